Source: an optimization exercise on an open RTL-to-GDS flow (aim: small area, a short achievable clock period and few clock cycles). Production flows keep margins and buffers that such runs may drop. RTL that was checked went through simulation tests only; none was proved equivalent to the original. The runs stand in the order in which they began. Some may have run side by side, so a run need not build on the results above it, and the first need not be the original design. Some runs may be left out. An edit can pass the tests and still lose a function that they never use. For runs 7 to 12, 19, 20 and 22, only the layout was checked, not whether the RTL still works.

$ cat flow/run.sh
#!/bin/bash
# synth_recipe.tcl (not shown) runs the flow's synth.tcl, then flattens the netlist and writes it again
# the make line also repeats each setting of config.mk as NAME=value (left out here)
make -C /OpenROAD-flow-scripts/flow DESIGN_CONFIG=/design/flow/config.mk WORK_HOME=/design/flow/orfs CLKGATE_MAP_FILE= SYNTH_SCRIPT=/design/flow/synth_recipe.tcl finish
$ cat flow/config.mk
export PLATFORM = sky130hd
export DESIGN_NAME = palidx4_engine
export DESIGN_NICKNAME = palidx4_engine
export VERILOG_FILES = /design/flow/design.v
export SDC_FILE = /design/flow/constraint.sdc
export NUM_CORES = 4
export LEC_CHECK = 0
export CAP_MARGIN = 20
export CORE_MARGIN = 2
export CORE_UTILIZATION = 40
export SLEW_MARGIN = 20
$ cat flow/constraint.sdc
create_clock -name core_clock -period 11.0 [get_ports {clk}]
set_input_delay 2.2000 -clock core_clock [delete_from_list [all_inputs] [get_ports {clk}]]
set_output_delay 2.2000 -clock core_clock [all_outputs]
set_load 0.01 [all_outputs]
$ cat flow/design.v
module palidx4_engine (
    input  wire        clk,
    input  wire        rst,
    input  wire        start,
    input  wire [1:0]  op,
    input  wire [15:0] len,
    input  wire        transp_en,
    input  wire [31:0] transp_color,
    input  wire [31:0] start_index,
    input  wire        pix_valid,
    input  wire [31:0] pix_data,
    output wire        pix_ready,
    output reg         out_valid,
    output reg  [7:0]  out_byte,
    output wire        busy,
    output reg         done,
    output reg  [3:0]  err,
    output reg  [15:0] err_info,
    output wire [4:0]  pal_count
);
    localparam OP_BUILD  = 2'd0;
    localparam OP_MAP4   = 2'd1;
    localparam OP_PALSER = 2'd2;
    localparam OP_PACK16 = 2'd3;
    localparam S_IDLE   = 3'd0;
    localparam S_BUILD  = 3'd1;
    localparam S_MAP4   = 3'd2;
    localparam S_PALSER = 3'd3;
    localparam S_PACK16 = 3'd4;
    localparam ERR_NONE            = 4'd0;
    localparam ERR_PAL_OVERFLOW    = 4'd3;
    localparam ERR_COLOR_NOT_FOUND = 4'd4;
    localparam ERR_START_INDEX     = 4'd5;
    localparam PAL_MAX = 16;
    function [4:0] scale5;
        input [7:0] c;
        reg [15:0] p;
        begin
            p = c * 16'd31;
            scale5 = p / 16'd255;
        end
    endfunction
    function [15:0] to_packed16;
        input [31:0] w;
        begin
            to_packed16 = {1'b0, scale5(w[15:8]), scale5(w[23:16]), scale5(w[31:24])};
        end
    endfunction
    function [15:0] to_packed16a;
        input [31:0] w;
        begin
            to_packed16a = {(w[7:0] != 8'd0), scale5(w[15:8]), scale5(w[23:16]), scale5(w[31:24])};
        end
    endfunction
    reg [2:0]  state;
    reg [15:0] remaining;      
    reg [15:0] pix_idx;        
    reg [31:0] start_idx_q;
    reg [31:0] pal [0:PAL_MAX-1];
    reg [4:0]  cnt;
    reg        ovf_seen;
    reg [15:0] ovf_idx;
    reg        have_lo;
    reg [3:0]  lo_nib;
    reg        nf_seen;
    reg [15:0] nf_idx;
    reg        si_seen;
    reg [15:0] si_idx;
    reg [4:0]  ser_j;
    reg        ser_hi;
    reg        p16_hi;
    reg [7:0]  p16_byte;
    assign busy      = (state != S_IDLE);
    assign pal_count = cnt;
    assign pix_ready = ((state == S_BUILD) || (state == S_MAP4) ||
                        ((state == S_PACK16) && !p16_hi)) && (remaining != 16'd0);
    wire take = pix_valid && pix_ready;
    reg        hit;
    reg [3:0]  hit_idx;
    integer    k;
    always @(*) begin
        hit     = 1'b0;
        hit_idx = 4'd0;
        for (k = PAL_MAX - 1; k >= 0; k = k - 1) begin
            if ((k < cnt) && (pal[k] == pix_data)) begin
                hit     = 1'b1;
                hit_idx = k[3:0];
            end
        end
    end
    wire [32:0] sum       = {29'd0, hit_idx} + {1'b0, start_idx_q};
    wire        idx_high  = (start_idx_q != 32'd0) && (sum >= 33'd16);
    wire [15:0] ser_word  = to_packed16(pal[ser_j[3:0]]);
    wire [15:0] p16_word  = to_packed16a(pix_data);
    always @(posedge clk) begin
        if (rst) begin
            state     <= S_IDLE;
            cnt       <= 5'd0;
            done      <= 1'b0;
            out_valid <= 1'b0;
            out_byte  <= 8'd0;
            err       <= ERR_NONE;
            err_info  <= 16'd0;
            remaining <= 16'd0;
            pix_idx   <= 16'd0;
            p16_hi    <= 1'b0;
        end else begin
            done      <= 1'b0;
            out_valid <= 1'b0;
            case (state)
            S_IDLE: begin
                if (start) begin
                    remaining   <= len;
                    pix_idx     <= 16'd0;
                    start_idx_q <= start_index;
                    ovf_seen    <= 1'b0;
                    have_lo     <= 1'b0;
                    nf_seen     <= 1'b0;
                    si_seen     <= 1'b0;
                    ser_j       <= 5'd0;
                    ser_hi      <= 1'b0;
                    p16_hi      <= 1'b0;
                    case (op)
                    OP_BUILD: begin
                        state <= S_BUILD;
                        if (transp_en) begin
                            pal[0] <= transp_color;
                            cnt    <= 5'd1;
                        end else begin
                            cnt    <= 5'd0;
                        end
                    end
                    OP_MAP4:   state <= S_MAP4;
                    OP_PALSER: state <= S_PALSER;
                    default:   state <= S_PACK16;
                    endcase
                end
            end
            S_BUILD: begin
                if (remaining == 16'd0) begin
                    state    <= S_IDLE;
                    done     <= 1'b1;
                    err      <= ovf_seen ? ERR_PAL_OVERFLOW : ERR_NONE;
                    err_info <= ovf_seen ? ovf_idx : 16'd0;
                    if (ovf_seen)
                        cnt <= 5'd0;
                end else if (take) begin
                    remaining <= remaining - 16'd1;
                    pix_idx   <= pix_idx + 16'd1;
                    if (!ovf_seen && !hit) begin
                        if (cnt == PAL_MAX) begin
                            ovf_seen <= 1'b1;
                            ovf_idx  <= pix_idx;
                        end else begin
                            pal[cnt[3:0]] <= pix_data;
                            cnt           <= cnt + 5'd1;
                        end
                    end
                end
            end
            S_MAP4: begin
                if (remaining == 16'd0) begin
                    state    <= S_IDLE;
                    done     <= 1'b1;
                    err      <= nf_seen ? ERR_COLOR_NOT_FOUND :
                                si_seen ? ERR_START_INDEX : ERR_NONE;
                    err_info <= nf_seen ? nf_idx : si_seen ? si_idx : 16'd0;
                end else if (take) begin
                    remaining <= remaining - 16'd1;
                    pix_idx   <= pix_idx + 16'd1;
                    if (!hit && !nf_seen) begin
                        nf_seen <= 1'b1;
                        nf_idx  <= pix_idx;
                    end
                    if (hit && idx_high && !si_seen) begin
                        si_seen <= 1'b1;
                        si_idx  <= pix_idx;
                    end
                    if (!have_lo) begin
                        lo_nib  <= sum[3:0];
                        have_lo <= 1'b1;
                    end else begin
                        out_valid <= 1'b1;
                        out_byte  <= {sum[3:0], lo_nib};
                        have_lo   <= 1'b0;
                    end
                end
            end
            S_PALSER: begin
                if (ser_j == cnt) begin
                    state    <= S_IDLE;
                    done     <= 1'b1;
                    err      <= ERR_NONE;
                    err_info <= 16'd0;
                end else begin
                    out_valid <= 1'b1;
                    if (!ser_hi) begin
                        out_byte <= ser_word[7:0];
                        ser_hi   <= 1'b1;
                    end else begin
                        out_byte <= ser_word[15:8];
                        ser_hi   <= 1'b0;
                        ser_j    <= ser_j + 5'd1;
                    end
                end
            end
            S_PACK16: begin
                if (p16_hi) begin
                    out_valid <= 1'b1;
                    out_byte  <= p16_byte;
                    p16_hi    <= 1'b0;
                end else if (remaining == 16'd0) begin
                    state    <= S_IDLE;
                    done     <= 1'b1;
                    err      <= ERR_NONE;
                    err_info <= 16'd0;
                end else if (take) begin
                    remaining <= remaining - 16'd1;
                    out_valid <= 1'b1;
                    out_byte  <= p16_word[7:0];
                    p16_byte  <= p16_word[15:8];
                    p16_hi    <= 1'b1;
                end
            end
            default: state <= S_IDLE;
            endcase
        end
    end
endmodule
==> qor.yml, run 1 <==
grt_overflow_total: 0
cts_resized: 0
period_share: 0.897
worstMarginPinSlew_ps: 1180
vias: 35100
multi_input_area_mm2: 0.0244
slew_headroom: 0.206
first_iter_violations: 4520
regArea_mm2: 0.0199
clk_pin_slew_ps: 60
rsz0062_at_grt: "false"
ant_nets: 0
path_max_fanout: 11
fin_nets: 4506
arrival_ps: 10410
top_regs: "pal x512, start_idx_q x32"
ios: 156
start_util: 0.404
place.gp.congestion: 1.04
grt_pass1_wl_um: 231000
synth_area_mm2: 0.0455
core_area_mm2: 0.113
critPathCaptureType: "register"
cts_sinks: 688
hold_viol: 0
globalRouteTotalUtil: 0.271
grt_max_degree: 54
post-cts-setup-buffers: 0
crit_slowest_cell: "clkdlybuf4s50_1"
drive_gt1_frac: 0.112
routedWlPerCell_um: 28.4
die-height_um: 341
most-common-layout-cells: "edfxtp_1, xnor2_1, xor2_1, nor2_1, nand2_1"
avgViaCountPerCell: 6.17
period_minus_slack_ps: 9860
ys.flop_type: "edfxtp_1"
areaGrowthSynthToFinish_pct: 13.1
synth_nets: 4359
synth-edff-count: 614
ys_seq_area_frac: 0.438
cp.buffers_inverters: 4
worst-endpoint-required_ps: 11540
max_cap_viol_count: 0
layout_commonest_cell: "edfxtp_1"
rows: 123
drc_errors: 0
syn_area_per_cell_um2: 11.4
cts_hold_buf: 0
h-tree-depth: 3
ys.warnings.count: 1
startpoint: "pix_data[25]"
clock_latency_ps: 660
dpl.hpwl_um: 122000
grt_antenna_before_repair: 5
worst_slack_ps: 1140
die_area_mm2: 0.116
cts_tree: "done"
grt_pass1_vias: 32900
dp_slack_ps: 703
hold_path.class: "register to register"
cts_buffer_depth: 3
totalWireLength_um: 161000
critPathLaunchType: "input pin"
crit_family: "simple AND/OR/NAND/NOR gates"
fillers: 10400
setup_viol: 0
worst-setup-path-type: "input pin to register"
ys_ff_latch: 688
critPathMaxStageDelay_ps: 900
cts_inserted_buffers: 75
setup-tns-final_ps: 0
port_buffers: 154
regMostFlops: "pal"
max_freq_mhz: 101
die_width_um: 341
drv_slew: 0
cts_root_buffer: "clkbuf_16"
async_flop_share: 0
synth.distinct_cells: 122
synth_cells: 3987
clock_skew_ps: 55.0
min_from: "err[2]$_SDFFE_PP0P_"
status: "complete, no violations"
largest_reg_flops: 512
first_pass_iters: 6
[synthesized netlist by cell type, types with 17 or more instances]
cell type,instances,area (um2)
nor2b_1,35,219
or3_1,32,200
o21a_1,31,233
o31ai_1,20,150
and3_1,38,238
or4_1,19,143
nor2_1,231,867
dfxtp_1,74,1480
nor4_1,99,619
fa_1,103,2060
nand2_1,194,728
and2_1,29,181
inv_1,160,601
mux2i_1,22,220
clkbuf_1,153,574
o211ai_1,29,218
nor3_1,101,505
a21o_1,36,270
a211oi_1,74,556
a222oi_1,17,170
o21ai_0,139,696
a21oi_1,152,761
xnor2_1,334,2930
mux4_2,119,2680
nand4_1,110,688
nand2b_1,27,169
xor2_1,297,2600
edfxtp_1,614,18400
o2111ai_1,17,149
nand3_1,95,475
a31oi_1,46,288
ha_1,150,1880
mux2_2,30,338
[cell type report]
type | count | area share
clock buffer | 98 | 0.0392
inverter | 161 | 0.0117
clock inverter | 35 | 0.00671
multi-input combinational | 2957 | 0.475
timing repair buffer | 251 | 0.0431
tap | 1500 | 0.0365
antenna | 4 | 0.000195
sequential | 688 | 0.387
[layer usage]
metal / share of wire / global-route usage / vias to the layer above
met4: 0.059 / 0.134 / 2
met5: 0.000087 / 0 / -
met1: 0.40 / 0.363 / 17400
met3: 0.10 / 0.0585 / 374
met2: 0.44 / 0.416 / 1945
li1: - / - / 15400
[cell families (layout without fill, tap and decap cells)]
family | after synthesis | in the layout | synth area share
other | 1 | 5 | 0.0000825
and+or+nand+nor | 1117 | 1117 | 0.131
buffers and inverters | 342 | 545 | 0.0288
adders and majority gates | 259 | 259 | 0.0880
DFF | 688 | 688 | 0.438
xor gates and xnor gates | 634 | 634 | 0.123
muxes | 171 | 171 | 0.0712
AOI/OAI and AO/OA | 775 | 775 | 0.120
[tightest hold or removal path: stages (launching register included)]
cell	delay, ps
dfxtp_1	310
nand2b_1	70
a21oi_1	60
[per-stage QoR]
step           instance area, um2   util  hold slack [ps]  std cells
2_1_floorplan               45500      -              454       3987
3_3_place_gp                49000  0.435              461       5556
3_5_place_dp                49000  0.435              472       5556
4_1_cts                     51400  0.456              482       5689
5_1_grt                     51400  0.456              503       5690
6_report                    51400  0.457              480       5694
[final timing paths]
check | endpoint | slack, ps | cells after the start
worst min-delay path | err[2]$_SDFFE_PP0P_ | 480 | 2
worst min register to register | err[2]$_SDFFE_PP0P_ | 480 | 2
worst max register to register | out_byte[0]$_SDFFE_PP0P_ | 1250 | 30
worst max-delay path | out_byte[1]$_SDFFE_PP0P_ | 1140 | 27
Testbench counts, summed over its fixed seeds: cycles 29,730.
Power of run 1 is not shown: the default activity estimate is doubtful for this run.
==> run 2, diff against run 1 <==
==> flow/design.v (replaced) <==
module palidx4_engine (
    input  wire        clk,
    input  wire        rst,
    input  wire        start,
    input  wire [1:0]  op,
    input  wire [15:0] len,
    input  wire        transp_en,
    input  wire [31:0] transp_color,
    input  wire [31:0] start_index,
    input  wire        pix_valid,
    input  wire [31:0] pix_data,
    output wire        pix_ready,
    output reg         out_valid,
    output reg  [7:0]  out_byte,
    output wire        busy,
    output reg         done,
    output reg  [3:0]  err,
    output wire [15:0] err_info,
    output wire [4:0]  pal_count
);
    localparam OP_BUILD  = 2'd0;
    localparam OP_MAP4   = 2'd1;
    localparam OP_PALSER = 2'd2;
    localparam OP_PACK16 = 2'd3;
    function [4:0] scale5;
        input [7:0] c;
        reg [12:0] p, q;
        begin
            p = {c, 5'd0} - {5'd0, c};
            q = p + 13'd1 + {8'd0, p[12:8]};
            scale5 = q[12:8];
        end
    endfunction
    reg        busy_q;
    reg        m_build, m_map, m_pal, m_pack;    
    reg        pr_q;                             
    reg [31:0] pix_q;                            
    reg        pv_q;                             
    reg        tins_q;                           
    reg        hp_q;                             
    reg [15:0] rem;                              
    reg [15:0] idx;                              
    reg [15:0] eidx;                             
    reg        e1_seen;                          
    reg        si_seen;                          
    reg [3:0]  si_lo;
    reg        si_big;
    reg        have_lo;
    reg [3:0]  lo_nib;
    reg [4:0]  q;                                
    reg        ph;                               
    reg [7:0]  hi_reg;
    reg [4:0]  cnt;
    reg [31:0] pal [0:15];
    assign busy      = busy_q;
    assign pix_ready = pr_q;
    assign err_info  = eidx;
    assign pal_count = cnt;
    wire take_cmd = start & ~busy_q;
    reg [15:0] vmask;
    reg [15:0] match;
    integer k;
    always @(*) begin
        for (k = 0; k < 16; k = k + 1) begin
            vmask[k] = ({1'b0, cnt} + k) >= 6'd16;
            match[k] = vmask[k] & (pal[k] == pix_q);
        end
    end
    wire hit = |match;
    wire [3:0] pos = {|match[15:8], |{match[15:12], match[7:4]},
                      |{match[15:14], match[11:10], match[7:6], match[3:2]},
                      |{match[15], match[13], match[11], match[9], match[7], match[5], match[3], match[1]}};
    wire [5:0] c2   = {1'b0, cnt} + {2'b0, si_lo};
    wire [5:0] ssum = c2 + {2'd0, pos};
    wire [3:0] s_nib = ssum[3:0];
    wire si_hi = si_big | ssum[5];
    wire rem0 = (rem == 16'd0);
    wire rem1 = (rem == 16'd1);
    wire b_new  = m_build & pv_q & ~hit & ~e1_seen;
    wire full   = cnt[4];
    wire ins    = (b_new & ~full) | tins_q;
    wire ovf    = b_new & full;
    wire nf     = m_map & pv_q & ~hit;
    wire sie    = m_map & pv_q & hit & si_hi;
    wire e1_now = ovf | nf;
    wire e1_any = e1_seen | e1_now;
    wire si_any = si_seen | sie;
    wire [3:0] cntm1   = cnt[3:0] - 4'd1;
    wire pal_last      = q[4] & ph & (q[3:0] == cntm1);
    wire pal_rot       = m_pal & ~(cnt == 5'd0) & (~q[4] | ph);
    wire finish = busy_q & (
                  ((m_build | m_map) & (rem0 | (pv_q & rem1))) |
                  (m_pal & ((cnt == 5'd0) | pal_last)) |
                  (m_pack & rem0));
    wire [31:0] cw = m_pal ? pal[0] : pix_q;
    wire [4:0]  r5 = scale5(cw[31:24]);
    wire [4:0]  g5 = scale5(cw[23:16]);
    wire [4:0]  b5 = scale5(cw[15:8]);
    wire        a1 = m_pal ? 1'b0 : (cw[7:0] != 8'd0);
    integer i;
    wire shift = ins | pal_rot;
    always @(posedge clk) begin
        if (shift) begin
            for (i = 0; i < 15; i = i + 1)
                pal[i] <= pal[i + 1];
            pal[15] <= m_pal ? pal[0] : pix_q;
        end
    end
    always @(posedge clk) begin
        pix_q  <= busy_q ? pix_data : transp_color;
        hi_reg <= {a1, b5, g5[4:3]};
        if (!busy_q) begin
            rem    <= len;
            si_lo  <= start_index[3:0];
            si_big <= |start_index[31:4];
            q      <= cnt;
        end else begin
            rem <= rem - {15'd0, pv_q};
            if (pal_rot)
                q <= q + 5'd1;
        end
        idx     <= busy_q ? idx + {15'd0, pv_q} : 16'd0;
        if (busy_q & ((e1_now & ~e1_seen) | (sie & ~si_seen & ~e1_seen)))
            eidx <= idx;
        e1_seen <= busy_q & e1_any;
        si_seen <= busy_q & si_any;
        have_lo <= busy_q & (have_lo ^ (m_map & pv_q));
        if (pv_q & ~have_lo)
            lo_nib <= s_nib;
        ph      <= busy_q & m_pal & q[4] & ~ph;
        hp_q    <= busy_q & m_pack & pv_q;
        err     <= e1_any ? (m_build ? 4'd3 : 4'd4) : (si_any ? 4'd5 : 4'd0);
        if (m_map & pv_q & have_lo)
            out_byte <= {s_nib, lo_nib};
        else if (hp_q)
            out_byte <= hi_reg;
        else if (m_pal & ph)
            out_byte <= {1'b0, b5, g5[4:3]};
        else
            out_byte <= {g5[2:0], r5};
    end
    always @(posedge clk) begin
        if (rst) begin
            busy_q    <= 1'b0;
            m_build   <= 1'b0;
            m_map     <= 1'b0;
            m_pal     <= 1'b0;
            m_pack    <= 1'b0;
            pr_q      <= 1'b0;
            pv_q      <= 1'b0;
            tins_q    <= 1'b0;
            done      <= 1'b0;
            out_valid <= 1'b0;
            cnt       <= 5'd0;
        end else begin
            pv_q      <= pix_valid & pr_q;
            done      <= finish;
            out_valid <= busy_q & ((m_map & pv_q & have_lo) | hp_q |
                                   (m_pal & q[4] & (cnt != 5'd0)) | (m_pack & pv_q));
            tins_q    <= take_cmd & (op == OP_BUILD) & transp_en;
            if (take_cmd) begin
                busy_q  <= 1'b1;
                m_build <= (op == OP_BUILD);
                m_map   <= (op == OP_MAP4);
                m_pal   <= (op == OP_PALSER);
                m_pack  <= (op == OP_PACK16);
                pr_q    <= (op != OP_PALSER);
                if (op == OP_BUILD)
                    cnt <= 5'd0;
            end else begin
                if (finish) begin
                    busy_q  <= 1'b0;
                    m_build <= 1'b0;
                    m_map   <= 1'b0;
                    m_pal   <= 1'b0;
                    m_pack  <= 1'b0;
                end
                pr_q <= busy_q & ~finish & ~(m_pack & pix_valid & pr_q);
                if (finish & m_build & e1_any)
                    cnt <= 5'd0;
                else if (ins)
                    cnt <= cnt + 5'd1;
            end
        end
    end
endmodule
==> qor.yml, run 2 <==
yosysMostFrequentCell: "edfxtp_1"
clk_pin_slew_ps: 70  # about the same
period_minus_slack_ps: 6260  # -3600 ps
whs_endpoint: "eidx[0]$_DFFE_PP_"
hold_viol: 0  # unchanged
ys_seq_area_frac: 0.634  # +0.196
fin_nets: 2405  # -47%
worstMarginPinSlew_ps: 1040  # -142 ps
path_max_fanout: 76  # +65
ant_nets: 0  # unchanged
fillers: 6309  # -39%
cts_resized: 0  # unchanged
die_width_um: 273  # -20%
max_freq_mhz: 160  # +57%
worst-endpoint-required_ps: 11230  # -310 ps
cts_tree: "done"
synth_top_area_cell: "edfxtp_1"
drv_slew: 0  # unchanged
period_share: 0.569  # -0.327
ios: 156  # unchanged
synth_top_area_frac: 0.563  # +0.157
cts_hold_buf: 0  # unchanged
totalWireLength_um: 87200  # -46%
largest_reg_flops: 512  # unchanged
clock_latency_ps: 620  # -40 ps
h-tree-depth: 3  # unchanged
cts_root_buffer: "clkbuf_16"
routedWlPerCell_um: 26.8  # -5.3%
critPathLaunchType: "register"
max_cap_viol_count: 0  # unchanged
clock_skew_ps: 27.1  # -27.9 ps
cts_sinks: 645  # -6.3%
cts_buffer_depth: 3  # unchanged
synth_cells: 2074  # -48%
place.gp.congestion: 0.928  # -10%
core_area_mm2: 0.0715  # -37%
cts_inserted_buffers: 69  # -8.0%
rows: 98  # -20%
worst-setup-path-type: "register to register"
layout_commonest_cell: "edfxtp_1"
most-common-layout-cells: "edfxtp_1, xor2_1, xnor2_1, clkdlybuf4s50_1, dfxtp_1"
r2r_slack_ps: 4740  # +3490 ps
min_from: "idx[0]$_SDFF_PN0_"
post-cts-setup-buffers: 0  # unchanged
first_iter_violations: 1852  # -59%
reg2regPathDepth: 12  # -60%
areaGrowthSynthToFinish_pct: 16.8
synth.distinct_cells: 76  # -38%
rsz0062_at_grt: "false"
top_regs: "pal x512, pix_q x32"
grt_pass1_wl_um: 125000  # -46%
vias: 17800  # -49%
status: "complete, no violations"
synth_common_cells: "edfxtp_1, xor2_1, xnor2_1"
dpl.hpwl_um: 60100  # -51%
start_util: 0.404  # +0.000803
synth_area_mm2: 0.0289  # -36%
synthTopCellsByArea: "edfxtp_1, xor2_1, xnor2_1"
antenna_cells: 0  # -4
drive_gt1_frac: 0.0948  # -0.0176
synth-edff-count: 542  # -12%
r2r-start: "cnt[0]$_SDFFE_PP0P_"
grt_pass1_vias: 17800  # -46%
worst_hold_slack_ps: 443  # -36.5 ps
grt_antenna_before_repair: 2  # -3
whs_path_depth: 0  # -2
slew_headroom: 0.302  # +0.0957
globalRouteTotalUtil: 0.233  # -0.0381
rr_endpoint: "pal[0][25]$_DFFE_PP_"
ys.warnings.count: 2  # +1
async_flop_share: 0  # unchanged
grt_max_degree: 216  # +300%
arrival_ps: 6500  # -3910 ps
first_pass_iters: 7  # +1
critPathCaptureType: "register"
hold_path.class: "register to register"
synth_nets: 2233  # -49%
drc_errors: 0  # unchanged
die-height_um: 273  # -20%
ys_ff_latch: 645  # -6.3%
die_area_mm2: 0.0744  # -36%
setup_viol: 0  # unchanged
setup-tns-final_ps: 0  # unchanged
avgViaCountPerCell: 5.47  # -11%
regMostFlops: "pal"
grt_overflow_total: 0  # unchanged
syn_area_per_cell_um2: 13.9  # +22%
port_buffers: 154  # unchanged
ys.flop_type: "edfxtp_1"
-- run 2: logic make-up (layout without fill, tap and decap cells) --
family	count (synthesis)	in the layout	synth area share
compound gates	157	157	0.0372
mux	68	68	0.0256
other cells	1	1	0.000130
buf+inv	156	382	0.0248
flops	645	645	0.634
simple gates	420	420	0.0814
fa+ha+maj	40	40	0.0186
xor+xnor	587	587	0.178
-- run 2: worst max path at each step --
stage / from / slack, ps / to
final: cnt[0]$_SDFFE_PP0P_ / 4740 / pal[0][25]$_DFFE_PP_
after global routing: cnt[1]$_SDFFE_PP0P_ / 4260 / pal[0][11]$_DFFE_PP_
after CTS: cnt[0]$_SDFFE_PP0P_ / 4780 / pal[0][25]$_DFFE_PP_
after detailed placement: cnt[1]$_SDFFE_PP0P_ / 4800 / pal[1][25]$_DFFE_PP_
after global placement: cnt[1]$_SDFFE_PP0P_ / 5020 / eidx[5]$_DFFE_PP_
after floorplan: cnt[1]$_SDFFE_PP0P_ / 1030 / pal[0][0]$_DFFE_PP_
-- run 2: layout make-up --
type | count | area [um2] | share of cell area
clock buffer | 91 | 1940 | 0.0575
clock inverter | 34 | 289 | 0.00856
inverter | 58 | 220 | 0.00652
multi-input combinational | 1273 | 9870 | 0.292
sequential | 645 | 18300 | 0.543
tap | 950 | 1190 | 0.0352
timing repair buffer | 199 | 1910 | 0.0566
-- run 2: per-layer routing --
metal / track usage / part of all wire / vias to the layer above
met5: 0 / 0.00032 / -
met1: 0.314 / 0.43 / 9093
met2: 0.395 / 0.49 / 685
met3: 0.0314 / 0.059 / 109
li1: - / - / 7889
met4: 0.0613 / 0.022 / 4
-- run 2: per-stage QoR --
stage | util | instance area [um2] | cells | setup WS (ps)
4_1_cts | 0.472 | 33700 | 3249 | 4780
5_1_grt | 0.472 | 33800 | 3250 | 4260
2_1_floorplan | - | 28900 | 2074 | 1030
6_report | 0.472 | 33800 | 3250 | 4740
3_3_place_gp | 0.441 | 31500 | 3124 | 5020
3_5_place_dp | 0.441 | 31500 | 3124 | 4800
-- run 2: worst max-delay path, cell delays in order (launching register included) --
cell and delay [ps]:
dfxtp_1 640, inv_1 190, ha_1 360, nor4_4 280
a21oi_1 70, o311ai_0 470, o31a_1 300, nand3_1 140
or3_1 620, o31ai_4 390, nand2b_4 760, buf_4 890
buf_4 660
Testbench counts for the RTL of run 2, summed over its fixed seeds: cycles 30,153.
Power of run 2 is not shown: the default activity estimate is doubtful for this run.
==> run 3, diff against run 2 <==
--- a/flow/config.mk
+++ b/flow/config.mk
@@ -9,3 +9,4 @@
 export CORE_MARGIN = 2
 export CORE_UTILIZATION = 40
+export SETUP_SLACK_MARGIN = 5
 export SLEW_MARGIN = 20
==> qor.yml, run 3 <==
first_iter_violations: 1873  # +1.1%
ys_ff_latch: 645  # unchanged
globalRouteTotalUtil: 0.231  # -0.00171
cts_root_buffer: "clkbuf_16"
grt_antenna_before_repair: 2  # unchanged
crit_chain: "buf_4, xor2_1, nor4_1, nand4_1, nor4_1, a311o_1, or4_1, fa_1, inv_1, fa_1, nor2b_1, o21ai_0, nand2_1, inv_1, o21ai_0, a21oi_1, nor3_4"
path_max_fanout: 16  # -79%
die_width_um: 273  # unchanged
cts_buffer_depth: 3  # unchanged
detailed_place.area_mm2: 0.0316  # +0.20%
cts_hold_buf: 0  # unchanged
setup-tns-final_ps: 0  # unchanged
postLayoutCellArea_mm2: 0.0338  # about the same
final_cells: 3247  # -0.092%
max_cap_viol_count: 0  # unchanged
ant_nets: 0  # unchanged
dpl.hpwl_um: 59500  # -0.90%
period_share: 0.483  # -0.0862
max_freq_mhz: 188  # +18%
crit_slowest_cell: "dfxtp_1"
grt_pass1_vias: 18300  # +2.8%
synth.distinct_cells: 76  # unchanged
async_flop_share: 0  # unchanged
grt_max_degree: 185  # -14%
grt_overflow_total: 0  # unchanged
synth_cells: 2074  # unchanged
grt_pass1_wl_um: 125000  # -0.25%
critPathLaunchType: "register"
reg2regPathDepth: 17  # +5
worst-endpoint-required_ps: 11250  # +20 ps
post-cts-setup-buffers: 0  # unchanged
die_area_mm2: 0.0744  # unchanged
ios: 156  # unchanged
port_buffers: 154  # unchanged
synth_top_area_cell: "edfxtp_1"
slew_headroom: 0.170  # -0.132
drc_errors: 0  # unchanged
hold_path.class: "register to register"
clock_skew_ps: 27.2  # +0.0800 ps
rows: 98  # unchanged
cts_tree: "done"
worst-setup-path-type: "register to register"
drv_slew: 0  # unchanged
ys.flop_type: "edfxtp_1"
synth_nets: 2233  # unchanged
regMostFlops: "pal"
top_regs: "pal x512, pix_q x32"
ys_seq_area_frac: 0.634  # unchanged
cts_inserted_buffers: 70  # +1.4%
placed_cells: 3121  # -0.096%
synth_common_cells: "edfxtp_1, xor2_1, xnor2_1"
areaGrowthSynthToFinish_pct: 16.8  # about the same
hold_viol: 0  # unchanged
synth_top_area_frac: 0.563  # unchanged
most-common-layout-cells: "edfxtp_1, xor2_1, xnor2_1, clkdlybuf4s50_1"
first_pass_iters: 8  # +1
place.gp.congestion: 0.933  # +0.56%
setup_viol: 0  # unchanged
h-tree-depth: 3  # unchanged
worst_hold_slack_ps: 436  # -7.27 ps
drive_gt1_frac: 0.0972  # +0.00239
whs_path_depth: 0  # unchanged
largest_reg_flops: 512  # unchanged
syn_area_per_cell_um2: 13.9  # unchanged
totalWireLength_um: 86200  # -1.2%
die-height_um: 273  # unchanged
cts_resized: 0  # unchanged
clock_latency_ps: 620  # about the same
critPathMaxStageDelay_ps: 680  # -210 ps
rsz0062_at_grt: "false"
cts_sinks: 645  # unchanged
core_area_mm2: 0.0715  # unchanged
synthTopCellsByArea: "edfxtp_1, xor2_1, xnor2_1"
clk_pin_slew_ps: 60  # about the same
ys.warnings.count: 2  # unchanged
routedWlPerCell_um: 26.5  # -1.1%
synth-edff-count: 542  # unchanged
layout_commonest_cell: "edfxtp_1"
worstMarginPinSlew_ps: 1230  # +196 ps
fin_nets: 2402  # -0.12%
critPathCaptureType: "register"
status: "complete, no violations"
start_util: 0.404  # unchanged
vias: 17900  # +0.93%
synth_area_mm2: 0.0289  # unchanged
arrival_ps: 5560  # -940 ps
period_minus_slack_ps: 5310  # -948 ps
yosysMostFrequentCell: "edfxtp_1"
fillers: 6164  # -2.3%
avgViaCountPerCell: 5.53  # +1.0%
-- run 3: routing by layer --
metal	track usage	up-vias	share of wire
met5	0	-	0
met4	0.0810	0	0.032
met3	0.0447	166	0.073
met2	0.386	831	0.48
met1	0.301	9052	0.41
li1	-	7897	-
-- run 3: worst paths after layout --
check,startpoint,slack (ps),to
max,pix_q[7]$_DFF_P_,5690,eidx[14]$_DFFE_PP_
min,idx[0]$_SDFF_PN0_,440,eidx[0]$_DFFE_PP_
max reg2reg,pix_q[7]$_DFF_P_,5690,eidx[14]$_DFFE_PP_
min reg2reg,idx[0]$_SDFF_PN0_,440,eidx[0]$_DFFE_PP_
-- run 3: cell type report --
cell class	count	area, um2	share of cell area
well taps	950	1190	0.0352
flip-flops and latches	645	18400	0.543
clock inverters	36	295	0.00874
diodes	2	5.00	0.000148
multi-input cells	1273	9910	0.293
repair buffers	195	1890	0.0561
inverters	58	225	0.00667
clock buffers	88	1900	0.0563
-- run 3: kinds of logic (layout without fill, tap and decap cells) --
family,Yosys count,after routing,share of synthesized area
buf+inv,156,377,0.0248
fa+ha+maj,40,40,0.0186
xor+xnor,587,587,0.178
flops,645,645,0.634
mux,68,68,0.0256
compound gates,157,157,0.0372
other cells,1,3,0.000130
simple gates,420,420,0.0814
-- run 3: worst max-delay path: cells and delay by family (launching register included) --
kind	cells	cell delay (ps)
AND/OR/NAND/NOR	7	2300
XOR/XNOR	1	130
flip-flops	1	680
adder cells (fa/ha/maj)	2	630
buffers and inverters	3	460
AO/OA/AOI/OAI	4	710
-- run 3: per-stage QoR --
stage                     setup WS (ps)  utilization
after global placement             5480        0.441
after detailed placement           5790        0.442
after floorplan                    4520            -
final                              5690        0.472
after global routing               5340        0.472
after CTS                          5770        0.472
Power of run 3 is not shown: the default activity estimate is doubtful for this run.
==> run 4, diff against run 3 <==
--- a/flow/design.v
+++ b/flow/design.v
@@ -25,9 +25,17 @@
     function [4:0] scale5;
         input [7:0] c;
-        reg [12:0] p, q;
+        reg ge;
         begin
-            p = {c, 5'd0} - {5'd0, c};
-            q = p + 13'd1 + {8'd0, p[12:8]};
-            scale5 = q[12:8];
+            case (c[2:0])
+            3'd0:    ge = c[7:3] >= 5'd1;
+            3'd1:    ge = c[7:3] >= 5'd5;
+            3'd2:    ge = c[7:3] >= 5'd9;
+            3'd3:    ge = c[7:3] >= 5'd14;
+            3'd4:    ge = c[7:3] >= 5'd18;
+            3'd5:    ge = c[7:3] >= 5'd23;
+            3'd6:    ge = c[7:3] >= 5'd27;
+            default: ge = 1'b0;
+            endcase
+            scale5 = c[7:3] - {4'd0, ge};
         end
     endfunction
@@ -58,21 +66,26 @@
     assign pal_count = cnt;
     wire take_cmd = start & ~busy_q;
-    reg [15:0] vmask;
+    wire [5:0] c2 = {1'b0, cnt} + {2'b0, si_lo};
+    reg [15:0] vmask, simask;
     reg [15:0] match;
+    reg [15:0] eq_in;
+    reg [15:0] eq_q;
+    reg        byp_q, sh_q;
+    wire [15:0] eq_adj = sh_q ? {byp_q, eq_q[15:1]} : eq_q;
     integer k;
     always @(*) begin
         for (k = 0; k < 16; k = k + 1) begin
-            vmask[k] = ({1'b0, cnt} + k) >= 6'd16;
-            match[k] = vmask[k] & (pal[k] == pix_q);
-        end
-    end
-    wire hit = |match;
+            vmask[k]  = ({1'b0, cnt} + k) >= 6'd16;
+            simask[k] = si_big | ((c2 + k) >= 6'd32);
+            eq_in[k]  = (pal[k] == pix_data);
+            match[k]  = vmask[k] & eq_adj[k];
+        end
+    end
+    wire hit   = |match;
+    wire si_hi = |(match & simask);
     wire [3:0] pos = {|match[15:8], |{match[15:12], match[7:4]},
                       |{match[15:14], match[11:10], match[7:6], match[3:2]},
                       |{match[15], match[13], match[11], match[9], match[7], match[5], match[3], match[1]}};
-    wire [5:0] c2   = {1'b0, cnt} + {2'b0, si_lo};
-    wire [5:0] ssum = c2 + {2'd0, pos};
-    wire [3:0] s_nib = ssum[3:0];
-    wire si_hi = si_big | ssum[5];
+    wire [3:0] s_nib = c2[3:0] + pos;
     wire rem0 = (rem == 16'd0);
     wire rem1 = (rem == 16'd1);
@@ -82,5 +95,5 @@
     wire ovf    = b_new & full;
     wire nf     = m_map & pv_q & ~hit;
-    wire sie    = m_map & pv_q & hit & si_hi;
+    wire sie    = m_map & pv_q & si_hi;
     wire e1_now = ovf | nf;
     wire e1_any = e1_seen | e1_now;
@@ -109,4 +122,7 @@
     always @(posedge clk) begin
         pix_q  <= busy_q ? pix_data : transp_color;
+        eq_q   <= eq_in;
+        byp_q  <= (pix_data == pix_q);
+        sh_q   <= shift;
         hi_reg <= {a1, b5, g5[4:3]};
         if (!busy_q) begin
==> flow/flow/run.sh (new file) <==
#!/bin/bash
# Standard ORFS layout, with repair_timing aimed at a tighter setup target.
set -euo pipefail
bash standard.sh SETUP_SLACK_MARGIN=7.6 finish > standard_flow.log 2>&1
==> flow/standard.sh (new file) <==
#!/bin/bash
# synth_recipe.tcl (not shown) runs the flow's synth.tcl, then flattens the netlist and writes it again
# the make line also repeats each setting of config.mk as NAME=value (left out here)
make -C /OpenROAD-flow-scripts/flow DESIGN_CONFIG=/design/flow/config.mk WORK_HOME=/design/flow/orfs CLKGATE_MAP_FILE= SYNTH_SCRIPT=/design/flow/synth_recipe.tcl "${@:-finish}"
--- a/flow/config.mk
+++ b/flow/config.mk
@@ -9,4 +9,3 @@
 export CORE_MARGIN = 2
 export CORE_UTILIZATION = 40
-export SETUP_SLACK_MARGIN = 5
 export SLEW_MARGIN = 20
removed: flow/run.sh
==> qor.yml, run 4 <==
drv_slew: 0  # unchanged
routedWlPerCell_um: 26.0  # -2.1%
drc_errors: 0  # unchanged
regMostFlops: "pal"
largest_reg_flops: 512  # unchanged
fin_nets: 2494  # +3.8%
vias: 18200  # +1.7%
cts_buffer_depth: 3  # unchanged
cts_root_buffer: "clkbuf_16"
max_freq_mhz: 293  # +56%
first_iter_violations: 2033  # +8.5%
layout_commonest_cell: "xor2_1"
grt_pass1_wl_um: 122000  # -2.0%
synth_top_area_cell: "edfxtp_1"
synth_cells: 2109  # +1.7%
ios: 156  # unchanged
die_area_mm2: 0.0753  # +1.2%
dpl.hpwl_um: 56800  # -4.6%
status: "complete, no violations"
rsz0062_at_grt: "true"
period_minus_slack_ps: 3410  # -1900 ps
cts_tree: "done"
crit_family: "simple AND/OR/NAND/NOR gates"
rows: 99  # +1.0%
synth_area_mm2: 0.0293  # +1.3%
synth_common_cells: "xor2_1, edfxtp_1, nor4_1"
most-common-layout-cells: "xor2_1, edfxtp_1, nor4_1, clkdlybuf4s50_1, dfxtp_1"
worst-endpoint-required_ps: 11500  # +250 ps
ys.warnings.count: 2  # unchanged
totalWireLength_um: 87600  # +1.6%
crit_slowest_cell: "clkdlybuf4s50_1"
period_share: 0.310  # -0.173
synth.distinct_cells: 82  # +7.9%
ys.flop_type: "edfxtp_1"
worst-setup-path-type: "input pin to register"
worstMarginPinSlew_ps: 945  # -288 ps
path_max_fanout: 18  # +2
final_util: 0.494  # +0.0212
setup_viol: 0  # unchanged
critPathMaxStageDelay_ps: 500  # -180 ps
hold_viol: 0  # unchanged
synth_top_area_frac: 0.556  # -0.00696
start_util: 0.402  # -0.00184
die-height_um: 274  # +0.62%
final_cells: 3370  # +3.8%
grt_antenna_before_repair: 1  # -1
globalRouteTotalUtil: 0.227  # -0.00474
arrival_ps: 3920  # -1640 ps
hold_path.class: "register to register"
max_cap_viol_count: 0  # unchanged
avgViaCountPerCell: 5.41  # -2.0%
first_pass_iters: 5  # -3
grt_max_degree: 91  # -51%
ys_ff_latch: 663  # +2.8%
cts_inserted_buffers: 73  # +4.3%
die_width_um: 274  # +0.62%
synth-edff-count: 542  # unchanged
core_area_mm2: 0.0727  # +1.7%
areaGrowthSynthToFinish_pct: 22.6
port_buffers: 154  # unchanged
critPathLaunchType: "input pin"
slew_headroom: 0.370  # +0.200
h-tree-depth: 3  # unchanged
drive_gt1_frac: 0.160  # +0.0625
antenna_cells: 0  # -2
async_flop_share: 0  # unchanged
synth_nets: 2251  # +0.81%
clk_pin_slew_ps: 60  # about the same
cts_sinks: 663  # +2.8%
top_regs: "pal x512, pix_q x32"
clock_latency_ps: 620  # about the same
yosysMostFrequentCell: "xor2_1"
grt_pass1_vias: 18000  # -1.1%
crit_chain: "clkdlybuf4s50_1, buf_12, xor2_1, nor4_2, nand4_1, nor2_2"
placed_cells: 3162  # +1.3%
place.gp.congestion: 0.889  # -4.7%
setup-tns-final_ps: 0  # unchanged
cp.buffers_inverters: 2  # -1
ant_nets: 0  # unchanged
clock_skew_ps: 33.5  # +6.38 ps
critPathCaptureType: "register"
grt_overflow_total: 0  # unchanged
syn_area_per_cell_um2: 13.9  # -0.43%
ys_seq_area_frac: 0.639  # +0.00447
synthTopCellsByArea: "edfxtp_1, xor2_1, dfxtp_1"
==> run 4: path summary, 6_finish.rpt <==
| path | from | endpoint | slack [ps] | cells after the start |
|---|---|---|---|---|
| max | pix_data[17] | eq_q[13]$_DFF_P_ | 7590 | 6 |
| min | idx[0]$_SDFF_PN0_ | eidx[0]$_DFFE_PP_ | 440 | 0 |
| max reg2reg | cnt[1]$_SDFFE_PP0P_ | eidx[5]$_DFFE_PP_ | 7610 | 11 |
| min reg2reg | idx[0]$_SDFF_PN0_ | eidx[0]$_DFFE_PP_ | 440 | 0 |
==> run 4: area by class of cell <==
class	instances	area, um2
sequential	663	18700
multi-input combinational	1310	10500
inverter	39	149
clock buffer	99	1980
clock inverter	35	368
fill	6152	36800
tap	959	1200
timing repair buffer	265	2960
==> run 4: through the flow <==
stage / setup WS [ps] / area [um2] / hold WS, ps
CTS: 7560 / 35100 / 453
floorplan: 6520 / 29400 / 406
detailed placement: 5740 / 31900 / 436
global route: 7510 / 35900 / 454
finish: 7590 / 35900 / 444
global placement: 5840 / 31900 / 421
==> run 4: repair_timing <==
item	CTS	global route
pin swaps	8	19
resized for setup	241	92
setup endpoints to repair	593	454
setup buffers	22	40
cloned	9	3
hold endpoints to repair	0	0
hold buffers	0	0
==> run 4: cell families after synthesis <==
family	synth area share
AO/OA/AOI/OAI	0.0345
XOR/XNOR	0.177
adder cells (fa/ha/maj)	0.0107
buffers and inverters	0.0205
flip-flops	0.639
multiplexers	0.0336
other	0.000128
AND/OR/NAND/NOR	0.0842
==> run 4: worst reg2reg max path: cells and delay by family (launching register included) <==
| family | cells | cell delay, ps |
|---|---|---|
| buffers and inverters | 2 | 330 |
| AOI/OAI and AO/OA | 4 | 1070 |
| DFF | 1 | 370 |
| adders and majority gates | 1 | 320 |
| and+or+nand+nor | 4 | 1060 |
==> run 4: layer usage <==
metal,track usage,share of wire
met1,0.309,0.43
met2,0.354,0.47
met3,0.0504,0.081
met4,0.0799,0.026
met5,0.0128,0.0016
Testbench counts for the RTL of run 4, summed over its fixed seeds: cycles 30,153.
Power of run 4 is not shown: the default activity estimate is doubtful for this run.
==> run 5, diff against run 4 <==
==> flow/run.sh (new file) <==
#!/bin/bash
# synth_recipe.tcl (not shown) runs the flow's synth.tcl, then flattens the netlist and writes it again
# the make line also repeats each setting of config.mk as NAME=value (left out here)
make -C /OpenROAD-flow-scripts/flow DESIGN_CONFIG=/design/flow/config.mk WORK_HOME=/design/flow/orfs CLKGATE_MAP_FILE= SYNTH_SCRIPT=/design/flow/synth_recipe.tcl finish
--- a/flow/config.mk
+++ b/flow/config.mk
@@ -9,3 +9,4 @@
 export CORE_MARGIN = 2
 export CORE_UTILIZATION = 40
+export SETUP_SLACK_MARGIN = 5
 export SLEW_MARGIN = 20
removed: flow/flow/run.sh
removed: flow/standard.sh
==> qor.yml, run 5 <==
ys_seq_area_frac: 0.639  # unchanged
clock_latency_ps: 630  # about the same
avgViaCountPerCell: 5.40  # -0.17%
synth_common_cells: "xor2_1, edfxtp_1, nor4_1"
grt_pass1_vias: 17700  # -1.9%
synth_comb_area_leader: "XOR/XNOR gates"
cts_resized: 0  # -100%
grt_pass1_wl_um: 119000  # -2.9%
syn_area_per_cell_um2: 13.9  # unchanged
grt_antenna_before_repair: 0  # -1
die-height_um: 274  # unchanged
rsz0062_at_grt: "false"
cts_buffer_depth: 3  # unchanged
ys_ff_latch: 663  # unchanged
yosys-mux-area-fraction: 0.0336  # unchanged
worstMarginPinSlew_ps: 1060  # +113 ps
synth_area_mm2: 0.0293  # unchanged
post-cts-setup-buffers: 0  # -100%
setup_viol: 0  # unchanged
clock_skew_ps: 53.7  # +20.2 ps
drive_gt1_frac: 0.0920  # -0.0677
drc_errors: 0  # unchanged
synth_top_area_frac: 0.556  # unchanged
hold_viol: 0  # unchanged
synthTopCellsByArea: "edfxtp_1, xor2_1, dfxtp_1"
whs_path_depth: 0  # unchanged
largest_reg_flops: 512  # unchanged
antenna_cells: 0  # unchanged
ys.warnings.count: 2  # unchanged
synth.distinct_cells: 82  # unchanged
period_share: 0.471  # +0.161
drv_slew: 0  # unchanged
totalWireLength_um: 83400  # -4.8%
slew_headroom: 0.274  # -0.0955
ios: 156  # unchanged
grt_max_degree: 147  # +62%
synth_nets: 2251  # unchanged
rows: 99  # unchanged
reg2regPathDepth: 9  # -2
layout_commonest_cell: "xor2_1"
areaGrowthSynthToFinish_pct: 17.1
port_buffers: 154  # unchanged
synth_adder_area_share: 0.0107  # unchanged
async_flop_share: 0  # unchanged
fillers: 6356  # +3.3%
synth_xor_area_frac: 0.177  # unchanged
cts_inserted_buffers: 74  # +1.4%
top_regs: "pal x512, pix_q x32"
grt_overflow_total: 0  # unchanged
cts_root_buffer: "clkbuf_16"
synth_top_area_cell: "edfxtp_1"
path_max_fanout: 122  # +104
yosysMostFrequentCell: "xor2_1"
status: "complete, no violations"
synth-edff-count: 542  # unchanged
clk_pin_slew_ps: 60  # about the same
fin_nets: 2419  # -3.0%
most-common-layout-cells: "xor2_1, edfxtp_1, clkdlybuf4s50_1, nor4_1, dfxtp_1"
synth_cells: 2109  # unchanged
synth-compound-area-share: 0.0345  # unchanged
critPathLaunchType: "register"
period_minus_slack_ps: 5190  # +1770 ps
worst-endpoint-required_ps: 11240  # -260 ps
cts_tree: "done"
first_pass_iters: 6  # +1
setup-tns-final_ps: 0  # unchanged
ys.flop_type: "edfxtp_1"
h-tree-depth: 3  # unchanged
critPathCaptureType: "register"
hold_path.class: "register to register"
die_width_um: 274  # unchanged
regMostFlops: "pal"
vias: 17800  # -2.4%
cts_hold_buf: 0  # unchanged
cts_sinks: 663  # unchanged
final_util: 0.471  # -0.0223
routedWlPerCell_um: 25.3  # -2.6%
dpl.hpwl_um: 56700  # -0.13%
place.gp.congestion: 0.867  # -2.5%
first_iter_violations: 1833  # -9.8%
globalRouteTotalUtil: 0.218  # -0.00823
worst-setup-path-type: "register to register"
max_freq_mhz: 193  # -34%
core_area_mm2: 0.0727  # unchanged
synth-simple-area-share: 0.0842  # unchanged
arrival_ps: 5420  # +1500 ps
start_util: 0.402  # unchanged
ant_nets: 0  # unchanged
max_cap_viol_count: 0  # unchanged
die_area_mm2: 0.0753  # unchanged
==> run 5: cell counts after synthesis <==
No cell type changed its count.
==> run 5: per-layer routing <==
metal	GRT usage	vias to the layer above	share of wire
met5	0	-	0
met4	0.0741	0	0.028
met3	0.0381	132	0.071
met2	0.345	728	0.46
met1	0.303	8948	0.44
li1	-	8006	-
==> run 5: through the flow <==
step / instance area [um2] / worst slack [ps] / hold slack (ps) / std cells
after global routing: 34300 / 5420 / 462 / 3296
after floorplan: 29300 / 6150 / 406 / 2109
final: 34300 / 5810 / 435 / 3296
after global placement: 31900 / 6030 / 423 / 3160
after detailed placement: 31900 / 5820 / 423 / 3160
after CTS: 34300 / 5830 / 436 / 3296
==> run 5: worst max-delay path, stage by stage, from the launching register on <==
cell	delay (ps)
dfxtp_1	690
inv_1	210
ha_1	350
nor4b_2	340
nand3_1	200
a211o_1	390
and4b_4	370
a41oi_2	320
nand2_8	800
buf_4	910
==> run 5: kinds of logic after synthesis <==
group,Yosys count
AND/OR/NAND/NOR,446
AO/OA/AOI/OAI,151
adder cells (fa/ha/maj),24
flip-flops,663
multiplexers,92
buffers and inverters,139
other,1
XOR/XNOR,593
==> run 5: layout make-up <==
cell class / instances / area [um2] / area share
flip-flops and latches: 663 / 18700 / 0.546
multi-input cells: 1307 / 9980 / 0.291
clock buffers: 95 / 1930 / 0.0563
repair buffers: 192 / 1840 / 0.0537
well taps: 959 / 1200 / 0.0350
clock inverters: 41 / 465 / 0.0136
inverters: 39 / 146 / 0.00427
==> run 5: path summary, 6_finish.rpt <==
path | from | to | slack, ps
setup / recovery | cnt[1]$_SDFFE_PP0P_ | pal[8][9]$_DFFE_PP_ | 5810
hold / removal | idx[0]$_SDFF_PN0_ | eidx[0]$_DFFE_PP_ | 440
setup reg to reg | cnt[1]$_SDFFE_PP0P_ | pal[8][9]$_DFFE_PP_ | 5810
hold reg to reg | idx[0]$_SDFF_PN0_ | eidx[0]$_DFFE_PP_ | 440
Power of run 5 is not shown: the default activity estimate is doubtful for this run.
==> run 6, diff against run 5 <==
==> flow/flow/run.sh (new file) <==
#!/bin/bash
# Standard ORFS layout (standard.sh), with repair_timing aimed at a
# tighter setup target and plain buffers on the ports.
set -euo pipefail
bash standard.sh SETUP_SLACK_MARGIN=7.7 CORE_UTILIZATION=55 \
  "BUFFER_PORTS_ARGS=-buffer_cell sky130_fd_sc_hd__buf_2" \
  finish > standard_flow.log 2>&1
==> flow/standard.sh (new file) <==
#!/bin/bash
# synth_recipe.tcl (not shown) runs the flow's synth.tcl, then flattens the netlist and writes it again
# the make line also repeats each setting of config.mk as NAME=value (left out here)
make -C /OpenROAD-flow-scripts/flow DESIGN_CONFIG=/design/flow/config.mk WORK_HOME=/design/flow/orfs CLKGATE_MAP_FILE= SYNTH_SCRIPT=/design/flow/synth_recipe.tcl "${@:-finish}"
--- a/flow/config.mk
+++ b/flow/config.mk
@@ -9,4 +9,3 @@
 export CORE_MARGIN = 2
 export CORE_UTILIZATION = 40
-export SETUP_SLACK_MARGIN = 5
 export SLEW_MARGIN = 20
removed: flow/run.sh
==> qor.yml, run 6 <==
ys.warnings.count: 2  # unchanged
whs_path_depth: 0  # unchanged
critPathMaxStageDelay_ps: 350  # -560 ps
globalRouteTotalUtil: 0.310  # +0.0921
clock_skew_ps: 25.0  # -28.8 ps
crit_family: "flip-flops"
synth_cells: 2109  # unchanged
die_area_mm2: 0.0551  # -27%
grt_pass1_wl_um: 124000  # +4.0%
ant_nets: 0  # unchanged
postLayoutCellArea_mm2: 0.0341  # -0.63%
antenna_cells: 0  # unchanged
period_minus_slack_ps: 3390  # -1790 ps
cp.buffers_inverters: 2  # unchanged
slew_headroom: 0.0820  # -0.192
detailed_place.area_mm2: 0.0306  # -4.0%
die-height_um: 235  # -15%
synth.distinct_cells: 82  # unchanged
grt_pass1_vias: 17600  # -0.33%
cts_tree: "done"
drc_errors: 0  # unchanged
critPathCaptureType: "output pin"
vias: 18400  # +3.5%
totalWireLength_um: 86800  # +4.1%
path_max_fanout: 2  # -98%
fillers: 3903  # -39%
max_freq_mhz: 295  # +53%
cts_inserted_buffers: 70  # -5.4%
port_buffers: 154  # unchanged
yosysMostFrequentCell: "xor2_1"
synth_nets: 2251  # unchanged
status: "complete, no violations"
clock_latency_ps: 610  # -20 ps
grt_overflow_total: 0  # unchanged
cts_sinks: 663  # unchanged
first_iter_violations: 2048  # +12%
start_util: 0.557  # +0.154
cts_buffer_depth: 3  # unchanged
synth_area_mm2: 0.0293  # unchanged
multi_input_area_mm2: 0.0105  # +4.8%
worst-endpoint-required_ps: 8800  # -2440 ps
grt_antenna_before_repair: 1  # +1
regArea_mm2: 0.0187  # +0.14%
async_flop_share: 0  # unchanged
period_share: 0.308  # -0.163
hold_viol: 0  # unchanged
dpl.hpwl_um: 57200  # +0.92%
rsz0062_at_grt: "true"
reg2regPathDepth: 10  # +1
largest_reg_flops: 512  # unchanged
crit_cells: 2  # -7
crit_slowest_cell: "dfxtp_4"
cts_hold_buf: 0  # unchanged
synth_common_cells: "xor2_1, edfxtp_1, nor4_1"
rows: 84  # -15%
core_area_mm2: 0.0526  # -28%
most-common-layout-cells: "xor2_1, edfxtp_1, nor4_1, buf_2, dfxtp_1"
synth_top_area_cell: "edfxtp_1"
synth-edff-count: 542  # unchanged
place.gp.congestion: 0.881  # +1.6%
avgViaCountPerCell: 6.07  # +12%
setup_viol: 0  # unchanged
areaGrowthSynthToFinish_pct: 16.4
regMostFlops: "pal"
synthTopCellsByArea: "edfxtp_1, xor2_1, dfxtp_1"
ios: 156  # unchanged
ys_ff_latch: 663  # unchanged
drive_gt1_frac: 0.190  # +0.0981
critPathLaunchType: "register"
routedWlPerCell_um: 28.6  # +13%
fin_nets: 2443  # +0.99%
syn_area_per_cell_um2: 13.9  # unchanged
worstMarginPinSlew_ps: 1370  # +315 ps
layout_commonest_cell: "xor2_1"
max_cap_viol_count: 0  # unchanged
crit_chain: "buf_12, buf_6"
setup-tns-final_ps: 0  # unchanged
clk_pin_slew_ps: 60  # about the same
first_pass_iters: 6  # unchanged
arrival_ps: 1190  # -4230 ps
h-tree-depth: 3  # unchanged
ys_seq_area_frac: 0.639  # unchanged
grt_max_degree: 106  # -28%
die_width_um: 235  # -15%
worst-setup-path-type: "register to output pin"
synth_top_area_frac: 0.556  # unchanged
top_regs: "pal x512, pix_q x32"
hold_path.class: "register to register"
ys.flop_type: "edfxtp_1"
drv_slew: 0  # unchanged
cts_root_buffer: "clkbuf_16"
## run 6: cell counts after synthesis
No cell type changed its count.
## run 6: area by class of cell
type,instances,area share
Sequential cell,663,0.550
Clock inverter,23,0.00614
Multi-Input combinational cell,1311,0.307
Tap cell,688,0.0253
Inverter,39,0.00452
Timing Repair Buffer,216,0.0481
Clock buffer,99,0.0587
## run 6: repair_timing
action,in CTS,in global routing
setup endpoints to repair,584,528
resized for setup,106,44
endpoints found under the hold margin,0,0
pin swaps,9,13
setup buffers,31,16
cloned,8,4
## run 6: worst reg2reg max path, delay by kind of cell (launching register included)
family / cells / cell delay [ps]
buffers and inverters: 4 / 820
DFF: 1 / 370
and+or+nand+nor: 4 / 1250
AOI/OAI and AO/OA: 2 / 420
## run 6: final timing paths
path,end,slack [ps],start
worst max-delay path,pal_count[3],7610,cnt[3]$_SDFFE_PP0P_
worst min-delay path,eidx[0]$_DFFE_PP_,440,idx[0]$_SDFF_PN0_
worst max register to register,pal[4][22]$_DFFE_PP_,7780,cnt[1]$_SDFFE_PP0P_
worst min register to register,eidx[0]$_DFFE_PP_,440,idx[0]$_SDFF_PN0_
## run 6: metal layers
layer  part of all wire  vias to the layer above  GRT usage
met1               0.44                     9417      0.461
met5                  0                        -          0
li1                   -                     8071          -
met3              0.080                      118     0.0536
met2               0.46                      831      0.478
met4              0.023                        0     0.0756
## run 6: cells by family (layout without fill, tap and decap cells)
group	count (synthesis)	in the layout	synth area share
AOI/OAI and AO/OA	151	151	0.0345
xor gates and xnor gates	593	593	0.177
adders and majority gates	24	24	0.0107
buffers and inverters	139	377	0.0205
DFF	663	663	0.639
muxes	92	92	0.0336
other	1	1	0.000128
and+or+nand+nor	446	450	0.0842
## run 6: per-stage QoR
step	setup slack, ps	utilization	hold WS (ps)	cells
finish	7610	0.648	435	3039
global placement	5640	0.582	434	2858
floorplan	6520	-	406	2109
global route	7580	0.648	459	3039
detailed placement	5530	0.582	423	2858
CTS	7580	0.640	437	3019
Power of run 6 is not shown: the default activity estimate is doubtful for this run.
==> run 7, diff against run 6 <==
--- a/flow/design.v
+++ b/flow/design.v
@@ -60,10 +60,12 @@
     reg [7:0]  hi_reg;
     reg [4:0]  cnt;
+    reg [4:0]  pc_q;                             
     reg [31:0] pal [0:15];
     assign busy      = busy_q;
     assign pix_ready = pr_q;
     assign err_info  = eidx;
-    assign pal_count = cnt;
+    assign pal_count = pc_q;
     wire take_cmd = start & ~busy_q;
+    wire act = m_build | m_map | m_pal | m_pack;
     wire [5:0] c2 = {1'b0, cnt} + {2'b0, si_lo};
     reg [15:0] vmask, simask;
@@ -102,5 +104,5 @@
     wire pal_last      = q[4] & ph & (q[3:0] == cntm1);
     wire pal_rot       = m_pal & ~(cnt == 5'd0) & (~q[4] | ph);
-    wire finish = busy_q & (
+    wire finish = act & (
                   ((m_build | m_map) & (rem0 | (pv_q & rem1))) |
                   (m_pal & ((cnt == 5'd0) | pal_last)) |
@@ -121,10 +123,10 @@
     end
     always @(posedge clk) begin
-        pix_q  <= busy_q ? pix_data : transp_color;
+        pix_q  <= act ? pix_data : transp_color;
         eq_q   <= eq_in;
         byp_q  <= (pix_data == pix_q);
         sh_q   <= shift;
         hi_reg <= {a1, b5, g5[4:3]};
-        if (!busy_q) begin
+        if (!act) begin
             rem    <= len;
             si_lo  <= start_index[3:0];
@@ -136,14 +138,14 @@
                 q <= q + 5'd1;
         end
-        idx     <= busy_q ? idx + {15'd0, pv_q} : 16'd0;
-        if (busy_q & ((e1_now & ~e1_seen) | (sie & ~si_seen & ~e1_seen)))
+        idx     <= act ? idx + {15'd0, pv_q} : 16'd0;
+        if (act & ((e1_now & ~e1_seen) | (sie & ~si_seen & ~e1_seen)))
             eidx <= idx;
-        e1_seen <= busy_q & e1_any;
-        si_seen <= busy_q & si_any;
-        have_lo <= busy_q & (have_lo ^ (m_map & pv_q));
+        e1_seen <= act & e1_any;
+        si_seen <= act & si_any;
+        have_lo <= act & (have_lo ^ (m_map & pv_q));
         if (pv_q & ~have_lo)
             lo_nib <= s_nib;
-        ph      <= busy_q & m_pal & q[4] & ~ph;
-        hp_q    <= busy_q & m_pack & pv_q;
+        ph      <= act & m_pal & q[4] & ~ph;
+        hp_q    <= act & m_pack & pv_q;
         err     <= e1_any ? (m_build ? 4'd3 : 4'd4) : (si_any ? 4'd5 : 4'd0);
         if (m_map & pv_q & have_lo)
@@ -169,8 +171,11 @@
             out_valid <= 1'b0;
             cnt       <= 5'd0;
+            pc_q      <= 5'd0;
         end else begin
+            if (finish & m_build)
+                pc_q <= e1_any ? 5'd0 : cnt + {4'd0, ins};
             pv_q      <= pix_valid & pr_q;
             done      <= finish;
-            out_valid <= busy_q & ((m_map & pv_q & have_lo) | hp_q |
+            out_valid <= act & ((m_map & pv_q & have_lo) | hp_q |
                                    (m_pal & q[4] & (cnt != 5'd0)) | (m_pack & pv_q));
             tins_q    <= take_cmd & (op == OP_BUILD) & transp_en;
@@ -192,5 +197,5 @@
                     m_pack  <= 1'b0;
                 end
-                pr_q <= busy_q & ~finish & ~(m_pack & pix_valid & pr_q);
+                pr_q <= act & ~m_pal & ~finish & ~(m_pack & pix_valid & pr_q);
                 if (finish & m_build & e1_any)
                     cnt <= 5'd0;
--- a/flow/flow/run.sh
+++ b/flow/flow/run.sh
@@ -5,3 +5,4 @@
 bash standard.sh SETUP_SLACK_MARGIN=7.7 CORE_UTILIZATION=55 \
   "BUFFER_PORTS_ARGS=-buffer_cell sky130_fd_sc_hd__buf_2" \
+  CTS_CLUSTER_SIZE=20 CTS_CLUSTER_DIAMETER=60 \
   finish > standard_flow.log 2>&1
==> qor.yml, run 7 <==
status: "complete, no violations"
ys_seq_area_frac: 0.639  # about the same
dpl.hpwl_um: 57600  # +0.55%
worst_slack_ps: 7660  # +47.7 ps
grt_pass1_wl_um: 125000  # +1.4%
worst_hold_slack_ps: 437  # +1.82 ps
vias: 18900  # +2.7%
cts_tree: "done"
r2r_slack_ps: 7660  # -120 ps
globalRouteTotalUtil: 0.313  # +0.00264
clock_latency_ps: 640  # +30 ps
max_freq_mhz: 299  # +1.4%
first_iter_violations: 1880  # -8.2%
min_from: "ph$_DFF_P_"
top_regs: "pal x512, pix_q x32"
core_area_mm2: 0.0528  # +0.40%
avgViaCountPerCell: 6.08  # +0.22%
cts_inserted_buffers: 48  # -31%
r2r-start: "cnt[0]$_SDFFE_PP0P_"
period_minus_slack_ps: 3340  # -47.7 ps
clk_pin_slew_ps: 80  # +20 ps
h-tree-depth: 2  # -1
first_pass_iters: 5  # -1
critPathLaunchType: "register"
layout_commonest_cell: "xor2_1"
hold_path.class: "register to register"
arrival_ps: 3730  # +2540 ps
dp_slack_ps: 5880  # +350 ps
grt_overflow_total: 0  # unchanged
critPathCaptureType: "register"
cts_buffer_depth: 3  # unchanged
async_flop_share: 0  # unchanged
placed_cells: 2955  # +3.4%
most-common-layout-cells: "xor2_1, edfxtp_1, nand2_1, nor4_1, buf_2"
rsz0062_at_grt: "true"
grt_pass1_vias: 18400  # +4.1%
synthTopCellsByArea: "edfxtp_1, xor2_1, dfxtp_1"
path_max_fanout: 7  # +5
synth_area_mm2: 0.0294  # +0.54%
ios: 156  # unchanged
grt_antenna_before_repair: 3  # +2
synth_cells: 2207  # +4.6%
fillers: 3989  # +2.2%
synth_top_area_cell: "edfxtp_1"
areaGrowthSynthToFinish_pct: 15.2
whs_endpoint: "ph$_DFF_P_"
place.gp.congestion: 0.879  # -0.26%
synth.distinct_cells: 73  # -11%
reg2regPathDepth: 10  # unchanged
totalWireLength_um: 88500  # +1.9%
hold_viol: 0  # unchanged
port_buffers: 154  # unchanged
whs_path_depth: 1  # +1
synth_common_cells: "xor2_1, edfxtp_1, nand2_1"
largest_reg_flops: 512  # unchanged
die_area_mm2: 0.0554  # +0.53%
ys.warnings.count: 2  # unchanged
cts_sinks: 668  # +0.75%
setup_viol: 0  # unchanged
grt_max_degree: 76  # -28%
rr_endpoint: "pal[2][7]$_DFFE_PP_"
startpoint: "cnt[0]$_SDFFE_PP0P_"
drv_slew: 0  # unchanged
slew_headroom: 0.0456  # -0.0363
worstMarginPinSlew_ps: 1430  # +54.7 ps
drive_gt1_frac: 0.171  # -0.0189
die-height_um: 235  # +0.27%
ys_ff_latch: 668  # +0.75%
start_util: 0.558  # +0.000793
routedWlPerCell_um: 28.4  # -0.50%
final_cells: 3113  # +2.4%
setup-tns-final_ps: 0  # unchanged
worst-endpoint-required_ps: 11390  # +2590 ps
regMostFlops: "pal"
cts_hold_buf: 0  # unchanged
drc_errors: 0  # unchanged
syn_area_per_cell_um2: 13.3  # -3.9%
synth_nets: 2351  # +4.4%
ant_nets: 0  # unchanged
yosysMostFrequentCell: "xor2_1"
synth_top_area_frac: 0.553  # -0.00300
clock_skew_ps: 40.0  # +15.1 ps
worst-setup-path-type: "register to register"
fin_nets: 2530  # +3.6%
ys.flop_type: "edfxtp_1"
period_share: 0.304  # -0.00433
synth-edff-count: 542  # unchanged
rows: 84  # unchanged
die_width_um: 235  # +0.27%
max_cap_viol_count: 0  # unchanged
cts_root_buffer: "clkbuf_16"
[run 7: cell types whose count changed after synthesis, sizes merged, moves of 5 or more]
cell    change
nor2       -24
clkbuf     +21
nand2     +117
a211oi      -5
mux2i       -8
nand3       +7
dfxtp       +5
buf        -14
mux2       -26
a21oi      -11
o21ai      +23
[run 7: worst max-delay path by stage]
stage / endpoint / slack [ps]
final: pal[2][7]$_DFFE_PP_ / 7660
after global routing: out_byte[6]$_DFF_P_ / 7560
after CTS: err_info[12] / 7620
after detailed placement: pal[0][10]$_DFFE_PP_ / 5880
after global placement: pal[1][20]$_DFFE_PP_ / 6060
after floorplan: pal[0][0]$_DFFE_PP_ / 6210
[run 7: area by class of cell]
type / instances / area (um2) / area share
Antenna cell: 1 / 2.50 / 0.0000738
Clock buffer: 59 / 1260 / 0.0373
Tap cell: 688 / 861 / 0.0254
Sequential cell: 668 / 18800 / 0.555
Clock inverter: 29 / 250 / 0.00738
Inverter: 43 / 179 / 0.00528
Timing Repair Buffer: 231 / 2000 / 0.0591
Multi-Input combinational cell: 1394 / 10500 / 0.310
[run 7: timing repair]
| item | 4_1_cts | 5_1_grt |
|---|---|---|
| pin swaps | 9 | 17 |
| gates cloned | 15 | 10 |
| endpoints found under the setup margin | 581 | 568 |
| setup buffers | 31 | 13 |
| gates resized for setup | 77 | 69 |
[run 7: metrics by stage]
stage | util | cell area [um2]
after floorplan | - | 29600
final | 0.642 | 33900
after CTS | 0.631 | 33300
after global placement | 0.584 | 30800
after global routing | 0.642 | 33900
after detailed placement | 0.584 | 30800
[run 7: per-layer routing]
layer / share of wire / routed length [um] / vias to the layer above / track usage
met3: 0.075 / 6640 / 188 / 0.0473
met4: 0.038 / 3350 / 4 / 0.121
met2: 0.47 / 42000 / 818 / 0.509
li1: - / - / 8324 / -
met5: 0.00031 / 27 / - / 0
met1: 0.41 / 36500 / 9594 / 0.428
[run 7: critical path, stage by stage, from the launching register on]
cell and delay [ps]:
dfxtp_4 370, inv_2 70, ha_4 130, buf_4 100, or4b_1 500, nand3_1 1080
nand2_8 220, buf_12 240, buf_12 130, buf_12 120, buf_16 140
[run 7: cell families (layout without fill, tap and decap cells)]
kind of cell	after synthesis	count (layout)	synth area share
adders and majority gates	27	27	0.0118
xor gates and xnor gates	593	593	0.177
muxes	58	58	0.0207
AOI/OAI and AO/OA	164	164	0.0364
and+or+nand+nor	546	551	0.0959
DFF	668	668	0.639
buffers and inverters	150	362	0.0197
other	1	2	0.000127
Power of run 7 is not shown: the default activity estimate is doubtful for this run.
==> run 8, diff against run 7 <==
--- a/flow/design.v
+++ b/flow/design.v
@@ -43,7 +43,7 @@
     reg        m_build, m_map, m_pal, m_pack;    
     reg        pr_q;                             
-    reg [31:0] pix_q;                            
-    reg        pv_q;                             
-    reg        tins_q;                           
+    reg [31:0] pix_a, pix_b;                     
+    reg        pv_a, pv_b;                       
+    reg        tins_a, tins_b;                   
     reg        hp_q;                             
     reg [15:0] rem;                              
@@ -80,5 +80,5 @@
             vmask[k]  = ({1'b0, cnt} + k) >= 6'd16;
             simask[k] = si_big | ((c2 + k) >= 6'd32);
-            eq_in[k]  = (pal[k] == pix_data);
+            eq_in[k]  = (pal[k] == pix_a);
             match[k]  = vmask[k] & eq_adj[k];
         end
@@ -92,10 +92,10 @@
     wire rem0 = (rem == 16'd0);
     wire rem1 = (rem == 16'd1);
-    wire b_new  = m_build & pv_q & ~hit & ~e1_seen;
+    wire b_new  = m_build & pv_b & ~hit & ~e1_seen;
     wire full   = cnt[4];
-    wire ins    = (b_new & ~full) | tins_q;
+    wire ins    = (b_new & ~full) | tins_b;
     wire ovf    = b_new & full;
-    wire nf     = m_map & pv_q & ~hit;
-    wire sie    = m_map & pv_q & si_hi;
+    wire nf     = m_map & pv_b & ~hit;
+    wire sie    = m_map & pv_b & si_hi;
     wire e1_now = ovf | nf;
     wire e1_any = e1_seen | e1_now;
@@ -105,8 +105,8 @@
     wire pal_rot       = m_pal & ~(cnt == 5'd0) & (~q[4] | ph);
     wire finish = act & (
-                  ((m_build | m_map) & (rem0 | (pv_q & rem1))) |
+                  ((m_build | m_map) & ((rem0 & ~tins_a) | (pv_b & rem1))) |
                   (m_pal & ((cnt == 5'd0) | pal_last)) |
                   (m_pack & rem0));
-    wire [31:0] cw = m_pal ? pal[0] : pix_q;
+    wire [31:0] cw = m_pal ? pal[0] : pix_b;
     wire [4:0]  r5 = scale5(cw[31:24]);
     wire [4:0]  g5 = scale5(cw[23:16]);
@@ -119,11 +119,12 @@
             for (i = 0; i < 15; i = i + 1)
                 pal[i] <= pal[i + 1];
-            pal[15] <= m_pal ? pal[0] : pix_q;
+            pal[15] <= m_pal ? pal[0] : pix_b;
         end
     end
     always @(posedge clk) begin
-        pix_q  <= act ? pix_data : transp_color;
+        pix_a  <= act ? pix_data : transp_color;
+        pix_b  <= pix_a;
         eq_q   <= eq_in;
-        byp_q  <= (pix_data == pix_q);
+        byp_q  <= (pix_a == pix_b);
         sh_q   <= shift;
         hi_reg <= {a1, b5, g5[4:3]};
@@ -134,20 +135,20 @@
             q      <= cnt;
         end else begin
-            rem <= rem - {15'd0, pv_q};
+            rem <= rem - {15'd0, pv_b};
             if (pal_rot)
                 q <= q + 5'd1;
         end
-        idx     <= act ? idx + {15'd0, pv_q} : 16'd0;
+        idx     <= act ? idx + {15'd0, pv_b} : 16'd0;
         if (act & ((e1_now & ~e1_seen) | (sie & ~si_seen & ~e1_seen)))
             eidx <= idx;
         e1_seen <= act & e1_any;
         si_seen <= act & si_any;
-        have_lo <= act & (have_lo ^ (m_map & pv_q));
-        if (pv_q & ~have_lo)
+        have_lo <= act & (have_lo ^ (m_map & pv_b));
+        if (pv_b & ~have_lo)
             lo_nib <= s_nib;
         ph      <= act & m_pal & q[4] & ~ph;
-        hp_q    <= act & m_pack & pv_q;
+        hp_q    <= act & m_pack & pv_b;
         err     <= e1_any ? (m_build ? 4'd3 : 4'd4) : (si_any ? 4'd5 : 4'd0);
-        if (m_map & pv_q & have_lo)
+        if (m_map & pv_b & have_lo)
             out_byte <= {s_nib, lo_nib};
         else if (hp_q)
@@ -166,6 +167,8 @@
             m_pack    <= 1'b0;
             pr_q      <= 1'b0;
-            pv_q      <= 1'b0;
-            tins_q    <= 1'b0;
+            pv_a      <= 1'b0;
+            pv_b      <= 1'b0;
+            tins_a    <= 1'b0;
+            tins_b    <= 1'b0;
             done      <= 1'b0;
             out_valid <= 1'b0;
@@ -175,9 +178,11 @@
             if (finish & m_build)
                 pc_q <= e1_any ? 5'd0 : cnt + {4'd0, ins};
-            pv_q      <= pix_valid & pr_q;
+            pv_a      <= pix_valid & pr_q;
+            pv_b      <= pv_a & act;
+            tins_b    <= tins_a;
             done      <= finish;
-            out_valid <= act & ((m_map & pv_q & have_lo) | hp_q |
-                                   (m_pal & q[4] & (cnt != 5'd0)) | (m_pack & pv_q));
-            tins_q    <= take_cmd & (op == OP_BUILD) & transp_en;
+            out_valid <= act & ((m_map & pv_b & have_lo) | hp_q |
+                                   (m_pal & q[4] & (cnt != 5'd0)) | (m_pack & pv_b));
+            tins_a    <= take_cmd & (op == OP_BUILD) & transp_en;
             if (take_cmd) begin
                 busy_q  <= 1'b1;
--- a/flow/flow/run.sh
+++ b/flow/flow/run.sh
@@ -5,4 +5,4 @@
 bash standard.sh SETUP_SLACK_MARGIN=7.7 CORE_UTILIZATION=55 \
   "BUFFER_PORTS_ARGS=-buffer_cell sky130_fd_sc_hd__buf_2" \
-  CTS_CLUSTER_SIZE=20 CTS_CLUSTER_DIAMETER=60 \
+  CTS_CLUSTER_SIZE=50 CTS_CLUSTER_DIAMETER=80 \
   finish > standard_flow.log 2>&1
==> qor.yml, run 8 <==
status: "complete, no violations"
drc_errors: 0  # unchanged
synthTopCellsByArea: "edfxtp_1, xor2_1, dfxtp_1"
synth-edff-count: 542  # unchanged
first_pass_iters: 5  # unchanged
rsz0062_at_grt: "true"
avgViaCountPerCell: 5.80  # -4.5%
r2r_slack_ps: 7700  # +40 ps
h-tree-depth: 2  # unchanged
synth_nets: 2389  # +1.6%
die_width_um: 238  # +1.3%
clock_latency_ps: 600  # -40 ps
cts_hold_buf: 0  # unchanged
ys.warnings.count: 2  # unchanged
setup_viol: 0  # unchanged
max_cap_viol_count: 0  # unchanged
areaGrowthSynthToFinish_pct: 12.7
cts_sinks: 702  # +5.1%
crit_family: "flip-flops"
globalRouteTotalUtil: 0.252  # -0.0610
synth.distinct_cells: 78  # +6.8%
dpl.hpwl_um: 48700  # -15%
ios: 156  # unchanged
synth_top_area_cell: "edfxtp_1"
layout_commonest_cell: "xor2_1"
whs_path_depth: 1  # unchanged
worst-setup-path-type: "register to output pin"
critPathCaptureType: "output pin"
drive_gt1_frac: 0.165  # -0.00605
rows: 85  # +1.2%
worst-endpoint-required_ps: 8800  # -2590 ps
path_max_fanout: 1  # -6
routedWlPerCell_um: 23.7  # -16%
port_buffers: 154  # unchanged
regMostFlops: "pal"
largest_reg_flops: 512  # unchanged
vias: 18100  # -4.2%
worstMarginPinSlew_ps: 1140  # -286 ps
crit_slowest_cell: "edfxtp_1"
fillers: 4155  # +4.2%
synth_cells: 2245  # +1.7%
synth_common_cells: "xor2_1, edfxtp_1, dfxtp_1"
ys_ff_latch: 702  # +5.1%
place.gp.congestion: 0.838  # -4.7%
arrival_ps: 1140  # -2590 ps
critPathMaxStageDelay_ps: 410  # -670 ps
die-height_um: 238  # +1.3%
grt_max_degree: 106  # +39%
cts_inserted_buffers: 36  # -25%
cp.buffers_inverters: 1  # -5
grt_pass1_wl_um: 107000  # -15%
slew_headroom: 0.232  # +0.187
period_share: 0.304  # about the same
first_iter_violations: 1572  # -16%
most-common-layout-cells: "xor2_1, edfxtp_1, nand2_1, nor4_1, buf_2"
postLayoutCellArea_mm2: 0.0341  # +0.46%
die_area_mm2: 0.0568  # +2.6%
reg2regPathDepth: 9  # -1
grt_pass1_vias: 17100  # -7.1%
async_flop_share: 0  # unchanged
ys.flop_type: "edfxtp_1"
drv_slew: 0  # unchanged
core_area_mm2: 0.0540  # +2.4%
crit_cells: 1  # -9
clk_pin_slew_ps: 90  # about the same
period_minus_slack_ps: 3340  # -2.81 ps
syn_area_per_cell_um2: 13.5  # +0.94%
ant_nets: 0  # unchanged
critPathLaunchType: "register"
grt_overflow_total: 0  # unchanged
start_util: 0.559  # +0.00152
yosysMostFrequentCell: "xor2_1"
hold_viol: 0  # unchanged
detailed_place.area_mm2: 0.0317  # +2.8%
hold_path.class: "register to register"
synth_area_mm2: 0.0302  # +2.7%
crit_chain: "buf_2"
cts_root_buffer: "clkbuf_16"
totalWireLength_um: 74200  # -16%
ys_seq_area_frac: 0.645  # +0.00586
cts_buffer_depth: 3  # unchanged
synth_top_area_frac: 0.539  # -0.0144
fin_nets: 2546  # +0.63%
setup-tns-final_ps: 0  # unchanged
cts_tree: "done"
clock_skew_ps: 28.5  # -11.5 ps
grt_antenna_before_repair: 2  # -1
antenna_cells: 0  # -1
top_regs: "pal x512, pix_a x32, pix_b x32"
max_freq_mhz: 299  # about the same
run 8: worst paths after layout:
path,from,end
worst max-delay path,eidx[11]$_DFFE_PP_,err_info[11]
worst min register to register,ph$_DFF_P_,ph$_DFF_P_
worst min-delay path,ph$_DFF_P_,ph$_DFF_P_
worst max register to register,si_lo[3]$_DFFE_PP_,eidx[10]$_DFFE_PP_
run 8: logic make-up after synthesis:
| kind of cell | Yosys count | synth area share |
|---|---|---|
| compound gates | 173 | 0.0380 |
| xor+xnor | 598 | 0.173 |
| fa+ha+maj | 26 | 0.0112 |
| buf+inv | 142 | 0.0197 |
| flops | 702 | 0.645 |
| mux | 53 | 0.0183 |
| other cells | 1 | 0.000124 |
| simple gates | 550 | 0.0946 |
run 8: cell type report:
class	count	area, um2	share of cell area
Sequential cell	702	19500	0.573
Clock inverter	26	297	0.00871
Multi-Input combinational cell	1404	10600	0.310
Clock buffer	38	951	0.0279
Timing Repair Buffer	227	1730	0.0508
Tap cell	696	871	0.0256
Inverter	31	120	0.00353
run 8: stage by stage:
stage / setup WS, ps / std cells / utilization / hold WS [ps]
4_1_cts: 7510 / 3095 / 0.617 / 444
3_5_place_dp: 5290 / 3015 / 0.587 / 424
6_report: 7660 / 3124 / 0.630 / 451
5_1_grt: 7560 / 3124 / 0.630 / 454
2_1_floorplan: 5020 / 2245 / - / 329
3_3_place_gp: 5390 / 3014 / 0.586 / 420
run 8: timing repair:
item | 4_1_cts | 5_1_grt
gates resized for setup | 41 | 77
setup buffers | 10 | 22
endpoints found under the setup margin | 569 | 511
pin swaps | 2 | 21
gates cloned | 6 | 7
run 8: layer usage:
metal	part of all wire	track usage
met5	0	0
met4	0.024	0.0585
met3	0.058	0.0362
met2	0.45	0.381
met1	0.47	0.386
Power of run 8 is not shown: the default activity estimate is doubtful for this run.
==> run 9, diff against run 8 <==
--- a/flow/flow/run.sh
+++ b/flow/flow/run.sh
@@ -5,4 +5,4 @@
 bash standard.sh SETUP_SLACK_MARGIN=7.7 CORE_UTILIZATION=55 \
   "BUFFER_PORTS_ARGS=-buffer_cell sky130_fd_sc_hd__buf_2" \
-  CTS_CLUSTER_SIZE=50 CTS_CLUSTER_DIAMETER=80 \
+  CTS_CLUSTER_SIZE=20 CTS_CLUSTER_DIAMETER=60 \
   finish > standard_flow.log 2>&1
==> qor.yml, run 9 <==
cp.buffers_inverters: 1  # unchanged
synthTopCellsByArea: "edfxtp_1, xor2_1, dfxtp_1"
max_freq_mhz: 298  # -0.40%
max_cap_viol_count: 0  # unchanged
crit_slowest_cell: "edfxtp_1"
dp_slack_ps: 5290  # unchanged
synth_common_cells: "xor2_1, edfxtp_1, dfxtp_1"
die_width_um: 238  # unchanged
first_pass_iters: 6  # +1
detailed_place.area_mm2: 0.0317  # unchanged
setup_viol: 0  # unchanged
place.gp.congestion: 0.838  # unchanged
arrival_ps: 1150  # about the same
worst-setup-path-type: "register to output pin"
drc_errors: 0  # unchanged
synth_top_area_cell: "edfxtp_1"
r2r_slack_ps: 7750  # +50 ps
grt_pass1_wl_um: 108000  # +1.6%
worstMarginPinSlew_ps: 1140  # +0.716 ps
fillers: 4125  # -0.72%
path_max_fanout: 1  # unchanged
synth_top_area_frac: 0.539  # unchanged
cts_tree: "done"
whs_path_depth: 1  # unchanged
cts_root_buffer: "clkbuf_16"
regMostFlops: "pal"
grt_antenna_before_repair: 3  # +1
fin_nets: 2553  # +0.27%
clock_latency_ps: 620  # +20 ps
critPathCaptureType: "output pin"
routedWlPerCell_um: 23.8  # +0.34%
layout_commonest_cell: "xor2_1"
globalRouteTotalUtil: 0.257  # +0.00472
ys.flop_type: "edfxtp_1"
critPathMaxStageDelay_ps: 390  # -20 ps
dpl.hpwl_um: 48700  # unchanged
period_share: 0.305  # +0.00121
hold_viol: 0  # unchanged
final_util: 0.638  # +0.00820
grt_overflow_total: 0  # unchanged
cts_hold_buf: 0  # unchanged
yosysMostFrequentCell: "xor2_1"
status: "complete, no violations"
cts_inserted_buffers: 49  # +36%
endpoint: "err_info[11]"
avgViaCountPerCell: 5.79  # -0.17%
die-height_um: 238  # unchanged
startpoint: "eidx[11]$_DFFE_PP_"
r2r-start: "cnt[0]$_SDFFE_PP0P_"
postLayoutCellArea_mm2: 0.0345  # +1.3%
antenna_cells: 0  # unchanged
start_util: 0.559  # unchanged
cts_buffer_depth: 3  # unchanged
die_area_mm2: 0.0568  # unchanged
largest_reg_flops: 512  # unchanged
h-tree-depth: 2  # unchanged
port_buffers: 154  # unchanged
hold_path.class: "register to register"
rsz0062_at_grt: "true"
rows: 85  # unchanged
critPathLaunchType: "register"
clk_pin_slew_ps: 70  # -20 ps
areaGrowthSynthToFinish_pct: 14.2
synth.distinct_cells: 78  # unchanged
ys.warnings.count: 2  # unchanged
top_regs: "pal x512, pix_a x32, pix_b x32"
worst-endpoint-required_ps: 8800  # about the same
core_area_mm2: 0.0540  # unchanged
ys_ff_latch: 702  # unchanged
crit_family: "flip-flops"
wl_met1_um: 35200  # +0.90%
syn_area_per_cell_um2: 13.5  # unchanged
worst_slack_ps: 7650  # -13.3 ps
async_flop_share: 0  # unchanged
reg2regPathDepth: 11  # +2
ios: 156  # unchanged
drv_slew: 0  # unchanged
synth_area_mm2: 0.0302  # unchanged
grt_max_degree: 106  # unchanged
highest_layer: "met4"
drive_gt1_frac: 0.173  # +0.00798
cts_sinks: 702  # unchanged
synth_nets: 2389  # unchanged
rr_endpoint: "pal[0][30]$_DFFE_PP_"
clock_skew_ps: 24.6  # -3.86 ps
period_minus_slack_ps: 3350  # +13.3 ps
first_iter_violations: 1732  # +10%
slew_headroom: 0.232  # -0.000481
crit_chain: "buf_2"
crit_cells: 1  # unchanged
synth-edff-count: 542  # unchanged
ant_nets: 0  # unchanged
vias: 18200  # +0.50%
ys_seq_area_frac: 0.645  # unchanged
totalWireLength_um: 74900  # +1.0%
grt_pass1_vias: 17200  # +1.0%
synth_cells: 2245  # unchanged
setup-tns-final_ps: 0  # unchanged
most-common-layout-cells: "xor2_1, edfxtp_1, nand2_1, nor4_1, buf_2"
wl_met2_um: 33700  # +1.3%
wl_met3_um: 4420  # +2.7%
-- run 9: cell counts after synthesis --
Identical to the previous run, type by type.
-- run 9: final cells by class --
type | count | area, um2 | share of cell area
inverter | 31 | 120 | 0.00348
timing repair buffer | 221 | 1650 | 0.0478
multi-input combinational | 1404 | 10600 | 0.308
clock buffer | 72 | 1520 | 0.0441
tap | 696 | 871 | 0.0252
clock inverter | 19 | 171 | 0.00497
sequential | 702 | 19500 | 0.566
-- run 9: worst min-delay path by stage --
stage / start / end
2_1_floorplan: pix_a[0]$_DFF_P_ / pix_b[0]$_DFF_P_
3_3_place_gp: ph$_DFF_P_ / ph$_DFF_P_
3_5_place_dp: ph$_DFF_P_ / ph$_DFF_P_
4_1_cts: ph$_DFF_P_ / ph$_DFF_P_
5_1_grt: ph$_DFF_P_ / ph$_DFF_P_
6_report: ph$_DFF_P_ / ph$_DFF_P_
-- run 9: routing by layer --
metal  up-vias  track usage
li1       8407            -
met1      9156        0.394
met2       552        0.389
met3       106       0.0323
met4         0       0.0646
met5         -            0
-- run 9: through the flow --
stage	hold WS (ps)	instances
floorplan	329	2245
global route	451	3145
finish	443	3145
global placement	420	3014
detailed placement	424	3015
CTS	441	3126
-- run 9: logic make-up (layout without fill, tap and decap cells) --
logic type / Yosys count / count (layout) / share of synthesized area
simple gates: 550 / 552 / 0.0946
xor+xnor: 598 / 598 / 0.173
mux: 53 / 53 / 0.0183
other cells: 1 / 1 / 0.000124
fa+ha+maj: 26 / 26 / 0.0112
buf+inv: 142 / 343 / 0.0197
flops: 702 / 702 / 0.645
compound gates: 173 / 174 / 0.0380
-- run 9: timing repair --
item                       CTS  global route
setup endpoints to repair  578           229
gates resized for setup     65            70
setup buffers               13            14
pin swaps                    4            24
cloned                       7             5
-- run 9: worst register-to-register path: cells and delay by family (launching register included) --
family / cells / cell delay, ps
buffers and inverters: 4 / 890
AND/OR/NAND/NOR: 3 / 720
AO/OA/AOI/OAI: 3 / 640
flip-flops: 1 / 430
adder cells (fa/ha/maj): 1 / 200
Power of run 9 is not shown: the default activity estimate is doubtful for this run.
==> run 10, diff against run 9 <==
--- a/flow/design.v
+++ b/flow/design.v
@@ -43,11 +43,13 @@
     reg        m_build, m_map, m_pal, m_pack;    
     reg        pr_q;                             
-    reg [31:0] pix_a, pix_b;                     
-    reg        pv_a, pv_b;                       
-    reg        tins_a, tins_b;                   
+    reg [31:0] pix_q;                            
+    reg        pv_q;                             
+    reg        tins_q;                           
     reg        hp_q;                             
     reg [15:0] rem;                              
     reg [15:0] idx;                              
     reg [15:0] eidx;                             
+    reg        fix_q;                            
+    reg [15:0] ei_q;                             
     reg        e1_seen;                          
     reg        si_seen;                          
@@ -64,5 +66,5 @@
     assign busy      = busy_q;
     assign pix_ready = pr_q;
-    assign err_info  = eidx;
+    assign err_info  = ei_q;
     assign pal_count = pc_q;
     wire take_cmd = start & ~busy_q;
@@ -80,5 +82,5 @@
             vmask[k]  = ({1'b0, cnt} + k) >= 6'd16;
             simask[k] = si_big | ((c2 + k) >= 6'd32);
-            eq_in[k]  = (pal[k] == pix_a);
+            eq_in[k]  = (pal[k] == pix_data);
             match[k]  = vmask[k] & eq_adj[k];
         end
@@ -92,21 +94,22 @@
     wire rem0 = (rem == 16'd0);
     wire rem1 = (rem == 16'd1);
-    wire b_new  = m_build & pv_b & ~hit & ~e1_seen;
+    wire b_new  = m_build & pv_q & ~hit & ~e1_seen;
     wire full   = cnt[4];
-    wire ins    = (b_new & ~full) | tins_b;
+    wire ins    = (b_new & ~full) | tins_q;
     wire ovf    = b_new & full;
-    wire nf     = m_map & pv_b & ~hit;
-    wire sie    = m_map & pv_b & si_hi;
+    wire nf     = m_map & pv_q & ~hit;
+    wire sie    = m_map & pv_q & si_hi;
     wire e1_now = ovf | nf;
     wire e1_any = e1_seen | e1_now;
     wire si_any = si_seen | sie;
+    wire [15:0] eidx_nx = fix_q ? idx - 16'd1 : (act & ~e1_seen & ~si_seen) ? idx : eidx;
     wire [3:0] cntm1   = cnt[3:0] - 4'd1;
     wire pal_last      = q[4] & ph & (q[3:0] == cntm1);
     wire pal_rot       = m_pal & ~(cnt == 5'd0) & (~q[4] | ph);
     wire finish = act & (
-                  ((m_build | m_map) & ((rem0 & ~tins_a) | (pv_b & rem1))) |
+                  ((m_build | m_map) & (rem0 | (pv_q & rem1 & ~(m_map & si_seen)))) |
                   (m_pal & ((cnt == 5'd0) | pal_last)) |
                   (m_pack & rem0));
-    wire [31:0] cw = m_pal ? pal[0] : pix_b;
+    wire [31:0] cw = m_pal ? pal[0] : pix_q;
     wire [4:0]  r5 = scale5(cw[31:24]);
     wire [4:0]  g5 = scale5(cw[23:16]);
@@ -119,12 +122,11 @@
             for (i = 0; i < 15; i = i + 1)
                 pal[i] <= pal[i + 1];
-            pal[15] <= m_pal ? pal[0] : pix_b;
+            pal[15] <= m_pal ? pal[0] : pix_q;
         end
     end
     always @(posedge clk) begin
-        pix_a  <= act ? pix_data : transp_color;
-        pix_b  <= pix_a;
+        pix_q  <= act ? pix_data : transp_color;
         eq_q   <= eq_in;
-        byp_q  <= (pix_a == pix_b);
+        byp_q  <= (pix_data == pix_q);
         sh_q   <= shift;
         hi_reg <= {a1, b5, g5[4:3]};
@@ -135,20 +137,21 @@
             q      <= cnt;
         end else begin
-            rem <= rem - {15'd0, pv_b};
+            rem <= rem - {15'd0, pv_q};
             if (pal_rot)
                 q <= q + 5'd1;
         end
-        idx     <= act ? idx + {15'd0, pv_b} : 16'd0;
-        if (act & ((e1_now & ~e1_seen) | (sie & ~si_seen & ~e1_seen)))
-            eidx <= idx;
+        idx     <= act ? idx + {15'd0, pv_q} : 16'd0;
+        eidx    <= eidx_nx;
+        ei_q    <= finish ? eidx_nx : 16'd0;
+        fix_q   <= nf & si_seen & ~e1_seen;
         e1_seen <= act & e1_any;
         si_seen <= act & si_any;
-        have_lo <= act & (have_lo ^ (m_map & pv_b));
-        if (pv_b & ~have_lo)
+        have_lo <= act & (have_lo ^ (m_map & pv_q));
+        if (pv_q & ~have_lo)
             lo_nib <= s_nib;
         ph      <= act & m_pal & q[4] & ~ph;
-        hp_q    <= act & m_pack & pv_b;
+        hp_q    <= act & m_pack & pv_q;
         err     <= e1_any ? (m_build ? 4'd3 : 4'd4) : (si_any ? 4'd5 : 4'd0);
-        if (m_map & pv_b & have_lo)
+        if (m_map & pv_q & have_lo)
             out_byte <= {s_nib, lo_nib};
         else if (hp_q)
@@ -167,8 +170,6 @@
             m_pack    <= 1'b0;
             pr_q      <= 1'b0;
-            pv_a      <= 1'b0;
-            pv_b      <= 1'b0;
-            tins_a    <= 1'b0;
-            tins_b    <= 1'b0;
+            pv_q      <= 1'b0;
+            tins_q    <= 1'b0;
             done      <= 1'b0;
             out_valid <= 1'b0;
@@ -178,11 +179,9 @@
             if (finish & m_build)
                 pc_q <= e1_any ? 5'd0 : cnt + {4'd0, ins};
-            pv_a      <= pix_valid & pr_q;
-            pv_b      <= pv_a & act;
-            tins_b    <= tins_a;
+            pv_q      <= pix_valid & pr_q;
             done      <= finish;
-            out_valid <= act & ((m_map & pv_b & have_lo) | hp_q |
-                                   (m_pal & q[4] & (cnt != 5'd0)) | (m_pack & pv_b));
-            tins_a    <= take_cmd & (op == OP_BUILD) & transp_en;
+            out_valid <= act & ((m_map & pv_q & have_lo) | hp_q |
+                                   (m_pal & q[4] & (cnt != 5'd0)) | (m_pack & pv_q));
+            tins_q    <= take_cmd & (op == OP_BUILD) & transp_en;
             if (take_cmd) begin
                 busy_q  <= 1'b1;
--- a/flow/flow/run.sh
+++ b/flow/flow/run.sh
@@ -4,5 +4,5 @@
 set -euo pipefail
 bash standard.sh SETUP_SLACK_MARGIN=7.7 CORE_UTILIZATION=55 \
-  "BUFFER_PORTS_ARGS=-buffer_cell sky130_fd_sc_hd__buf_2" \
+  "BUFFER_PORTS_ARGS=-buffer_cell sky130_fd_sc_hd__buf_4" \
   CTS_CLUSTER_SIZE=20 CTS_CLUSTER_DIAMETER=60 \
   finish > standard_flow.log 2>&1
==> qor.yml, run 10 <==
status: "complete, no violations"
arrival_ps: 3820  # +2670 ps
critPathCaptureType: "register"
worst-setup-path-type: "register to register"
postLayoutCellArea_mm2: 0.0361  # +4.7%
critPathLaunchType: "register"
fillers: 3922  # -4.9%
period_minus_slack_ps: 3460  # +108 ps
ios: 156  # unchanged
ys_seq_area_frac: 0.629  # -0.0161
routedWlPerCell_um: 28.3  # +19%
synth_cells: 2321  # +3.4%
detailed_place.area_mm2: 0.0319  # +0.62%
grt_antenna_before_repair: 2  # -1
cts_sinks: 685  # -2.4%
synth_nets: 2466  # +3.2%
drive_gt1_frac: 0.187  # +0.0143
avgViaCountPerCell: 6.19  # +6.9%
synth_top_area_cell: "edfxtp_1"
hold_path.class: "register to register"
hold_viol: 0  # unchanged
first_iter_violations: 2555  # +48%
synth.distinct_cells: 78  # unchanged
met3_usage: 0.0552  # +0.0229
grt_most_used_layer: "met2"
synth_common_cells: "xor2_1, edfxtp_1, nand2_1"
clock_latency_ps: 630  # about the same
globalRouteTotalUtil: 0.319  # +0.0619
areaGrowthSynthToFinish_pct: 19.7
cts_root_buffer: "clkbuf_16"
largest_reg_flops: 512  # unchanged
grt_pass1_wl_um: 130000  # +20%
gr-usage-met2: 0.480  # +0.0905
most-common-layout-cells: "xor2_1, edfxtp_1, buf_4, nand2_1, nor4_1"
drv_slew: 0  # unchanged
max_cap_viol_count: 0  # unchanged
regMostFlops: "pal"
r2r_slack_ps: 7540  # -210 ps
setup-tns-final_ps: 0  # unchanged
grt_max_degree: 64  # -40%
core_area_mm2: 0.0540  # unchanged
top_regs: "pal x512, pix_q x32"
cts_inserted_buffers: 48  # -2.0%
synth_area_mm2: 0.0302  # about the same
met1_usage: 0.476  # +0.0823
dp_slack_ps: 5260  # -35.0 ps
ant_nets: 0  # unchanged
period_share: 0.315  # +0.00978
max_freq_mhz: 289  # -3.1%
endpoint: "pal[10][9]$_DFFE_PP_"
path_max_fanout: 6  # +5
rr_endpoint: "pal[10][9]$_DFFE_PP_"
synth_top_area_frac: 0.523  # -0.0155
slew_headroom: 0.500  # +0.268
clock_skew_ps: 30.7  # +6.04 ps
r2r-start: "cnt[1]$_SDFFE_PP0P_"
cts_tree: "done"
yosysMostFrequentCell: "xor2_1"
dpl.hpwl_um: 57800  # +19%
startpoint: "cnt[1]$_SDFFE_PP0P_"
place.gp.congestion: 0.875  # +4.4%
first_pass_iters: 7  # +1
ys_ff_latch: 685  # -2.4%
die-height_um: 238  # about the same
layout_commonest_cell: "xor2_1"
cts_buffer_depth: 3  # unchanged
fin_nets: 2684  # +5.1%
grt_pass1_vias: 19300  # +12%
ys.flop_type: "edfxtp_1"
vias: 20300  # +11%
worstMarginPinSlew_ps: 739  # -403 ps
grt_overflow_total: 0  # unchanged
port_buffers: 154  # unchanged
syn_area_per_cell_um2: 13.0  # -3.3%
async_flop_share: 0  # unchanged
rsz0062_at_grt: "true"
die_area_mm2: 0.0568  # about the same
synth-edff-count: 526  # -3.0%
setup_viol: 0  # unchanged
die_width_um: 238  # about the same
reg2regPathDepth: 15  # +4
rows: 85  # unchanged
synthTopCellsByArea: "edfxtp_1, xor2_1, dfxtp_1"
totalWireLength_um: 92600  # +24%
clk_pin_slew_ps: 80  # about the same
ys.warnings.count: 2  # unchanged
worst-endpoint-required_ps: 11350  # +2550 ps
h-tree-depth: 2  # unchanged
cts_hold_buf: 0  # unchanged
worst_slack_ps: 7540  # -108 ps
start_util: 0.559  # about the same
drc_errors: 0  # unchanged
## run 10: timing repair
| action | 4_1_cts | 5_1_grt |
|---|---|---|
| cloned | 32 | 18 |
| pin swaps | 17 | 19 |
| setup buffers | 58 | 9 |
| resized for setup | 120 | 87 |
| endpoints found under the setup margin | 568 | 512 |
## run 10: routing by layer
metal,up-vias,part of all wire
met5,-,0.00015
met4,2,0.034
met3,159,0.098
met2,1059,0.44
met1,10200,0.43
li1,8811,-
## run 10: worst max-delay path: stages, from the launching register on
cell and delay [ps]:
dfxtp_4 410, inv_4 50, ha_4 170, nor3_4 150
buf_6 130, a221oi_4 50, or4_4 570, or4b_4 510
o21bai_4 170, nand2b_4 220, buf_16 150, buf_12 130
buf_12 110, buf_12 110, buf_12 120, buf_16 120
## run 10: stage by stage
step	std cells	hold WS [ps]	utilization
after global placement	3068	416	0.590
after floorplan	2321	405	-
after detailed placement	3068	421	0.590
after global routing	3267	467	0.669
after CTS	3240	432	0.653
final	3269	443	0.669
## run 10: kinds of logic after synthesis
| kind of cell | after synthesis | synth area share |
|---|---|---|
| flip-flops | 685 | 0.629 |
| AND/OR/NAND/NOR | 594 | 0.101 |
| XOR/XNOR | 593 | 0.172 |
| AO/OA/AOI/OAI | 210 | 0.0461 |
| buffers and inverters | 153 | 0.0204 |
| multiplexers | 59 | 0.0205 |
| adder cells (fa/ha/maj) | 26 | 0.0113 |
| other | 1 | 0.000124 |
## run 10: layout make-up
cell class | count | area [um2] | share of cell area
Antenna cell | 2 | 5.00 | 0.000139
Clock buffer | 57 | 1290 | 0.0356
Clock inverter | 25 | 259 | 0.00717
Inverter | 42 | 164 | 0.00454
Multi-Input combinational cell | 1485 | 11100 | 0.307
Sequential cell | 685 | 19000 | 0.527
Tap cell | 696 | 871 | 0.0241
Timing Repair Buffer | 277 | 3440 | 0.0952
## run 10: worst min path at each step
| stage | startpoint | to | slack [ps] | cells after the start |
|---|---|---|---|---|
| 6_report | ph$_DFF_P_ | ph$_DFF_P_ | 440 | 1 |
| 5_1_grt | pal[14][21]$_DFFE_PP_ | pal[13][21]$_DFFE_PP_ | 470 | 0 |
| 4_1_cts | ph$_DFF_P_ | ph$_DFF_P_ | 430 | 1 |
| 3_5_place_dp | ph$_DFF_P_ | ph$_DFF_P_ | 420 | 1 |
| 3_3_place_gp | ph$_DFF_P_ | ph$_DFF_P_ | 420 | 1 |
| 2_1_floorplan | ph$_DFF_P_ | ph$_DFF_P_ | 400 | 1 |
Power of run 10 is not shown: the default activity estimate is doubtful for this run.
==> run 11, diff against run 10 <==
--- a/flow/flow/run.sh
+++ b/flow/flow/run.sh
@@ -4,5 +4,5 @@
 set -euo pipefail
 bash standard.sh SETUP_SLACK_MARGIN=7.7 CORE_UTILIZATION=55 \
-  "BUFFER_PORTS_ARGS=-buffer_cell sky130_fd_sc_hd__buf_4" \
+  "BUFFER_PORTS_ARGS=-buffer_cell sky130_fd_sc_hd__buf_2" \
   CTS_CLUSTER_SIZE=20 CTS_CLUSTER_DIAMETER=60 \
   finish > standard_flow.log 2>&1
==> qor.yml, run 11 <==
r2r_slack_ps: 7650  # +110 ps
rows: 85  # unchanged
wl_met1_um: 39500  # about the same
place.gp.congestion: 0.889  # +1.6%
placed_cells: 3085  # +0.55%
grt_antenna_before_repair: 0  # -2
areaGrowthSynthToFinish_pct: 18.9
yosysMostFrequentCell: "xor2_1"
clock_skew_ps: 28.8  # -1.90 ps
cts_tree: "done"
hold_viol: 0  # unchanged
cts_hold_buf: 0  # unchanged
synth_nets: 2466  # unchanged
grt_pass1_vias: 18800  # -2.9%
routedWlPerCell_um: 28.1  # -0.99%
worst-setup-path-type: "register to register"
final_cells: 3295  # +0.80%
most-common-layout-cells: "xor2_1, edfxtp_1, nand2_1, nor4_1, dfxtp_1"
worst-endpoint-required_ps: 11510  # +160 ps
synth_cells: 2321  # unchanged
arrival_ps: 3860  # +40 ps
core_area_mm2: 0.0540  # unchanged
synth-edff-count: 526  # unchanged
drv_slew: 0  # unchanged
clock_latency_ps: 630  # about the same
ios: 156  # unchanged
async_flop_share: 0  # unchanged
period_share: 0.305  # -0.0103
grt_overflow_total: 0  # unchanged
ys_seq_area_frac: 0.629  # unchanged
cts_buffer_depth: 3  # unchanged
regMostFlops: "pal"
h-tree-depth: 2  # unchanged
syn_area_per_cell_um2: 13.0  # unchanged
layout_commonest_cell: "xor2_1"
critPathCaptureType: "register"
rsz0062_at_grt: "true"
largest_reg_flops: 512  # unchanged
globalRouteTotalUtil: 0.310  # -0.00821
top_regs: "pal x512, pix_q x32"
synthTopCellsByArea: "edfxtp_1, xor2_1, dfxtp_1"
status: "complete, no violations"
ys.warnings.count: 2  # unchanged
critPathLaunchType: "register"
fin_nets: 2705  # +0.78%
drive_gt1_frac: 0.185  # -0.00279
grt_pass1_wl_um: 126000  # -2.7%
drc_errors: 0  # unchanged
hold_path.class: "register to register"
synth_area_mm2: 0.0302  # unchanged
setup_viol: 0  # unchanged
clk_pin_slew_ps: 80  # about the same
wl_met3_um: 9240  # +1.4%
die-height_um: 238  # unchanged
synth_top_area_cell: "edfxtp_1"
cts_inserted_buffers: 48  # unchanged
cts_root_buffer: "clkbuf_16"
ys.flop_type: "edfxtp_1"
totalWireLength_um: 92400  # -0.21%
cts_sinks: 685  # unchanged
synth.distinct_cells: 78  # unchanged
first_pass_iters: 6  # -1
antenna_cells: 0  # -2
synth_common_cells: "xor2_1, edfxtp_1, nand2_1"
slew_headroom: 0.359  # -0.140
vias: 20200  # -0.18%
max_cap_viol_count: 0  # unchanged
synth_top_area_frac: 0.523  # unchanged
wl_met2_um: 41400  # +1.3%
start_util: 0.559  # unchanged
dpl.hpwl_um: 57400  # -0.69%
die_area_mm2: 0.0568  # unchanged
ys_ff_latch: 685  # unchanged
ant_nets: 0  # unchanged
avgViaCountPerCell: 6.13  # -0.97%
first_iter_violations: 2317  # -9.3%
detailed_place.area_mm2: 0.0316  # -0.81%
die_width_um: 238  # unchanged
highest_layer: "met4"
grt_max_degree: 85  # +33%
worstMarginPinSlew_ps: 949  # +210 ps
port_buffers: 154  # unchanged
max_freq_mhz: 299  # +3.4%
setup-tns-final_ps: 0  # unchanged
period_minus_slack_ps: 3350  # -113 ps
path_max_fanout: 31  # +25
postLayoutCellArea_mm2: 0.0359  # -0.61%
fillers: 4003  # +2.1%
==> run 11: layout make-up <==
class	count	area (um2)	area share
multi-input cells	1486	11000	0.306
inverters	42	163	0.00453
clock buffers	61	1290	0.0360
repair buffers	297	3320	0.0926
flip-flops and latches	685	19000	0.530
well taps	696	871	0.0243
clock inverters	28	273	0.00760
==> run 11: final timing paths <==
check                   end  cells after the start                start
max          err[0]$_DFF_P_                     10  cnt[2]$_SDFFE_PP0P_
min              ph$_DFF_P_                      1           ph$_DFF_P_
max reg2reg  err[0]$_DFF_P_                     10  cnt[2]$_SDFFE_PP0P_
min reg2reg      ph$_DFF_P_                      1           ph$_DFF_P_
==> run 11: worst max-delay path: stages (launching register included) <==
cell and delay [ps]:
dfxtp_1 360, buf_12 200, ha_1 360, or2_2 380
a311oi_2 330, nor2_1 170, a22o_1 240, a222oi_1 400
a41oi_2 260, or2_2 360, a21o_1 190
==> run 11: cells by family (layout without fill, tap and decap cells) <==
kind of cell             Yosys count  after routing  synth area share
multiplexers                      59             59            0.0205
XOR/XNOR                         593            593             0.172
AND/OR/NAND/NOR                  594            597             0.101
adder cells (fa/ha/maj)           26             26            0.0113
flip-flops                       685            685             0.629
buffers and inverters            153            428            0.0204
AO/OA/AOI/OAI                    210            210            0.0461
other                              1              1          0.000124
==> run 11: repair_timing <==
item                                    in CTS  in global routing
gates cloned                                19                 52
endpoints found under the setup margin     553                525
setup buffers                               45                  5
pin swaps                                   14                  3
gates resized for setup                     87                 73
==> run 11: metrics by stage <==
stage,setup slack (ps),hold slack (ps),util
after floorplan,4620,405,-
after global placement,5930,413,0.585
after detailed placement,5890,428,0.585
after CTS,7700,438,0.638
after global routing,7590,450,0.665
final,7650,435,0.665
==> run 11: routing by layer <==
layer  global-route usage  vias up
met5                    0        -
met4               0.0657        0
met3               0.0552      135
met2                0.475     1100
met1                0.466    10100
li1                     -     8869
Power of run 11 is not shown: the default activity estimate is doubtful for this run.
==> run 12, diff against run 11 <==
--- a/flow/design.v
+++ b/flow/design.v
@@ -70,5 +70,6 @@
     wire take_cmd = start & ~busy_q;
     wire act = m_build | m_map | m_pal | m_pack;
-    wire [5:0] c2 = {1'b0, cnt} + {2'b0, si_lo};
+    reg  [5:0] c2;                               
+    reg [15:0] vm_q;                             
     reg [15:0] vmask, simask;
     reg [15:0] match;
@@ -80,5 +81,5 @@
     always @(*) begin
         for (k = 0; k < 16; k = k + 1) begin
-            vmask[k]  = ({1'b0, cnt} + k) >= 6'd16;
+            vmask[k]  = vm_q[k];
             simask[k] = si_big | ((c2 + k) >= 6'd32);
             eq_in[k]  = (pal[k] == pix_data);
@@ -127,4 +128,5 @@
     always @(posedge clk) begin
         pix_q  <= act ? pix_data : transp_color;
+        c2     <= {1'b0, cnt} + {2'b0, si_lo};
         eq_q   <= eq_in;
         byp_q  <= (pix_data == pix_q);
@@ -175,4 +177,5 @@
             out_valid <= 1'b0;
             cnt       <= 5'd0;
+            vm_q      <= 16'd0;
             pc_q      <= 5'd0;
         end else begin
@@ -191,6 +194,8 @@
                 m_pack  <= (op == OP_PACK16);
                 pr_q    <= (op != OP_PALSER);
-                if (op == OP_BUILD)
-                    cnt <= 5'd0;
+                if (op == OP_BUILD) begin
+                    cnt  <= 5'd0;
+                    vm_q <= 16'd0;
+                end
             end else begin
                 if (finish) begin
@@ -202,8 +207,11 @@
                 end
                 pr_q <= act & ~m_pal & ~finish & ~(m_pack & pix_valid & pr_q);
-                if (finish & m_build & e1_any)
-                    cnt <= 5'd0;
-                else if (ins)
-                    cnt <= cnt + 5'd1;
+                if (finish & m_build & e1_any) begin
+                    cnt  <= 5'd0;
+                    vm_q <= 16'd0;
+                end else if (ins) begin
+                    cnt  <= cnt + 5'd1;
+                    vm_q <= {1'b1, vm_q[15:1]};
+                end
             end
         end
==> qor.yml, run 12 <==
period_share: 0.304  # -0.000483
cts_inserted_buffers: 48  # unchanged
max_freq_mhz: 299  # +0.16%
synth_common_cells: "xor2_1, edfxtp_1, dfxtp_1"
rsz0062_at_grt: "true"
rr_endpoint: "out_byte[1]$_DFF_P_"
synth_cells: 2309  # -0.52%
cts_tree: "done"
most-common-layout-cells: "xor2_1, edfxtp_1, dfxtp_1, nand2_1, nor4_1"
drc_errors: 0  # unchanged
hold_viol: 0  # unchanged
die_area_mm2: 0.0572  # +0.77%
start_util: 0.554  # -0.00438
async_flop_share: 0  # unchanged
worst_slack_ps: 7660  # +5.31 ps
drv_slew: 0  # unchanged
top_regs: "pal x512, pix_q x32"
ios: 156  # unchanged
path_max_fanout: 18  # -42%
grt_antenna_before_repair: 2  # +2
reg2regPathDepth: 14  # +4
crit_slowest_cell: "nor4_1"
period_minus_slack_ps: 3340  # -5.31 ps
critPathLaunchType: "input pin"
crit_family: "simple AND/OR/NAND/NOR gates"
startpoint: "pix_data[6]"
rows: 86  # +1.2%
cts_hold_buf: 0  # unchanged
dpl.hpwl_um: 57500  # +0.28%
ys_seq_area_frac: 0.638  # +0.00962
arrival_ps: 3800  # -60 ps
hold_path.class: "register to register"
yosysMostFrequentCell: "xor2_1"
worstMarginPinSlew_ps: 826  # -124 ps
largest_reg_flops: 512  # unchanged
grt_overflow_total: 0  # unchanged
ant_nets: 0  # unchanged
first_pass_iters: 5  # -1
ys.flop_type: "edfxtp_1"
final_util: 0.623  # -0.0415
clk_pin_slew_ps: 70  # about the same
worst-setup-path-type: "input pin to register"
clock_latency_ps: 620  # about the same
globalRouteTotalUtil: 0.302  # -0.00822
totalWireLength_um: 86900  # -6.0%
grt_pass1_wl_um: 123000  # -2.8%
drive_gt1_frac: 0.146  # -0.0387
grt_max_degree: 87  # +2.4%
synth_area_mm2: 0.0304  # +0.78%
ys_ff_latch: 707  # +3.2%
critPathMaxStageDelay_ps: 440  # +40 ps
max_cap_viol_count: 0  # unchanged
die-height_um: 239  # +0.38%
routedWlPerCell_um: 27.3  # -2.7%
fin_nets: 2588  # -4.3%
fillers: 4319  # +7.9%
r2r-start: "m_pal$_SDFFE_PP0P_"
die_width_um: 239  # +0.38%
place.gp.congestion: 0.903  # +1.6%
critPathCaptureType: "register"
clock_skew_ps: 30.0  # +1.27 ps
synth.distinct_cells: 72  # -7.7%
worst-endpoint-required_ps: 11460  # -50 ps
port_buffers: 154  # unchanged
endpoint: "eq_q[4]$_DFF_P_"
grt_pass1_vias: 18100  # -3.6%
syn_area_per_cell_um2: 13.2  # +1.3%
r2r_slack_ps: 7770  # +120 ps
areaGrowthSynthToFinish_pct: 12.4
vias: 18900  # -6.4%
ys.warnings.count: 2  # unchanged
antenna_cells: 0  # unchanged
status: "complete, no violations"
slew_headroom: 0.448  # +0.0887
regMostFlops: "pal"
crit_cells: 6  # -4
cp.buffers_inverters: 2  # +1
synth_nets: 2455  # -0.45%
synth_top_area_frac: 0.519  # -0.00404
synthTopCellsByArea: "edfxtp_1, xor2_1, dfxtp_1"
synth-edff-count: 526  # unchanged
placed_cells: 3071  # -0.45%
layout_commonest_cell: "xor2_1"
synth_top_area_cell: "edfxtp_1"
crit_chain: "buf_2, buf_6, xor2_1, nor4_1, nand4_1, nor2_1"
dp_slack_ps: 6030  # +144 ps
h-tree-depth: 2  # unchanged
cts_sinks: 707  # +3.2%
core_area_mm2: 0.0549  # +1.6%
avgViaCountPerCell: 5.95  # -3.1%
setup-tns-final_ps: 0  # unchanged
setup_viol: 0  # unchanged
first_iter_violations: 1885  # -19%
cts_buffer_depth: 3  # unchanged
cts_root_buffer: "clkbuf_16"
final_cells: 3183  # -3.4%
[run 12: changes by cell type in the layout (fill, tap and decap cells not counted), moves of 9 or more]
cell       change
buf_4         -17
nor4_1         -9
dfxtp_2        -9
dfxtp_1       +33
buf_12        -12
xnor2_1       +10
nor2_1        -20
a22o_1         +9
clkbuf_16     -32
buf_16        -18
mux2i_1       -12
[run 12: worst min-delay path by stage]
stage               slack (ps)                    to                 start  cells past startpoint
floorplan                  420            ph$_DFF_P_            ph$_DFF_P_                      1
global placement           430   out_byte[1]$_DFF_P_   lo_nib[1]$_DFFE_PP_                      2
detailed placement         440   out_byte[1]$_DFF_P_   lo_nib[1]$_DFFE_PP_                      2
CTS                        460   out_byte[1]$_DFF_P_   lo_nib[1]$_DFFE_PP_                      2
global route               480  pal[6][22]$_DFFE_PP_  pal[7][22]$_DFFE_PP_                      0
finish                     460   out_byte[1]$_DFF_P_   lo_nib[1]$_DFFE_PP_                      2
[run 12: area by class of cell]
type,count,area [um2],area share
sequential,707,19400,0.568
multi-input combinational,1444,10600,0.311
timing repair buffer,196,1420,0.0416
clock buffer,61,1340,0.0393
tap,704,881,0.0258
clock inverter,26,290,0.00849
inverter,45,173,0.00505
[run 12: through the flow]
| stage | hold slack (ps) | instance area (um2) |
|---|---|---|
| after floorplan | 421 | 30600 |
| after global placement | 433 | 31800 |
| after detailed placement | 444 | 31800 |
| after CTS | 462 | 33900 |
| after global routing | 477 | 34200 |
| final | 457 | 34200 |
[run 12: repair_timing]
| action | in CTS | in global routing |
|---|---|---|
| endpoints found under the setup margin | 493 | 402 |
| cloned | 7 | 2 |
| pin swaps | 1 | 8 |
| resized for setup | 71 | 37 |
| setup buffers | 0 | 16 |
[run 12: cell families after synthesis]
logic type	share of synthesized area
fa+ha+maj	0.0123
compound gates	0.0406
buf+inv	0.0208
flops	0.638
xor+xnor	0.172
simple gates	0.0946
other cells	0.000123
mux	0.0209
[run 12: per-layer routing]
layer	vias up	GRT usage	share of wire
li1	8531	-	-
met1	9409	0.440	0.44
met4	0	0.109	0.035
met3	152	0.0765	0.092
met5	-	0	0
met2	833	0.440	0.43
[run 12: worst register-to-register path: stages (launching register included)]
cell	delay (ps)
dfxtp_2	450
buf_12	260
mux2_1	570
maj3_1	410
nor3_1	160
o22ai_1	120
ha_1	240
ha_1	210
inv_1	80
nor3_2	50
xnor2_1	190
nor2_1	70
a21oi_1	130
mux2i_1	80
o21ai_0	150
Power of run 12 is not shown: the default activity estimate is doubtful for this run.
==> run 13, diff against run 12 <==
==> flow/design.v: back to that of run 4 <==
--- a/flow/flow/run.sh
+++ b/flow/flow/run.sh
@@ -6,3 +6,4 @@
   "BUFFER_PORTS_ARGS=-buffer_cell sky130_fd_sc_hd__buf_2" \
   CTS_CLUSTER_SIZE=20 CTS_CLUSTER_DIAMETER=60 \
+  SKIP_INCREMENTAL_REPAIR=1 \
   finish > standard_flow.log 2>&1
==> qor.yml, run 13 <==
status: "complete, no violations"
critPathLaunchType: "register"
synth_common_cells: "xor2_1, edfxtp_1, nor4_1"
die-height_um: 235  # -1.9%
grt_max_degree: 106  # +22%
slew_headroom: 0.206  # -0.242
cts_root_buffer: "clkbuf_16"
rr_endpoint: "out_byte[7]$_DFF_P_"
totalWireLength_um: 85100  # -2.0%
core_area_mm2: 0.0526  # -4.2%
first_pass_iters: 5  # unchanged
setup_viol: 0  # unchanged
fin_nets: 2397  # -7.4%
grt_most_used_layer: "met2"
crit_family: "flip-flops"
crit_chain: "buf_12, buf_6"
avgViaCountPerCell: 6.04  # +1.6%
grt_pass1_vias: 17500  # -3.1%
grt_pass1_wl_um: 123000  # about the same
cts_inserted_buffers: 47  # -2.1%
most-common-layout-cells: "xor2_1, edfxtp_1, nor4_1, buf_2, dfxtp_1"
post-cts-setup-buffers: 28  # +28
reg2regPathDepth: 13  # -1
vias: 18000  # -4.9%
globalRouteTotalUtil: 0.307  # +0.00483
critPathCaptureType: "output pin"
min_from: "idx[0]$_SDFF_PN0_"
gr-usage-met2: 0.473  # +0.0330
synth_top_area_cell: "edfxtp_1"
cts_hold_buf: 0  # unchanged
cp.buffers_inverters: 2  # unchanged
syn_area_per_cell_um2: 13.9  # +5.3%
routedWlPerCell_um: 28.6  # +4.7%
drive_gt1_frac: 0.170  # +0.0237
antenna_cells: 0  # unchanged
cts_sinks: 663  # -6.2%
ios: 156  # unchanged
h-tree-depth: 2  # unchanged
synth_area_mm2: 0.0293  # -3.8%
largest_reg_flops: 512  # unchanged
top_regs: "pal x512, pix_q x32"
crit_slowest_cell: "dfxtp_4"
start_util: 0.557  # +0.00248
clock_skew_ps: 28.0  # -2.02 ps
cts_tree: "done"
port_buffers: 154  # unchanged
r2r_slack_ps: 7630  # -140 ps
clock_latency_ps: 620  # about the same
place.gp.congestion: 0.881  # -2.4%
ys_seq_area_frac: 0.639  # +0.000669
worstMarginPinSlew_ps: 1190  # +362 ps
synth.distinct_cells: 82  # +14%
arrival_ps: 1210  # -2590 ps
die_area_mm2: 0.0551  # -3.7%
max_cap_viol_count: 0  # unchanged
period_minus_slack_ps: 3410  # +61.8 ps
max_freq_mhz: 294  # -1.8%
cts_buffer_depth: 3  # unchanged
ys.warnings.count: 2  # unchanged
critPathMaxStageDelay_ps: 350  # -90 ps
hold_viol: 0  # unchanged
met1_usage: 0.456  # +0.0163
cts_resized: 106  # +49%
yosysMostFrequentCell: "xor2_1"
worst-setup-path-type: "register to output pin"
rows: 84  # -2.3%
hold_path.class: "register to register"
met3_usage: 0.0446  # -0.0319
ys.flop_type: "edfxtp_1"
clk_pin_slew_ps: 80  # about the same
synthTopCellsByArea: "edfxtp_1, xor2_1, dfxtp_1"
setup-tns-final_ps: 0  # unchanged
drc_errors: 0  # unchanged
layout_commonest_cell: "xor2_1"
period_share: 0.310  # +0.00562
dpl.hpwl_um: 57200  # -0.51%
synth_top_area_frac: 0.556  # +0.0370
regMostFlops: "pal"
ant_nets: 0  # unchanged
whs_path_depth: 0  # -2
synth-edff-count: 542  # +3.0%
r2r-start: "cnt[3]$_SDFFE_PP0P_"
synth_cells: 2109  # -8.7%
grt_overflow_total: 0  # unchanged
first_iter_violations: 2111  # +12%
die_width_um: 235  # -1.9%
areaGrowthSynthToFinish_pct: 12.7
worst-endpoint-required_ps: 8800  # -2660 ps
async_flop_share: 0  # unchanged
path_max_fanout: 2  # -16
drv_slew: 0  # unchanged
startpoint: "cnt[3]$_SDFFE_PP0P_"
whs_endpoint: "eidx[0]$_DFFE_PP_"
grt_antenna_before_repair: 0  # -2
synth_nets: 2251  # -8.3%
ys_ff_latch: 663  # -6.2%
[run 13: worst max-delay path by stage]
stage	slack, ps	depth (start not counted)	to
2_1_floorplan	6520	7	pal[0][0]$_DFFE_PP_
3_3_place_gp	5640	8	pal[6][10]$_DFFE_PP_
3_5_place_dp	5530	8	pal[6][18]$_DFFE_PP_
4_1_cts	7560	2	pal_count[3]
5_1_grt	7420	15	out_byte[1]$_DFF_P_
6_report	7590	2	pal_count[3]
[run 13: logic make-up after synthesis]
| logic type | synth area share |
|---|---|
| AO/OA/AOI/OAI | 0.0345 |
| XOR/XNOR | 0.177 |
| adder cells (fa/ha/maj) | 0.0107 |
| buffers and inverters | 0.0205 |
| flip-flops | 0.639 |
| multiplexers | 0.0336 |
| other | 0.000128 |
| AND/OR/NAND/NOR | 0.0842 |
[run 13: cell type report]
type	instances	area [um2]
clock buffer	57	1270
clock inverter	29	322
fill	4000	19600
inverter	39	149
multi-input combinational	1310	10300
sequential	663	18700
tap	688	861
timing repair buffer	194	1390
[run 13: per-stage QoR]
stage	cells	setup WS (ps)	utilization	area, um2	hold WS [ps]
after floorplan	2109	6520	-	29500	406
after global placement	2858	5640	0.582	30600	434
after detailed placement	2858	5530	0.582	30600	423
after CTS	2980	7560	0.628	33000	443
after global routing	2980	7420	0.628	33000	472
final	2980	7590	0.628	33000	445
[run 13: layer usage]
metal  share of wire  routed length, um
met4           0.027               2330
met3           0.074               6260
met5               0                  0
met1            0.44              37800
met2            0.46              38800
[run 13: worst register-to-register path: stages (launching register included)]
cell       delay [ps]
dfxtp_4           350
buf_4             140
bufbuf_16         280
nor4b_4           310
a211oi_2          170
a21oi_2           190
nand3_1            90
or4_4             470
ha_1              290
a21o_1            180
a21oi_1           170
xnor2_1            90
xor2_1            190
mux2_2            310
Testbench counts for the RTL of run 13, summed over its fixed seeds: cycles 30,153.
Power of run 13 is not shown: the default activity estimate is doubtful for this run.
==> run 14, diff against run 13 <==
==> flow/flow/run.sh (replaced) <==
#!/bin/bash
# Standard ORFS layout (standard.sh), with repair_timing aimed at a
# tighter setup target and plain buffers on the ports.
set -euo pipefail
bash standard.sh SETUP_SLACK_MARGIN=7.7 CORE_UTILIZATION=70 \
  "BUFFER_PORTS_ARGS=-buffer_cell sky130_fd_sc_hd__buf_2" \
  CTS_CLUSTER_SIZE=20 CTS_CLUSTER_DIAMETER=60 \
  finish > standard_flow.log 2>&1
==> qor.yml, run 14 <==
synth_comb_area_leader: "XOR/XNOR gates"
synth-edff-count: 542  # unchanged
period_minus_slack_ps: 3420  # +15.8 ps
die-height_um: 208  # -11%
final_cells: 2847  # -4.5%
worstMarginPinSlew_ps: 1080  # -110 ps
rsz0062_at_grt: "true"
multi_input_area_mm2: 0.0105  # +2.5%
totalWireLength_um: 85300  # +0.22%
cts_buffer_depth: 3  # unchanged
first_pass_iters: 5  # unchanged
clock_latency_ps: 600  # -20 ps
max_freq_mhz: 292  # -0.46%
critPathLaunchType: "register"
synth-compound-area-share: 0.0345  # unchanged
synth-simple-area-share: 0.0842  # unchanged
synth_xor_area_frac: 0.177  # unchanged
drive_gt1_frac: 0.189  # +0.0191
layout_commonest_cell: "xor2_1"
ys.warnings.count: 2  # unchanged
min_from: "idx[0]$_SDFF_PN0_"
detailed_place.area_mm2: 0.0304  # -0.67%
slew_headroom: 0.280  # +0.0737
arrival_ps: 1220  # about the same
top_regs: "pal x512, pix_q x32"
whs_path_depth: 0  # unchanged
largest_reg_flops: 512  # unchanged
routedWlPerCell_um: 30.0  # +4.9%
fin_nets: 2428  # +1.3%
drc_errors: 0  # unchanged
postLayoutCellArea_mm2: 0.0333  # +0.96%
regArea_mm2: 0.0187  # unchanged
vias: 19200  # +6.8%
path_max_fanout: 4  # +2
ios: 156  # unchanged
clock_skew_ps: 24.0  # -4.07 ps
status: "complete, no violations"
final_util: 0.812  # +0.184
ys_seq_area_frac: 0.639  # unchanged
first_iter_violations: 2780  # +32%
core_area_mm2: 0.0410  # -22%
yosys-mux-area-fraction: 0.0336  # unchanged
hold_viol: 0  # unchanged
port_buffers: 154  # unchanged
gr-usage-met2: 0.604  # +0.131
grt_overflow_total: 0  # unchanged
synthTopCellsByArea: "edfxtp_1, xor2_1, dfxtp_1"
met3_usage: 0.0968  # +0.0521
h-tree-depth: 2  # unchanged
synth_top_area_cell: "edfxtp_1"
async_flop_share: 0  # unchanged
die_area_mm2: 0.0435  # -21%
rows: 74  # -12%
dpl.hpwl_um: 54100  # -5.5%
die_width_um: 208  # -11%
synth_nets: 2251  # unchanged
synth_top_area_frac: 0.556  # unchanged
synth_adder_area_share: 0.0107  # unchanged
reg2regPathDepth: 14  # +1
most-common-layout-cells: "xor2_1, edfxtp_1, nor4_1, buf_2, dfxtp_1"
ys_ff_latch: 663  # unchanged
place.gp.congestion: 0.921  # +4.5%
synth_area_mm2: 0.0293  # unchanged
hold_path.class: "register to register"
ant_nets: 0  # unchanged
cts_inserted_buffers: 42  # -11%
grt_pass1_vias: 18700  # +6.6%
met1_usage: 0.523  # +0.0669
rr_endpoint: "out_byte[7]$_DFF_P_"
r2r_slack_ps: 7630  # about the same
setup_viol: 0  # unchanged
grt_most_used_layer: "met2"
yosysMostFrequentCell: "xor2_1"
worst-setup-path-type: "register to output pin"
clk_pin_slew_ps: 80  # about the same
grt_pass1_wl_um: 121000  # -1.4%
regMostFlops: "pal"
start_util: 0.714  # +0.157
avgViaCountPerCell: 6.75  # +12%
ys.flop_type: "edfxtp_1"
worst-endpoint-required_ps: 8800  # about the same
fillers: 2167  # -46%
grt_max_degree: 109  # +2.8%
synth_cells: 2109  # unchanged
synth.distinct_cells: 82  # unchanged
cts_hold_buf: 0  # unchanged
globalRouteTotalUtil: 0.386  # +0.0793
whs_endpoint: "eidx[0]$_DFFE_PP_"
synth_common_cells: "xor2_1, edfxtp_1, nor4_1"
critPathCaptureType: "output pin"
cts_sinks: 663  # unchanged
syn_area_per_cell_um2: 13.9  # unchanged
drv_slew: 0  # unchanged
max_cap_viol_count: 0  # unchanged
cts_tree: "done"
cts_root_buffer: "clkbuf_16"
period_share: 0.311  # +0.00144
grt_antenna_before_repair: 5  # +5
areaGrowthSynthToFinish_pct: 13.8
setup-tns-final_ps: 0  # unchanged
r2r-start: "cnt[0]$_SDFFE_PP0P_"
placed_cells: 2701  # -5.5%
-- run 14: cell count changes in the layout (fill, tap and decap cells not counted), moves of 5 or more --
cell,previous run,this run
buf_16,3,8
buf_4,58,83
buf_6,8,13
diode_2,0,6
mux2i_4,5,10
nor2_1,96,91
-- run 14: kinds of logic (layout without fill, tap and decap cells) --
group	after synthesis	in the layout
other cells	1	7
compound gates	151	151
simple gates	446	449
mux	92	92
fa+ha+maj	24	24
xor+xnor	593	593
flops	663	663
buf+inv	139	336
-- run 14: how the worst max path moves through the flow --
stage               cells after the start                    to                start
floorplan                               7   pal[0][0]$_DFFE_PP_  cnt[1]$_SDFFE_PP0P_
global placement                        8  pal[6][24]$_DFFE_PP_  cnt[4]$_SDFFE_PP0P_
detailed placement                      9   pal[5][9]$_DFFE_PP_  cnt[1]$_SDFFE_PP0P_
CTS                                     2          pal_count[3]  cnt[3]$_SDFFE_PP0P_
global route                           14   out_byte[7]$_DFF_P_  cnt[0]$_SDFFE_PP0P_
finish                                  2          pal_count[0]  cnt[0]$_SDFFE_PP0P_
-- run 14: worst max-delay path, cell delays in order (launching register included) --
cell and delay [ps]:
dfxtp_4 360, buf_4 140, buf_6 120
-- run 14: layer usage --
layer  vias to the layer above  routed length [um]
li1                       7992                   -
met1                      9579               31600
met2                      1379               39100
met3                       264               10500
met4                         4                4080
met5                         -                  49
-- run 14: what timing repair did --
item	in CTS	in global routing
pin swaps	15	31
endpoints found under the setup margin	581	512
gates cloned	10	4
gates resized for setup	117	57
setup buffers	44	15
-- run 14: area by class of cell --
| type | instances | area share |
|---|---|---|
| Antenna cell | 6 | 0.000451 |
| Clock buffer | 53 | 0.0354 |
| Clock inverter | 14 | 0.00597 |
| Inverter | 39 | 0.00455 |
| Multi-Input combinational cell | 1310 | 0.316 |
| Sequential cell | 663 | 0.562 |
| Tap cell | 532 | 0.0200 |
| Timing Repair Buffer | 230 | 0.0553 |
-- run 14: metrics by stage --
step	worst slack (ps)	hold WS, ps
floorplan	6520	406
global placement	5530	419
detailed placement	5340	431
CTS	7590	451
global route	7540	467
finish	7580	449
Power of run 14 is not shown: the default activity estimate is doubtful for this run.
==> run 15, diff against run 14 <==
==> flow/flow/run.sh (replaced) <==
#!/bin/bash
# Standard ORFS layout (standard.sh), with repair_timing aimed at a
# tighter setup target and plain buffers on the ports.
set -euo pipefail
bash standard.sh SETUP_SLACK_MARGIN=7.62 CORE_UTILIZATION=70 \
  "BUFFER_PORTS_ARGS=-buffer_cell sky130_fd_sc_hd__buf_2" \
  CTS_CLUSTER_SIZE=20 CTS_CLUSTER_DIAMETER=60 \
  finish > standard_flow.log 2>&1
==> qor.yml, run 15 <==
first_pass_iters: 6  # +1
antenna_cells: 0  # -6
core_area_mm2: 0.0410  # unchanged
hold_viol: 0  # unchanged
cts_buffer_depth: 3  # unchanged
synth_top_area_cell: "edfxtp_1"
fin_nets: 2410  # -0.74%
ys_seq_area_frac: 0.639  # unchanged
wl_met2_um: 38000  # -2.8%
first_iter_violations: 2475  # -11%
grt_overflow_total: 0  # unchanged
hold_path.class: "register to register"
worst-setup-path-type: "register to output pin"
grt_pass1_wl_um: 119000  # -1.9%
layout_commonest_cell: "xor2_1"
globalRouteTotalUtil: 0.378  # -0.00855
syn_area_per_cell_um2: 13.9  # unchanged
ant_nets: 0  # unchanged
most-common-layout-cells: "xor2_1, edfxtp_1, nor4_1, buf_2, dfxtp_1"
clk_pin_slew_ps: 80  # about the same
rsz0062_at_grt: "true"
synth_area_mm2: 0.0293  # unchanged
top_regs: "pal x512, pix_q x32"
synth.distinct_cells: 82  # unchanged
wl_met1_um: 31100  # -1.6%
critPathCaptureType: "output pin"
clock_latency_ps: 610  # about the same
drive_gt1_frac: 0.169  # -0.0195
clock_skew_ps: 21.9  # -2.10 ps
setup-tns-final_ps: 0  # unchanged
synthTopCellsByArea: "edfxtp_1, xor2_1, dfxtp_1"
status: "complete, no violations"
arrival_ps: 1210  # about the same
cts_inserted_buffers: 44  # +4.8%
grt_max_degree: 85  # -22%
drv_slew: 0  # unchanged
synth_nets: 2251  # unchanged
worstMarginPinSlew_ps: 1200  # +121 ps
avgViaCountPerCell: 6.63  # -1.8%
ios: 156  # unchanged
die_width_um: 208  # unchanged
path_max_fanout: 3  # -1
ys_ff_latch: 663  # unchanged
place.gp.congestion: 0.918  # -0.33%
worst-endpoint-required_ps: 8800  # about the same
yosysMostFrequentCell: "xor2_1"
rr_endpoint: "eidx[10]$_DFFE_PP_"
die-height_um: 208  # unchanged
highest_layer: "met4"
setup_viol: 0  # unchanged
start_util: 0.714  # unchanged
critPathLaunchType: "register"
routedWlPerCell_um: 29.2  # -2.4%
max_cap_viol_count: 0  # unchanged
cts_sinks: 663  # unchanged
reg2regPathDepth: 11  # -3
r2r-start: "si_lo[0]$_DFFE_PN_"
fillers: 2218  # +2.4%
regMostFlops: "pal"
whs_path_depth: 0  # unchanged
areaGrowthSynthToFinish_pct: 12.3
largest_reg_flops: 512  # unchanged
synth_top_area_frac: 0.556  # unchanged
whs_endpoint: "eidx[0]$_DFFE_PP_"
r2r_slack_ps: 7670  # +40 ps
drc_errors: 0  # unchanged
period_minus_slack_ps: 3410  # -15.7 ps
period_share: 0.310  # -0.00143
synth-edff-count: 542  # unchanged
h-tree-depth: 2  # unchanged
min_from: "idx[0]$_SDFF_PN0_"
port_buffers: 154  # unchanged
grt_pass1_vias: 18500  # -0.89%
max_freq_mhz: 294  # +0.46%
cts_tree: "done"
synth_cells: 2109  # unchanged
ys.warnings.count: 2  # unchanged
totalWireLength_um: 82900  # -2.8%
die_area_mm2: 0.0435  # unchanged
ys.flop_type: "edfxtp_1"
cts_root_buffer: "clkbuf_16"
slew_headroom: 0.199  # -0.0810
rows: 74  # unchanged
wl_met3_um: 10100  # -3.7%
synth_common_cells: "xor2_1, edfxtp_1, nor4_1"
vias: 18800  # -2.2%
multi_input_area_mm2: 0.0103  # -1.7%
dpl.hpwl_um: 53600  # -0.92%
regArea_mm2: 0.0187  # about the same
async_flop_share: 0  # unchanged
grt_antenna_before_repair: 0  # -5
==> run 15: cell counts after synthesis <==
No cell type changed its count.
==> run 15: worst max path at each step <==
stage | startpoint | endpoint | slack, ps | cells past startpoint
floorplan | cnt[1]$_SDFFE_PP0P_ | pal[0][0]$_DFFE_PP_ | 6520 | 7
global placement | cnt[4]$_SDFFE_PP0P_ | pal[15][10]$_DFFE_PP_ | 6460 | 7
detailed placement | cnt[4]$_SDFFE_PP0P_ | pal[12][9]$_DFFE_PP_ | 6450 | 7
CTS | cnt[3]$_SDFFE_PP0P_ | pal_count[3] | 7580 | 2
global route | cnt[3]$_SDFFE_PP0P_ | pal_count[3] | 7570 | 2
finish | cnt[3]$_SDFFE_PP0P_ | pal_count[3] | 7590 | 2
==> run 15: final cells by class <==
class                      instances  share of cell area
timing repair buffer             209              0.0471
clock inverter                    16             0.00617
inverter                          39             0.00453
clock buffer                      65              0.0378
multi-input combinational       1311               0.315
sequential                       663               0.570
tap                              532              0.0202
==> run 15: kinds of logic after synthesis <==
family / share of synthesized area
DFF: 0.639
xor gates and xnor gates: 0.177
and+or+nand+nor: 0.0842
AOI/OAI and AO/OA: 0.0345
buffers and inverters: 0.0205
muxes: 0.0336
adders and majority gates: 0.0107
other: 0.000128
==> run 15: what timing repair did <==
action / in CTS / in global routing
setup buffers: 22 / 17
endpoints found under the setup margin: 549 / 550
pin swaps: 3 / 8
resized for setup: 40 / 59
hold endpoints to repair: 0 / 0
gates cloned: 10 / 3
hold buffers: 0 / 0
==> run 15: layer usage <==
metal,vias up,global-route usage
met5,-,0
met4,0,0.161
met1,9260,0.516
met3,221,0.0925
li1,7992,-
met2,1324,0.585
==> run 15: stage by stage <==
step	std cells	instance area (um2)	utilization	hold slack (ps)	worst slack [ps]
3_5_place_dp	2702	30400	0.741	422	6450
4_1_cts	2815	32400	0.790	447	7580
6_report	2835	32900	0.802	443	7590
3_3_place_gp	2702	30400	0.741	422	6460
5_1_grt	2835	32900	0.802	454	7570
2_1_floorplan	2109	29400	-	406	6520
==> run 15: worst max-delay path: stages, from the launching register on <==
cell,delay (ps)
dfxtp_4,370
buf_12,130
buf_6,110
Power of run 15 is not shown: the default activity estimate is doubtful for this run.
==> run 16, diff against run 15 <==
==> flow/flow/run.sh (replaced) <==
#!/bin/bash
# Standard ORFS layout (standard.sh), with repair_timing aimed at a
# tighter setup target and plain buffers on the ports.
set -euo pipefail
bash standard.sh SETUP_SLACK_MARGIN=7.7 CORE_UTILIZATION=55 \
  "BUFFER_PORTS_ARGS=-buffer_cell sky130_fd_sc_hd__buf_2" \
  CTS_CLUSTER_SIZE=20 CTS_CLUSTER_DIAMETER=60 \
  finish > standard_flow.log 2>&1
==> qor.yml, run 16 <==
setup_viol: 0  # unchanged
path_max_fanout: 2  # -1
synth_common_cells: "xor2_1, edfxtp_1, nor4_1"
synth_nets: 2251  # unchanged
critPathLaunchType: "register"
cts_buffer_depth: 3  # unchanged
regMostFlops: "pal"
max_cap_viol_count: 0  # unchanged
worstMarginPinSlew_ps: 1170  # -27.1 ps
ys_ff_latch: 663  # unchanged
yosysMostFrequentCell: "xor2_1"
r2r-start: "cnt[0]$_SDFFE_PP0P_"
grt_pass1_wl_um: 123000  # +3.4%
status: "complete, no violations"
max_freq_mhz: 293  # about the same
most-common-layout-cells: "xor2_1, edfxtp_1, nor4_1, buf_2, dfxtp_1"
worst_hold_slack_ps: 443  # -0.222 ps
drive_gt1_frac: 0.183  # +0.0135
synth_top_area_cell: "edfxtp_1"
hold_viol: 0  # unchanged
drv_slew: 0  # unchanged
synthTopCellsByArea: "edfxtp_1, xor2_1, dfxtp_1"
ios: 156  # unchanged
hold_path.class: "register to register"
synth_area_mm2: 0.0293  # unchanged
syn_area_per_cell_um2: 13.9  # unchanged
dpl.hpwl_um: 57200  # +6.9%
avgViaCountPerCell: 6.04  # -8.9%
critPathCaptureType: "output pin"
synth.distinct_cells: 82  # unchanged
rsz0062_at_grt: "true"
port_buffers: 154  # unchanged
ys.flop_type: "edfxtp_1"
slew_headroom: 0.217  # +0.0181
worst-endpoint-required_ps: 8800  # about the same
synth_cells: 2109  # unchanged
start_util: 0.557  # -0.157
clk_pin_slew_ps: 80  # about the same
synth-edff-count: 542  # unchanged
cts_root_buffer: "clkbuf_16"
ys.warnings.count: 2  # unchanged
cts_inserted_buffers: 47  # +6.8%
totalWireLength_um: 85600  # +3.3%
die_area_mm2: 0.0551  # +27%
clock_skew_ps: 29.0  # +7.15 ps
grt_overflow_total: 0  # unchanged
grt_max_degree: 106  # +25%
drc_errors: 0  # unchanged
routedWlPerCell_um: 28.6  # -2.3%
place.gp.congestion: 0.881  # -4.0%
core_area_mm2: 0.0526  # +28%
ant_nets: 0  # unchanged
h-tree-depth: 2  # unchanged
grt_antenna_before_repair: 0  # unchanged
areaGrowthSynthToFinish_pct: 13.9
die-height_um: 235  # +13%
fin_nets: 2413  # +0.12%
clock_latency_ps: 620  # about the same
async_flop_share: 0  # unchanged
period_share: 0.310  # about the same
rows: 84  # +14%
ys_seq_area_frac: 0.639  # unchanged
vias: 18100  # -3.7%
worst-setup-path-type: "register to output pin"
layout_commonest_cell: "xor2_1"
top_regs: "pal x512, pix_q x32"
first_iter_violations: 2023  # -18%
fillers: 3961  # +79%
globalRouteTotalUtil: 0.307  # -0.0708
die_width_um: 235  # +13%
cts_sinks: 663  # unchanged
startpoint: "cnt[3]$_SDFFE_PP0P_"
first_pass_iters: 5  # -1
cts_tree: "done"
synth_top_area_frac: 0.556  # unchanged
grt_pass1_vias: 17500  # -5.3%
period_minus_slack_ps: 3410  # +3.01 ps
arrival_ps: 1210  # about the same
antenna_cells: 0  # unchanged
final_util: 0.635  # -0.167
min_from: "idx[0]$_SDFF_PN0_"
largest_reg_flops: 512  # unchanged
setup-tns-final_ps: 0  # unchanged
-- run 16: cell counts after synthesis --
Identical to the previous run, type by type.
-- run 16: cells by family after synthesis --
kind of cell               after synthesis  share of synthesized area
DFF                                    663                      0.639
xor gates and xnor gates               593                      0.177
and+or+nand+nor                        446                     0.0842
AOI/OAI and AO/OA                      151                     0.0345
buffers and inverters                  139                     0.0205
muxes                                   92                     0.0336
adders and majority gates               24                     0.0107
other                                    1                   0.000128
-- run 16: worst paths after layout --
kind                            depth (start not counted)                  end  slack [ps]
worst max register to register                         13  lo_nib[3]$_DFFE_PP_        7770
worst max-delay path                                    2         pal_count[3]        7590
worst min register to register                          0    eidx[0]$_DFFE_PP_         440
worst min-delay path                                    0    eidx[0]$_DFFE_PP_         440
-- run 16: area by class of cell --
cell class,count,area (um2),area share
flip-flops and latches,663,18700,0.562
clock buffers,57,1270,0.0380
inverters,39,154,0.00462
multi-input cells,1310,10500,0.314
repair buffers,210,1550,0.0466
clock inverters,29,322,0.00964
well taps,688,861,0.0258
-- run 16: what timing repair did --
action / 4_1_cts / 5_1_grt
gates cloned: 8 / 2
setup buffers: 28 / 14
pin swaps: 9 / 14
setup endpoints to repair: 585 / 530
resized for setup: 106 / 41
hold buffers: 0 / 0
-- run 16: through the flow --
stage | cell area, um2 | setup WS [ps] | std cells
after global placement | 30600 | 5640 | 2858
after global routing | 33300 | 7560 | 2996
after CTS | 33000 | 7560 | 2980
after floorplan | 29500 | 6520 | 2109
after detailed placement | 30600 | 5530 | 2858
final | 33300 | 7590 | 2996
-- run 16: metal layers --
metal  vias up  global-route usage  part of all wire
met5         -                   0                 0
met4         0              0.0878             0.029
met3       117              0.0446             0.078
met2       740               0.473              0.46
met1      9245               0.456              0.44
li1       7991                   -                 -
-- run 16: worst max-delay path, stage by stage (launching register included) --
cell and delay [ps]:
dfxtp_4 350, buf_12 130, buf_6 120
Power of run 16 is not shown: the default activity estimate is doubtful for this run.
==> run 17, diff against run 16 <==
--- a/flow/design.v
+++ b/flow/design.v
@@ -66,18 +66,20 @@
     assign pal_count = cnt;
     wire take_cmd = start & ~busy_q;
-    wire [5:0] c2 = {1'b0, cnt} + {2'b0, si_lo};
-    reg [15:0] vmask, simask;
+    reg  [5:0] c2;                               
+    reg [15:0] vm_q;                             
+    reg [15:0] simask;
     reg [15:0] match;
-    reg [15:0] eq_in;
-    reg [15:0] eq_q;
-    reg        byp_q, sh_q;
-    wire [15:0] eq_adj = sh_q ? {byp_q, eq_q[15:1]} : eq_q;
+    reg [15:0] eql_in, eqh_in;
+    reg [15:0] eql_q, eqh_q;
+    reg        bypl_q, byph_q, sh_q;
+    wire [15:0] eq_q   = eql_q & eqh_q;
+    wire [15:0] eq_adj = sh_q ? {bypl_q & byph_q, eq_q[15:1]} : eq_q;
     integer k;
     always @(*) begin
         for (k = 0; k < 16; k = k + 1) begin
-            vmask[k]  = ({1'b0, cnt} + k) >= 6'd16;
             simask[k] = si_big | ((c2 + k) >= 6'd32);
-            eq_in[k]  = (pal[k] == pix_data);
-            match[k]  = vmask[k] & eq_adj[k];
+            eql_in[k] = (pal[k][15:0] == pix_data[15:0]);
+            eqh_in[k] = (pal[k][31:16] == pix_data[31:16]);
+            match[k]  = vm_q[k] & eq_adj[k];
         end
     end
@@ -122,6 +124,9 @@
     always @(posedge clk) begin
         pix_q  <= busy_q ? pix_data : transp_color;
-        eq_q   <= eq_in;
-        byp_q  <= (pix_data == pix_q);
+        eql_q  <= eql_in;
+        eqh_q  <= eqh_in;
+        bypl_q <= (pix_data[15:0] == pix_q[15:0]);
+        byph_q <= (pix_data[31:16] == pix_q[31:16]);
+        c2     <= {1'b0, cnt} + {2'b0, si_lo};
         sh_q   <= shift;
         hi_reg <= {a1, b5, g5[4:3]};
@@ -169,4 +174,5 @@
             out_valid <= 1'b0;
             cnt       <= 5'd0;
+            vm_q      <= 16'd0;
         end else begin
             pv_q      <= pix_valid & pr_q;
@@ -182,6 +188,8 @@
                 m_pack  <= (op == OP_PACK16);
                 pr_q    <= (op != OP_PALSER);
-                if (op == OP_BUILD)
-                    cnt <= 5'd0;
+                if (op == OP_BUILD) begin
+                    cnt  <= 5'd0;
+                    vm_q <= 16'd0;
+                end
             end else begin
                 if (finish) begin
@@ -192,9 +200,12 @@
                     m_pack  <= 1'b0;
                 end
-                pr_q <= busy_q & ~finish & ~(m_pack & pix_valid & pr_q);
-                if (finish & m_build & e1_any)
-                    cnt <= 5'd0;
-                else if (ins)
-                    cnt <= cnt + 5'd1;
+                pr_q <= busy_q & ~m_pal & ~finish & ~(m_pack & pix_valid & pr_q);
+                if (finish & m_build & e1_any) begin
+                    cnt  <= 5'd0;
+                    vm_q <= 16'd0;
+                end else if (ins) begin
+                    cnt  <= cnt + 5'd1;
+                    vm_q <= {1'b1, vm_q[15:1]};
+                end
             end
         end
==> qor.yml, run 17 <==
ios: 156  # unchanged
first_pass_iters: 7  # +2
synth-edff-count: 542  # unchanged
first_iter_violations: 1446  # -29%
synth_nets: 2235  # -0.71%
max_freq_mhz: 301  # +2.6%
clk_pin_slew_ps: 80  # about the same
status: "complete, no violations"
routedWlPerCell_um: 24.7  # -13%
crit_slowest_cell: "edfxtp_1"
clock_latency_ps: 610  # about the same
period_share: 0.302  # -0.00783
avgViaCountPerCell: 5.88  # -2.7%
cts_sinks: 702  # +5.9%
place.gp.congestion: 0.908  # +3.1%
worstMarginPinSlew_ps: 780  # -392 ps
ys_seq_area_frac: 0.657  # +0.0183
postLayoutCellArea_mm2: 0.0333  # -0.16%
drive_gt1_frac: 0.162  # -0.0211
grt_antenna_before_repair: 6  # +6
fin_nets: 2379  # -1.4%
critPathLaunchType: "register"
ys_ff_latch: 702  # +5.9%
globalRouteTotalUtil: 0.260  # -0.0467
setup_viol: 0  # unchanged
worst-endpoint-required_ps: 8800  # about the same
synth_cells: 2092  # -0.81%
wl_met2_um: 33200  # -15%
largest_reg_flops: 512  # unchanged
vias: 17500  # -3.5%
grt_pass1_vias: 17100  # -2.5%
areaGrowthSynthToFinish_pct: 12.3
worst_slack_ps: 7680  # +86.2 ps
max_cap_viol_count: 0  # unchanged
synth_area_mm2: 0.0296  # +1.3%
cts_inserted_buffers: 49  # +4.3%
h-tree-depth: 2  # unchanged
grt_max_degree: 99  # -6.6%
ys.warnings.count: 2  # unchanged
top_regs: "pal x512, pix_q x32"
detailed_place.area_mm2: 0.0310  # +1.3%
grt_overflow_total: 0  # unchanged
synth_top_area_frac: 0.549  # -0.00697
wl_met3_um: 5120  # -24%
synthTopCellsByArea: "edfxtp_1, xnor2_1, dfxtp_1"
slew_headroom: 0.480  # +0.263
regMostFlops: "pal"
arrival_ps: 1120  # -90 ps
syn_area_per_cell_um2: 14.2  # +2.1%
totalWireLength_um: 73500  # -14%
cp.buffers_inverters: 1  # -1
cts_root_buffer: "clkbuf_16"
synth.distinct_cells: 63  # -23%
hold_path.class: "register to register"
period_minus_slack_ps: 3320  # -86.2 ps
start_util: 0.554  # -0.00289
ys.flop_type: "edfxtp_1"
synth_top_area_cell: "edfxtp_1"
die_area_mm2: 0.0558  # +1.2%
cts_buffer_depth: 3  # unchanged
rows: 85  # +1.2%
core_area_mm2: 0.0535  # +1.8%
path_max_fanout: 1  # -1
ant_nets: 0  # unchanged
cts_hold_buf: 0  # unchanged
yosysMostFrequentCell: "xnor2_1"
rsz0062_at_grt: "true"
dp_slack_ps: 6000  # +464 ps
most-common-layout-cells: "xnor2_1, edfxtp_1, nand4_1, dfxtp_1, buf_2"
clock_skew_ps: 21.5  # -7.47 ps
drc_errors: 0  # unchanged
grt_pass1_wl_um: 107000  # -12%
worst-setup-path-type: "register to output pin"
async_flop_share: 0  # unchanged
wl_met1_um: 33300  # -11%
critPathCaptureType: "output pin"
critPathMaxStageDelay_ps: 370  # +20 ps
crit_chain: "buf_2"
fillers: 4070  # +2.8%
die_width_um: 236  # +0.62%
port_buffers: 154  # unchanged
dpl.hpwl_um: 45900  # -20%
setup-tns-final_ps: 0  # unchanged
hold_viol: 0  # unchanged
drv_slew: 0  # unchanged
synth_common_cells: "xnor2_1, edfxtp_1, dfxtp_1"
highest_layer: "met5"
crit_family: "flip-flops"
layout_commonest_cell: "xnor2_1"
die-height_um: 236  # +0.62%
cts_tree: "done"
[run 17: cell types whose count changed after synthesis, moves of 9 or more]
cell,before,now
xnor2_1,28,575
xor2_1,565,19
nand4_1,39,156
nor4_1,153,48
dfxtp_1,121,160
nor2_1,98,69
mux2i_1,43,21
a22o_1,0,17
nand2_1,49,65
nand4b_1,0,16
a21oi_1,54,42
nand3_1,32,20
clkbuf_1,61,70
o21ai_0,23,32
[run 17: layout make-up]
| type | instances | area (um2) | area share |
|---|---|---|---|
| diodes | 2 | 5.00 | 0.000150 |
| clock buffers | 61 | 1320 | 0.0398 |
| clock inverters | 29 | 270 | 0.00812 |
| inverters | 36 | 135 | 0.00406 |
| multi-input cells | 1261 | 9800 | 0.294 |
| flip-flops and latches | 702 | 19500 | 0.586 |
| well taps | 696 | 871 | 0.0262 |
| repair buffers | 186 | 1370 | 0.0411 |
[run 17: final timing paths]
check | from | endpoint | slack (ps) | cells after the start
worst max-delay path | eidx[4]$_DFFE_PP_ | err_info[4] | 7680 | 1
worst min-delay path | ph$_DFF_P_ | ph$_DFF_P_ | 440 | 1
worst max register to register | cnt[1]$_SDFFE_PP0P_ | cnt[0]$_SDFFE_PP0P_ | 7770 | 8
worst min register to register | ph$_DFF_P_ | ph$_DFF_P_ | 440 | 1
[run 17: what timing repair did]
action	in CTS	in global routing
gates resized for setup	44	38
gates cloned	8	3
setup buffers	10	3
pin swaps	1	2
setup endpoints to repair	525	281
[run 17: per-stage QoR]
step,instances,utilization,hold slack (ps)
2_1_floorplan,2092,-,406
3_3_place_gp,2857,0.579,421
3_5_place_dp,2857,0.579,433
4_1_cts,2965,0.618,442
5_1_grt,2972,0.622,469
6_report,2973,0.622,439
[run 17: logic make-up (layout without fill, tap and decap cells)]
logic type,after synthesis,in the layout,share of synthesized area
compound gates,137,137,0.0307
xor+xnor,594,594,0.176
fa+ha+maj,26,26,0.0113
buf+inv,132,312,0.0186
flops,702,702,0.657
mux,73,73,0.0269
other cells,1,3,0.000127
simple gates,427,430,0.0796
[run 17: per-layer routing]
metal	GRT usage	up-vias
met1	0.381	8791
met3	0.0492	113
met5	0	-
met2	0.399	648
li1	-	7913
met4	0.0763	2
Testbench counts for the RTL of run 17, summed over its fixed seeds: cycles 30,153.
Power of run 17 is not shown: the default activity estimate is doubtful for this run.
==> run 18, diff against run 17 <==
--- a/flow/flow/run.sh
+++ b/flow/flow/run.sh
@@ -4,5 +4,5 @@
 set -euo pipefail
 bash standard.sh SETUP_SLACK_MARGIN=7.7 CORE_UTILIZATION=55 \
-  "BUFFER_PORTS_ARGS=-buffer_cell sky130_fd_sc_hd__buf_2" \
+  "BUFFER_PORTS_ARGS=-buffer_cell sky130_fd_sc_hd__buf_4" \
   CTS_CLUSTER_SIZE=20 CTS_CLUSTER_DIAMETER=60 \
   finish > standard_flow.log 2>&1
==> qor.yml, run 18 <==
h-tree-depth: 2  # unchanged
syn_area_per_cell_um2: 14.2  # unchanged
grt_pass1_vias: 17200  # +0.67%
top_regs: "pal x512, pix_q x32"
crit_chain: "buf_6"
setup_viol: 0  # unchanged
worst_hold_slack_ps: 440  # +0.531 ps
synth_cells: 2092  # unchanged
ys_seq_area_frac: 0.657  # unchanged
r2r-start: "cnt[1]$_SDFFE_PP0P_"
globalRouteTotalUtil: 0.262  # +0.00190
hold_path.class: "register to register"
ys.warnings.count: 2  # unchanged
synth_top_area_cell: "edfxtp_1"
fin_nets: 2383  # +0.17%
areaGrowthSynthToFinish_pct: 13.8
setup-tns-final_ps: 0  # unchanged
synth_area_mm2: 0.0296  # unchanged
synth_nets: 2235  # unchanged
totalWireLength_um: 73200  # -0.35%
grt_pass1_wl_um: 109000  # +1.3%
status: "complete, no violations"
ys.flop_type: "edfxtp_1"
critPathMaxStageDelay_ps: 390  # +20 ps
clock_skew_ps: 26.5  # +4.99 ps
synthTopCellsByArea: "edfxtp_1, xnor2_1, dfxtp_1"
die_area_mm2: 0.0558  # unchanged
grt_overflow_total: 0  # unchanged
reg2regPathDepth: 8  # unchanged
start_util: 0.554  # unchanged
async_flop_share: 0  # unchanged
critPathLaunchType: "register"
cts_root_buffer: "clkbuf_16"
max_freq_mhz: 300  # -0.44%
drive_gt1_frac: 0.163  # +0.000890
most-common-layout-cells: "xnor2_1, edfxtp_1, nand4_1, buf_4, dfxtp_1"
drc_errors: 0  # unchanged
die-height_um: 236  # unchanged
whs_path_depth: 1  # unchanged
first_iter_violations: 1551  # +7.3%
synth_common_cells: "xnor2_1, edfxtp_1, dfxtp_1"
cts_tree: "done"
worst-setup-path-type: "register to output pin"
synth-edff-count: 542  # unchanged
yosys-mux-area-fraction: 0.0269  # unchanged
arrival_ps: 1140  # +20 ps
yosysMostFrequentCell: "xnor2_1"
ios: 156  # unchanged
drv_slew: 0  # unchanged
worstMarginPinSlew_ps: 929  # +149 ps
cts_sinks: 702  # unchanged
rows: 85  # unchanged
synth_xor_area_frac: 0.176  # unchanged
cts_buffer_depth: 3  # unchanged
whs_endpoint: "ph$_DFF_P_"
ys_ff_latch: 702  # unchanged
avgViaCountPerCell: 5.80  # -1.3%
critPathCaptureType: "output pin"
min_from: "ph$_DFF_P_"
final_util: 0.630  # +0.00807
clock_latency_ps: 620  # about the same
fillers: 4064  # -0.15%
synth-compound-area-share: 0.0307  # unchanged
path_max_fanout: 1  # unchanged
cp.buffers_inverters: 1  # unchanged
period_share: 0.303  # +0.00134
vias: 17300  # -1.1%
die_width_um: 236  # unchanged
worst-endpoint-required_ps: 8800  # about the same
synth.distinct_cells: 63  # unchanged
grt_antenna_before_repair: 2  # -4
cts_inserted_buffers: 50  # +2.0%
port_buffers: 154  # unchanged
synth_comb_area_leader: "XOR/XNOR gates"
core_area_mm2: 0.0535  # unchanged
first_pass_iters: 8  # +1
hold_viol: 0  # unchanged
slew_headroom: 0.375  # -0.105
largest_reg_flops: 512  # unchanged
synth_adder_area_share: 0.0113  # unchanged
routedWlPerCell_um: 24.6  # -0.52%
crit_slowest_cell: "edfxtp_1"
r2r_slack_ps: 7860  # +90 ps
crit_family: "flip-flops"
grt_max_degree: 87  # -12%
rsz0062_at_grt: "true"
max_cap_viol_count: 0  # unchanged
postLayoutCellArea_mm2: 0.0337  # +1.3%
ant_nets: 0  # unchanged
detailed_place.area_mm2: 0.0314  # +1.3%
synth_top_area_frac: 0.549  # unchanged
place.gp.congestion: 0.901  # -0.78%
rr_endpoint: "cnt[0]$_SDFFE_PP0P_"
period_minus_slack_ps: 3340  # +14.8 ps
clk_pin_slew_ps: 80  # about the same
regMostFlops: "pal"
dpl.hpwl_um: 47000  # +2.4%
layout_commonest_cell: "xnor2_1"
synth-simple-area-share: 0.0796  # unchanged
==> run 18: cell counts after synthesis <==
Identical to the previous run, type by type.
==> run 18: how the worst max path moves through the flow <==
stage	slack, ps	end	cells after the start	from
after global routing	7610	err_info[4]	1	eidx[4]$_DFFE_PP_
after CTS	7610	err_info[13]	1	eidx[13]$_DFFE_PP_
after global placement	5830	pal[15][2]$_DFFE_PP_	7	sh_q$_DFF_P_
after detailed placement	5660	pal[15][3]$_DFFE_PP_	7	sh_q$_DFF_P_
final	7660	err_info[4]	1	eidx[4]$_DFFE_PP_
after floorplan	5340	pal[0][0]$_DFFE_PP_	8	sh_q$_DFF_P_
==> run 18: what timing repair did <==
action / 4_1_cts / 5_1_grt
setup buffers: 11 / 5
endpoints found under the setup margin: 564 / 381
gates cloned: 2 / 4
gates resized for setup: 62 / 28
hold endpoints to repair: 0 / 0
hold buffers: 0 / 0
pin swaps: 1 / 1
==> run 18: per-stage QoR <==
step	setup WS, ps	std cells
after CTS	7610	2968
after global placement	5830	2862
after detailed placement	5660	2862
after global routing	7610	2977
final	7660	2978
after floorplan	5340	2092
==> run 18: layout make-up <==
type                            count  area [um2]  area share
Timing Repair Buffer              189        1740      0.0515
Antenna cell                        1        2.50   0.0000742
Clock inverter                     29         332     0.00983
Clock buffer                       64        1370      0.0405
Inverter                           36         135     0.00401
Sequential cell                   702       19500       0.579
Multi-Input combinational cell   1261        9760       0.290
Tap cell                          696         871      0.0258
==> run 18: per-layer routing <==
metal	track usage	part of all wire
met1	0.390	0.47
met2	0.411	0.45
met3	0.0367	0.054
met4	0.0631	0.023
met5	0	0
==> run 18: kinds of logic after synthesis <==
| group | count (synthesis) |
|---|---|
| XOR/XNOR | 594 |
| adder cells (fa/ha/maj) | 26 |
| AO/OA/AOI/OAI | 137 |
| multiplexers | 73 |
| buffers and inverters | 132 |
| flip-flops | 702 |
| AND/OR/NAND/NOR | 427 |
| other | 1 |
Power of run 18 is not shown: the default activity estimate is doubtful for this run.
==> run 19, diff against run 18 <==
--- a/flow/design.v
+++ b/flow/design.v
@@ -58,4 +58,5 @@
     reg [4:0]  q;                                
     reg        ph;                               
+    reg        last_q;                           
     reg [7:0]  hi_reg;
     reg [4:0]  cnt;
@@ -102,5 +103,5 @@
     wire si_any = si_seen | sie;
     wire [3:0] cntm1   = cnt[3:0] - 4'd1;
-    wire pal_last      = q[4] & ph & (q[3:0] == cntm1);
+    wire pal_last      = q[4] & ph & last_q;
     wire pal_rot       = m_pal & ~(cnt == 5'd0) & (~q[4] | ph);
     wire finish = busy_q & (
@@ -150,4 +151,5 @@
             lo_nib <= s_nib;
         ph      <= busy_q & m_pal & q[4] & ~ph;
+        last_q  <= (q[3:0] == cntm1);
         hp_q    <= busy_q & m_pack & pv_q;
         err     <= e1_any ? (m_build ? 4'd3 : 4'd4) : (si_any ? 4'd5 : 4'd0);
--- a/flow/flow/run.sh
+++ b/flow/flow/run.sh
@@ -4,5 +4,5 @@
 set -euo pipefail
 bash standard.sh SETUP_SLACK_MARGIN=7.7 CORE_UTILIZATION=55 \
-  "BUFFER_PORTS_ARGS=-buffer_cell sky130_fd_sc_hd__buf_4" \
+  "BUFFER_PORTS_ARGS=-buffer_cell sky130_fd_sc_hd__buf_2" \
   CTS_CLUSTER_SIZE=20 CTS_CLUSTER_DIAMETER=60 \
   finish > standard_flow.log 2>&1
==> qor.yml, run 19 <==
status: "complete, no violations"
syn_area_per_cell_um2: 14.2  # about the same
worst-setup-path-type: "register to output pin"
ios: 156  # unchanged
drv_slew: 0  # unchanged
worstMarginPinSlew_ps: 831  # -97.6 ps
most-common-layout-cells: "xnor2_1, edfxtp_1, nand4_1, dfxtp_1, buf_2"
critPathLaunchType: "register"
routedWlPerCell_um: 24.9  # +1.3%
areaGrowthSynthToFinish_pct: 13.1
totalWireLength_um: 74200  # +1.3%
avgViaCountPerCell: 5.90  # +1.7%
dpl.hpwl_um: 47100  # +0.33%
critPathCaptureType: "output pin"
setup_viol: 0  # unchanged
synth-edff-count: 542  # unchanged
first_pass_iters: 5  # -3
synth_top_area_frac: 0.548  # -0.00162
place.gp.congestion: 0.838  # -7.0%
synth_cells: 2097  # +0.24%
top_regs: "pal x512, pix_q x32"
synthTopCellsByArea: "edfxtp_1, xnor2_1, dfxtp_1"
first_iter_violations: 1402  # -9.6%
grt_max_degree: 88  # +1.1%
ant_nets: 0  # unchanged
ys.flop_type: "edfxtp_1"
period_minus_slack_ps: 3400  # +61.0 ps
arrival_ps: 1200  # +60 ps
max_freq_mhz: 294  # -1.8%
cts_tree: "done"
hold_path.class: "register to register"
die-height_um: 236  # +0.14%
rows: 85  # unchanged
path_max_fanout: 2  # +1
drc_errors: 0  # unchanged
synth_nets: 2240  # +0.22%
layout_commonest_cell: "xnor2_1"
drive_gt1_frac: 0.172  # +0.00906
cts_hold_buf: 0  # unchanged
vias: 17600  # +1.8%
ys.warnings.count: 2  # unchanged
clock_skew_ps: 18.3  # -8.27 ps
rsz0062_at_grt: "true"
slew_headroom: 0.445  # +0.0703
ys_seq_area_frac: 0.656  # -0.00126
period_share: 0.309  # +0.00555
regMostFlops: "pal"
grt_overflow_total: 0  # unchanged
globalRouteTotalUtil: 0.262  # about the same
clk_pin_slew_ps: 80  # about the same
yosysMostFrequentCell: "xnor2_1"
largest_reg_flops: 512  # unchanged
async_flop_share: 0  # unchanged
reg2regPathDepth: 8  # unchanged
clock_latency_ps: 610  # about the same
synth_common_cells: "xnor2_1, edfxtp_1, dfxtp_1"
h-tree-depth: 2  # unchanged
setup-tns-final_ps: 0  # unchanged
grt_antenna_before_repair: 6  # +4
grt_pass1_vias: 17000  # -0.99%
die_area_mm2: 0.0559  # +0.29%
cts_buffer_depth: 3  # unchanged
core_area_mm2: 0.0536  # +0.20%
port_buffers: 154  # unchanged
whs_path_depth: 0  # -1
start_util: 0.555  # about the same
ys_ff_latch: 703  # +0.14%
die_width_um: 236  # +0.14%
fillers: 4027  # -0.91%
hold_viol: 0  # unchanged
cts_sinks: 703  # +0.14%
max_cap_viol_count: 0  # unchanged
grt_pass1_wl_um: 109000  # +0.13%
synth_top_area_cell: "edfxtp_1"
cts_root_buffer: "clkbuf_16"
cts_inserted_buffers: 49  # -2.0%
worst-endpoint-required_ps: 8800  # about the same
synth.distinct_cells: 69  # +9.5%
fin_nets: 2388  # +0.21%
synth_area_mm2: 0.0297  # +0.30%
-- run 19: cells by family after synthesis --
kind of cell               after synthesis  synth area share
DFF                                    703             0.656
xor gates and xnor gates               593             0.175
and+or+nand+nor                        417            0.0791
AOI/OAI and AO/OA                      149            0.0339
buffers and inverters                  136            0.0185
muxes                                   74            0.0270
adders and majority gates               24            0.0106
other                                    1          0.000126
-- run 19: final timing paths --
path | slack, ps | endpoint | startpoint
hold reg to reg | 450 | eidx[0]$_DFFE_PP_ | idx[0]$_SDFF_PN0_
setup reg to reg | 7880 | pal[7][18]$_DFFE_PP_ | sh_q$_DFF_P_
setup / recovery | 7600 | busy | busy_q$_SDFFE_PP0P_
hold / removal | 450 | eidx[0]$_DFFE_PP_ | idx[0]$_SDFF_PN0_
-- run 19: through the flow --
step | utilization | hold slack (ps) | cell area (um2) | std cells | worst slack [ps]
after floorplan | - | 406 | 29800 | 2097 | 7040
after global placement | 0.580 | 419 | 31100 | 2860 | 6210
after detailed placement | 0.581 | 434 | 31200 | 2863 | 6080
after CTS | 0.622 | 457 | 33300 | 2968 | 7570
after global routing | 0.627 | 469 | 33600 | 2979 | 7570
final | 0.627 | 451 | 33600 | 2980 | 7600
-- run 19: area by class of cell --
type	instances	area [um2]	area share
antenna	1	2.50	0.0000744
clock buffer	59	1330	0.0395
clock inverter	30	288	0.00856
inverter	38	143	0.00424
multi-input combinational	1261	10100	0.299
sequential	703	19500	0.581
tap	696	871	0.0259
timing repair buffer	192	1390	0.0414
-- run 19: metal layers --
metal | routed length (um) | GRT usage
met5 | 13 | 0
met4 | 1560 | 0.0658
met3 | 4780 | 0.0345
met2 | 33600 | 0.404
met1 | 34300 | 0.397
-- run 19: critical path: stages, from the launching register on --
cell	delay (ps)
dfxtp_4	370
buf_16	120
buf_6	110
-- run 19: what timing repair did --
item | CTS | global route
endpoints found under the setup margin | 458 | 385
setup buffers | 9 | 9
hold endpoints to repair | 0 | 0
pin swaps | 1 | 0
resized for setup | 80 | 36
cloned | 7 | 2
Power of run 19 is not shown: the default activity estimate is doubtful for this run.
==> run 20, diff against run 19 <==
--- a/flow/flow/run.sh
+++ b/flow/flow/run.sh
@@ -5,4 +5,4 @@
 bash standard.sh SETUP_SLACK_MARGIN=7.7 CORE_UTILIZATION=55 \
   "BUFFER_PORTS_ARGS=-buffer_cell sky130_fd_sc_hd__buf_2" \
-  CTS_CLUSTER_SIZE=20 CTS_CLUSTER_DIAMETER=60 \
+  CTS_CLUSTER_SIZE=28 CTS_CLUSTER_DIAMETER=60 \
   finish > standard_flow.log 2>&1
==> qor.yml, run 20 <==
status: "complete, no violations"
die_area_mm2: 0.0559  # unchanged
cts_inserted_buffers: 47  # -4.1%
synth-edff-count: 542  # unchanged
die_width_um: 236  # unchanged
crit_chain: "buf_16, buf_6"
cts_tree: "done"
routedWlPerCell_um: 24.8  # -0.45%
fin_nets: 2384  # -0.17%
synth_area_mm2: 0.0297  # unchanged
critPathLaunchType: "register"
place.gp.congestion: 0.838  # unchanged
period_minus_slack_ps: 3400  # -2.28 ps
largest_reg_flops: 512  # unchanged
setup-tns-final_ps: 0  # unchanged
dp_slack_ps: 6080  # unchanged
top_regs: "pal x512, pix_q x32"
worst_hold_slack_ps: 462  # +11.8 ps
worst-setup-path-type: "register to output pin"
clock_skew_ps: 39.8  # +21.6 ps
path_max_fanout: 2  # unchanged
cts_root_buffer: "clkbuf_16"
grt_max_degree: 88  # unchanged
async_flop_share: 0  # unchanged
grt_overflow_total: 0  # unchanged
ys_seq_area_frac: 0.656  # unchanged
first_iter_violations: 1494  # +6.6%
grt_pass1_vias: 17000  # -0.31%
hold_path.class: "register to register"
ios: 156  # unchanged
die-height_um: 236  # unchanged
drc_errors: 0  # unchanged
core_area_mm2: 0.0536  # unchanged
clock_latency_ps: 630  # +20 ps
cts_sinks: 703  # unchanged
drive_gt1_frac: 0.174  # +0.00198
synth_common_cells: "xnor2_1, edfxtp_1, dfxtp_1"
synth_top_area_cell: "edfxtp_1"
grt_pass1_wl_um: 108000  # -0.56%
yosysMostFrequentCell: "xnor2_1"
synth_nets: 2240  # unchanged
h-tree-depth: 2  # unchanged
ys_ff_latch: 703  # unchanged
setup_viol: 0  # unchanged
slew_headroom: 0.470  # +0.0249
synthTopCellsByArea: "edfxtp_1, xnor2_1, dfxtp_1"
most-common-layout-cells: "xnor2_1, edfxtp_1, nand4_1, dfxtp_1, buf_2"
start_util: 0.555  # unchanged
cts_buffer_depth: 3  # unchanged
drv_slew: 0  # unchanged
ys.warnings.count: 2  # unchanged
crit_slowest_cell: "dfxtp_4"
arrival_ps: 1200  # about the same
critPathCaptureType: "output pin"
avgViaCountPerCell: 5.88  # -0.27%
first_pass_iters: 5  # unchanged
max_freq_mhz: 294  # about the same
rows: 85  # unchanged
synth_cells: 2097  # unchanged
dpl.hpwl_um: 47100  # unchanged
worst_slack_ps: 7600  # +2.28 ps
syn_area_per_cell_um2: 14.2  # unchanged
hold_viol: 0  # unchanged
worstMarginPinSlew_ps: 794  # -37.2 ps
synth_top_area_frac: 0.548  # unchanged
period_share: 0.309  # about the same
worst-endpoint-required_ps: 8800  # about the same
max_cap_viol_count: 0  # unchanged
synth.distinct_cells: 69  # unchanged
globalRouteTotalUtil: 0.261  # -0.00169
clk_pin_slew_ps: 90  # about the same
regMostFlops: "pal"
layout_commonest_cell: "xnor2_1"
critPathMaxStageDelay_ps: 370  # about the same
cp.buffers_inverters: 2  # unchanged
totalWireLength_um: 73800  # -0.49%
final_util: 0.630  # +0.00240
crit_family: "flip-flops"
vias: 17500  # -0.31%
fillers: 3998  # -0.72%
grt_antenna_before_repair: 5  # -1
rsz0062_at_grt: "true"
ant_nets: 0  # unchanged
port_buffers: 154  # unchanged
areaGrowthSynthToFinish_pct: 13.5
ys.flop_type: "edfxtp_1"
## run 20: final cells by class
cell class | instances | area (um2) | share of cell area
timing repair buffer | 190 | 1400 | 0.0413
tap | 696 | 871 | 0.0258
clock buffer | 52 | 1260 | 0.0373
sequential | 703 | 19500 | 0.579
inverter | 38 | 143 | 0.00423
clock inverter | 36 | 477 | 0.0141
multi-input combinational | 1261 | 10100 | 0.298
antenna | 3 | 7.51 | 0.000222
## run 20: metal layers
metal / global-route usage / part of all wire / vias to the layer above
li1: - / - / 7964
met3: 0.0339 / 0.064 / 95
met5: 0 / 0.00018 / -
met2: 0.399 / 0.45 / 581
met1: 0.395 / 0.46 / 8885
met4: 0.0706 / 0.024 / 2
## run 20: path summary, 6_finish.rpt
path                       start             endpoint  slack (ps)  depth (start not counted)
max          busy_q$_SDFFE_PP0P_                 busy        7600                          2
min            idx[0]$_SDFF_PN0_    eidx[0]$_DFFE_PP_         460                          0
max reg2reg         sh_q$_DFF_P_  pal[4][6]$_DFFE_PP_        7890                          9
min reg2reg    idx[0]$_SDFF_PN0_    eidx[0]$_DFFE_PP_         460                          0
## run 20: what timing repair did
| item | in CTS | in global routing |
|---|---|---|
| resized for setup | 76 | 42 |
| gates cloned | 7 | 2 |
| endpoints found under the hold margin | 0 | 0 |
| pin swaps | 1 | 0 |
| hold buffers | 0 | 0 |
| endpoints found under the setup margin | 462 | 383 |
| setup buffers | 9 | 7 |
## run 20: metrics by stage
stage               cell area [um2]  instances
global placement              31100       2860
floorplan                     29800       2097
finish                        33700       2979
detailed placement            31200       2863
global route                  33700       2976
CTS                           33400       2967
## run 20: logic make-up after synthesis
logic type	synth area share
AO/OA/AOI/OAI	0.0339
XOR/XNOR	0.175
adder cells (fa/ha/maj)	0.0106
buffers and inverters	0.0185
flip-flops	0.656
multiplexers	0.0270
other	0.000126
AND/OR/NAND/NOR	0.0791
Power of run 20 is not shown: the default activity estimate is doubtful for this run.
==> run 21, diff against run 20 <==
--- a/flow/design.v
+++ b/flow/design.v
@@ -58,5 +58,4 @@
     reg [4:0]  q;                                
     reg        ph;                               
-    reg        last_q;                           
     reg [7:0]  hi_reg;
     reg [4:0]  cnt;
@@ -103,5 +102,5 @@
     wire si_any = si_seen | sie;
     wire [3:0] cntm1   = cnt[3:0] - 4'd1;
-    wire pal_last      = q[4] & ph & last_q;
+    wire pal_last      = q[4] & ph & (q[3:0] == cntm1);
     wire pal_rot       = m_pal & ~(cnt == 5'd0) & (~q[4] | ph);
     wire finish = busy_q & (
@@ -151,5 +150,4 @@
             lo_nib <= s_nib;
         ph      <= busy_q & m_pal & q[4] & ~ph;
-        last_q  <= (q[3:0] == cntm1);
         hp_q    <= busy_q & m_pack & pv_q;
         err     <= e1_any ? (m_build ? 4'd3 : 4'd4) : (si_any ? 4'd5 : 4'd0);
==> flow/flow/run.sh (replaced) <==
#!/bin/bash
# Standard ORFS layout (standard.sh), with repair_timing aimed at a
# tighter setup target and plain buffers on the ports.
set -euo pipefail
bash standard.sh SETUP_SLACK_MARGIN=7.8 CORE_UTILIZATION=55 \
  "BUFFER_PORTS_ARGS=-buffer_cell sky130_fd_sc_hd__buf_2" \
  CTS_CLUSTER_SIZE=20 CTS_CLUSTER_DIAMETER=60 \
  finish > standard_flow.log 2>&1
==> qor.yml, run 21 <==
max_freq_mhz: 299  # +1.6%
avgViaCountPerCell: 5.77  # -2.0%
start_util: 0.554  # about the same
max_cap_viol_count: 0  # unchanged
synth_nets: 2235  # -0.22%
cts_tree: "done"
hold_viol: 0  # unchanged
synth_common_cells: "xnor2_1, edfxtp_1, dfxtp_1"
rsz0062_at_grt: "true"
critPathLaunchType: "register"
globalRouteTotalUtil: 0.259  # -0.00144
drc_errors: 0  # unchanged
areaGrowthSynthToFinish_pct: 12.8
arrival_ps: 1140  # -60 ps
period_minus_slack_ps: 3340  # -53.5 ps
routedWlPerCell_um: 24.2  # -2.5%
place.gp.congestion: 0.881  # +5.1%
period_share: 0.304  # -0.00486
ant_nets: 0  # unchanged
synth_top_area_cell: "edfxtp_1"
layout_commonest_cell: "xnor2_1"
ys.warnings.count: 2  # unchanged
setup-tns-final_ps: 0  # unchanged
port_buffers: 154  # unchanged
synth-edff-count: 542  # unchanged
crit_slowest_cell: "edfxtp_1"
critPathMaxStageDelay_ps: 380  # about the same
clock_skew_ps: 20.4  # -19.5 ps
drv_slew: 0  # unchanged
synth_cells: 2092  # -0.24%
fillers: 4064  # +1.7%
worst-endpoint-required_ps: 8800  # about the same
clk_pin_slew_ps: 80  # about the same
cp.buffers_inverters: 1  # -1
ios: 156  # unchanged
regMostFlops: "pal"
worst-setup-path-type: "register to output pin"
most-common-layout-cells: "xnor2_1, edfxtp_1, nand4_1, dfxtp_1, buf_2"
h-tree-depth: 2  # unchanged
synth_area_mm2: 0.0296  # -0.29%
cts_sinks: 702  # -0.14%
largest_reg_flops: 512  # unchanged
ys_seq_area_frac: 0.657  # +0.00126
cts_inserted_buffers: 49  # +4.3%
cts_buffer_depth: 3  # unchanged
totalWireLength_um: 72200  # -2.2%
worstMarginPinSlew_ps: 992  # +198 ps
synth_top_area_frac: 0.549  # +0.00162
grt_pass1_vias: 16800  # -0.87%
setup_viol: 0  # unchanged
async_flop_share: 0  # unchanged
fin_nets: 2392  # +0.34%
path_max_fanout: 1  # -1
final_util: 0.625  # -0.00460
drive_gt1_frac: 0.168  # -0.00593
synthTopCellsByArea: "edfxtp_1, xnor2_1, dfxtp_1"
top_regs: "pal x512, pix_q x32"
clock_latency_ps: 610  # -20 ps
core_area_mm2: 0.0535  # -0.20%
crit_family: "flip-flops"
critPathCaptureType: "output pin"
die_width_um: 236  # -0.14%
grt_antenna_before_repair: 3  # -2
grt_pass1_wl_um: 108000  # -0.78%
vias: 17200  # -1.7%
cts_hold_buf: 0  # unchanged
synth.distinct_cells: 63  # -8.7%
slew_headroom: 0.334  # -0.136
grt_max_degree: 92  # +4.5%
syn_area_per_cell_um2: 14.2  # about the same
first_pass_iters: 5  # unchanged
rows: 85  # unchanged
first_iter_violations: 1469  # -1.7%
ys_ff_latch: 702  # -0.14%
ys.flop_type: "edfxtp_1"
yosysMostFrequentCell: "xnor2_1"
grt_overflow_total: 0  # unchanged
crit_chain: "buf_2"
die_area_mm2: 0.0558  # -0.29%
hold_path.class: "register to register"
status: "complete, no violations"
cts_root_buffer: "clkbuf_16"
die-height_um: 236  # -0.14%
dpl.hpwl_um: 46500  # -1.4%
-- run 21: cell count changes in the layout (fill, tap and decap cells not counted), moves of 5 or more --
cell      previous run  this run
buf_4               34        53
inv_6                4        11
clkbuf_1             2        13
or3_1                6         1
buf_2              123       105
nor2_1              60        69
buf_6               11        18
nor4_1              30        43
inv_1               38        33
nor4_2              21         6
nand2_1             52        64
nor4_4               5         0
inv_8                7         0
dfxtp_1            146       141
-- run 21: final timing paths --
path	startpoint	endpoint	slack, ps	cells after the start
worst max-delay path	eidx[6]$_DFFE_PP_	err_info[6]	7660	1
worst min-delay path	lo_nib[3]$_DFFE_PP_	out_byte[3]$_DFF_P_	440	2
worst max register to register	sh_q$_DFF_P_	pal[12][21]$_DFFE_PP_	7920	7
worst min register to register	lo_nib[3]$_DFFE_PP_	out_byte[3]$_DFF_P_	440	2
-- run 21: timing repair --
action                                  CTS  global route
gates cloned                              8             0
resized for setup                        72            49
endpoints found under the setup margin  586           127
setup buffers                            15            13
pin swaps                                 3             5
-- run 21: cell type report --
cell class | count | area [um2] | share of cell area
clock inverters | 25 | 228 | 0.00681
clock buffers | 66 | 1360 | 0.0408
multi-input cells | 1262 | 9840 | 0.294
flip-flops and latches | 702 | 19500 | 0.584
inverters | 36 | 135 | 0.00404
repair buffers | 198 | 1470 | 0.0439
diodes | 1 | 2.50 | 0.0000749
well taps | 696 | 871 | 0.0260
-- run 21: cells by family (layout without fill, tap and decap cells) --
group                      Yosys count  in the layout  synth area share
AOI/OAI and AO/OA                  137            137            0.0307
xor gates and xnor gates           594            594             0.176
adders and majority gates           26             26            0.0113
buffers and inverters              132            325            0.0186
DFF                                702            702             0.657
muxes                               73             73            0.0269
other                                1              2          0.000127
and+or+nand+nor                    427            431            0.0796
-- run 21: per-layer routing --
metal  wire length [um]  part of all wire  track usage  vias to the layer above
met3               4010             0.056       0.0360                       99
met5                 11           0.00015            0                        -
li1                   -                 -            -                     7940
met2              32200              0.45        0.392                      543
met4               1700             0.024       0.0687                        2
met1              34300              0.47        0.397                     8638
-- run 21: stage by stage --
step	worst slack [ps]	hold slack, ps	instances	area, um2
3_5_place_dp	6610	424	2858	31000
6_report	7660	435	2986	33400
2_1_floorplan	5340	406	2092	29800
3_3_place_gp	6760	419	2858	31000
5_1_grt	7630	468	2985	33400
4_1_cts	7620	439	2972	33200
Testbench counts for the RTL of run 21, summed over its fixed seeds: cycles 30,153.
Power of run 21 is not shown: the default activity estimate is doubtful for this run.
==> run 22, diff against run 21 <==
--- a/flow/design.v
+++ b/flow/design.v
@@ -50,4 +50,5 @@
     reg [15:0] idx;                              
     reg [15:0] eidx;                             
+    reg [15:0] ei_q;                             
     reg        e1_seen;                          
     reg        si_seen;                          
@@ -58,4 +59,5 @@
     reg [4:0]  q;                                
     reg        ph;                               
+    reg        last_q;                           
     reg [7:0]  hi_reg;
     reg [4:0]  cnt;
@@ -63,5 +65,5 @@
     assign busy      = busy_q;
     assign pix_ready = pr_q;
-    assign err_info  = eidx;
+    assign err_info  = ei_q;
     assign pal_count = cnt;
     wire take_cmd = start & ~busy_q;
@@ -101,6 +103,7 @@
     wire e1_any = e1_seen | e1_now;
     wire si_any = si_seen | sie;
+    wire [15:0] eidx_nx = (busy_q & ((e1_now & ~e1_seen) | (sie & ~si_seen & ~e1_seen))) ? idx : eidx;
     wire [3:0] cntm1   = cnt[3:0] - 4'd1;
-    wire pal_last      = q[4] & ph & (q[3:0] == cntm1);
+    wire pal_last      = q[4] & ph & last_q;
     wire pal_rot       = m_pal & ~(cnt == 5'd0) & (~q[4] | ph);
     wire finish = busy_q & (
@@ -142,6 +145,6 @@
         end
         idx     <= busy_q ? idx + {15'd0, pv_q} : 16'd0;
-        if (busy_q & ((e1_now & ~e1_seen) | (sie & ~si_seen & ~e1_seen)))
-            eidx <= idx;
+        eidx    <= eidx_nx;
+        ei_q    <= finish ? eidx_nx : 16'd0;
         e1_seen <= busy_q & e1_any;
         si_seen <= busy_q & si_any;
@@ -150,4 +153,5 @@
             lo_nib <= s_nib;
         ph      <= busy_q & m_pal & q[4] & ~ph;
+        last_q  <= (q[3:0] == cntm1);
         hp_q    <= busy_q & m_pack & pv_q;
         err     <= e1_any ? (m_build ? 4'd3 : 4'd4) : (si_any ? 4'd5 : 4'd0);
==> flow/flow/run.sh (replaced) <==
#!/bin/bash
# Standard ORFS layout (standard.sh), with repair_timing aimed at a
# tighter setup target and plain buffers on the ports.
set -euo pipefail
bash standard.sh SETUP_SLACK_MARGIN=7.7 CORE_UTILIZATION=55 \
  "BUFFER_PORTS_ARGS=-buffer_cell sky130_fd_sc_hd__buf_2" \
  CTS_CLUSTER_SIZE=20 CTS_CLUSTER_DIAMETER=60 \
  finish > standard_flow.log 2>&1
==> qor.yml, run 22 <==
layout_commonest_cell: "xnor2_1"
clock_skew_ps: 29.5  # +9.13 ps
hold_viol: 0  # unchanged
grt_pass1_vias: 17400  # +3.6%
synth-compound-area-share: 0.0300  # -0.000720
slew_headroom: 0.478  # +0.143
async_flop_share: 0  # unchanged
worst-endpoint-required_ps: 11430  # +2630 ps
grt_overflow_total: 0  # unchanged
most-common-layout-cells: "xnor2_1, edfxtp_1, dfxtp_1, nand4_1, buf_2"
setup-tns-final_ps: 0  # unchanged
synth_comb_area_leader: "XOR/XNOR gates"
max_freq_mhz: 300  # +0.29%
vias: 17800  # +3.4%
critPathLaunchType: "input pin"
synth_area_mm2: 0.0301  # +1.7%
port_buffers: 154  # unchanged
areaGrowthSynthToFinish_pct: 12.9  # about the same
ys.warnings.count: 2  # unchanged
ys_seq_area_frac: 0.652  # -0.00499
synth_nets: 2297  # +2.8%
arrival_ps: 3760  # +2620 ps
ys_ff_latch: 719  # +2.4%
worst-setup-path-type: "input pin to register"
regArea_mm2: 0.0197  # +0.90%
start_util: 0.558  # +0.00386
top_regs: "pal x512, pix_q x32"
ios: 156  # unchanged
grt_pass1_wl_um: 111000  # +3.0%
cts_root_buffer: "clkbuf_16"
multi_input_area_mm2: 0.0102  # +3.4%
synthTopCellsByArea: "edfxtp_1, xnor2_1, dfxtp_1"
grt_antenna_before_repair: 1  # -2
synth-edff-count: 526  # -3.0%
first_pass_iters: 5  # unchanged
h-tree-depth: 2  # unchanged
regMostFlops: "pal"
synth_top_area_cell: "edfxtp_1"
max_cap_viol_count: 0  # unchanged
setup_viol: 0  # unchanged
cts_hold_buf: 0  # unchanged
r2r-start: "c2[0]$_DFF_P_"
totalWireLength_um: 75500  # +4.6%
die_area_mm2: 0.0567  # +1.7%
rows: 85  # unchanged
reg2regPathDepth: 9  # +2
first_iter_violations: 1384  # -5.8%
routedWlPerCell_um: 24.9  # +2.9%
cts_tree: "done"
place.gp.congestion: 0.822  # -6.7%
ys.flop_type: "edfxtp_1"
worst_hold_slack_ps: 436  # +0.246 ps
synth_cells: 2154  # +3.0%
dpl.hpwl_um: 48000  # +3.3%
whs_path_depth: 2  # unchanged
hold_path.class: "register to register"
globalRouteTotalUtil: 0.265  # +0.00525
die_width_um: 238  # +0.83%
min_from: "pr_q$_SDFF_PP0_"
rsz0062_at_grt: "true"
cts_inserted_buffers: 51  # +4.1%
largest_reg_flops: 512  # unchanged
synth_top_area_frac: 0.524  # -0.0251
period_share: 0.303  # -0.000872
synth_common_cells: "xnor2_1, edfxtp_1, dfxtp_1"
ant_nets: 0  # unchanged
drv_slew: 0  # unchanged
synth_xor_area_frac: 0.173  # -0.00264
worstMarginPinSlew_ps: 784  # -209 ps
syn_area_per_cell_um2: 14.0  # -1.2%
core_area_mm2: 0.0540  # +0.99%
yosys-mux-area-fraction: 0.0334  # +0.00653
cts_sinks: 719  # +2.4%
drive_gt1_frac: 0.166  # -0.00181
synth-simple-area-share: 0.0825  # +0.00295
drc_errors: 0  # unchanged
status: "complete, no violations"
whs_endpoint: "pv_q$_SDFF_PP0_"
avgViaCountPerCell: 5.87  # +1.8%
critPathCaptureType: "register"
synth_adder_area_share: 0.0105  # -0.000853
grt_max_degree: 99  # +7.6%
rr_endpoint: "ei_q[0]$_SDFF_PN0_"
fin_nets: 2441  # +2.0%
clock_latency_ps: 620  # about the same
clk_pin_slew_ps: 80  # about the same
yosysMostFrequentCell: "xnor2_1"
path_max_fanout: 18  # +17
synth.distinct_cells: 61  # -3.2%
period_minus_slack_ps: 3330  # -9.59 ps
r2r_slack_ps: 7820  # -100 ps
fillers: 4094  # +0.74%
die-height_um: 238  # +0.83%
cts_buffer_depth: 3  # unchanged
[run 22: cell count changes after synthesis, sizes merged, moves of 4 or more]
cell    change
dfxtp      +33
edfxtp     -16
and2b      +10
mux2       +10
nor2b       +8
clkbuf      +7
nor4        +7
mux2i       +6
a21oi       +5
or2         -4
[run 22: kinds of logic after synthesis]
family / after synthesis
AOI/OAI and AO/OA: 141
xor gates and xnor gates: 595
adders and majority gates: 24
buffers and inverters: 140
DFF: 719
muxes: 89
other: 1
and+or+nand+nor: 445
[run 22: repair_timing]
item | CTS | global route
endpoints found under the setup margin | 589 | 461
pin swaps | 1 | 0
cloned | 3 | 5
setup buffers | 9 | 11
gates resized for setup | 62 | 43
[run 22: per-layer routing]
metal,up-vias,track usage,share of wire
li1,8089,-,-
met1,9024,0.403,0.47
met2,603,0.401,0.45
met3,97,0.0377,0.061
met4,0,0.0682,0.021
met5,-,0,0
[run 22: cell type report]
class | instances | share of cell area
clock buffer | 64 | 0.0399
antenna | 1 | 0.0000735
timing repair buffer | 193 | 0.0431
sequential | 719 | 0.579
clock inverter | 29 | 0.00927
tap | 696 | 0.0256
inverter | 38 | 0.00419
multi-input combinational | 1295 | 0.299
[run 22: worst max-delay path by stage]
| stage | start | endpoint | slack [ps] | cells after the start |
|---|---|---|---|---|
| 2_1_floorplan | sh_q$_DFF_P_ | sh_q$_DFF_P_ | 5400 | 7 |
| 3_3_place_gp | sh_q$_DFF_P_ | pal[4][6]$_DFFE_PP_ | 6570 | 8 |
| 3_5_place_dp | sh_q$_DFF_P_ | pal[4][10]$_DFFE_PP_ | 6520 | 8 |
| 4_1_cts | cnt[3]$_SDFFE_PP0P_ | pal_count[3] | 7690 | 1 |
| 5_1_grt | m_pal$_SDFFE_PP0P_ | out_byte[1]$_DFF_P_ | 7630 | 16 |
| 6_report | pix_data[12] | eql_q[13]$_DFF_P_ | 7670 | 4 |
[run 22: per-stage QoR]
| step | setup WS (ps) | std cells | cell area, um2 | utilization |
|---|---|---|---|---|
| final | 7670 | 3035 | 34000 | 0.630 |
| after detailed placement | 6520 | 2913 | 31500 | 0.583 |
| after CTS | 7690 | 3018 | 33700 | 0.623 |
| after floorplan | 5400 | 2154 | 30300 | - |
| after global placement | 6570 | 2913 | 31500 | 0.583 |
| after global routing | 7630 | 3034 | 34000 | 0.630 |
[run 22: critical path, cell delays in order]
cell and delay [ps]:
buf_2 510, xnor2_1 230, nand4_1 130, nor4_1 660
Power of run 22 is not shown: the default activity estimate is doubtful for this run.

re-timing with driven ports:
The flow's constraints put no driver on any port. The routed layouts listed below were extracted and timed again, unchanged, in two steps.
Step 1, drivers: a clkbuf_16 drives clk and a buf_2 each remaining input, both assumed.
Step 2 times the ports against the registers' clock, not the clock port: input delays grow and output delays shrink by t, the midpoint of the rising clock arrivals with the driver on.
a / b / c = ideal ports / drivers / drivers and shift; a / b = the first two.
run | t, ns | slack for setup (ns) | pins driven straight from the clock port
run 1 | 0.697 | 1.138 / 1.182 / 0.486 | 1
run 2 | 0.665 | 4.737 / 4.737 / 4.737 | 1
run 3 | 0.669 | 5.685 / 5.685 / 5.685 | 1
run 4 | 0.675 | 7.586 / 7.535 / 6.953 | 1
run 5 | 0.668 | 5.815 / 5.815 / 5.815 | 1
run 6 | 0.665 | 7.608 / 7.545 / 7.058 | 1
run 7 | 0.680 | 7.656 / 7.603 / 7.030 | 1
run 8 | 0.645 | 7.658 / 7.599 / 7.575 | 1
run 9 | 0.671 | 7.645 / 7.584 / 7.580 | 1
run 10 | 0.681 | 7.537 / 7.537 / 6.953 | 1
run 11 | 0.681 | 7.650 / 7.650 / 7.065 | 1
run 12 | 0.667 | 7.656 / 7.671 / 7.026 | 1
run 13 | 0.668 | 7.594 / 7.532 / 7.044 | 1
run 14 | 0.647 | 7.578 / 7.523 / 7.046 | 1
run 15 | 0.651 | 7.594 / 7.538 / 6.989 | 1
run 16 | 0.668 | 7.591 / 7.528 / 7.045 | 1
run 17 | 0.659 | 7.677 / 7.620 / 7.064 | 1
run 18 | 0.667 | 7.662 / 7.600 / 7.050 | 1
run 19 | 0.663 | 7.601 / 7.543 / 7.091 | 1
run 20 | 0.669 | 7.604 / 7.544 / 7.044 | 1
run 21 | 0.668 | 7.657 / 7.593 / 7.204 | 1
run 22 | 0.659 | 7.667 / 7.673 / 7.043 | 1
After both steps every run listed still meets setup and hold. For run 1, which loses most, drivers alone change the setup slack by +0.044 ns; drivers and shift together by -0.652 ns.
